Background: an optimization exercise with open tools, aiming at small area, a short achievable clock period and few clock cycles per item. Do not read the settings as production practice. RTL that was checked went through simulation tests only; none was proved equivalent to the original. Runs are listed by start time; runs that overlapped did not see each other's results, and the first one shown may already differ from the original design. The series may have gaps, and a smaller design here may also do less where the tests do not look. For runs 7 and 8, only the layout was checked, not whether the RTL still works.

`flow/config.mk`:
```
export PLATFORM = sky130hd
export DESIGN_NAME = gorilla_enc
export DESIGN_NICKNAME = gorilla_enc
export VERILOG_FILES = /design/flow/design.v
export SDC_FILE = /design/flow/constraint.sdc
export NUM_CORES = 4
export LEC_CHECK = 0
export CAP_MARGIN = 20
export CORE_MARGIN = 2
export CORE_UTILIZATION = 25
export SLEW_MARGIN = 20
```
`flow/run.sh`:
```
#!/bin/bash
# synth_recipe.tcl (not shown) runs the flow's synth.tcl, then flattens the netlist and writes it again
# the make line also repeats each setting of config.mk as NAME=value (left out here)
make -C /OpenROAD-flow-scripts/flow DESIGN_CONFIG=/design/flow/config.mk WORK_HOME=/design/flow/orfs CLKGATE_MAP_FILE= SYNTH_SCRIPT=/design/flow/synth_recipe.tcl finish
```
`flow/constraint.sdc`:
```
create_clock -name core_clock -period 18.0 [get_ports {clk}]
set_input_delay 3.6000 -clock core_clock [delete_from_list [all_inputs] [get_ports {clk}]]
set_output_delay 3.6000 -clock core_clock [all_outputs]
set_load 0.01 [all_outputs]
```
`flow/design.v`:
```
module gorilla_enc (
    input  wire        clk,
    input  wire        rst,
    input  wire        in_valid,
    output wire        in_ready,
    input  wire [63:0] in_data,
    input  wire        in_first,
    input  wire        in_last,
    input  wire [1:0]  in_wc,
    output wire        out_valid,
    input  wire        out_ready,
    output wire [63:0] out_data,
    output wire        out_last,
    output wire [3:0]  out_nbytes
);
    reg  [1:0]   wc;         
    reg  [63:0]  prev;       
    reg  [6:0]   win_lz;     
    reg  [6:0]   win_db;     
    reg  [6:0]   win_tz;     
    reg  [143:0] acc;        
    reg  [7:0]   cnt;        
    reg          flushing;   
    wire [1:0] cur_wc = in_first ? in_wc : wc;
    reg  [6:0]  w;           
    reg  [2:0]  lzb;         
    reg  [2:0]  dbb;         
    reg  [63:0] mask;
    always @* begin
        case (cur_wc)
            2'd0:    begin w = 7'd8;  lzb = 3'd3; dbb = 3'd4; mask = 64'h00000000000000FF; end
            2'd1:    begin w = 7'd16; lzb = 3'd4; dbb = 3'd5; mask = 64'h000000000000FFFF; end
            2'd2:    begin w = 7'd32; lzb = 3'd5; dbb = 3'd6; mask = 64'h00000000FFFFFFFF; end
            default: begin w = 7'd64; lzb = 3'd6; dbb = 3'd7; mask = 64'hFFFFFFFFFFFFFFFF; end
        endcase
    end
    wire [63:0] cur   = in_data & mask;
    wire [63:0] xored = cur ^ prev;
    wire        nz    = |xored;
    wire [63:0] xtop = xored << (7'd64 - w);
    reg [6:0] lz;
    reg [6:0] tz;
    integer i;
    always @* begin
        lz = 7'd0;
        for (i = 0; i < 64; i = i + 1)
            if (xtop[i]) lz = 7'd63 - i[6:0];
        tz = 7'd0;
        for (i = 63; i >= 0; i = i - 1)
            if (xored[i]) tz = i[6:0];
    end
    wire [6:0] db = w - lz - tz;
    wire reuse = nz && (win_db != 7'd0) && (win_lz <= lz) && (win_tz <= tz);
    wire [63:0] payload_reuse = xored >> win_tz;
    wire [63:0] payload_new   = xored >> tz;
    wire [15:0] hdr     = ((({14'd0, 2'b11} << lzb) | {9'd0, lz}) << dbb) | {9'd0, db};
    wire [6:0]  hdr_len = 7'd2 + {4'd0, lzb} + {4'd0, dbb};
    reg [79:0] code;         
    reg [6:0]  clen;         
    always @* begin
        if (!nz) begin
            code = 80'd0;
            clen = 7'd1;
        end else if (reuse) begin
            code = (80'd2 << win_db) | {16'd0, payload_reuse};
            clen = 7'd2 + win_db;
        end else begin
            code = ({64'd0, hdr} << db) | {16'd0, payload_new};
            clen = hdr_len + db;
        end
    end
    wire [79:0]  code_top = code << (7'd80 - clen);
    wire [143:0] acc_add  = {code_top, 64'd0} >> cnt;
    assign in_ready   = !flushing && (cnt < 8'd64);
    assign out_valid  = flushing || (cnt >= 8'd64);
    assign out_data   = acc[143:80];
    assign out_last   = flushing && (cnt <= 8'd64);
    wire [7:0] cnt_bytes = (cnt + 8'd7) >> 3;
    assign out_nbytes = out_last ? cnt_bytes[3:0] : 4'd8;
    wire take_in  = in_valid && in_ready;
    wire take_out = out_valid && out_ready;
    always @(posedge clk) begin
        if (rst) begin
            wc       <= 2'd0;
            prev     <= 64'd0;
            win_lz   <= 7'd0;
            win_db   <= 7'd0;
            win_tz   <= 7'd0;
            acc      <= 144'd0;
            cnt      <= 8'd0;
            flushing <= 1'b0;
        end else if (take_out) begin
            if (out_last) begin
                acc      <= 144'd0;
                cnt      <= 8'd0;
                flushing <= 1'b0;
            end else begin
                acc <= acc << 64;
                cnt <= cnt - 8'd64;
            end
        end else if (take_in) begin
            prev <= cur;
            if (in_first) begin
                wc     <= in_wc;
                win_lz <= 7'd0;
                win_db <= 7'd0;
                win_tz <= 7'd0;
            end else begin
                acc <= acc | acc_add;
                cnt <= cnt + {1'b0, clen};
                if (nz && !reuse) begin
                    win_lz <= lz;
                    win_db <= db;
                    win_tz <= tz;
                end
            end
            if (in_last)
                flushing <= 1'b1;
        end
    end
endmodule
```
==> results_dict.tcl, run 1 <==
set metrics [dict create \
    synth_seq_cells 238 \
    clockRootBuffer "clkbuf_16" \
    synth_enable_flop_cells 0 \
    finalSetupViolCount 0 \
    synth-seq-area-share_pct 9.45 \
    die_width_um 453 \
    routed-wl-met3_mm 44.0 \
    finalHoldViolations 0 \
    area_delta_synth_final_pct 25.4 \
    layout-drive-gt1-share_pct 20.7 \
    min_period_over_period_pct 96.7 \
    crit_arrival_ps 17870 \
    layout.cells.most_common_list "buf_4 (1203), nand2_1 (857), nor2_1 (857), a21oi_1 (596), o21ai_0 (431)" \
    hp-start "acc[36]$_SDFFE_PP0P_" \
    synthCells 7602 \
    start_util_pct 25.2 \
    r2r_cells 41 \
    cts.sinks 238 \
    first_pass_iters 7 \
    min_path_type "flip-flop to flip-flop" \
    remaining_drc_errors 0 \
    drv_slew 0 \
    min_to "acc[36]$_SDFFE_PP0P_" \
    run_status "no timing/DRC/antenna violations" \
    grt_overflow_total 0 \
    slowest_stage "xor2_1" \
    crit_path_max_fanout 41 \
    slowest_delay_ps 870 \
    start_kind "primary input" \
    finalWirelength_mm 467 \
    avgRoutedWirePerCell_um 42.5 \
    path_class "primary input to flip-flop" \
    drt-vias-per-instance 6.87 \
    final_common_cell "buf_4" \
    top_layer "met5" \
    async_flop_share_pct 0 \
    htree_levels 2 \
    utilization_pct 31.6 \
    crit_top_cell "buf_4" \
    post_cts_buffers 0 \
    grt_first_pass_wirelength_mm 627 \
    cts_tree "done" \
    die_y_um 453 \
    vias 75525 \
    hpwl_mm 373 \
    ys.flop_type "dfxtp_1" \
    cts_buffer_depth 3 \
    r2r-end "acc[9]$_SDFFE_PP0P_" \
    final_area_mm2 0.0632 \
    synth.distinct_cells 122 \
    dr_wl_met2_mm 200 \
    grt_max_degree 78 \
    r2r_start "wc[0]$_SDFFE_PP0P_" \
    clkLatencyLatePin_ps 660 \
    netlist_area_mm2 0.0504 \
    fp.dieArea_mm2 0.205 \
    synth_warnings 1 \
    timing.reg2reg.setup_slack_ps 4000 \
    crit_required_ps 18470 \
    relSlewSlack_pct 7.78 \
    worstMarginPinSlew_ps 1370 \
    placed_cell_area_mm2 0.0619 \
    placementRows 164 \
    nets 8415 \
    cp-end-kind "flip-flop" \
    hold_path_depth 2 \
    drt-met1-wl_mm 170 \
    ant_nets 0 \
    cts_hold_buf 0 \
    cts_inserted_buffers 37 \
    rsz0062_at_grt "no" \
    io_buffers 142 \
    synth_nets 7725 \
    fin_skew_ps 53.9 \
    antenna_found_initial 22 \
    ios 143 \
    fin_setup_tns_ps 0 \
    nFillCells 22177 \
    min_period_ps 17400 \
    ctsResizeCount 0 \
    cp-startpoint "in_first" \
    gp_congestion 1.07 \
    grt_pass1_vias 70496 \
    syn_area_per_cell_um2 6.63 \
    cts.clk_slew.worst_paths_ps 60 \
    drv_cap 0 \
    fp.coreArea_mm2 0.200 \
    fmax_ghz 0.0575 \
    grt_use_total_pct 43.6 \
    drtIter0Drc 11561 \
]
==> stage by stage <==
| step | cells | setup WS [ps] | hold slack (ps) |
|---|---|---|---|
| detailed placement | 10904 | 1140 | 451 |
| global placement | 10903 | 920 | 444 |
| CTS | 10969 | 1710 | 465 |
| global route | 10975 | 646 | 492 |
| finish | 10991 | 596 | 463 |
| floorplan | 7602 | 1450 | 425 |
==> layout make-up <==
cell class                      count  area (um^2)  area share, %
Clock buffer                       48         1030           1.62
Antenna cell                       17         42.5         0.0673
Inverter                           82          310          0.491
Timing Repair Buffer             1372        11000           17.3
Sequential cell                   238         4790           7.57
Clock inverter                     17          213          0.336
Multi-Input combinational cell   6561        42600           67.3
Tap cell                         2656         3320           5.25
==> cells in the mapped netlist (180+ instances only) <==
| cell type | count | area share [%] |
|---|---|---|
| o22ai_1 | 180 | 2.2 |
| o211ai_1 | 182 | 2.7 |
| clkbuf_1 | 435 | 3.2 |
| dfxtp_1 | 238 | 9.4 |
| nor2_1 | 871 | 6.5 |
| o21ai_0 | 435 | 4.3 |
| a21oi_1 | 599 | 5.9 |
| nand2_1 | 862 | 6.4 |
| nand3_1 | 319 | 3.2 |
| nor3_1 | 344 | 3.4 |
| a22oi_1 | 185 | 2.8 |
| a211oi_1 | 245 | 3.6 |
| mux2i_1 | 188 | 3.7 |
==> worst max-delay path: cells and delay by family <==
kind / cells / cell delay, ps
xor gates and xnor gates: 2 / 1090
and+or+nand+nor: 5 / 2370
muxes: 1 / 430
AOI/OAI and AO/OA: 18 / 5870
adders and majority gates: 3 / 1260
buffers and inverters: 13 / 3120
==> registers in the layout (all words and copies together), names as in the netlist <==
register / cells
win_db: 7
wc: 2
win_tz: 6
win_lz: 6
prev: 64
cnt: 8
flushing: 1
acc: 144
==> routing by layer <==
layer,track usage (%),vias to the layer above
met1,50.6,36834
li1,-,31144
met5,0,-
met2,66.9,5881
met3,9.41,1656
met4,40.0,10
==> kinds of logic after synthesis <==
group | count (synthesis) | synth area share (%)
xor+xnor | 163 | 2.85
buf+inv | 803 | 7.08
mux | 378 | 10.5
simple gates | 2965 | 27.2
fa+ha+maj | 51 | 1.35
compound gates | 3004 | 41.6
flops | 238 | 9.45
==> how the worst max path moves through the flow <==
stage,cells after the start,to,slack [ps]
5_1_grt,42,acc[9]$_SDFFE_PP0P_,650
3_3_place_gp,38,acc[68]$_SDFFE_PP0P_,920
3_5_place_dp,39,acc[78]$_SDFFE_PP0P_,1140
2_1_floorplan,65,acc[68]$_SDFFE_PP0P_,1450
6_report,42,acc[9]$_SDFFE_PP0P_,600
4_1_cts,39,acc[78]$_SDFFE_PP0P_,1710
Testbench counts, summed over its fixed seeds: cycles 25,487, items 18,380.
Power of run 1 is not shown: default switching activity piles up to over one toggle a cycle in this logic, so the estimate is an artifact.
==> run 2, diff against run 1 <==
==> flow/design.v (replaced) <==
module gorilla_enc (
    input  wire        clk,
    input  wire        rst,
    input  wire        in_valid,
    output wire        in_ready,
    input  wire [63:0] in_data,
    input  wire        in_first,
    input  wire        in_last,
    input  wire [1:0]  in_wc,
    output wire        out_valid,
    input  wire        out_ready,
    output wire [63:0] out_data,
    output wire        out_last,
    output wire [3:0]  out_nbytes
);
    reg  [1:0]  wc_in;       
    reg  [63:0] prev;        
    reg         s1_v;
    reg         s1_first;
    reg         s1_last;
    reg  [1:0]  s1_wc;
    reg  [63:0] s1_x;        
    reg         s1_nz;
    reg  [5:0]  s1_lz;       
    reg  [5:0]  s1_tz;       
    wire [1:0] cur_wc = in_first ? in_wc : wc_in;
    reg  [63:0] mask;
    always @* begin
        case (cur_wc)
            2'd0:    mask = 64'h00000000000000FF;
            2'd1:    mask = 64'h000000000000FFFF;
            2'd2:    mask = 64'h00000000FFFFFFFF;
            default: mask = 64'hFFFFFFFFFFFFFFFF;
        endcase
    end
    wire [63:0] cur = in_data & mask;
    wire [63:0] x   = cur ^ prev;
    function automatic [6:0] lzc64(input [63:0] v);
        reg [31:0] v1;  reg [31:0] c1;       
        reg [15:0] v2;  reg [31:0] c2;       
        reg [7:0]  v3;  reg [23:0] c3;       
        reg [3:0]  v4;  reg [15:0] c4;       
        reg [1:0]  v5;  reg [9:0]  c5;       
        integer j;
        begin
            for (j = 0; j < 32; j = j + 1) begin
                v1[j] = v[63-2*j] | v[62-2*j];
                c1[j] = ~v[63-2*j];
            end
            for (j = 0; j < 16; j = j + 1) begin
                v2[j] = v1[2*j] | v1[2*j+1];
                c2[2*j +: 2] = v1[2*j] ? {1'b0, c1[2*j]} : {1'b1, c1[2*j+1]};
            end
            for (j = 0; j < 8; j = j + 1) begin
                v3[j] = v2[2*j] | v2[2*j+1];
                c3[3*j +: 3] = v2[2*j] ? {1'b0, c2[4*j +: 2]} : {1'b1, c2[4*j+2 +: 2]};
            end
            for (j = 0; j < 4; j = j + 1) begin
                v4[j] = v3[2*j] | v3[2*j+1];
                c4[4*j +: 4] = v3[2*j] ? {1'b0, c3[6*j +: 3]} : {1'b1, c3[6*j+3 +: 3]};
            end
            for (j = 0; j < 2; j = j + 1) begin
                v5[j] = v4[2*j] | v4[2*j+1];
                c5[5*j +: 5] = v4[2*j] ? {1'b0, c4[8*j +: 4]} : {1'b1, c4[8*j+4 +: 4]};
            end
            lzc64 = {~(v5[0] | v5[1]), v5[0] ? {1'b0, c5[4:0]} : {1'b1, c5[9:5]}};
        end
    endfunction
    function automatic [63:0] rev64(input [63:0] v);
        integer j;
        begin
            for (j = 0; j < 64; j = j + 1)
                rev64[j] = v[63-j];
        end
    endfunction
    wire [6:0] x_lz = lzc64(x);
    wire [6:0] x_tz = lzc64(rev64(x));
    reg        w_v;          
    reg  [5:0] w_lz;         
    reg  [5:0] w_tz;         
    reg  [6:0] w_db;         
    reg        hdr_done;     
    reg  [63:0] ring0, ring1, ring2;    
    reg  [2:0]  m_last;      
    reg  [3:0]  m_nb0, m_nb1, m_nb2;    
    reg  [2:0]  sp;          
    reg  [5:0]  off;         
    reg  [2:0]  rp;          
    reg  [1:0]  npend;       
    wire [2:0] sp1 = {sp[1:0], sp[2]};      
    wire [2:0] sp2 = {sp[0], sp[2:1]};      
    wire room  = (npend[1] == 1'b0) || (npend == 2'd2 && off == 6'd0);
    wire can   = s1_v && room;
    wire reuse_c = s1_nz && w_v && (w_lz <= s1_lz) && (w_tz <= s1_tz);
    wire reuse   = hdr_done || reuse_c;             
    wire newwin  = !hdr_done && s1_nz && !reuse_c;
    wire [6:0] db_new = 7'd64 - {1'b0, s1_lz} - {1'b0, s1_tz};
    wire [4:0] h_new  = 5'd9 + {2'd0, s1_wc, 1'b0};
    reg  [4:0]  hl;
    reg  [6:0]  pl;
    reg  [15:0] hdr;         
    reg  [5:0]  plz;         
    always @* begin
        plz = reuse ? w_lz : s1_lz;
        if (hdr_done) begin
            hl = 5'd0; pl = w_db; hdr = 16'd0;
        end else if (!s1_nz) begin
            hl = 5'd1; pl = 7'd0; hdr = 16'd0;
        end else if (reuse_c) begin
            hl = 5'd2; pl = w_db; hdr = 16'h8000;
        end else begin
            hl = h_new; pl = db_new;
            case (s1_wc)
                2'd0:    hdr = {2'b11, s1_lz[2:0], db_new[3:0], 7'd0};
                2'd1:    hdr = {2'b11, s1_lz[3:0], db_new[4:0], 5'd0};
                2'd2:    hdr = {2'b11, s1_lz[4:0], db_new[5:0], 3'd0};
                default: hdr = {2'b11, s1_lz[5:0], db_new[6:0], 1'b0};
            endcase
        end
    end
    wire [7:0] full_len = {3'd0, hl} + {1'b0, pl};
    wire       is_long  = !s1_first && (full_len > 8'd64);
    wire [6:0] len      = s1_first ? 7'd0 : is_long ? {2'd0, hl} : full_len[6:0];
    wire       done     = can && !is_long;      
    wire       wr       = can && !s1_first && !rst;  
    wire       seal     = done && s1_last;
    wire [5:0]  rot_a = plz - off - {1'b0, hl};
    wire [63:0] xr    = rev64(s1_x);
    wire [63:0] hrev  = rev64({hdr, 48'd0});
    wire [15:0] hs    = hrev[15:0];
    wire [64*7-1:0] yr;
    wire [64*7-1:0] hr;
    assign yr[63:0] = xr;
    assign hr[63:0] = {48'd0, hs};
    genvar gb;
    generate
        for (gb = 0; gb < 6; gb = gb + 1) begin : g_rot
            wire [63:0] yi = yr[64*gb +: 64];
            wire [63:0] hi = hr[64*gb +: 64];
            assign yr[64*(gb+1) +: 64] = rot_a[gb] ? {yi[(1<<gb)-1:0], yi[63:(1<<gb)]} : yi;
            assign hr[64*(gb+1) +: 64] = off[gb] ? {hi[63-(1<<gb):0], hi[63:64-(1<<gb)]} : hi;
        end
    endgenerate
    wire [63:0] ywr = is_long ? 64'd0 : yr[64*6 +: 64];
    wire [63:0] v   = ywr | hr[64*6 +: 64];
    wire [63:0] at_or_after;
    genvar gk;
    generate
        for (gk = 0; gk < 64; gk = gk + 1) begin : g_th
            assign at_or_after[gk] = (gk >= off);
        end
    endgenerate
    wire [2:0] wsel_a = wr ? sp  : 3'd0;
    wire [2:0] wsel_b = wr ? sp1 : 3'd0;
    wire [63:0] w0 = v & ((at_or_after & {64{wsel_a[0]}}) | (~at_or_after & {64{wsel_b[0]}}));
    wire [63:0] w1 = v & ((at_or_after & {64{wsel_a[1]}}) | (~at_or_after & {64{wsel_b[1]}}));
    wire [63:0] w2 = v & ((at_or_after & {64{wsel_a[2]}}) | (~at_or_after & {64{wsel_b[2]}}));
    wire [6:0] endp = {1'b0, off} + len;           
    wire       wrap = endp[6];                    
    wire [3:0] nb_last = wrap ? ((endp[5:0] == 6'd0) ? 4'd8 : ({1'b0, endp[5:3]} + {3'd0, |endp[2:0]}))
                               : ({1'b0, endp[5:3]} + {3'd0, |endp[2:0]});
    wire       fin_in_next = wrap && (endp[5:0] != 6'd0);
    wire [63:0] seg_out = ({64{rp[0]}} & ring0) | ({64{rp[1]}} & ring1) | ({64{rp[2]}} & ring2);
    assign out_data   = rev64(seg_out);
    assign out_valid  = (npend != 2'd0);
    assign out_last   = |(rp & m_last);
    assign out_nbytes = !out_last ? 4'd8 :
                        (({4{rp[0]}} & m_nb0) | ({4{rp[1]}} & m_nb1) | ({4{rp[2]}} & m_nb2));
    wire take = out_valid && out_ready;
    wire [2:0] clr = rst ? 3'b111 : (take ? rp : 3'd0);
    assign in_ready = !s1_v || done;
    wire take_in = in_valid && in_ready;
    wire [1:0] ncomp = !done ? {1'b0, wrap && wr} :
                       s1_last ? (fin_in_next ? 2'd2 : 2'd1) :
                       {1'b0, wrap};
    always @(posedge clk) begin
        if (take_in) begin
            prev     <= cur;
            wc_in    <= cur_wc;
            s1_first <= in_first;
            s1_last  <= in_last;
            s1_wc    <= cur_wc;
            s1_x     <= x;
            s1_nz    <= ~x_lz[6];
            s1_lz    <= x_lz[5:0];
            s1_tz    <= x_tz[5:0];
        end
        if (rst)
            s1_v <= 1'b0;
        else if (take_in)
            s1_v <= 1'b1;
        else if (done)
            s1_v <= 1'b0;
        ring0 <= (clr[0] ? 64'd0 : ring0) | w0;
        ring1 <= (clr[1] ? 64'd0 : ring1) | w1;
        ring2 <= (clr[2] ? 64'd0 : ring2) | w2;
        if (rst) begin
            m_last   <= 3'd0;
            sp       <= 3'b001;
            rp       <= 3'b001;
            off      <= 6'd0;
            npend    <= 2'd0;
            w_v      <= 1'b0;
            hdr_done <= 1'b0;
        end else begin
            if (take) begin
                m_last <= m_last & ~rp;
                rp     <= {rp[1:0], rp[2]};
            end
            npend <= npend - {1'b0, take} + ncomp;
            if (can) begin
                if (s1_first)
                    w_v <= 1'b0;
                else if (newwin) begin
                    w_v  <= 1'b1;
                    w_lz <= s1_lz;
                    w_tz <= s1_tz;
                    w_db <= db_new;
                end
                hdr_done <= is_long;
                if (seal) begin
                    off <= 6'd0;
                    sp  <= fin_in_next ? sp2 : sp1;
                    if (fin_in_next) begin
                        if (sp1[0]) begin m_nb0 <= nb_last; end
                        if (sp1[1]) begin m_nb1 <= nb_last; end
                        if (sp1[2]) begin m_nb2 <= nb_last; end
                    end else begin
                        if (sp[0]) begin m_nb0 <= nb_last; end
                        if (sp[1]) begin m_nb1 <= nb_last; end
                        if (sp[2]) begin m_nb2 <= nb_last; end
                    end
                    m_last <= (m_last & ~(take ? rp : 3'd0)) | (fin_in_next ? sp1 : sp);
                end else begin
                    off <= endp[5:0];
                    if (wrap)
                        sp <= sp1;
                end
            end
        end
    end
endmodule
==> run 2 against run 1 <==
First-iteration DRC count fell by 73%. Worst hold slack got worse by 18 ps. Sequential cell count rose by 150. Fmax rose by 84%.
==> results_dict.tcl, run 2 <==
set metrics [dict create \
    fp.dieArea_mm2 0.111 \
    htree_levels 2 \
    layout-drive-gt1-share_pct 9.12 \
    timing.reg2reg.setup_slack_ps 9460 \
    drt-vias-per-instance 5.36 \
    placed_cells 4481 \
    cts_inserted_buffers 44 \
    yosys.cell_count.top_type "nand2_1" \
    synth_warnings 1 \
    grt_first_pass_wirelength_mm 143 \
    synthCells 3099 \
    dr_wl_met2_mm 41.8 \
    cts_tree "done" \
    die_width_um 333 \
    min_to "m_last[1]$_SDFF_PP0_" \
    hold_path_depth 2 \
    min_path_type "flip-flop to flip-flop" \
    r2r-end "npend[1]$_SDFF_PP0_" \
    fp.coreArea_mm2 0.107 \
    drt-met1-wl_mm 42.9 \
    finalSetupViolCount 0 \
    synth-seq-area-share_pct 35.3 \
    antenna_found_initial 1 \
    drv_slew 0 \
    finalWirelength_mm 94.6 \
    worstMarginPinSlew_ps 1060 \
    post_cts_buffers 0 \
    nFillCells 11429 \
    remaining_drc_errors 0 \
    cp-end-kind "output port" \
    synth_enable_flop_cells 176 \
    rsz0062_at_grt "no" \
    min_period_over_period_pct 52.4 \
    synthTopCellsByCount "nand2_1 (419), nor2_1 (295), a21oi_1 (217)" \
    grt_pass1_vias 22457 \
    placementRows 120 \
    start_util_pct 25.2 \
    async_flop_share_pct 0 \
    cts_hold_buf 0 \
    num_antenna_cells 0 \
    synth_seq_cells 388 \
    r2r_cells 36 \
    clockRootBuffer "clkbuf_16" \
    start_kind "flip-flop" \
    fin_skew_ps 31.6 \
    vias 24451 \
    r2r_start "s1_tz[4]$_DFFE_PP_" \
    finalHoldViolations 0 \
    crit_arrival_ps 5830 \
    drtIter0Drc 3145 \
    grt_overflow_total 0 \
    syn_area_per_cell_um2 8.72 \
    ys.flop_type "dfxtp_1" \
    cts.clk_slew.worst_paths_ps 60 \
    io_buffers 142 \
    netlist_area_mm2 0.0270 \
    top_layer "met5" \
    first_pass_iters 7 \
    drv_cap 0 \
    crit_required_ps 14400 \
    gp_congestion 0.971 \
    final_area_mm2 0.0313 \
    fmax_ghz 0.106 \
    ys_top_cells_by_area "edfxtp_1 (20%), dfxtp_1 (16%), mux4_2 (6.9%)" \
    whs_ps 445 \
    hp-start "m_last[1]$_SDFF_PP0_" \
    ctsResizeCount 0 \
    run_status "no timing/DRC/antenna violations" \
    hpwl_mm 67.6 \
    avgRoutedWirePerCell_um 20.8 \
    relSlewSlack_pct 29.2 \
    routed-wl-met3_mm 7.24 \
    ios 143 \
    fin_setup_tns_ps 0 \
    synth.distinct_cells 90 \
    min_period_ps 9430 \
    die_y_um 333 \
    synth_nets 3219 \
    clkLatencyLatePin_ps 600 \
    crit_path_max_fanout 19 \
    placed_cell_area_mm2 0.0299 \
    area_delta_synth_final_pct 15.9 \
    final_common_cell "nand2_1" \
    ant_nets 0 \
    path_class "flip-flop to output port" \
    cts_buffer_depth 3 \
    yosysTopAreaCell "edfxtp_1" \
    layout.cells.most_common_list "nand2_1 (416), nor2_1 (295), a21oi_1 (214), dfxtp_1 (208), o21ai_0 (187)" \
    stdcell_count 4560 \
    grt_max_degree 75 \
    grt_use_total_pct 16.5 \
    cts.sinks 388 \
    nets 3244 \
    yosys.area.top_type_share_pct 19.6 \
]
[run 2: changes by cell type after synthesis, sizes merged, moves of 243 or more]
| cell | change |
|---|---|
| nand2 | -445 |
| buf | -243 |
| nor3 | -312 |
| a21oi | -384 |
| nand3 | -268 |
| clkbuf | -274 |
| nor2 | -576 |
[run 2: area by class of cell]
cell class	instances	area, um^2	share of cell area, %
Clock buffer	55	1190	3.82
Clock inverter	24	251	0.803
Inverter	190	713	2.28
Multi-Input combinational cell	2317	16100	51.5
Sequential cell	388	9530	30.4
Tap cell	1403	1760	5.61
Timing Repair Buffer	183	1730	5.52
[run 2: how the worst max path moves through the flow]
stage,from,end,depth (start not counted)
2_1_floorplan,s1_tz[4]$_DFFE_PP_,prev[0]$_DFFE_PP_,19
3_3_place_gp,s1_tz[4]$_DFFE_PP_,in_ready,18
3_5_place_dp,s1_tz[4]$_DFFE_PP_,in_ready,18
4_1_cts,s1_tz[5]$_DFFE_PP_,in_ready,18
5_1_grt,s1_tz[4]$_DFFE_PP_,in_ready,18
6_report,s1_tz[4]$_DFFE_PP_,in_ready,18
[run 2: cells by family after synthesis]
group | share of synthesized area [%]
adder cells (fa/ha/maj) | 2.39
multiplexers | 14.7
buffers and inverters | 5.65
AND/OR/NAND/NOR | 15.1
AO/OA/AOI/OAI | 23.2
flip-flops | 35.3
XOR/XNOR | 3.68
[run 2: worst max-delay path, stage by stage, from the launching register on]
cell and delay, ps:
edfxtp_1 370, inv_1 90, ha_1 270, a21o_1 200, a2111oi_4 560, a21o_1 210, a21oi_1 70, buf_4 220
inv_1 400, o21ai_0 150, ha_1 260, or3_1 360, o221a_2 250, a21o_1 190, a221o_1 370, o211ai_2 230
nand2_2 110, o21ai_1 250, clkdlybuf4s50_1 650
[run 2: metrics by stage]
| step | utilization [%] | setup WS [ps] |
|---|---|---|
| floorplan | - | 9600 |
| global placement | 27.9 | 9290 |
| detailed placement | 27.9 | 9220 |
| CTS | 29.2 | 8560 |
| global route | 29.2 | 8150 |
| finish | 29.2 | 8570 |
[run 2: metal layers]
layer  GRT usage (%)  up-vias
met5               0        -
met4            4.73        2
met3            2.65      152
met2            25.1     1014
met1            23.8    11751
li1                -    11532
Testbench counts for the RTL of run 2, summed over its fixed seeds: cycles 18,422, items 18,380.
Power of run 2 is left out for the same reason.
==> run 3, diff against run 2 <==
==> flow/design.v (replaced) <==
module gorilla_enc (
    input  wire        clk,
    input  wire        rst,
    input  wire        in_valid,
    output wire        in_ready,
    input  wire [63:0] in_data,
    input  wire        in_first,
    input  wire        in_last,
    input  wire [1:0]  in_wc,
    output wire        out_valid,
    input  wire        out_ready,
    output wire [63:0] out_data,
    output wire        out_last,
    output wire [3:0]  out_nbytes
);
    function automatic [63:0] rev64(input [63:0] v);
        integer j;
        begin
            for (j = 0; j < 64; j = j + 1)
                rev64[j] = v[63-j];
        end
    endfunction
    function automatic [2:0] lzc8(input [7:0] v);
        begin
            lzc8[2] = ~|v[7:4];
            lzc8[1] = lzc8[2] ? ~|v[3:2] : ~|v[7:6];
            lzc8[0] = lzc8[2] ? (lzc8[1] ? ~v[1] : ~v[3]) : (lzc8[1] ? ~v[5] : ~v[7]);
        end
    endfunction
    function automatic [5:0] lzc_bytes(input [7:0] nzb, input [23:0] cb);
        reg [3:0] v2;  reg [15:0] c2;    
        reg [1:0] v3;  reg [9:0]  c3;    
        integer j;
        begin
            for (j = 0; j < 4; j = j + 1) begin
                v2[j] = nzb[2*j] | nzb[2*j+1];
                c2[4*j +: 4] = nzb[2*j] ? {1'b0, cb[6*j +: 3]} : {1'b1, cb[6*j+3 +: 3]};
            end
            for (j = 0; j < 2; j = j + 1) begin
                v3[j] = v2[2*j] | v2[2*j+1];
                c3[5*j +: 5] = v2[2*j] ? {1'b0, c2[8*j +: 4]} : {1'b1, c2[8*j+4 +: 4]};
            end
            lzc_bytes = v3[0] ? {1'b0, c3[4:0]} : {1'b1, c3[9:5]};
        end
    endfunction
    reg  [1:0]  wc_in;       
    reg  [63:0] prev;        
    reg         s1_v;
    reg         s1_first;
    reg         s1_last;
    reg  [1:0]  s1_wc;
    reg  [63:0] s1_x;        
    reg         s1_nz;
    reg  [5:0]  s1_lz;       
    reg  [5:0]  s1_tz;       
    reg         s1_lg;       
    wire [1:0] cur_wc = in_first ? in_wc : wc_in;
    wire m16 = cur_wc != 2'd0;           
    wire m32 = cur_wc[1];                
    wire m64 = cur_wc == 2'd3;           
    wire [63:0] mask = {{32{m64}}, {16{m32}}, {8{m16}}, 8'hFF};
    wire [63:0] xu   = in_data ^ prev;   
    wire [63:0] x    = xu & mask;
    wire [63:0] cur  = in_data & mask;
    wire [7:0]  nzb_m;
    wire [7:0]  nzb_t;                   
    wire [23:0] cb_l;
    wire [23:0] cb_t;
    wire [7:0]  bmask = {m64, m64, m64, m64, m32, m32, m16, 1'b1};
    wire [63:0] xur = rev64(xu);
    genvar gb;
    generate
        for (gb = 0; gb < 8; gb = gb + 1) begin : g_byte
            assign nzb_m[gb]        = (|xu[63-8*gb -: 8]) & bmask[7-gb];
            assign cb_l[3*gb +: 3]  = lzc8(xu[63-8*gb -: 8]);
            assign nzb_t[gb]        = |xur[63-8*gb -: 8];
            assign cb_t[3*gb +: 3]  = lzc8(xur[63-8*gb -: 8]);
        end
    endgenerate
    wire [5:0] x_lz = lzc_bytes(nzb_m, cb_l);
    wire [5:0] x_tz = lzc_bytes(nzb_t, cb_t);    
    wire       x_nz = |nzb_m;
    wire [14:0] low_any;     
    wire [14:0] span_t;
    genvar gs;
    generate
        for (gs = 0; gs < 15; gs = gs + 1) begin : g_span
            assign low_any[gs] = |xu[gs:0];
            assign span_t[gs]  = xu[63-gs] & low_any[14-gs];
        end
    endgenerate
    wire x_lg = m64 && (|span_t);
    reg        w_v;          
    reg  [5:0] w_lz;         
    reg  [5:0] w_tz;         
    reg  [6:0] w_db;         
    reg        w_big;        
    reg        hdr_done;     
    reg  [63:0] q0, q1, q2;  
    reg  [2:0]  ql;          
    reg  [3:0]  qn0, qn1, qn2;  
    reg  [1:0]  c;           
    reg  [5:0]  off;         
    reg  [5:0]  r_wo;        
    reg  [5:0]  r_wo2;       
    reg  [5:0]  r_no;        
    reg         rdy;         
    wire room  = !c[1] || (c == 2'd2 && off == 6'd0);
    wire can   = s1_v && room;
    wire reuse_c = s1_nz && w_v && (w_lz <= s1_lz) && (w_tz <= s1_tz);
    wire newwin  = !hdr_done && s1_nz && !reuse_c;
    wire [6:0] db_new = 7'd64 - {1'b0, s1_lz} - {1'b0, s1_tz};
    wire [4:0] h_new  = 5'd9 + {2'd0, s1_wc, 1'b0};
    wire       is_long  = !s1_first && !hdr_done && s1_nz && (s1_lg || w_big);
    wire       done     = can && !is_long;      
    wire       wr       = can && !s1_first && !rst;  
    wire       seal     = done && s1_last;
    reg  [15:0] hdr;
    always @* begin
        if (hdr_done || !s1_nz)
            hdr = 16'd0;
        else if (reuse_c)
            hdr = 16'h8000;
        else
            case (s1_wc)
                2'd0:    hdr = {2'b11, s1_lz[2:0], db_new[3:0], 7'd0};
                2'd1:    hdr = {2'b11, s1_lz[3:0], db_new[4:0], 5'd0};
                2'd2:    hdr = {2'b11, s1_lz[4:0], db_new[5:0], 3'd0};
                default: hdr = {2'b11, s1_lz[5:0], db_new[6:0], 1'b0};
            endcase
    end
    wire [6:0] off7  = {1'b0, off};
    wire [6:0] e_rep = off7 + 7'd1;
    wire [6:0] e_reu = off7 + 7'd2 + w_db;
    wire [6:0] e_new = off7 + {2'd0, h_new} + db_new;
    wire [6:0] e_hd  = off7 + w_db;
    wire [6:0] e_lgr = off7 + 7'd2;
    wire [6:0] e_lgn = off7 + {2'd0, h_new};
    reg  [6:0] endp;
    always @* begin
        if (s1_first)      endp = off7;
        else if (hdr_done) endp = e_hd;
        else if (!s1_nz)   endp = e_rep;
        else if (is_long)  endp = reuse_c ? e_lgr : e_lgn;
        else if (reuse_c)  endp = e_reu;
        else               endp = e_new;
    end
    wire [5:0]  a_new = s1_lz + r_no;
    wire [5:0]  rot_a = hdr_done ? r_wo : reuse_c ? r_wo2 : a_new;
    wire [63:0] xr    = rev64(s1_x);
    wire [63:0] hrev  = rev64({hdr, 48'd0});
    wire [15:0] hs    = hrev[15:0];
    wire [64*7-1:0] yr;
    wire [64*7-1:0] hr;
    assign yr[63:0] = xr;
    assign hr[63:0] = {48'd0, hs};
    generate
        for (gb = 0; gb < 6; gb = gb + 1) begin : g_rot
            wire [63:0] yi = yr[64*gb +: 64];
            wire [63:0] hi = hr[64*gb +: 64];
            assign yr[64*(gb+1) +: 64] = rot_a[gb] ? {yi[(1<<gb)-1:0], yi[63:(1<<gb)]} : yi;
            assign hr[64*(gb+1) +: 64] = off[gb] ? {hi[63-(1<<gb):0], hi[63:64-(1<<gb)]} : hi;
        end
    endgenerate
    wire [63:0] ywr = is_long ? 64'd0 : yr[64*6 +: 64];
    wire [63:0] v   = ywr | hr[64*6 +: 64];
    wire [63:0] at_or_after;
    genvar gk;
    generate
        for (gk = 0; gk < 64; gk = gk + 1) begin : g_th
            assign at_or_after[gk] = (gk >= off);
        end
    endgenerate
    wire [63:0] v_a = v & at_or_after;
    wire [63:0] v_b = v & ~at_or_after;
    wire       wrap = endp[6];                    
    wire [3:0] nb_end = {1'b0, endp[5:3]} + {3'd0, |endp[2:0]};
    wire [3:0] nb_last = (wrap && endp[5:0] == 6'd0) ? 4'd8 : nb_end;
    wire       fin_in_next = wrap && (endp[5:0] != 6'd0);
    assign out_data   = rev64(q0);
    assign out_valid  = (c != 2'd0);
    assign out_last   = ql[0];
    assign out_nbytes = ql[0] ? qn0 : 4'd8;
    wire take = out_valid && out_ready;
    assign in_ready = rdy;
    wire take_in = in_valid && rdy;
    wire [1:0] ncomp = !done ? {1'b0, wrap && wr} :
                       s1_last ? (fin_in_next ? 2'd2 : 2'd1) :
                       {1'b0, wrap};
    wire [1:0] c_sh  = c - {1'b0, take};
    wire [3:0] sa    = wr ? (4'b0001 << c_sh) : 4'd0;           
    wire [3:0] sb    = wr ? (4'b0010 << c_sh) : 4'd0;           
    wire [3:0] sf    = seal ? ((fin_in_next ? 4'b0010 : 4'b0001) << c_sh) : 4'd0;
    wire [1:0] c_nx   = c_sh + ncomp;
    wire [5:0] off_nx = !can ? off : seal ? 6'd0 : endp[5:0];
    wire       s1_v_nx     = take_in ? 1'b1 : done ? 1'b0 : s1_v;
    wire       s1_first_nx = take_in ? in_first : s1_first;
    wire       s1_nz_nx    = take_in ? x_nz : s1_nz;
    wire       s1_lg_nx    = take_in ? x_lg : s1_lg;
    wire       hd_nx       = can ? is_long : hdr_done;
    wire       w_big_nx    = !can ? w_big : s1_first ? 1'b0 :
                             newwin ? (db_new >= 7'd63) : w_big;
    wire       room_nx     = !c_nx[1] || (c_nx == 2'd2 && off_nx == 6'd0);
    wire       long_nx     = !s1_first_nx && !hd_nx && s1_nz_nx && (s1_lg_nx || w_big_nx);
    wire       rdy_nx      = !s1_v_nx || (room_nx && !long_nx);
    wire [5:0] w_lz_nx = (can && newwin) ? s1_lz : w_lz;
    always @(posedge clk) begin
        if (take_in) begin
            prev     <= cur;
            wc_in    <= cur_wc;
            s1_first <= in_first;
            s1_last  <= in_last;
            s1_wc    <= cur_wc;
            s1_x     <= x;
            s1_nz    <= x_nz;
            s1_lz    <= x_lz;
            s1_tz    <= x_tz;
            s1_lg    <= x_lg;
        end
        q0 <= (rst ? 64'd0 : take ? q1 : q0) | (v_a & {64{sa[0]}}) | (v_b & {64{sb[0]}});
        q1 <= (rst ? 64'd0 : take ? q2 : q1) | (v_a & {64{sa[1]}}) | (v_b & {64{sb[1]}});
        q2 <= (rst || take ? 64'd0 : q2)     | (v_a & {64{sa[2]}}) | (v_b & {64{sb[2]}});
        if (sf[0]) qn0 <= nb_last; else if (take) qn0 <= qn1;
        if (sf[1]) qn1 <= nb_last; else if (take) qn1 <= qn2;
        if (sf[2]) qn2 <= nb_last;
        r_wo  <= w_lz_nx - off_nx;
        r_wo2 <= w_lz_nx - off_nx - 6'd2;
        r_no  <= 6'd0 - off_nx - {1'b0, 5'd9 + {2'd0, wc_in, 1'b0}};
        if (rst) begin
            s1_v     <= 1'b0;
            rdy      <= 1'b1;
            ql       <= 3'd0;
            c        <= 2'd0;
            off      <= 6'd0;
            w_v      <= 1'b0;
            w_big    <= 1'b0;
            hdr_done <= 1'b0;
        end else begin
            s1_v  <= s1_v_nx;
            rdy   <= rdy_nx;
            ql    <= ((take ? {1'b0, ql[2:1]} : ql) | sf[2:0]);
            c     <= c_nx;
            off   <= off_nx;
            w_big <= w_big_nx;
            hdr_done <= hd_nx;
            if (can) begin
                if (s1_first)
                    w_v <= 1'b0;
                else if (newwin) begin
                    w_v  <= 1'b1;
                    w_lz <= s1_lz;
                    w_tz <= s1_tz;
                    w_db <= db_new;
                end
            end
        end
    end
endmodule
==> run 3 against run 2 <==
Final cell count is 16% higher. Sequential cell count is 14 higher. Count of clock-buffer cells in the layout is 10 higher. Synthesized area is 12% higher. Synthesized cell count is 17% higher. Non-clock buffer count is 25 higher. First-iteration DRC count is 24% higher. Global-route usage is 1.7 points higher. Fmax is 32% higher.
==> results_dict.tcl, run 3 <==
set metrics [dict create \
    cts_hold_buf 0 \
    grt_max_degree 82 \
    rsz0062_at_grt "no" \
    drtIter0Drc 3886 \
    crit_required_ps 18450 \
    run_status "no timing/DRC/antenna violations" \
    first_pass_iters 6 \
    async_flop_share_pct 0 \
    critPathBufInv 4 \
    ant_nets 0 \
    syn_area_per_cell_um2 8.32 \
    cp-end-kind "flip-flop" \
    min_path_type "flip-flop to flip-flop" \
    crit_arrival_ps 7570 \
    nets 3767 \
    crit_family "compound AO/OA/AOI/OAI gates" \
    relSlewSlack_pct 19.7 \
    min_period_over_period_pct 39.6 \
    ys.flop_type "dfxtp_1" \
    fin_skew_ps 35.5 \
    ios 143 \
    fin_setup_tns_ps 0 \
    worstMarginPinSlew_ps 1200 \
    path_class "primary input to flip-flop" \
    fp.coreArea_mm2 0.120 \
    ctsResizeCount 0 \
    yosys.cell_count.top_type "nand2_1" \
    synth_enable_flop_cells 174 \
    gp_congestion 0.973 \
    area_delta_synth_final_pct 14.9 \
    start_util_pct 25.2 \
    cts.clk_slew.worst_paths_ps 60 \
    synth-seq-area-share_pct 32.5 \
    fmax_ghz 0.140 \
    crit_path_max_fanout 47 \
    die_width_um 351 \
    grt_pass1_vias 26711 \
    final_common_cell "nand2_1" \
    multiInputGateArea_mm2 0.0190 \
    synthTopCellsByCount "nand2_1 (473), nor2_1 (315), mux2i_1 (287)" \
    drv_slew 0 \
    fp.dieArea_mm2 0.123 \
    layout-drive-gt1-share_pct 7.82 \
    cts.sinks 402 \
    netlist_area_mm2 0.0301 \
    drv_cap 0 \
    layout.cells.most_common_list "nand2_1 (470), nor2_1 (312), mux2i_1 (286), a21oi_1 (279), o21ai_0 (230)" \
    cp-startpoint "in_first" \
    cts_buffer_depth 3 \
    remaining_drc_errors 0 \
    drt-vias-per-instance 5.57 \
    nFillCells 12852 \
    hp-start "s1_tz[5]$_DFFE_PP_" \
    start_kind "primary input" \
    r2r-end "q2[50]$_DFF_P_" \
    htree_levels 2 \
    clockRootBuffer "clkbuf_16" \
    avgRoutedWirePerCell_um 22.1 \
    crit_chain "clkdlybuf4s50_1, nand2_1, o21a_1, buf_4, inv_1, buf_4, nand2_1, a41oi_1, a21oi_1, a2bb2oi_1, o2111a_1, nor4b_1, nand3_1, o211ai_1" \
    die_y_um 351 \
    post_cts_buffers 0 \
    grt_first_pass_wirelength_mm 173 \
    placementRows 127 \
    vias 29339 \
    min_to "w_tz[5]$_DFFE_PP_" \
    grt_use_total_pct 18.1 \
    clkLatencyLatePin_ps 610 \
    crit_cells 14 \
    synthCells 3623 \
    finalWirelength_mm 116 \
    cts_tree "done" \
    r2r_cells 15 \
    cts_inserted_buffers 45 \
    finalSetupViolCount 0 \
    io_buffers 142 \
    r2r_start "s1_lz[5]$_DFFE_PP_" \
    min_period_ps 7120 \
    synth_warnings 1 \
    timing.reg2reg.setup_slack_ps 11710 \
    synth.distinct_cells 92 \
    ys_top_cells_by_area "edfxtp_1 (17%), dfxtp_1 (15%), mux2i_1 (9.5%)" \
    yosysTopAreaCell "edfxtp_1" \
    hpwl_mm 83.8 \
    regArea_mm2 0.00979 \
    whs_ps 445 \
    slowest_delay_ps 640 \
    finalHoldViolations 0 \
    hold_path_depth 0 \
    synth_seq_cells 402 \
    synth_nets 3769 \
    slowest_stage "a41oi_1" \
    yosys.area.top_type_share_pct 17.3 \
    grt_overflow_total 0 \
    antenna_found_initial 1 \
]
==> run 3: worst max-delay path by stage <==
stage and to:
2_1_floorplan rdy$_SDFF_PP1_, 5_1_grt rdy$_SDFF_PP1_, 6_report rdy$_SDFF_PP1_, 3_3_place_gp rdy$_SDFF_PP1_
4_1_cts rdy$_SDFF_PP1_, 3_5_place_dp rdy$_SDFF_PP1_
==> run 3: layout make-up <==
type,count,share of cell area (%)
multi-input cells,2881,55.0
diodes,1,0.00723
inverters,83,0.929
repair buffers,208,5.56
flip-flops and latches,402,28.3
clock inverters,18,0.603
clock buffers,65,3.83
well taps,1612,5.82
==> run 3: layer usage <==
layer | GRT usage, % | vias up | routed length, um
li1 | - | 13439 | -
met1 | 25.8 | 14132 | 50600
met2 | 27.4 | 1553 | 50100
met3 | 3.52 | 215 | 11600
met4 | 5.42 | 0 | 3830
met5 | 0 | - | 0
==> run 3: kinds of logic after synthesis <==
logic type,after synthesis,share of synthesized area [%]
simple gates,1173,17.2
compound gates,1133,24.8
flops,402,32.5
mux,375,13.8
buf+inv,340,4.69
xor+xnor,123,3.62
fa+ha+maj,77,3.37
==> run 3: through the flow <==
step | util [%] | setup slack [ps] | std cells | cell area [um^2]
after floorplan | - | 10740 | 3623 | 30100
after global routing | 28.9 | 10610 | 5269 | 34600
after global placement | 27.6 | 10290 | 5184 | 33100
after detailed placement | 27.6 | 10310 | 5184 | 33100
final | 28.9 | 10880 | 5270 | 34600
after CTS | 28.9 | 10910 | 5267 | 34600
Testbench counts for the RTL of run 3, summed over its fixed seeds: cycles 18,478, items 18,380.
Power of run 3 is left out for the same reason.
==> run 4, diff against run 3 <==
--- a/flow/design.v
+++ b/flow/design.v
@@ -58,10 +58,7 @@
     wire m16 = cur_wc != 2'd0;           
     wire m32 = cur_wc[1];                
     wire m64 = cur_wc == 2'd3;           
-    wire [63:0] mask = {{32{m64}}, {16{m32}}, {8{m16}}, 8'hFF};
     wire [63:0] xu   = in_data ^ prev;   
-    wire [63:0] x    = xu & mask;
-    wire [63:0] cur  = in_data & mask;
     wire [7:0]  nzb_m;
     wire [7:0]  nzb_t;                   
     wire [23:0] cb_l;
@@ -80,16 +77,7 @@
     wire [5:0] x_lz = lzc_bytes(nzb_m, cb_l);
     wire [5:0] x_tz = lzc_bytes(nzb_t, cb_t);    
     wire       x_nz = |nzb_m;
-    wire [14:0] low_any;     
-    wire [14:0] span_t;
-    genvar gs;
-    generate
-        for (gs = 0; gs < 15; gs = gs + 1) begin : g_span
-            assign low_any[gs] = |xu[gs:0];
-            assign span_t[gs]  = xu[63-gs] & low_any[14-gs];
-        end
-    endgenerate
-    wire x_lg = m64 && (|span_t);
+    wire x_lg = m64 && (|xu[63:49]) && (|xu[14:0]);
     reg        w_v;          
     reg  [5:0] w_lz;         
     reg  [5:0] w_tz;         
@@ -147,7 +135,8 @@
     end
     wire [5:0]  a_new = s1_lz + r_no;
     wire [5:0]  rot_a = hdr_done ? r_wo : reuse_c ? r_wo2 : a_new;
-    wire [63:0] xr    = rev64(s1_x);
+    wire [63:0] s1_mask = {{32{s1_wc == 2'd3}}, {16{s1_wc[1]}}, {8{s1_wc != 2'd0}}, 8'hFF};
+    wire [63:0] xr    = rev64(s1_x & s1_mask);
     wire [63:0] hrev  = rev64({hdr, 48'd0});
     wire [15:0] hs    = hrev[15:0];
     wire [64*7-1:0] yr;
@@ -187,31 +176,36 @@
     wire [1:0] ncomp = !done ? {1'b0, wrap && wr} :
                        s1_last ? (fin_in_next ? 2'd2 : 2'd1) :
                        {1'b0, wrap};
+    wire [3:0] ch    = 4'b0001 << c;
+    wire [2:0] sa0   = wr ? ch[2:0] : 3'd0;                      
+    wire [2:0] sa1   = wr ? ch[3:1] : 3'd0;
+    wire [2:0] sb0   = wr ? {ch[1:0], 1'b0} : 3'd0;              
+    wire [2:0] sb1   = wr ? ch[2:0] : 3'd0;
+    wire [2:0] sa    = take ? sa1 : sa0;
+    wire [2:0] sb    = take ? sb1 : sb0;
+    wire [3:0] fsl   = fin_in_next ? {ch[2:0], 1'b0} : ch;       
+    wire [2:0] sf    = !seal ? 3'd0 : take ? fsl[3:1] : fsl[2:0];
     wire [1:0] c_sh  = c - {1'b0, take};
-    wire [3:0] sa    = wr ? (4'b0001 << c_sh) : 4'd0;           
-    wire [3:0] sb    = wr ? (4'b0010 << c_sh) : 4'd0;           
-    wire [3:0] sf    = seal ? ((fin_in_next ? 4'b0010 : 4'b0001) << c_sh) : 4'd0;
     wire [1:0] c_nx   = c_sh + ncomp;
     wire [5:0] off_nx = !can ? off : seal ? 6'd0 : endp[5:0];
     wire       s1_v_nx     = take_in ? 1'b1 : done ? 1'b0 : s1_v;
     wire       s1_first_nx = take_in ? in_first : s1_first;
-    wire       s1_nz_nx    = take_in ? x_nz : s1_nz;
     wire       s1_lg_nx    = take_in ? x_lg : s1_lg;
     wire       hd_nx       = can ? is_long : hdr_done;
     wire       w_big_nx    = !can ? w_big : s1_first ? 1'b0 :
                              newwin ? (db_new >= 7'd63) : w_big;
     wire       room_nx     = !c_nx[1] || (c_nx == 2'd2 && off_nx == 6'd0);
-    wire       long_nx     = !s1_first_nx && !hd_nx && s1_nz_nx && (s1_lg_nx || w_big_nx);
+    wire       long_nx     = !s1_first_nx && !hd_nx && (s1_lg_nx || w_big_nx);
     wire       rdy_nx      = !s1_v_nx || (room_nx && !long_nx);
     wire [5:0] w_lz_nx = (can && newwin) ? s1_lz : w_lz;
     always @(posedge clk) begin
         if (take_in) begin
-            prev     <= cur;
+            prev     <= in_data;
             wc_in    <= cur_wc;
             s1_first <= in_first;
             s1_last  <= in_last;
             s1_wc    <= cur_wc;
-            s1_x     <= x;
+            s1_x     <= xu;
             s1_nz    <= x_nz;
             s1_lz    <= x_lz;
             s1_tz    <= x_tz;
==> run 4 against run 3 <==
Still clean. Synthesized area fell by 3.4%. Non-clock buffer count is 10 higher. Global-route usage is 1.7 points higher. Register-to-register slack worse by 420 ps. Cell area decreased by 2.8%. Worst hold slack worse by 8.6 ps. Wire length up 6.9%. Via count fell by 0.51%. Clock skew fell by 9.6 ps. Synthesized cell count decreased by 3.6%. Final cell count fell by 4.2%.
==> results_dict.tcl, run 4 <==
set metrics [dict create \
    htree_levels 2 \
    avgRoutedWirePerCell_um 24.6 \
    drv_slew 0 \
    ios 143 \
    placed_cell_area_mm2 0.0321 \
    use_met1_pct 28.3 \
    cts_inserted_buffers 43 \
    synth-seq-area-share_pct 33.6 \
    die_width_um 345 \
    synth_nets 3639 \
    fmax_ghz 0.149 \
    cp-startpoint "s1_lz[3]$_DFFE_PP_" \
    yosys.cell_count.top_type "nand2_1" \
    r2r_cells 15 \
    synthCells 3491 \
    num_antenna_cells 0 \
    antenna_found_initial 0 \
    min_period_over_period_pct 37.3 \
    cp-end-kind "flip-flop" \
    syn_area_per_cell_um2 8.35 \
    area_delta_synth_final_pct 15.6 \
    cts.sinks 402 \
    synth_seq_cells 402 \
    ctsResizeCount 0 \
    start_kind "flip-flop" \
    grt.busiest_layer "met2" \
    first_pass_iters 9 \
    finalWirelength_mm 124 \
    synth_enable_flop_cells 175 \
    fin_skew_ps 25.9 \
    dp_slack_ps 10780 \
    io_buffers 142 \
    yosys.area.top_type_share_pct 18.0 \
    clkLatencyLatePin_ps 600 \
    fin_setup_tns_ps 0 \
    finalHoldViolations 0 \
    drtIter0Drc 3710 \
    synth_warnings 1 \
    grt_max_degree 82 \
    layout.cells.most_common_list "nand2_1 (449), nor2_1 (294), o21ai_0 (260), a21oi_1 (229), dfxtp_1 (225)" \
    finalWorstSetupSlack_ps 11290 \
    synthTopCellsByCount "nand2_1 (450), nor2_1 (296), o21ai_0 (263)" \
    gp_congestion 1.00 \
    die_y_um 345 \
    drv_cap 0 \
    grt_pass1_vias 26845 \
    grt_overflow_total 0 \
    cts_tree "done" \
    grt_use_met3_pct 3.26 \
    final_common_cell "nand2_1" \
    run_status "no timing/DRC/antenna violations" \
    fp.dieArea_mm2 0.119 \
    grtUsageMet2_pct 30.4 \
    ys_top_cells_by_area "edfxtp_1 (18%), dfxtp_1 (16%), mux2i_1 (6.7%)" \
    cts_buffer_depth 3 \
    crit_required_ps 18440 \
    hold_path_depth 2 \
    min_path_type "flip-flop to flip-flop" \
    hpwl_mm 91.0 \
    ant_nets 0 \
    drt-vias-per-instance 5.78 \
    vias 29188 \
    layout-drive-gt1-share_pct 8.39 \
    ys.flop_type "dfxtp_1" \
    hp-start "q2[15]$_DFF_P_" \
    async_flop_share_pct 0 \
    worstMarginPinSlew_ps 1240 \
    final_area_mm2 0.0337 \
    netlist_area_mm2 0.0291 \
    grt_first_pass_wirelength_mm 183 \
    cts.clk_slew.worst_paths_ps 60 \
    start_util_pct 25.1 \
    crit_path_max_fanout 44 \
    path_class "flip-flop to flip-flop" \
    finalSetupViolCount 0 \
    remaining_drc_errors 0 \
    grt_use_total_pct 19.9 \
    relSlewSlack_pct 17.3 \
    cts_hold_buf 0 \
    fp.coreArea_mm2 0.116 \
    post_cts_buffers 0 \
    placementRows 125 \
    min_period_ps 6710 \
    yosysTopAreaCell "edfxtp_1" \
    nets 3641 \
    rsz0062_at_grt "no" \
    clockRootBuffer "clkbuf_16" \
    synth.distinct_cells 100 \
    crit_arrival_ps 7150 \
    r2r_start "s1_lz[3]$_DFFE_PP_" \
]
run 4: changes by cell type after synthesis, sizes merged, moves of 25 or more:
cell,change
mux2i,-93
a21oi,-51
nand3,-40
o22ai,+39
xnor2,-35
nor2b,-29
a2111oi,+25
o21ai,+25
run 4: final cells by class:
type                    count  area, um^2
fillers                 12340       82200
multi-input cells        2734       18000
flip-flops and latches    402        9800
repair buffers            218        1990
well taps                1524        1910
clock buffers              56        1220
inverters                  94         363
clock inverters            23         354
run 4: path summary, 6_finish.rpt:
kind | end | slack (ps)
hold / removal | q2[15]$_DFF_P_ | 440
setup reg to reg | q1[49]$_DFF_P_ | 11290
hold reg to reg | q2[15]$_DFF_P_ | 440
setup / recovery | q1[49]$_DFF_P_ | 11290
run 4: layer usage:
layer,wire [um],vias up
met1,54800,14253
met4,4220,0
met3,10900,206
met2,54300,1576
li1,-,13153
met5,0,-
run 4: logic make-up after synthesis:
| kind of cell | share of synthesized area (%) |
|---|---|
| AO/OA/AOI/OAI | 28.1 |
| AND/OR/NAND/NOR | 16.4 |
| flip-flops | 33.6 |
| buffers and inverters | 4.92 |
| multiplexers | 10.3 |
| XOR/XNOR | 3.13 |
| adder cells (fa/ha/maj) | 3.47 |
run 4: through the flow:
step | hold slack [ps] | std cells | utilization (%)
global placement | 429 | 4972 | 27.7
detailed placement | 432 | 4972 | 27.7
CTS | 440 | 5051 | 29.1
finish | 436 | 5051 | 29.1
global route | 458 | 5051 | 29.1
floorplan | 415 | 3491 | -
run 4: worst max-delay path, stage by stage (launching register included):
cell and delay (ps):
edfxtp_1 580, inv_1 150, ha_1 330, and4_1 180
o21a_1 150, o31ai_4 240, buf_4 400, nand4_2 470
nand2_2 990, mux2i_1 430, o21ai_2 440, mux2i_1 110
a2111oi_0 820, a31oi_1 130, a221oi_1 950, o22ai_1 140
Testbench counts for the RTL of run 4, summed over its fixed seeds: cycles 18,496, items 18,380.
Power of run 4 is left out for the same reason.
==> run 5, diff against run 4 <==
==> flow/flow/run.sh (new file) <==
#!/bin/bash
# Standard layout, with timing repair aimed below the design's period
# (repair_timing keeps a setup margin) and plain buffers on the ports.
set -e
export SETUP_SLACK_MARGIN=12
export BUFFER_PORTS_ARGS="-buffer_cell sky130_fd_sc_hd__buf_2"
bash standard.sh > standard.log 2>&1
==> flow/standard.sh (new file) <==
#!/bin/bash
# synth_recipe.tcl (not shown) runs the flow's synth.tcl, then flattens the netlist and writes it again
# the make line also repeats each setting of config.mk as NAME=value (left out here)
make -C /OpenROAD-flow-scripts/flow DESIGN_CONFIG=/design/flow/config.mk WORK_HOME=/design/flow/orfs CLKGATE_MAP_FILE= SYNTH_SCRIPT=/design/flow/synth_recipe.tcl "${@:-finish}"
removed: flow/run.sh
==> run 5 against run 4 <==
Via count increased by 0.52%. Largest cell class unchanged. Critical path depth decreased by 6. Sequential share of layout area increased by 0.51 points. Non-clock buffer count increased by 16. Wire length decreased by 0.46%. Die area unchanged. Cell area decreased by 1.7%. Synthesized cell count unchanged. Global-route usage decreased by 0.085 points. Highest routed layer is now met5. Synthesized area unchanged. Worst hold slack improved by 8.5 ps.
==> results_dict.tcl, run 5 <==
set metrics [dict create \
    run_status "no timing/DRC/antenna violations" \
    crit_path_max_fanout 85 \
    placementRows 125 \
    grt_use_total_pct 19.8 \
    synth_compound_area_share_pct 28.1 \
    cts.clk_slew.worst_paths_ps 60 \
    synth-xor-area-share_pct 3.13 \
    min_path_type "flip-flop to flip-flop" \
    finalHoldViolations 0 \
    crit_cells 9 \
    remaining_drc_errors 0 \
    hpwl_mm 90.8 \
    synth_mux_area_share_pct 10.3 \
    synth_warnings 1 \
    avgRoutedWirePerCell_um 24.4 \
    synth-seq-area-share_pct 33.6 \
    drv_cap 0 \
    cts_hold_buf 0 \
    synth_nets 3639 \
    synth-simple-area-share_pct 16.4 \
    layout.cells.most_common_list "nand2_1 (448), nor2_1 (293), o21ai_0 (254), a21oi_1 (228), dfxtp_1 (224)" \
    num_antenna_cells 0 \
    hold_path_depth 0 \
    slowest_delay_ps 580 \
    die_y_um 345 \
    async_flop_share_pct 0 \
    die_width_um 345 \
    worstMarginPinSlew_ps 1250 \
    crit_top_cell "buf_4" \
    grt_first_pass_wirelength_mm 183 \
    ys_top_cells_by_area "edfxtp_1 (18%), dfxtp_1 (16%), mux2i_1 (6.7%)" \
    synthTopCellsByCount "nand2_1 (450), nor2_1 (296), o21ai_0 (263)" \
    yosys.cell_count.top_type "nand2_1" \
    cts.sinks 402 \
    grt_pass1_vias 26956 \
    clkLatencyLatePin_ps 600 \
    synth_enable_flop_cells 175 \
    cts_buffer_depth 3 \
    r2r_cells 16 \
    gp_congestion 1.01 \
    drt-vias-per-instance 5.79 \
    min_period_ps 5930 \
    drv_slew 0 \
    clockRootBuffer "clkbuf_16" \
    fp.coreArea_mm2 0.116 \
    finalWirelength_mm 124 \
    ios 143 \
    htree_levels 2 \
    yosysTopAreaCell "edfxtp_1" \
    rsz0062_at_grt "no" \
    start_kind "primary input" \
    synth_seq_cells 402 \
    grt_overflow_total 0 \
    synth.distinct_cells 100 \
    crit_family "buffers and inverters" \
    synth_comb_area_leader "compound AO/OA/AOI/OAI gates" \
    netlist_area_mm2 0.0291 \
    nets 3659 \
    first_pass_iters 7 \
    synth_fa_ha_area_share_pct 3.47 \
    vias 29341 \
    ant_nets 0 \
    crit_arrival_ps 6450 \
    final_common_cell "nand2_1" \
    crit_chain "buf_2, nand2_1, buf_4, inv_12, buf_6, nor2_4, buf_4, a22oi_1, o21ai_0" \
    crit_required_ps 18520 \
    io_buffers 142 \
    fp.dieArea_mm2 0.119 \
    layout-drive-gt1-share_pct 13.3 \
    synthCells 3491 \
    syn_area_per_cell_um2 8.35 \
    start_util_pct 25.1 \
    area_delta_synth_final_pct 13.6 \
    yosys.area.top_type_share_pct 18.0 \
    cts_tree "done" \
    antenna_found_initial 2 \
    cts_inserted_buffers 44 \
    relSlewSlack_pct 15.9 \
    path_class "primary input to flip-flop" \
    grt_max_degree 86 \
    slowest_stage "buf_4" \
    min_period_over_period_pct 32.9 \
    fmax_ghz 0.169 \
    fin_setup_tns_ps 0 \
    finalSetupViolCount 0 \
    drtIter0Drc 4281 \
    nFillCells 12450 \
    cp-end-kind "flip-flop" \
    critPathBufInv 5 \
    ys.flop_type "dfxtp_1" \
    fin_skew_ps 18.3 \
]
[run 5: layout make-up]
cell class	instances	area [um^2]	area share [%]
Clock inverter	25	235	0.711
Tap cell	1524	1910	5.76
Sequential cell	402	9800	29.6
Inverter	94	373	1.13
Multi-Input combinational cell	2735	18200	54.9
Clock buffer	56	1210	3.65
Timing Repair Buffer	234	1420	4.29
[run 5: worst paths after layout]
| kind | start | to | slack (ps) |
|---|---|---|---|
| worst max register to register | s1_lz[4]$_DFFE_PP_ | q0[50]$_DFF_P_ | 12130 |
| worst min-delay path | s1_tz[4]$_DFFE_PP_ | w_tz[4]$_DFFE_PP_ | 440 |
| worst max-delay path | out_ready | q2[2]$_DFF_P_ | 12070 |
| worst min register to register | s1_tz[4]$_DFFE_PP_ | w_tz[4]$_DFFE_PP_ | 440 |
[run 5: metal layers]
metal  track usage (%)  routed length, um  part of all wire [%]
met1              27.8              53400                    43
met4              7.53               5050                   4.1
met2              29.5              52300                    42
met3              4.11              13000                    10
met5                 0                 12                0.0097
[run 5: stage by stage]
stage	worst slack [ps]	instance area [um^2]	cells	util (%)	hold slack [ps]
after floorplan	11730	29200	3491	-	415
after global placement	11100	31400	4971	27.1	433
after detailed placement	11060	31400	4971	27.1	435
after CTS	11950	32900	5053	28.4	446
after global routing	12000	33100	5070	28.6	463
final	12070	33100	5070	28.6	445
[run 5: cell families (layout without fill, tap and decap cells)]
kind of cell	count (synthesis)	count (layout)
AOI/OAI and AO/OA	1215	1215
xor gates and xnor gates	104	104
adders and majority gates	76	76
and+or+nand+nor	1074	1075
muxes	265	265
buffers and inverters	355	409
DFF	402	402
[run 5: what timing repair did]
item                                    4_1_cts  5_1_grt
endpoints found under the setup margin       76      126
setup buffers                                 0       17
gates resized for setup                       8       28
pin swaps                                     1        3
gates cloned                                  1        0
[run 5: worst register-to-register path, stage by stage, from the launching register on]
cell and delay, ps:
edfxtp_1 470, inv_1 120, ha_1 320, and4_1 230, o21a_1 140, o31ai_4 230, buf_4 380, nand4_2 470
nand2_2 270, buf_6 360, mux2i_1 630, nand2_1 210, a31oi_1 280, mux2i_1 140, a221oi_1 810, o211ai_1 370
a31o_2 330
Power of run 5 is left out for the same reason.
==> run 6, diff against run 5 <==
==> flow/run.sh (new file) <==
#!/bin/bash
# synth_recipe.tcl (not shown) runs the flow's synth.tcl, then flattens the netlist and writes it again
# the make line also repeats each setting of config.mk as NAME=value (left out here)
make -C /OpenROAD-flow-scripts/flow DESIGN_CONFIG=/design/flow/config.mk WORK_HOME=/design/flow/orfs CLKGATE_MAP_FILE= SYNTH_SCRIPT=/design/flow/synth_recipe.tcl finish
--- a/flow/config.mk
+++ b/flow/config.mk
@@ -7,5 +7,7 @@
 export LEC_CHECK = 0
 export CAP_MARGIN = 20
 export CORE_MARGIN = 2
-export CORE_UTILIZATION = 25
+export CORE_UTILIZATION = 45
+export CTS_BUF_LIST = sky130_fd_sc_hd__clkbuf_8
+export PLACE_DENSITY = 0.75
 export SLEW_MARGIN = 20
removed: flow/flow/run.sh
removed: flow/standard.sh
==> run 6 against run 5 <==
Synthesized cell count did not move. Highest routed layer is now met4. Via count rose by 1.5%. Count of clock-buffer cells in the layout rose by 28. Non-clock buffer count fell by 11.
==> results_dict.tcl, run 6 <==
set metrics [dict create \
    start_kind "flip-flop" \
    fp.coreArea_mm2 0.0642 \
    avgRoutedWirePerCell_um 26.0 \
    synth_seq_cells 402 \
    cts_buffer_depth 3 \
    first_pass_iters 8 \
    grt_pass1_vias 27859 \
    grtUsageMet2_pct 51.8 \
    placed_cells 4308 \
    area_delta_synth_final_pct 12.9 \
    synth-seq-area-share_pct 33.6 \
    placementRows 93 \
    die_y_um 258 \
    yosys.cell_count.top_type "nand2_1" \
    crit_chain "inv_1, ha_1, nor2b_1, o21a_1, o31ai_4, buf_4, nand4_2, nand2_2, buf_4, mux2i_1, mux4_2, o22ai_1, a211oi_1, nor2_1, a211oi_1, o22ai_1" \
    min_period_over_period_pct 36.1 \
    netlist_area_mm2 0.0291 \
    run_status "no timing/DRC/antenna violations" \
    layout.cells.most_common_list "nand2_1 (450), nor2_1 (294), o21ai_0 (259), a21oi_1 (229), dfxtp_1 (225)" \
    io_buffers 142 \
    slowest_stage "a211oi_1" \
    synthCells 3491 \
    drtIter0Drc 4462 \
    fin_skew_ps 58.4 \
    finalSetupViolCount 0 \
    fp.dieArea_mm2 0.0668 \
    nFillCells 6059 \
    grt_max_degree 85 \
    cts.clk_slew.worst_paths_ps 70 \
    use_met1_pct 43.4 \
    crit_required_ps 18550 \
    min_path_type "flip-flop to flip-flop" \
    crit_path_max_fanout 41 \
    worstMarginPinSlew_ps 1220 \
    vias 29792 \
    fin_setup_tns_ps 0 \
    remaining_drc_errors 0 \
    ys_top_cells_by_area "edfxtp_1 (18%), dfxtp_1 (16%), mux2i_1 (6.7%)" \
    die_width_um 258 \
    syn_area_per_cell_um2 8.35 \
    grt.busiest_layer "met2" \
    ys.flop_type "dfxtp_1" \
    grt_use_met3_pct 6.92 \
    grt_overflow_total 0 \
    async_flop_share_pct 0 \
    cts_tree "done" \
    layout-drive-gt1-share_pct 9.43 \
    cts_hold_buf 0 \
    fmax_ghz 0.154 \
    stdcell_count 4442 \
    yosysTopAreaCell "edfxtp_1" \
    ant_nets 0 \
    timing.reg2reg.setup_slack_ps 11510 \
    cts.sinks 402 \
    crit_arrival_ps 7040 \
    synth_nets 3639 \
    start_util_pct 45.4 \
    synth.distinct_cells 100 \
    rsz0062_at_grt "no" \
    relSlewSlack_pct 18.3 \
    antenna_found_initial 0 \
    synthTopCellsByCount "nand2_1 (450), nor2_1 (296), o21ai_0 (263)" \
    hpwl_mm 83.7 \
    drv_slew 0 \
    post_cts_buffers 0 \
    synth_warnings 1 \
    htree_levels 3 \
    grt_use_total_pct 33.8 \
    ctsResizeCount 0 \
    clkLatencyLatePin_ps 720 \
    final_common_cell "nand2_1" \
    slowest_delay_ps 890 \
    gp_congestion 1.05 \
    cp-end-kind "flip-flop" \
    finalWirelength_mm 116 \
    nets 3676 \
    synth_enable_flop_cells 175 \
    crit_family "compound AO/OA/AOI/OAI gates" \
    finalHoldViolations 0 \
    path_class "flip-flop to flip-flop" \
    drt-vias-per-instance 6.71 \
    ios 143 \
    drv_cap 0 \
    clockRootBuffer "clkbuf_8" \
    cts_inserted_buffers 73 \
    min_period_ps 6490 \
    critPathBufInv 3 \
    yosys.area.top_type_share_pct 18.0 \
    grt_first_pass_wirelength_mm 175 \
]
[run 6: cell count changes in the layout (fill, tap and decap cells not counted), sizes merged]
| cell | change |
|---|---|
| clkbuf | +28 |
| inv | +26 |
| nor2 | -1 |
| clkinv | -1 |
| buf | -152 |
| diode | +1 |
| clkdlybuf4s50 | +141 |
| bufinv | +4 |
| clkinvlp | -5 |
[run 6: metal layers]
| metal | vias to the layer above | part of all wire [%] |
|---|---|---|
| met5 | - | 0 |
| met4 | 0 | 7.1 |
| met3 | 466 | 10 |
| li1 | 13259 | - |
| met2 | 1997 | 44 |
| met1 | 14070 | 39 |
[run 6: worst reg2reg max path, cell delays in order (launching register included)]
cell and delay (ps):
edfxtp_1 590, inv_1 140, ha_1 340, nor2b_1 140
o21a_1 200, o31ai_4 230, buf_4 410, nand4_2 500
nand2_2 270, buf_4 490, mux2i_1 660, mux4_2 460
o22ai_1 110, a211oi_1 630, nor2_1 80, a211oi_1 890
o22ai_1 210
[run 6: per-stage QoR]
| stage | util [%] | cell area [um^2] | hold WS, ps | setup slack [ps] |
|---|---|---|---|---|
| after floorplan | - | 29100 | 415 | 10650 |
| after global placement | 48.7 | 31300 | 432 | 11170 |
| after detailed placement | 48.7 | 31300 | 436 | 11130 |
| after CTS | 51.2 | 32900 | 445 | 11760 |
| after global routing | 51.2 | 32900 | 463 | 11420 |
| final | 51.2 | 32900 | 449 | 11510 |
[run 6: cells by family (layout without fill, tap and decap cells)]
kind of cell    count (synthesis)  after routing  synth area share, %
mux                           265            265                 10.3
simple gates                 1074           1074                 16.4
flops                         402            402                 33.6
compound gates               1215           1215                 28.1
other cells                     0              1                    0
fa+ha+maj                      76             76                 3.47
buf+inv                       355            450                 4.92
xor+xnor                      104            104                 3.13
[run 6: worst paths after layout]
kind	startpoint	endpoint	cells past startpoint
max	s1_lz[1]$_DFFE_PP_	q1[39]$_DFF_P_	16
max reg2reg	s1_lz[1]$_DFFE_PP_	q1[39]$_DFF_P_	16
min reg2reg	q2[57]$_DFF_P_	q2[57]$_DFF_P_	2
min	q2[57]$_DFF_P_	q2[57]$_DFF_P_	2
[run 6: layout make-up]
cell class / instances / area (um^2) / area share [%]
Sequential cell: 402 / 9800 / 29.8
Antenna cell: 1 / 2.50 / 0.00761
Multi-Input combinational cell: 2734 / 18000 / 54.8
Tap cell: 855 / 1070 / 3.25
Timing Repair Buffer: 223 / 2030 / 6.16
Clock inverter: 49 / 454 / 1.38
Inverter: 94 / 363 / 1.10
Clock buffer: 84 / 1160 / 3.51
Power of run 6 is left out for the same reason.
==> run 7, diff against run 6 <==
--- a/flow/design.v
+++ b/flow/design.v
@@ -84,16 +84,20 @@
     reg  [6:0] w_db;         
     reg        w_big;        
     reg        hdr_done;     
-    reg  [63:0] q0, q1, q2;  
-    reg  [2:0]  ql;          
-    reg  [3:0]  qn0, qn1, qn2;  
-    reg  [1:0]  c;           
+    reg  [63:0] ring0, ring1, ring2;    
+    reg  [2:0]  m_last;      
+    reg  [3:0]  m_nb0, m_nb1, m_nb2;    
+    reg  [2:0]  sp;          
     reg  [5:0]  off;         
+    reg  [2:0]  rp;          
+    reg  [1:0]  npend;       
     reg  [5:0]  r_wo;        
     reg  [5:0]  r_wo2;       
     reg  [5:0]  r_no;        
     reg         rdy;         
-    wire room  = !c[1] || (c == 2'd2 && off == 6'd0);
+    wire [2:0] sp1 = {sp[1:0], sp[2]};      
+    wire [2:0] sp2 = {sp[0], sp[2:1]};      
+    wire room  = !npend[1] || (npend == 2'd2 && off == 6'd0);
     wire can   = s1_v && room;
     wire reuse_c = s1_nz && w_v && (w_lz <= s1_lz) && (w_tz <= s1_tz);
     wire newwin  = !hdr_done && s1_nz && !reuse_c;
@@ -166,35 +170,35 @@
     wire [3:0] nb_end = {1'b0, endp[5:3]} + {3'd0, |endp[2:0]};
     wire [3:0] nb_last = (wrap && endp[5:0] == 6'd0) ? 4'd8 : nb_end;
     wire       fin_in_next = wrap && (endp[5:0] != 6'd0);
-    assign out_data   = rev64(q0);
-    assign out_valid  = (c != 2'd0);
-    assign out_last   = ql[0];
-    assign out_nbytes = ql[0] ? qn0 : 4'd8;
+    wire [63:0] seg_out = ({64{rp[0]}} & ring0) | ({64{rp[1]}} & ring1) | ({64{rp[2]}} & ring2);
+    assign out_data   = rev64(seg_out);
+    assign out_valid  = (npend != 2'd0);
+    assign out_last   = |(rp & m_last);
+    assign out_nbytes = !out_last ? 4'd8 :
+                        (({4{rp[0]}} & m_nb0) | ({4{rp[1]}} & m_nb1) | ({4{rp[2]}} & m_nb2));
     wire take = out_valid && out_ready;
     assign in_ready = rdy;
     wire take_in = in_valid && rdy;
     wire [1:0] ncomp = !done ? {1'b0, wrap && wr} :
                        s1_last ? (fin_in_next ? 2'd2 : 2'd1) :
                        {1'b0, wrap};
-    wire [3:0] ch    = 4'b0001 << c;
-    wire [2:0] sa0   = wr ? ch[2:0] : 3'd0;                      
-    wire [2:0] sa1   = wr ? ch[3:1] : 3'd0;
-    wire [2:0] sb0   = wr ? {ch[1:0], 1'b0} : 3'd0;              
-    wire [2:0] sb1   = wr ? ch[2:0] : 3'd0;
-    wire [2:0] sa    = take ? sa1 : sa0;
-    wire [2:0] sb    = take ? sb1 : sb0;
-    wire [3:0] fsl   = fin_in_next ? {ch[2:0], 1'b0} : ch;       
-    wire [2:0] sf    = !seal ? 3'd0 : take ? fsl[3:1] : fsl[2:0];
-    wire [1:0] c_sh  = c - {1'b0, take};
-    wire [1:0] c_nx   = c_sh + ncomp;
+    wire [2:0] sa   = wr ? sp  : 3'd0;
+    wire [2:0] sb   = wr ? sp1 : 3'd0;
+    wire [2:0] sf   = seal ? (fin_in_next ? sp1 : sp) : 3'd0;
+    wire [2:0] rp1  = {rp[1:0], rp[2]};
+    wire [2:0] pend = (npend == 2'd0) ? 3'd0 : (npend == 2'd1) ? rp :
+                      (npend == 2'd2) ? (rp | rp1) : 3'b111;
+    wire [2:0] freeseg = rst ? 3'b111 : ~pend & (~sp | {3{off == 6'd0}});
+    wire [2:0] sp_nx = ncomp[1] ? sp2 : ncomp[0] ? sp1 : sp;
+    wire [1:0] npend_nx = npend - {1'b0, take} + ncomp;
     wire [5:0] off_nx = !can ? off : seal ? 6'd0 : endp[5:0];
-    wire       s1_v_nx     = take_in ? 1'b1 : done ? 1'b0 : s1_v;
-    wire       s1_first_nx = take_in ? in_first : s1_first;
-    wire       s1_lg_nx    = take_in ? x_lg : s1_lg;
+    wire       s1_v_nx     = rdy ? in_valid : (s1_v && !done);
+    wire       s1_first_nx = rdy ? in_first : s1_first;
+    wire       s1_lg_nx    = rdy ? x_lg : s1_lg;
     wire       hd_nx       = can ? is_long : hdr_done;
     wire       w_big_nx    = !can ? w_big : s1_first ? 1'b0 :
                              newwin ? (db_new >= 7'd63) : w_big;
-    wire       room_nx     = !c_nx[1] || (c_nx == 2'd2 && off_nx == 6'd0);
+    wire       room_nx     = !npend_nx[1] || (npend_nx == 2'd2 && off_nx == 6'd0);
     wire       long_nx     = !s1_first_nx && !hd_nx && (s1_lg_nx || w_big_nx);
     wire       rdy_nx      = !s1_v_nx || (room_nx && !long_nx);
     wire [5:0] w_lz_nx = (can && newwin) ? s1_lz : w_lz;
@@ -202,6 +206,8 @@
         if (take_in) begin
             prev     <= in_data;
             wc_in    <= cur_wc;
+        end
+        if (rdy) begin
             s1_first <= in_first;
             s1_last  <= in_last;
             s1_wc    <= cur_wc;
@@ -211,20 +217,22 @@
             s1_tz    <= x_tz;
             s1_lg    <= x_lg;
         end
-        q0 <= (rst ? 64'd0 : take ? q1 : q0) | (v_a & {64{sa[0]}}) | (v_b & {64{sb[0]}});
-        q1 <= (rst ? 64'd0 : take ? q2 : q1) | (v_a & {64{sa[1]}}) | (v_b & {64{sb[1]}});
-        q2 <= (rst || take ? 64'd0 : q2)     | (v_a & {64{sa[2]}}) | (v_b & {64{sb[2]}});
-        if (sf[0]) qn0 <= nb_last; else if (take) qn0 <= qn1;
-        if (sf[1]) qn1 <= nb_last; else if (take) qn1 <= qn2;
-        if (sf[2]) qn2 <= nb_last;
+        ring0 <= (ring0 & {64{~freeseg[0]}}) | (v_a & {64{sa[0]}}) | (v_b & {64{sb[0]}});
+        ring1 <= (ring1 & {64{~freeseg[1]}}) | (v_a & {64{sa[1]}}) | (v_b & {64{sb[1]}});
+        ring2 <= (ring2 & {64{~freeseg[2]}}) | (v_a & {64{sa[2]}}) | (v_b & {64{sb[2]}});
+        if (sf[0]) m_nb0 <= nb_last;
+        if (sf[1]) m_nb1 <= nb_last;
+        if (sf[2]) m_nb2 <= nb_last;
         r_wo  <= w_lz_nx - off_nx;
         r_wo2 <= w_lz_nx - off_nx - 6'd2;
         r_no  <= 6'd0 - off_nx - {1'b0, 5'd9 + {2'd0, wc_in, 1'b0}};
         if (rst) begin
             s1_v     <= 1'b0;
             rdy      <= 1'b1;
-            ql       <= 3'd0;
-            c        <= 2'd0;
+            m_last   <= 3'd0;
+            sp       <= 3'b001;
+            rp       <= 3'b001;
+            npend    <= 2'd0;
             off      <= 6'd0;
             w_v      <= 1'b0;
             w_big    <= 1'b0;
@@ -232,8 +240,11 @@
         end else begin
             s1_v  <= s1_v_nx;
             rdy   <= rdy_nx;
-            ql    <= ((take ? {1'b0, ql[2:1]} : ql) | sf[2:0]);
-            c     <= c_nx;
+            m_last <= (m_last & ~(take ? rp : 3'd0)) | sf;
+            if (take)
+                rp <= {rp[1:0], rp[2]};
+            sp    <= sp_nx;
+            npend <= npend_nx;
             off   <= off_nx;
             w_big <= w_big_nx;
             hdr_done <= hd_nx;
==> flow/flow/run.sh (new file) <==
#!/bin/bash
# Standard layout, with timing repair aimed below the design's period
# (repair_timing keeps a setup margin) and plain buffers on the ports.
set -e
export SETUP_SLACK_MARGIN=12
export BUFFER_PORTS_ARGS="-buffer_cell sky130_fd_sc_hd__buf_2"
bash standard.sh > standard.log 2>&1
==> flow/standard.sh (new file) <==
#!/bin/bash
# synth_recipe.tcl (not shown) runs the flow's synth.tcl, then flattens the netlist and writes it again
# the make line also repeats each setting of config.mk as NAME=value (left out here)
make -C /OpenROAD-flow-scripts/flow DESIGN_CONFIG=/design/flow/config.mk WORK_HOME=/design/flow/orfs CLKGATE_MAP_FILE= SYNTH_SCRIPT=/design/flow/synth_recipe.tcl "${@:-finish}"
--- a/flow/config.mk
+++ b/flow/config.mk
@@ -7,7 +7,5 @@
 export LEC_CHECK = 0
 export CAP_MARGIN = 20
 export CORE_MARGIN = 2
-export CORE_UTILIZATION = 45
-export CTS_BUF_LIST = sky130_fd_sc_hd__clkbuf_8
-export PLACE_DENSITY = 0.75
+export CORE_UTILIZATION = 25
 export SLEW_MARGIN = 20
removed: flow/run.sh
==> run 7 against run 6 <==
Sequential share of layout area up 0.24 points. Non-clock buffer count is 12 higher. Utilization down 22 points. Global-route usage decreased by 15 points. Register-to-register slack improved by 630 ps. Fmax is 7.9% higher. Setup slack improved by 470 ps. Count of clock-buffer cells in the layout fell by 22.
==> results_dict.tcl, run 7 <==
set metrics [dict create \
    final_area_mm2 0.0333 \
    fp.coreArea_mm2 0.116 \
    path_class "flip-flop to output port" \
    placed_cell_area_mm2 0.0313 \
    min_period_ps 6020 \
    relSlewSlack_pct 29.0 \
    drtIter0Drc 4535 \
    min_period_over_period_pct 33.4 \
    grt_first_pass_wirelength_mm 174 \
    gp_congestion 1.01 \
    drv_cap 0 \
    crit_chain "buf_16, a222oi_1, inv_1, buf_2" \
    cts_buffer_depth 3 \
    yosys.cell_count.top_type "nand2_1" \
    crit_family "compound AO/OA/AOI/OAI gates" \
    fin_skew_ps 43.9 \
    utilization_pct 28.8 \
    slowest_stage "a222oi_1" \
    drv_slew 0 \
    first_pass_iters 8 \
    cts_inserted_buffers 46 \
    cp-end-kind "output port" \
    start_util_pct 25.1 \
    slowest_delay_ps 920 \
    synthCells 3473 \
    remaining_drc_errors 0 \
    clkLatencyLatePin_ps 630 \
    placementRows 125 \
    antenna_found_initial 1 \
    layout-drive-gt1-share_pct 13.6 \
    grt_max_degree 75 \
    ys.flop_type "dfxtp_1" \
    ios 143 \
    avgRoutedWirePerCell_um 23.1 \
    final_common_cell "nand2_1" \
    synth-seq-area-share_pct 34.3 \
    cts.sinks 410 \
    start_kind "flip-flop" \
    rsz0062_at_grt "yes" \
    drt-vias-per-instance 5.65 \
    hpwl_mm 82.0 \
    finalHoldViolations 0 \
    fmax_ghz 0.166 \
    run_status "no timing/DRC/antenna violations" \
    nets 3646 \
    synthTopCellsByCount "nand2_1 (414), nor2_1 (322), o21ai_0 (311)" \
    synth.distinct_cells 99 \
    netlist_area_mm2 0.0291 \
    crit_arrival_ps 2420 \
    layout.cells.most_common_list "nand2_1 (409), nor2_1 (321), o21ai_0 (310), a21oi_1 (276), dfxtp_1 (228)" \
    area_delta_synth_final_pct 14.5 \
    crit_path_max_fanout 20 \
    crit_required_ps 14400 \
    grt_pass1_vias 25925 \
    async_flop_share_pct 0 \
    synth_nets 3618 \
    cts_tree "done" \
    synth_seq_cells 410 \
    worstMarginPinSlew_ps 1060 \
    grt_use_total_pct 18.8 \
    ant_nets 0 \
    critPathBufInv 3 \
    fin_setup_tns_ps 0 \
    finalSetupViolCount 0 \
    io_buffers 142 \
    htree_levels 2 \
    synth_enable_flop_cells 177 \
    fp.dieArea_mm2 0.119 \
    ys_top_cells_by_area "edfxtp_1 (18%), dfxtp_1 (16%), o21ai_0 (5.4%)" \
    finalWirelength_mm 117 \
    min_path_type "flip-flop to flip-flop" \
    yosys.area.top_type_share_pct 18.3 \
    clockRootBuffer "clkbuf_16" \
    timing.reg2reg.setup_slack_ps 12140 \
    die_y_um 345 \
    cts.clk_slew.worst_paths_ps 60 \
    yosysTopAreaCell "edfxtp_1" \
    vias 28597 \
    syn_area_per_cell_um2 8.37 \
    synth_warnings 1 \
    grt_overflow_total 0 \
    die_width_um 345 \
    nFillCells 12369 \
]
-- run 7: cell types whose count changed in the layout (fill, tap and decap cells not counted), moves of 41 or more --
cell	delta
o22ai_1	-85
a222oi_1	+66
a21oi_1	+47
clkdlybuf4s50_1	-141
o21ai_0	+51
mux2i_1	-94
nand2_1	-41
clkbuf_16	+47
inv_1	+54
clkbuf_8	-80
buf_2	+142
-- run 7: worst paths after layout --
check	depth (start not counted)	end	start
worst min-delay path	2	ring0[37]$_DFF_P_	ring0[37]$_DFF_P_
worst max register to register	15	ring2[29]$_DFF_P_	s1_tz[1]$_DFFE_PP_
worst min register to register	2	ring0[37]$_DFF_P_	ring0[37]$_DFF_P_
worst max-delay path	4	out_data[50]	rp[1]$_SDFFE_PP0P_
-- run 7: cell families after synthesis --
group / synth area share (%)
adder cells (fa/ha/maj): 3.42
multiplexers: 8.76
AND/OR/NAND/NOR: 15.3
buffers and inverters: 5.82
AO/OA/AOI/OAI: 29.0
XOR/XNOR: 3.37
flip-flops: 34.3
-- run 7: worst register-to-register path: stages (launching register included) --
cell and delay (ps):
edfxtp_1 500, inv_1 80, ha_1 300, nand3_1 60, or2_2 280, o21a_1 380
o21ai_1 540, o21a_2 200, buf_6 460, mux4_1 750, nand2_1 130, o21ai_0 90
o21ai_0 680, a21oi_1 300, a222oi_1 790, o21ai_0 190
-- run 7: cell type report --
type | instances | area, um^2 | share of cell area (%)
Multi-Input combinational cell | 2639 | 17600 | 53.0
Antenna cell | 1 | 2.50 | 0.00752
Inverter | 169 | 638 | 1.92
Clock buffer | 62 | 1270 | 3.82
Clock inverter | 21 | 238 | 0.714
Timing Repair Buffer | 235 | 1590 | 4.77
Sequential cell | 410 | 10000 | 30.0
Tap cell | 1524 | 1910 | 5.73
-- run 7: routing by layer --
metal	global-route usage, %	up-vias	part of all wire (%)
met5	0	-	0
met4	5.69	0	3.3
met3	3.26	199	9.5
met2	28.5	1601	43
met1	27.0	13758	44
li1	-	13039	-
-- run 7: what timing repair did --
action	in CTS	in global routing
hold buffers	0	0
gates cloned	3	0
pin swaps	1	3
setup buffers	11	11
setup endpoints to repair	48	93
resized for setup	15	33
-- run 7: metrics by stage --
step | hold slack [ps] | setup slack [ps] | instances
detailed placement | 439 | 11540 | 4952
floorplan | 425 | 12220 | 3473
global placement | 434 | 11530 | 4952
global route | 478 | 11950 | 5060
CTS | 453 | 11960 | 5049
finish | 455 | 11980 | 5061
Power of run 7 is left out for the same reason.
==> run 8, diff against run 7 <==
==> flow/flow/run.sh (replaced) <==
#!/bin/bash
# Standard layout, with timing repair aimed below the design's period
# (repair_timing keeps a setup margin) and plain buffers on the ports.
set -e
export SETUP_SLACK_MARGIN=13
export BUFFER_PORTS_ARGS="-buffer_cell sky130_fd_sc_hd__buf_2"
bash standard.sh > standard.log 2>&1
==> run 8 against run 7 <==
Register-to-register slack improved by 740 ps. Non-clock buffer count rose by 92. Setup slack improved by 130 ps. Clock skew fell by 11 ps. Final cell count rose by 1.8%. Sequential share of layout area fell by 2.1 points. First-iteration DRC count fell by 2.6%. Critical path depth rose by 1. Sequential cell count did not move. Die area did not move. Utilization rose by 2.2 points. Highest routed layer unchanged.
==> results_dict.tcl, run 8 <==
set metrics [dict create \
    cp-end-kind "output port" \
    drv_slew 0 \
    async_flop_share_pct 0 \
    ys_top_cells_by_area "edfxtp_1 (18%), dfxtp_1 (16%), o21ai_0 (5.4%)" \
    remaining_drc_errors 0 \
    cts_hold_buf 0 \
    fmax_ghz 0.170 \
    cts_inserted_buffers 45 \
    synth_nets 3618 \
    placementRows 125 \
    cts_tree "done" \
    rsz0062_at_grt "yes" \
    fp.coreArea_mm2 0.116 \
    yosys.area.top_type_share_pct 18.3 \
    layout-drive-gt1-share_pct 20.8 \
    crit_arrival_ps 2290 \
    crit_required_ps 14400 \
    area_delta_synth_final_pct 23.1 \
    ios 143 \
    avgRoutedWirePerCell_um 23.4 \
    synth_enable_flop_cells 177 \
    io_buffers 142 \
    finalWirelength_mm 121 \
    min_period_ps 5890 \
    synth.distinct_cells 99 \
    timing.reg2reg.setup_slack_ps 12880 \
    cts_buffer_depth 3 \
    grt_overflow_total 0 \
    crit_path_max_fanout 7 \
    yosysTopAreaCell "edfxtp_1" \
    die_width_um 345 \
    netlist_area_mm2 0.0291 \
    synth_seq_cells 410 \
    run_status "no timing/DRC/antenna violations" \
    grt_pass1_vias 26920 \
    synthTopCellsByCount "nand2_1 (414), nor2_1 (322), o21ai_0 (311)" \
    fp.dieArea_mm2 0.119 \
    drtIter0Drc 4416 \
    relSlewSlack_pct 27.3 \
    die_y_um 345 \
    fin_setup_tns_ps 0 \
    nets 3737 \
    synthCells 3473 \
    placed_cells 4950 \
    min_path_type "flip-flop to flip-flop" \
    drv_cap 0 \
    clkLatencyLatePin_ps 610 \
    synth_warnings 1 \
    yosys.cell_count.top_type "nand2_1" \
    hpwl_mm 81.1 \
    worstMarginPinSlew_ps 1090 \
    min_period_over_period_pct 32.7 \
    ant_nets 0 \
    cts.sinks 410 \
    antenna_found_initial 4 \
    placed_cell_area_mm2 0.0315 \
    grt_first_pass_wirelength_mm 178 \
    finalSetupViolCount 0 \
    cts.clk_slew.worst_paths_ps 60 \
    path_class "flip-flop to output port" \
    gp_congestion 0.980 \
    htree_levels 2 \
    final_common_cell "nand2_1" \
    grt_use_total_pct 19.1 \
    layout.cells.most_common_list "nand2_1 (395), nor2_1 (297), o21ai_0 (292), a21oi_1 (261), dfxtp_1 (226)" \
    final_area_mm2 0.0358 \
    start_util_pct 25.1 \
    finalHoldViolations 0 \
    stdcell_count 5152 \
    ys.flop_type "dfxtp_1" \
    first_pass_iters 7 \
    synth-seq-area-share_pct 34.3 \
    start_kind "flip-flop" \
    drt-vias-per-instance 5.70 \
    grt_max_degree 75 \
    fin_skew_ps 32.4 \
    clockRootBuffer "clkbuf_16" \
    vias 29351 \
    syn_area_per_cell_um2 8.37 \
]
## run 8: path summary, 6_finish.rpt
| kind | from | end | depth (start not counted) |
|---|---|---|---|
| max | rp[0]$_SDFFE_PP1P_ | out_data[60] | 5 |
| min | ring0[1]$_DFF_P_ | ring0[1]$_DFF_P_ | 2 |
| max reg2reg | s1_lz[1]$_DFFE_PP_ | rdy$_SDFF_PP1_ | 25 |
| min reg2reg | ring0[1]$_DFF_P_ | ring0[1]$_DFF_P_ | 2 |
## run 8: stage by stage
step | utilization [%] | setup slack, ps | hold WS [ps]
2_1_floorplan | - | 12460 | 425
3_3_place_gp | 27.2 | 11740 | 432
3_5_place_dp | 27.2 | 11800 | 442
4_1_cts | 30.0 | 12190 | 455
5_1_grt | 30.9 | 12090 | 477
6_report | 30.9 | 12110 | 453
## run 8: worst max-delay path: stages (launching register included)
cell and delay (ps):
dfxtp_4 390, buf_4 160, clkbuf_16 160, a222oi_1 720, inv_1 90, buf_2 160
## run 8: metal layers
metal	part of all wire [%]	track usage, %	wire [um]	vias up
met5	0	0	0	-
met4	3.9	7.08	4760	0
met3	9.7	3.43	11700	269
met2	43	28.8	51800	1714
met1	43	27.0	52200	14150
li1	-	-	-	13218
## run 8: cell families after synthesis
group	after synthesis	synth area share, %
xor+xnor	112	3.37
compound gates	1242	29.0
fa+ha+maj	75	3.42
simple gates	1019	15.3
mux	191	8.76
flops	410	34.3
buf+inv	424	5.82
## run 8: final cells by class
type / instances / area (um^2)
diodes: 1 / 2.50
clock buffers: 53 / 1200
clock inverters: 29 / 263
fillers: 12152 / 80000
inverters: 169 / 638
multi-input cells: 2639 / 19100
flip-flops and latches: 410 / 10000
well taps: 1524 / 1910
repair buffers: 327 / 2670
## run 8: timing repair
item | CTS | global route
gates cloned | 8 | 1
endpoints found under the setup margin | 297 | 277
resized for setup | 205 | 151
hold endpoints to repair | 0 | 0
setup buffers | 69 | 41
pin swaps | 80 | 73
Power of run 8 is left out for the same reason.
==> run 9, diff against run 8 <==
--- a/flow/design.v
+++ b/flow/design.v
@@ -84,20 +84,16 @@
     reg  [6:0] w_db;         
     reg        w_big;        
     reg        hdr_done;     
-    reg  [63:0] ring0, ring1, ring2;    
-    reg  [2:0]  m_last;      
-    reg  [3:0]  m_nb0, m_nb1, m_nb2;    
-    reg  [2:0]  sp;          
+    reg  [63:0] q0, q1, q2;  
+    reg  [2:0]  ql;          
+    reg  [3:0]  qn0, qn1, qn2;  
+    reg  [1:0]  c;           
     reg  [5:0]  off;         
-    reg  [2:0]  rp;          
-    reg  [1:0]  npend;       
     reg  [5:0]  r_wo;        
     reg  [5:0]  r_wo2;       
     reg  [5:0]  r_no;        
     reg         rdy;         
-    wire [2:0] sp1 = {sp[1:0], sp[2]};      
-    wire [2:0] sp2 = {sp[0], sp[2:1]};      
-    wire room  = !npend[1] || (npend == 2'd2 && off == 6'd0);
+    wire room  = !c[1] || (c == 2'd2 && off == 6'd0);
     wire can   = s1_v && room;
     wire reuse_c = s1_nz && w_v && (w_lz <= s1_lz) && (w_tz <= s1_tz);
     wire newwin  = !hdr_done && s1_nz && !reuse_c;
@@ -170,27 +166,27 @@
     wire [3:0] nb_end = {1'b0, endp[5:3]} + {3'd0, |endp[2:0]};
     wire [3:0] nb_last = (wrap && endp[5:0] == 6'd0) ? 4'd8 : nb_end;
     wire       fin_in_next = wrap && (endp[5:0] != 6'd0);
-    wire [63:0] seg_out = ({64{rp[0]}} & ring0) | ({64{rp[1]}} & ring1) | ({64{rp[2]}} & ring2);
-    assign out_data   = rev64(seg_out);
-    assign out_valid  = (npend != 2'd0);
-    assign out_last   = |(rp & m_last);
-    assign out_nbytes = !out_last ? 4'd8 :
-                        (({4{rp[0]}} & m_nb0) | ({4{rp[1]}} & m_nb1) | ({4{rp[2]}} & m_nb2));
+    assign out_data   = rev64(q0);
+    assign out_valid  = (c != 2'd0);
+    assign out_last   = ql[0];
+    assign out_nbytes = ql[0] ? qn0 : 4'd8;
     wire take = out_valid && out_ready;
     assign in_ready = rdy;
     wire take_in = in_valid && rdy;
     wire [1:0] ncomp = !done ? {1'b0, wrap && wr} :
                        s1_last ? (fin_in_next ? 2'd2 : 2'd1) :
                        {1'b0, wrap};
-    wire [2:0] sa   = wr ? sp  : 3'd0;
-    wire [2:0] sb   = wr ? sp1 : 3'd0;
-    wire [2:0] sf   = seal ? (fin_in_next ? sp1 : sp) : 3'd0;
-    wire [2:0] rp1  = {rp[1:0], rp[2]};
-    wire [2:0] pend = (npend == 2'd0) ? 3'd0 : (npend == 2'd1) ? rp :
-                      (npend == 2'd2) ? (rp | rp1) : 3'b111;
-    wire [2:0] freeseg = rst ? 3'b111 : ~pend & (~sp | {3{off == 6'd0}});
-    wire [2:0] sp_nx = ncomp[1] ? sp2 : ncomp[0] ? sp1 : sp;
-    wire [1:0] npend_nx = npend - {1'b0, take} + ncomp;
+    wire [3:0] ch    = 4'b0001 << c;
+    wire [2:0] sa0   = wr ? ch[2:0] : 3'd0;                      
+    wire [2:0] sa1   = wr ? ch[3:1] : 3'd0;
+    wire [2:0] sb0   = wr ? {ch[1:0], 1'b0} : 3'd0;              
+    wire [2:0] sb1   = wr ? ch[2:0] : 3'd0;
+    wire [2:0] sa    = take ? sa1 : sa0;
+    wire [2:0] sb    = take ? sb1 : sb0;
+    wire [3:0] fsl   = fin_in_next ? {ch[2:0], 1'b0} : ch;       
+    wire [2:0] sf    = !seal ? 3'd0 : take ? fsl[3:1] : fsl[2:0];
+    wire [1:0] c_sh  = c - {1'b0, take};
+    wire [1:0] c_nx   = c_sh + ncomp;
     wire [5:0] off_nx = !can ? off : seal ? 6'd0 : endp[5:0];
     wire       s1_v_nx     = rdy ? in_valid : (s1_v && !done);
     wire       s1_first_nx = rdy ? in_first : s1_first;
@@ -198,7 +194,7 @@
     wire       hd_nx       = can ? is_long : hdr_done;
     wire       w_big_nx    = !can ? w_big : s1_first ? 1'b0 :
                              newwin ? (db_new >= 7'd63) : w_big;
-    wire       room_nx     = !npend_nx[1] || (npend_nx == 2'd2 && off_nx == 6'd0);
+    wire       room_nx     = !c_nx[1] || (c_nx == 2'd2 && off_nx == 6'd0);
     wire       long_nx     = !s1_first_nx && !hd_nx && (s1_lg_nx || w_big_nx);
     wire       rdy_nx      = !s1_v_nx || (room_nx && !long_nx);
     wire [5:0] w_lz_nx = (can && newwin) ? s1_lz : w_lz;
@@ -217,22 +213,20 @@
             s1_tz    <= x_tz;
             s1_lg    <= x_lg;
         end
-        ring0 <= (ring0 & {64{~freeseg[0]}}) | (v_a & {64{sa[0]}}) | (v_b & {64{sb[0]}});
-        ring1 <= (ring1 & {64{~freeseg[1]}}) | (v_a & {64{sa[1]}}) | (v_b & {64{sb[1]}});
-        ring2 <= (ring2 & {64{~freeseg[2]}}) | (v_a & {64{sa[2]}}) | (v_b & {64{sb[2]}});
-        if (sf[0]) m_nb0 <= nb_last;
-        if (sf[1]) m_nb1 <= nb_last;
-        if (sf[2]) m_nb2 <= nb_last;
+        q0 <= (rst ? 64'd0 : take ? q1 : q0) | (v_a & {64{sa[0]}}) | (v_b & {64{sb[0]}});
+        q1 <= (rst ? 64'd0 : take ? q2 : q1) | (v_a & {64{sa[1]}}) | (v_b & {64{sb[1]}});
+        q2 <= (rst || take ? 64'd0 : q2)     | (v_a & {64{sa[2]}}) | (v_b & {64{sb[2]}});
+        if (sf[0]) qn0 <= nb_last; else if (take) qn0 <= qn1;
+        if (sf[1]) qn1 <= nb_last; else if (take) qn1 <= qn2;
+        if (sf[2]) qn2 <= nb_last;
         r_wo  <= w_lz_nx - off_nx;
         r_wo2 <= w_lz_nx - off_nx - 6'd2;
         r_no  <= 6'd0 - off_nx - {1'b0, 5'd9 + {2'd0, wc_in, 1'b0}};
         if (rst) begin
             s1_v     <= 1'b0;
             rdy      <= 1'b1;
-            m_last   <= 3'd0;
-            sp       <= 3'b001;
-            rp       <= 3'b001;
-            npend    <= 2'd0;
+            ql       <= 3'd0;
+            c        <= 2'd0;
             off      <= 6'd0;
             w_v      <= 1'b0;
             w_big    <= 1'b0;
@@ -240,11 +234,8 @@
         end else begin
             s1_v  <= s1_v_nx;
             rdy   <= rdy_nx;
-            m_last <= (m_last & ~(take ? rp : 3'd0)) | sf;
-            if (take)
-                rp <= {rp[1:0], rp[2]};
-            sp    <= sp_nx;
-            npend <= npend_nx;
+            ql    <= ((take ? {1'b0, ql[2:1]} : ql) | sf[2:0]);
+            c     <= c_nx;
             off   <= off_nx;
             w_big <= w_big_nx;
             hdr_done <= hd_nx;
==> run 9 against run 8 <==
Still clean on timing, DRC and antenna. Setup slack gained 700 ps. Utilization shrank 0.28 points. Critical path depth grew 6. Cell area shrank 4.1%. Wire length shrank 3.4%. Synthesized area shrank 3.2%. Fmax grew 14%. Global-route usage shrank 0.12 points. Sequential share of layout area grew 0.80 points. Worst hold slack lost 3.0 ps. Critical path type is now primary input to flip-flop.
==> results_dict.tcl, run 9 <==
set metrics [dict create \
    run_status "no timing/DRC/antenna violations" \
    yosysTopAreaCell "edfxtp_1" \
    async_flop_share_pct 0 \
    worstMarginPinSlew_ps 1060 \
    cp-startpoint "in_data[62]" \
    antenna_found_initial 4 \
    first_pass_iters 6 \
    ys.flop_type "dfxtp_1" \
    min_period_ps 5190 \
    crit_required_ps 18510 \
    nets 3503 \
    yosys.cell_count.top_type "nand2_1" \
    rsz0062_at_grt "yes" \
    r2r_cells 24 \
    area_delta_synth_final_pct 22.0 \
    gp_congestion 0.978 \
    synth-seq-area-share_pct 35.0 \
    min_period_over_period_pct 28.8 \
    cts_inserted_buffers 44 \
    syn_area_per_cell_um2 8.66 \
    synth.distinct_cells 104 \
    synthTopCellsByCount "nand2_1 (431), mux2i_1 (271), nor2_1 (241)" \
    timing.reg2reg.setup_slack_ps 12820 \
    crit_arrival_ps 5700 \
    synth_seq_cells 404 \
    min_path_type "flip-flop to flip-flop" \
    hold_path_depth 2 \
    remaining_drc_errors 0 \
    die_width_um 340 \
    placed_cells 4727 \
    cts.clk_slew.worst_paths_ps 70 \
    grt_first_pass_wirelength_mm 169 \
    ant_nets 0 \
    cts_buffer_depth 3 \
    yosys.area.top_type_share_pct 18.9 \
    r2r-end "rdy$_SDFF_PP1_" \
    cp-end-kind "flip-flop" \
    cts.sinks 404 \
    relSlewSlack_pct 28.7 \
    drv_slew 0 \
    start_kind "primary input" \
    hpwl_mm 81.9 \
    placed_cell_area_mm2 0.0306 \
    final_common_cell "nand2_1" \
    layout-drive-gt1-share_pct 21.9 \
    crit_family "simple AND/OR/NAND/NOR gates" \
    fp.coreArea_mm2 0.112 \
    finalWirelength_mm 116 \
    die_y_um 340 \
    synthCells 3248 \
    htree_levels 2 \
    grt.busiest_layer "met2" \
    fin_setup_tns_ps 0 \
    cts_tree "done" \
    crit_end "rdy$_SDFF_PP1_" \
    fin_skew_ps 27.4 \
    clockRootBuffer "clkbuf_16" \
    grtUsageMet2_pct 28.9 \
    r2r_start "s1_lz[1]$_DFFE_PP_" \
    use_met1_pct 26.6 \
    grt_pass1_vias 25163 \
    finalHoldViolations 0 \
    fmax_ghz 0.193 \
    io_buffers 142 \
    grt_use_met3_pct 3.94 \
    stdcell_count 4891 \
    ios 143 \
    ys_top_cells_by_area "edfxtp_1 (19%), dfxtp_1 (16%), mux2i_1 (9.6%)" \
    finalSetupViolCount 0 \
    crit_chain "buf_2, xor2_1, or2_2, nor3_4, nand3_1, nand4_1, o21ai_1, inv_1, a21oi_1, nand3b_1, o221ai_1" \
    netlist_area_mm2 0.0281 \
    drt-vias-per-instance 5.56 \
    path_class "primary input to flip-flop" \
    critPathBufInv 2 \
    clkLatencyLatePin_ps 610 \
    grt_overflow_total 0 \
    crit_path_max_fanout 6 \
    drv_cap 0 \
    slowest_stage "or2_2" \
    slowest_delay_ps 370 \
    utilization_pct 30.6 \
    layout.cells.most_common_list "nand2_1 (417), mux2i_1 (256), a21oi_1 (223), dfxtp_1 (221), nor2_1 (217)" \
    start_util_pct 25.1 \
    synth_enable_flop_cells 177 \
    fp.dieArea_mm2 0.115 \
    grt_max_degree 80 \
    grt_use_total_pct 19.0 \
    drtIter0Drc 3554 \
    vias 27217 \
    crit_cells 11 \
    synth_nets 3395 \
    placementRows 123 \
    final_area_mm2 0.0343 \
    synth_warnings 1 \
    avgRoutedWirePerCell_um 23.8 \
]
run 9: cell type report:
| class | count | area [um^2] |
|---|---|---|
| multi-input cells | 2517 | 18600 |
| well taps | 1500 | 1880 |
| clock inverters | 25 | 263 |
| repair inverters | 1 | 16.3 |
| clock buffers | 54 | 1180 |
| fillers | 11810 | 77700 |
| inverters | 108 | 439 |
| repair buffers | 280 | 2030 |
| flip-flops and latches | 404 | 9870 |
| diodes | 2 | 5.00 |
run 9: worst reg2reg max path: cells and delay by family (launching register included):
kind                     cells  cell delay, ps
AO/OA/AOI/OAI                6             950
buffers and inverters        4             310
flip-flops                   1             490
adder cells (fa/ha/maj)      6            1530
AND/OR/NAND/NOR              3             890
XOR/XNOR                     5             890
run 9: timing repair:
action	CTS	global route
endpoints found under the hold margin	0	0
gates cloned	3	5
pin swaps	28	58
setup buffers	25	50
hold buffers	0	0
gates resized for setup	152	162
endpoints found under the setup margin	240	179
run 9: worst min-delay path by stage:
stage | startpoint | end
after detailed placement | q2[21]$_DFF_P_ | q2[21]$_DFF_P_
after global routing | q2[62]$_DFF_P_ | q2[62]$_DFF_P_
after floorplan | q2[62]$_DFF_P_ | q2[62]$_DFF_P_
final | q2[62]$_DFF_P_ | q2[62]$_DFF_P_
after CTS | q2[29]$_DFF_P_ | q2[29]$_DFF_P_
after global placement | s1_tz[2]$_DFFE_PP_ | w_tz[2]$_DFFE_PP_
run 9: metal layers:
metal,vias up,part of all wire [%]
met4,2,3.9
li1,12294,-
met2,1519,43
met3,270,9.9
met1,13132,43
met5,-,0.016
run 9: logic make-up (layout without fill, tap and decap cells):
logic type                 count (synthesis)  after routing  synth area share, %
other                                      0              2                    0
xor gates and xnor gates                 107            107                 3.33
DFF                                      404            404                 35.0
adders and majority gates                 75             75                 3.55
buffers and inverters                    330            468                 4.97
and+or+nand+nor                          933            936                 14.6
muxes                                    349            349                 13.3
AOI/OAI and AO/OA                       1050           1050                 25.2
run 9: per-stage QoR:
stage          setup WS (ps)  hold slack (ps)
2_1_floorplan          12660              415
3_3_place_gp           11300              437
3_5_place_dp           11280              439
4_1_cts                12830              449
5_1_grt                12530              471
6_report               12810              450
Testbench counts for the RTL of run 9, summed over its fixed seeds: cycles 18,496, items 18,380.
Power of run 9 is left out for the same reason.
==> run 10, diff against run 9 <==
==> flow/flow/run.sh (replaced) <==
#!/bin/bash
# Standard layout, with timing repair aimed below the design's period
# (repair_timing keeps a setup margin) and plain buffers on the ports.
set -e
export SETUP_SLACK_MARGIN=12.7
export BUFFER_PORTS_ARGS="-buffer_cell sky130_fd_sc_hd__buf_2"
bash standard.sh > standard.log 2>&1
==> run 10 against run 9 <==
Register-to-register slack worse by 100 ps. Non-clock buffer count decreased by 69. Worst hold slack worse by 11 ps. Global-route usage down 0.22 points. Clock skew is 10 ps higher. Cell area is 5.0% lower. Utilization decreased by 1.5 points. Final cell count shrank 1.6%. Die area stayed put. First-iteration DRC count shrank 5.7%. Largest cell class unchanged.
==> results_dict.tcl, run 10 <==
set metrics [dict create \
    drt-vias-per-instance 5.57 \
    slowest_delay_ps 710 \
    synth_seq_cells 404 \
    cts_inserted_buffers 45 \
    cts_hold_buf 0 \
    crit_path_max_fanout 65 \
    die_y_um 340 \
    finalHoldViolations 0 \
    path_class "flip-flop to flip-flop" \
    synth_enable_flop_cells 177 \
    avgRoutedWirePerCell_um 23.7 \
    gp_congestion 0.998 \
    drv_cap 0 \
    hp-start "q2[62]$_DFF_P_" \
    ios 143 \
    slowest_stage "mux2i_1" \
    use_met1_pct 26.5 \
    clkLatencyLatePin_ps 600 \
    grt_first_pass_wirelength_mm 167 \
    fin_setup_tns_ps 0 \
    synth-xor-area-share_pct 3.33 \
    htree_levels 2 \
    ys_top_cells_by_area "edfxtp_1 (19%), dfxtp_1 (16%), mux2i_1 (9.6%)" \
    worstMarginPinSlew_ps 1070 \
    grt_use_total_pct 18.8 \
    area_delta_synth_final_pct 15.9 \
    crit_chain "inv_1, ha_1, and4_4, a2111oi_4, buf_4, o211a_1, a211oi_4, buf_8, mux2i_1, mux2i_1, a221oi_1, a21oi_1, mux2i_1, o22ai_1, o211ai_1, o21ai_0" \
    cts.clk_slew.worst_paths_ps 60 \
    synth_fa_ha_area_share_pct 3.55 \
    antenna_found_initial 8 \
    ant_nets 0 \
    crit_arrival_ps 5740 \
    vias 26813 \
    synthCells 3248 \
    nFillCells 12003 \
    yosys.area.top_type_share_pct 18.9 \
    start_kind "flip-flop" \
    critPathBufInv 3 \
    finalWirelength_mm 114 \
    first_pass_iters 6 \
    final_common_cell "nand2_1" \
    remaining_drc_errors 0 \
    hpwl_mm 83.8 \
    drv_slew 0 \
    fp.coreArea_mm2 0.112 \
    finalSetupViolCount 0 \
    layout-drive-gt1-share_pct 16.9 \
    cts_tree "done" \
    placementRows 123 \
    cp-end-kind "flip-flop" \
    synth_comb_area_leader "compound AO/OA/AOI/OAI gates" \
    ys.flop_type "dfxtp_1" \
    die_width_um 340 \
    fp.dieArea_mm2 0.115 \
    relSlewSlack_pct 28.6 \
    layout.cells.most_common_list "nand2_1 (425), mux2i_1 (270), a21oi_1 (231), nor2_1 (225), dfxtp_1 (223)" \
    yosysTopAreaCell "edfxtp_1" \
    utilization_pct 29.1 \
    grtUsageMet2_pct 28.5 \
    synth_nets 3395 \
    nets 3432 \
    drtIter0Drc 3352 \
    min_period_ps 5280 \
    synth_warnings 1 \
    crit_top_cell "mux2i_1" \
    synth_mux_area_share_pct 13.3 \
    r2r_start "s1_lz[5]$_DFFE_PP_" \
    crit_required_ps 18460 \
    synth.distinct_cells 104 \
    synth-seq-area-share_pct 35.0 \
    min_period_over_period_pct 29.3 \
    yosys.cell_count.top_type "nand2_1" \
    clockRootBuffer "clkbuf_16" \
    start_util_pct 25.1 \
    io_buffers 142 \
    fin_skew_ps 37.4 \
    cts.sinks 404 \
    grt_max_degree 67 \
    cts_buffer_depth 3 \
    regArea_mm2 0.00987 \
    fmax_ghz 0.189 \
    multiInputGateArea_mm2 0.0177 \
    run_status "no timing/DRC/antenna violations" \
    synth_compound_area_share_pct 25.2 \
    cp-startpoint "s1_lz[5]$_DFFE_PP_" \
    crit_family "compound AO/OA/AOI/OAI gates" \
    synthTopCellsByCount "nand2_1 (431), mux2i_1 (271), nor2_1 (241)" \
    syn_area_per_cell_um2 8.66 \
    min_path_type "flip-flop to flip-flop" \
    grt_use_met3_pct 3.91 \
    grt.busiest_layer "met2" \
    rsz0062_at_grt "yes" \
    netlist_area_mm2 0.0281 \
    grt_pass1_vias 24412 \
    async_flop_share_pct 0 \
    grt_overflow_total 0 \
    synth-simple-area-share_pct 14.6 \
]
[run 10: cell counts after synthesis]
Identical to the previous run, type by type.
[run 10: cell type report]
type | count | area share [%]
flip-flops and latches | 404 | 30.3
clock inverters | 17 | 0.625
well taps | 1500 | 5.76
inverters | 108 | 1.29
diodes | 1 | 0.00767
multi-input cells | 2515 | 54.3
clock buffers | 59 | 3.83
repair buffers | 211 | 3.94
[run 10: per-stage QoR]
step	std cells	cell area [um^2]	worst slack [ps]	hold WS, ps
3_5_place_dp	4723	30400	11700	434
3_3_place_gp	4723	30400	11690	429
5_1_grt	4814	32600	12560	469
4_1_cts	4807	32200	12610	442
2_1_floorplan	3248	28300	12660	415
6_report	4815	32600	12720	440
[run 10: cells by family after synthesis]
logic type	after synthesis
AO/OA/AOI/OAI	1050
adder cells (fa/ha/maj)	75
XOR/XNOR	107
buffers and inverters	330
flip-flops	404
multiplexers	349
AND/OR/NAND/NOR	933
[run 10: worst paths after layout]
| kind | to | slack [ps] | depth (start not counted) |
|---|---|---|---|
| worst min register to register | q2[62]$_DFF_P_ | 440 | 2 |
| worst min-delay path | q2[62]$_DFF_P_ | 440 | 2 |
| worst max-delay path | q0[26]$_DFF_P_ | 12720 | 16 |
| worst max register to register | q0[26]$_DFF_P_ | 12720 | 16 |
[run 10: routing by layer]
layer,vias to the layer above,part of all wire (%)
met4,4,3.5
met3,219,9.7
met2,1483,43
met1,12967,44
li1,12140,-
met5,-,0.023
[run 10: tightest hold or removal path, stage by stage (launching register included)]
cell and delay (ps):
dfxtp_1 310, nand2_1 50, nand2_1 40
[run 10: timing repair]
action / CTS / global route
pin swaps: 5 / 20
gates resized for setup: 49 / 80
gates cloned: 0 / 1
endpoints found under the setup margin: 219 / 128
setup buffers: 8 / 6
Power of run 10 is left out for the same reason.
==> run 11, diff against run 10 <==
==> flow/flow/run.sh (replaced) <==
#!/bin/bash
# Standard layout, with timing repair aimed below the design's period
# (repair_timing keeps a setup margin) and plain buffers on the ports.
set -e
export SETUP_SLACK_MARGIN=12.4
export BUFFER_PORTS_ARGS="-buffer_cell sky130_fd_sc_hd__buf_2"
bash standard.sh > standard.log 2>&1
==> run 11 against run 10 <==
Worst hold slack better by 5.6 ps. Cell area down 0.91%. Via count shrank 0.38%. Synthesized cell count did not move. Synthesized area is the same. Sequential cell count unchanged. Final cell count grew 0.12%. Critical path depth is 8 lower. Register-to-register slack lost 270 ps. First-iteration DRC count grew 4.7%. Critical endpoint is now q0[21]$_DFF_P_.
==> results_dict.tcl, run 11 <==
set metrics [dict create \
    synth_warnings 1 \
    finalWorstSetupSlack_ps 12380 \
    cts_hold_buf 0 \
    ys.flop_type "dfxtp_1" \
    synth-seq-area-share_pct 35.0 \
    worstMarginPinSlew_ps 1040 \
    layout-drive-gt1-share_pct 15.1 \
    htree_levels 2 \
    r2r-end "q0[47]$_DFF_P_" \
    vias 26710 \
    grt_first_pass_wirelength_mm 167 \
    hpwl_mm 82.9 \
    drtIter0Drc 3510 \
    r2r_start "s1_lz[5]$_DFFE_PP_" \
    drt-vias-per-instance 5.54 \
    cp-end-kind "flip-flop" \
    synth_enable_flop_cells 177 \
    fin_setup_tns_ps 0 \
    drv_cap 0 \
    fmax_ghz 0.178 \
    run_status "no timing/DRC/antenna violations" \
    timing.reg2reg.setup_slack_ps 12450 \
    grt_use_total_pct 18.8 \
    io_buffers 142 \
    die_y_um 340 \
    crit_required_ps 18550 \
    ios 143 \
    synth_seq_cells 404 \
    final_common_cell "nand2_1" \
    yosys.area.top_type_share_pct 18.9 \
    ys_top_cells_by_area "edfxtp_1 (19%), dfxtp_1 (16%), mux2i_1 (9.6%)" \
    synth.distinct_cells 104 \
    antenna_found_initial 7 \
    min_period_over_period_pct 31.2 \
    finalSetupViolCount 0 \
    die_width_um 340 \
    hp-start "q2[62]$_DFF_P_" \
    path_class "primary input to flip-flop" \
    cts.clk_slew.worst_paths_ps 60 \
    remaining_drc_errors 0 \
    min_period_ps 5620 \
    layout.cells.most_common_list "nand2_1 (428), mux2i_1 (269), a21oi_1 (234), nor2_1 (233), dfxtp_1 (224)" \
    min_path_type "flip-flop to flip-flop" \
    synthTopCellsByCount "nand2_1 (431), mux2i_1 (271), nor2_1 (241)" \
    gp_congestion 0.979 \
    first_pass_iters 9 \
    yosysTopAreaCell "edfxtp_1" \
    grt_pass1_vias 24367 \
    grt_max_degree 67 \
    fp.dieArea_mm2 0.115 \
    num_antenna_cells 0 \
    syn_area_per_cell_um2 8.66 \
    synth_nets 3395 \
    fin_skew_ps 31.4 \
    crit_path_max_fanout 66 \
    relSlewSlack_pct 28.5 \
    clockRootBuffer "clkbuf_16" \
    rsz0062_at_grt "yes" \
    nets 3435 \
    final_area_mm2 0.0323 \
    start_util_pct 25.1 \
    fp.coreArea_mm2 0.112 \
    area_delta_synth_final_pct 14.8 \
    drv_slew 0 \
    cts_tree "done" \
    netlist_area_mm2 0.0281 \
    cts.sinks 404 \
    start_kind "primary input" \
    cts_inserted_buffers 45 \
    r2r_cells 15 \
    cp-startpoint "rst" \
    placed_cell_area_mm2 0.0303 \
    finalHoldViolations 0 \
    async_flop_share_pct 0 \
    crit_arrival_ps 6170 \
    placementRows 123 \
    synthCells 3248 \
    dp_slack_ps 10920 \
    finalWirelength_mm 114 \
    avgRoutedWirePerCell_um 23.6 \
    yosys.cell_count.top_type "nand2_1" \
    clkLatencyLatePin_ps 600 \
    ant_nets 0 \
    cts_buffer_depth 3 \
    crit_end "q0[21]$_DFF_P_" \
    grt_overflow_total 0 \
    hold_path_depth 2 \
]
## run 11: cell counts after synthesis
Identical to the previous run, type by type.
## run 11: per-layer routing
layer / wire, um / global-route usage [%] / up-vias / part of all wire (%)
met5: 13 / 0 / - / 0.011
met1: 50000 / 26.8 / 12878 / 44
met4: 3510 / 5.26 / 2 / 3.1
li1: - / - / 12165 / -
met3: 11200 / 3.79 / 200 / 9.8
met2: 49000 / 28.5 / 1465 / 43
## run 11: how the worst min path moves through the flow
stage	slack (ps)	end
final	450	q2[62]$_DFF_P_
after global routing	470	q2[29]$_DFF_P_
after CTS	440	q2[62]$_DFF_P_
after detailed placement	430	q2[62]$_DFF_P_
after global placement	430	q2[62]$_DFF_P_
after floorplan	420	q2[62]$_DFF_P_
## run 11: critical path: stages
cell and delay (ps):
buf_4 250, nor2_2 460, nand3_2 130, buf_6 270, nor3_2 610, a22oi_1 200, a21oi_1 340, a221o_1 190
## run 11: layout make-up
| cell class | instances | area (um^2) |
|---|---|---|
| clock buffer | 62 | 1280 |
| inverter | 108 | 418 |
| timing repair inverter | 1 | 5.00 |
| clock inverter | 18 | 265 |
| sequential | 404 | 9870 |
| tap | 1500 | 1880 |
| multi-input combinational | 2515 | 17300 |
| fill | 11991 | 79700 |
| timing repair buffer | 213 | 1290 |
## run 11: cell families (layout without fill, tap and decap cells)
| kind of cell | Yosys count | after routing | synth area share (%) |
|---|---|---|---|
| buffers and inverters | 330 | 402 | 4.97 |
| flip-flops | 404 | 404 | 35.0 |
| multiplexers | 349 | 349 | 13.3 |
| XOR/XNOR | 107 | 107 | 3.33 |
| AO/OA/AOI/OAI | 1050 | 1050 | 25.2 |
| AND/OR/NAND/NOR | 933 | 934 | 14.6 |
| adder cells (fa/ha/maj) | 75 | 75 | 3.55 |
## run 11: repair_timing
action,in CTS,in global routing
resized for setup,33,49
endpoints found under the setup margin,119,128
cloned,2,0
setup buffers,6,8
pin swaps,4,8
## run 11: stage by stage
stage               utilization (%)  std cells  hold slack, ps
finish                         28.8       4821             445
global route                   28.8       4821             465
CTS                            28.6       4813             441
detailed placement             27.0       4725             432
global placement               27.0       4725             428
floorplan                         -       3248             415
Power of run 11 is left out for the same reason.
==> run 12, diff against run 11 <==
==> flow/flow/run.sh (replaced) <==
#!/bin/bash
# Standard layout, with timing repair aimed below the design's period
# (repair_timing keeps a setup margin) and plain buffers on the ports.
set -e
export SETUP_SLACK_MARGIN=12.7
export BUFFER_PORTS_ARGS="-buffer_cell sky130_fd_sc_hd__buf_2"
bash standard.sh > standard.log 2>&1
--- a/flow/config.mk
+++ b/flow/config.mk
@@ -7,5 +7,6 @@
 export LEC_CHECK = 0
 export CAP_MARGIN = 20
 export CORE_MARGIN = 2
-export CORE_UTILIZATION = 25
+export CORE_UTILIZATION = 45
+export PLACE_DENSITY = 0.7
 export SLEW_MARGIN = 20
==> run 12 against run 11 <==
Still clean on timing, DRC and antenna. First-iteration DRC count up 10%. Die area down 44%. Final cell count down 14%. Via count up 1.5%. Synthesized area unchanged. Critical endpoint is now rdy$_SDFF_PP1_. Largest cell class unchanged.
==> results_dict.tcl, run 12 <==
set metrics [dict create \
    synthCells 3248 \
    avgRoutedWirePerCell_um 24.7 \
    ys_top_cells_by_area "edfxtp_1 (19%), dfxtp_1 (16%), mux2i_1 (9.6%)" \
    grt_max_degree 83 \
    cp-end-kind "flip-flop" \
    drtIter0Drc 3860 \
    htree_levels 2 \
    netlist_area_mm2 0.0281 \
    run_status "no timing/DRC/antenna violations" \
    relSlewSlack_pct 24.3 \
    crit_required_ps 18510 \
    finalWirelength_mm 103 \
    die_y_um 254 \
    async_flop_share_pct 0 \
    nFillCells 5816 \
    crit_path_max_fanout 6 \
    fp.dieArea_mm2 0.0646 \
    crit_arrival_ps 5830 \
    grt_overflow_total 0 \
    ys.flop_type "dfxtp_1" \
    min_period_over_period_pct 29.5 \
    grt_pass1_vias 24375 \
    placed_cell_area_mm2 0.0296 \
    fmax_ghz 0.188 \
    final_common_cell "nand2_1" \
    yosys.area.top_type_share_pct 18.9 \
    cts.sinks 404 \
    clkLatencyLatePin_ps 610 \
    finalHoldViolations 0 \
    hpwl_mm 73.1 \
    nets 3442 \
    slowest_stage "nor3_2" \
    drt-vias-per-instance 6.50 \
    rsz0062_at_grt "yes" \
    layout.cells.most_common_list "nand2_1 (423), mux2i_1 (269), a21oi_1 (233), nor2_1 (226), dfxtp_1 (222)" \
    synth_seq_cells 404 \
    placementRows 91 \
    cts.clk_slew.worst_paths_ps 60 \
    crit_family "simple AND/OR/NAND/NOR gates" \
    min_period_ps 5310 \
    finalSetupViolCount 0 \
    fin_setup_tns_ps 0 \
    drv_cap 0 \
    cts_hold_buf 0 \
    fp.coreArea_mm2 0.0618 \
    ios 143 \
    drv_slew 0 \
    worstMarginPinSlew_ps 1130 \
    yosysTopAreaCell "edfxtp_1" \
    crit_top_cell "inv_1" \
    area_delta_synth_final_pct 13.1 \
    min_path_type "flip-flop to flip-flop" \
    vias 27102 \
    antenna_found_initial 5 \
    crit_chain "buf_2, xnor2_1, inv_1, nor2_1, inv_1, nor3_2, nand3_1, nand4_1, o21ai_0, inv_1, a21oi_1, nand3b_1, o221ai_1" \
    cts_tree "done" \
    yosys.cell_count.top_type "nand2_1" \
    final_area_mm2 0.0318 \
    layout-drive-gt1-share_pct 16.9 \
    critPathBufInv 4 \
    grt_first_pass_wirelength_mm 152 \
    synthTopCellsByCount "nand2_1 (431), mux2i_1 (271), nor2_1 (241)" \
    regArea_mm2 0.00987 \
    start_kind "primary input" \
    synth_enable_flop_cells 177 \
    fin_skew_ps 35.3 \
    grt_use_total_pct 30.9 \
    slowest_delay_ps 330 \
    die_width_um 254 \
    syn_area_per_cell_um2 8.66 \
    first_pass_iters 14 \
    synth-seq-area-share_pct 35.0 \
    start_util_pct 45.5 \
    remaining_drc_errors 0 \
    path_class "primary input to flip-flop" \
    multiInputGateArea_mm2 0.0176 \
    gp_congestion 1.05 \
    synth.distinct_cells 104 \
    synth_warnings 1 \
    io_buffers 142 \
    clockRootBuffer "clkbuf_16" \
    ant_nets 0 \
    cts_buffer_depth 3 \
    cts_inserted_buffers 45 \
    synth_nets 3395 \
]
==> run 12: cell counts after synthesis <==
No cell type changed its count.
==> run 12: layout make-up <==
cell class              instances  share of cell area [%]
diodes                          1                 0.00786
clock buffers                  63                    3.97
clock inverters                20                   0.652
inverters                     108                    1.40
multi-input cells            2514                    55.4
flip-flops and latches        404                    31.0
well taps                     837                    3.29
repair buffers                220                    4.26
repair inverters                2                  0.0511
==> run 12: what timing repair did <==
action | 4_1_cts | 5_1_grt
endpoints found under the setup margin | 190 | 159
pin swaps | 5 | 27
resized for setup | 48 | 78
setup buffers | 11 | 16
cloned | 1 | 1
==> run 12: worst paths after layout <==
| check | from | to | slack [ps] | cells past startpoint |
|---|---|---|---|---|
| hold / removal | q2[62]$_DFF_P_ | q2[62]$_DFF_P_ | 440 | 2 |
| setup reg to reg | s1_tz[1]$_DFFE_PP_ | rdy$_SDFF_PP1_ | 12760 | 22 |
| setup / recovery | in_data[61] | rdy$_SDFF_PP1_ | 12690 | 13 |
| hold reg to reg | q2[62]$_DFF_P_ | q2[62]$_DFF_P_ | 440 | 2 |
==> run 12: routing by layer <==
metal	wire, um	vias up	global-route usage, %
met5	34	-	0
met4	7030	6	18.2
met3	12100	387	7.82
met2	43800	1874	45.8
met1	40000	12643	40.5
li1	-	12192	-
==> run 12: logic make-up (layout without fill, tap and decap cells) <==
| group | count (synthesis) | count (layout) | share of synthesized area [%] |
|---|---|---|---|
| muxes | 349 | 349 | 13.3 |
| other | 0 | 1 | 0 |
| and+or+nand+nor | 933 | 933 | 14.6 |
| buffers and inverters | 330 | 413 | 4.97 |
| DFF | 404 | 404 | 35.0 |
| adders and majority gates | 75 | 75 | 3.55 |
| AOI/OAI and AO/OA | 1050 | 1050 | 25.2 |
| xor gates and xnor gates | 107 | 107 | 3.33 |
==> run 12: worst reg2reg max path, cell delays in order (launching register included) <==
cell and delay, ps:
edfxtp_1 470, ha_1 340, inv_2 50, ha_4 160, fa_2 590, ha_4 220, nor2b_1 150, o21ai_2 220
nor3b_2 230, or3_1 140, a31oi_1 90, o221a_2 290, or4b_4 560, nand2_2 110, o221ai_2 100, or2_4 260
ha_4 260, inv_1 30, ha_1 170, xnor2_1 180, xnor2_1 150, xor2_1 210, o221ai_1 150
==> run 12: through the flow <==
step	util [%]	worst slack, ps	cells	hold WS (ps)
floorplan	-	12660	3248	415
global placement	47.8	11170	4056	432
detailed placement	47.8	11140	4056	428
CTS	50.7	12590	4151	438
global route	51.5	12580	4169	465
finish	51.5	12690	4169	438
Power of run 12 is left out for the same reason.
==> run 13, diff against run 12 <==
--- a/flow/design.v
+++ b/flow/design.v
@@ -41,6 +41,24 @@
                 c3[5*j +: 5] = v2[2*j] ? {1'b0, c2[8*j +: 4]} : {1'b1, c2[8*j+4 +: 4]};
             end
             lzc_bytes = v3[0] ? {1'b0, c3[4:0]} : {1'b1, c3[9:5]};
+        end
+    endfunction
+    function automatic le6(input [5:0] a, input [5:0] b);
+        reg [5:0] g, e;          
+        reg [2:0] g2, e2;        
+        reg       g4, e4;
+        integer j;
+        begin
+            for (j = 0; j < 6; j = j + 1) begin
+                g[j] = a[j] & ~b[j];
+                e[j] = ~(g[j] | (~a[j] & b[j]));
+            end
+            for (j = 0; j < 3; j = j + 1) begin
+                g2[j] = g[2*j+1] | (e[2*j+1] & g[2*j]);
+                e2[j] = e[2*j+1] & e[2*j];
+            end
+            g4 = g2[2] | (e2[2] & g2[1]);
+            le6 = ~(g4 | (e2[2] & e2[1] & g2[0]));
         end
     endfunction
     reg  [1:0]  wc_in;       
@@ -95,7 +113,7 @@
     reg         rdy;         
     wire room  = !c[1] || (c == 2'd2 && off == 6'd0);
     wire can   = s1_v && room;
-    wire reuse_c = s1_nz && w_v && (w_lz <= s1_lz) && (w_tz <= s1_tz);
+    wire reuse_c = s1_nz && w_v && le6(w_lz, s1_lz) && le6(w_tz, s1_tz);
     wire newwin  = !hdr_done && s1_nz && !reuse_c;
     wire [6:0] db_new = 7'd64 - {1'b0, s1_lz} - {1'b0, s1_tz};
     wire [4:0] h_new  = 5'd9 + {2'd0, s1_wc, 1'b0};
--- a/flow/config.mk
+++ b/flow/config.mk
@@ -7,6 +7,5 @@
 export LEC_CHECK = 0
 export CAP_MARGIN = 20
 export CORE_MARGIN = 2
-export CORE_UTILIZATION = 45
-export PLACE_DENSITY = 0.7
+export CORE_UTILIZATION = 25
 export SLEW_MARGIN = 20
==> run 13 against run 12 <==
First-iteration DRC count is 5.4% higher. Critical path depth is 2 lower. Non-clock buffer count is 16 higher. Clock skew is 21 ps higher. Synthesized cell count is 12% higher. Worst hold slack better by 5.8 ps. Largest cell class unchanged. Sequential share of layout area is 2.2 points lower. Die area is 88% higher. Sequential cell count stayed put. Setup slack worse by 5.3 ps. Cell area is 7.7% higher.
==> results_dict.tcl, run 13 <==
set metrics [dict create \
    crit_arrival_ps 5850 \
    min_period_over_period_pct 29.5 \
    rsz0062_at_grt "yes" \
    yosysTopAreaCell "edfxtp_1" \
    relSlewSlack_pct 27.6 \
    fmax_ghz 0.188 \
    yosys.area.top_type_share_pct 17.9 \
    vias 30370 \
    min_path_type "flip-flop to flip-flop" \
    start_kind "primary input" \
    placementRows 126 \
    cp-end-kind "flip-flop" \
    finalWirelength_mm 125 \
    netlist_area_mm2 0.0297 \
    ant_nets 0 \
    syn_area_per_cell_um2 8.19 \
    grt_max_degree 91 \
    area_delta_synth_final_pct 15.4 \
    yosys.cell_count.top_type "nand2_1" \
    fin_skew_ps 56.7 \
    clockRootBuffer "clkbuf_16" \
    finalHoldViolations 0 \
    num_antenna_cells 0 \
    die_width_um 349 \
    r2r_start "s1_lz[5]$_DFFE_PP_" \
    grt_overflow_total 0 \
    cts_inserted_buffers 44 \
    synth_enable_flop_cells 177 \
    cts.sinks 404 \
    synth.distinct_cells 111 \
    fp.coreArea_mm2 0.118 \
    cp-startpoint "in_data[60]" \
    nets 3787 \
    synth_seq_cells 404 \
    hpwl_mm 90.4 \
    synthTopCellsByCount "nand2_1 (446), nor2_1 (334), a21oi_1 (277)" \
    drtIter0Drc 4069 \
    fp.dieArea_mm2 0.122 \
    drt-vias-per-instance 5.83 \
    finalSetupViolCount 0 \
    async_flop_share_pct 0 \
    drv_cap 0 \
    clkLatencyLatePin_ps 640 \
    antenna_found_initial 4 \
    path_class "primary input to flip-flop" \
    fin_setup_tns_ps 0 \
    synth_warnings 1 \
    cts.clk_slew.worst_paths_ps 60 \
    start_util_pct 25.2 \
    layout.cells.most_common_list "nand2_1 (439), nor2_1 (323), a21oi_1 (275), o21ai_0 (232), dfxtp_1 (225)" \
    die_y_um 349 \
    crit_required_ps 18540 \
    cts_hold_buf 0 \
    first_pass_iters 6 \
    ys.flop_type "dfxtp_1" \
    hp-start "q2[3]$_DFF_P_" \
    cts_tree "done" \
    ys_top_cells_by_area "edfxtp_1 (18%), dfxtp_1 (15%), mux2i_1 (5.8%)" \
    crit_path_max_fanout 4 \
    gp_congestion 0.998 \
    drv_slew 0 \
    layout-drive-gt1-share_pct 15.0 \
    io_buffers 142 \
    final_common_cell "nand2_1" \
    min_period_ps 5320 \
    grt_use_total_pct 19.6 \
    synth_nets 3769 \
    avgRoutedWirePerCell_um 24.1 \
    htree_levels 2 \
    worstMarginPinSlew_ps 1070 \
    grt_first_pass_wirelength_mm 184 \
    synthCells 3626 \
    grt_pass1_vias 27461 \
    ios 143 \
    run_status "no timing/DRC/antenna violations" \
    synth-seq-area-share_pct 33.2 \
    remaining_drc_errors 0 \
    cts_buffer_depth 3 \
]
## run 13: cell count changes after synthesis, sizes merged, moves of 42 or more
cell / previous run / this run
nor2: 244 / 337
nand3: 54 / 99
nor4: 14 / 59
o21ai: 220 / 277
o22ai: 112 / 154
mux2i: 271 / 171
## run 13: kinds of logic after synthesis
family | Yosys count | share of synthesized area (%)
simple gates | 1188 | 18.3
compound gates | 1270 | 28.3
buf+inv | 359 | 5.14
flops | 404 | 33.2
xor+xnor | 104 | 3.07
mux | 229 | 8.83
fa+ha+maj | 72 | 3.23
## run 13: critical path, stage by stage
cell and delay (ps):
buf_2 110, xor2_1 190, or2_4 280, nor3_4 210, nand2_1 150, or4_4 500
a41oi_4 270, buf_12 160, a211oi_1 90, nand2b_1 150, o221ai_1 140
## run 13: stage by stage
stage          setup slack (ps)  util (%)  cells  hold slack, ps  area, um^2
3_5_place_dp              11050      27.1   5107             433       31900
3_3_place_gp              11190      27.1   5107             434       31900
5_1_grt                   12500      29.1   5213             460       34300
6_report                  12680      29.1   5213             444       34300
4_1_cts                   12690      28.7   5200             442       33800
2_1_floorplan             12580         -   3626             415       29900
## run 13: worst paths after layout
kind | end | slack, ps | cells past startpoint
setup reg to reg | q0[54]$_DFF_P_ | 12720 | 14
setup / recovery | rdy$_SDFF_PP1_ | 12680 | 11
hold / removal | q2[3]$_DFF_P_ | 440 | 2
hold reg to reg | q2[3]$_DFF_P_ | 440 | 2
## run 13: layout make-up
class                           instances  area [um^2]
Fill cell                           12583        83600
Clock inverter                         19          229
Inverter                               92          360
Sequential cell                       404         9860
Timing Repair Buffer                  236         1510
Tap cell                             1536         1920
Timing Repair inverter                  1         5.00
Multi-Input combinational cell       2865        19200
Clock buffer                           60         1210
## run 13: metal layers
layer  wire length, um  up-vias  GRT usage (%)
li1                  -    13719              -
met1             54800    14685           28.0
met2             53600     1674           29.2
met3             12300      290           4.03
met4              4760        2           6.71
met5                13        -              0
## run 13: timing repair
item	CTS	global route
setup buffers	13	11
gates resized for setup	71	75
pin swaps	13	21
cloned	1	2
endpoints found under the setup margin	211	187
hold endpoints to repair	0	0
Testbench counts for the RTL of run 13, summed over its fixed seeds: cycles 18,496, items 18,380.
Power of run 13 is left out for the same reason.
==> run 14, diff against run 13 <==
--- a/flow/design.v
+++ b/flow/design.v
@@ -41,24 +41,6 @@
                 c3[5*j +: 5] = v2[2*j] ? {1'b0, c2[8*j +: 4]} : {1'b1, c2[8*j+4 +: 4]};
             end
             lzc_bytes = v3[0] ? {1'b0, c3[4:0]} : {1'b1, c3[9:5]};
-        end
-    endfunction
-    function automatic le6(input [5:0] a, input [5:0] b);
-        reg [5:0] g, e;          
-        reg [2:0] g2, e2;        
-        reg       g4, e4;
-        integer j;
-        begin
-            for (j = 0; j < 6; j = j + 1) begin
-                g[j] = a[j] & ~b[j];
-                e[j] = ~(g[j] | (~a[j] & b[j]));
-            end
-            for (j = 0; j < 3; j = j + 1) begin
-                g2[j] = g[2*j+1] | (e[2*j+1] & g[2*j]);
-                e2[j] = e[2*j+1] & e[2*j];
-            end
-            g4 = g2[2] | (e2[2] & g2[1]);
-            le6 = ~(g4 | (e2[2] & e2[1] & g2[0]));
         end
     endfunction
     reg  [1:0]  wc_in;       
@@ -113,7 +95,7 @@
     reg         rdy;         
     wire room  = !c[1] || (c == 2'd2 && off == 6'd0);
     wire can   = s1_v && room;
-    wire reuse_c = s1_nz && w_v && le6(w_lz, s1_lz) && le6(w_tz, s1_tz);
+    wire reuse_c = s1_nz && w_v && (w_lz <= s1_lz) && (w_tz <= s1_tz);
     wire newwin  = !hdr_done && s1_nz && !reuse_c;
     wire [6:0] db_new = 7'd64 - {1'b0, s1_lz} - {1'b0, s1_tz};
     wire [4:0] h_new  = 5'd9 + {2'd0, s1_wc, 1'b0};
==> flow/flow/run.sh (replaced) <==
#!/bin/bash
# Standard layout, with timing repair aimed below the design's period
# (repair_timing keeps a setup margin) and plain buffers on the ports.
set -e
export SETUP_SLACK_MARGIN=12.85
export BUFFER_PORTS_ARGS="-buffer_cell sky130_fd_sc_hd__buf_2"
bash standard.sh > standard.log 2>&1
--- a/flow/config.mk
+++ b/flow/config.mk
@@ -5,6 +5,7 @@
 export SDC_FILE = /design/flow/constraint.sdc
 export NUM_CORES = 4
 export LEC_CHECK = 0
+export ABC_AREA = 1
 export CAP_MARGIN = 20
 export CORE_MARGIN = 2
 export CORE_UTILIZATION = 25
==> run 14 against run 13 <==
Utilization rose by 0.34 points. Highest routed layer unchanged. Via count fell by 2.0%. Still clean. Register-to-register slack improved by 380 ps.
==> results_dict.tcl, run 14 <==
set metrics [dict create \
    crit_required_ps 18360 \
    remaining_drc_errors 0 \
    async_flop_share_pct 0 \
    syn_area_per_cell_um2 6.86 \
    synth.distinct_cells 60 \
    avgRoutedWirePerCell_um 19.0 \
    hpwl_mm 81.1 \
    r2r-end "rdy$_SDFF_PP1_" \
    grt_overflow_total 0 \
    layout.cells.most_common_list "nand3_1 (1438), nand2_1 (526), inv_1 (453), o21ai_0 (244), dfxtp_1 (225)" \
    ios 143 \
    synth-seq-area-share_pct 34.4 \
    rsz0062_at_grt "yes" \
    synth_enable_flop_cells 177 \
    fp.coreArea_mm2 0.114 \
    cp-end-kind "flip-flop" \
    cts_tree "done" \
    vias 29777 \
    cts_buffer_depth 3 \
    htree_levels 2 \
    gp_congestion 0.985 \
    die_y_um 343 \
    synth_nets 4330 \
    synthCells 4183 \
    yosys.area.top_type_share_pct 25.2 \
    crit_top_cell "nor2_4" \
    timing.reg2reg.setup_slack_ps 13100 \
    ys.flop_type "dfxtp_1" \
    r2r_start "s1_lz[1]$_DFFE_PP_" \
    fin_skew_ps 20.3 \
    r2r_cells 30 \
    cts.sinks 404 \
    drv_cap 0 \
    grt_use_total_pct 18.1 \
    crit_chain "buf_2, xnor2_2, inv_2, nor2_4, inv_2, nor2_4, inv_2, nor3_4, nor2_4, a21oi_4, inv_4, nor2_4, o31ai_2, o32a_1" \
    ys_top_cells_by_area "nand3_1 (25%), edfxtp_1 (19%), dfxtp_1 (16%)" \
    final_common_cell "nand3_1" \
    fp.dieArea_mm2 0.117 \
    cts_inserted_buffers 49 \
    fin_setup_tns_ps 0 \
    path_class "primary input to flip-flop" \
    drt-vias-per-instance 5.15 \
    finalWirelength_mm 110 \
    slowest_stage "o32a_1" \
    worstMarginPinSlew_ps 959 \
    placed_cells 5638 \
    grt_first_pass_wirelength_mm 165 \
    stdcell_count 5782 \
    synth_warnings 1 \
    placementRows 124 \
    whs_ps 445 \
    antenna_found_initial 4 \
    slowest_delay_ps 350 \
    cp-startpoint "in_data[58]" \
    cts_hold_buf 0 \
    start_util_pct 25.2 \
    die_width_um 343 \
    ant_nets 0 \
    start_kind "primary input" \
    finalHoldViolations 0 \
    yosys.cell_count.top_type "nand3_1" \
    io_buffers 142 \
    area_delta_synth_final_pct 16.9 \
    first_pass_iters 8 \
    clkLatencyLatePin_ps 620 \
    run_status "no timing/DRC/antenna violations" \
    nets 4377 \
    grt_max_degree 95 \
    cts.clk_slew.worst_paths_ps 60 \
    crit_path_max_fanout 5 \
    min_period_over_period_pct 28.8 \
    finalSetupViolCount 0 \
    netlist_area_mm2 0.0287 \
    crit_arrival_ps 5550 \
    yosysTopAreaCell "nand3_1" \
    min_path_type "flip-flop to flip-flop" \
    crit_end "s1_lz[0]$_DFFE_PP_" \
    drv_slew 0 \
    synthTopCellsByCount "nand3_1 (1442), nand2_1 (536), inv_1 (491)" \
    relSlewSlack_pct 36.0 \
    fmax_ghz 0.193 \
    layout-drive-gt1-share_pct 13.7 \
    clockRootBuffer "clkbuf_16" \
    grt_pass1_vias 26944 \
    drtIter0Drc 3535 \
    utilization_pct 29.4 \
    synth_seq_cells 404 \
    min_period_ps 5190 \
]
==> run 14: cell types whose count changed after synthesis, moves of 53 or more <==
| cell | previous run | this run |
|---|---|---|
| nor3_1 | 64 | 11 |
| clkbuf_1 | 160 | 92 |
| inv_1 | 87 | 491 |
| nor4_1 | 53 | 0 |
| mux2i_1 | 171 | 0 |
| nand3_1 | 99 | 1442 |
| a31oi_1 | 69 | 11 |
| o22ai_1 | 154 | 8 |
| a21oi_1 | 277 | 142 |
| a21o_1 | 57 | 2 |
| nor2_1 | 334 | 221 |
| nand2_1 | 446 | 536 |
==> run 14: kinds of logic after synthesis <==
kind of cell               Yosys count  share of synthesized area, %
AOI/OAI and AO/OA                  554                          10.6
xor gates and xnor gates            94                          2.87
adders and majority gates           75                          3.48
and+or+nand+nor                   2307                          38.0
buffers and inverters              749                          10.7
DFF                                404                          34.4
==> run 14: through the flow <==
stage	area, um^2	setup WS, ps
after floorplan	28800	12510
after global placement	30600	11340
after detailed placement	30600	11350
after CTS	32700	12840
after global routing	33500	12720
final	33500	12810
==> run 14: worst max-delay path, delay by kind of cell <==
family | cells | cell delay (ps)
compound gates | 3 | 620
xor+xnor | 1 | 180
buf+inv | 5 | 390
simple gates | 5 | 750
==> run 14: metal layers <==
layer,up-vias,GRT usage (%),share of wire [%]
li1,14446,-,-
met1,13845,24.6,43
met2,1264,28.1,44
met3,218,2.44,7.4
met4,4,8.88,5.3
met5,-,0,0.025
==> run 14: how the worst min path moves through the flow <==
stage / startpoint / end / slack [ps] / cells after the start
CTS: w_v$_SDFFE_PP0P_ / w_v$_SDFFE_PP0P_ / 450 / 2
finish: w_v$_SDFFE_PP0P_ / w_v$_SDFFE_PP0P_ / 450 / 2
global placement: q2[63]$_DFF_P_ / q2[63]$_DFF_P_ / 430 / 2
global route: s1_tz[3]$_DFFE_PP_ / w_tz[3]$_DFFE_PP_ / 460 / 0
floorplan: q2[63]$_DFF_P_ / q2[63]$_DFF_P_ / 420 / 2
detailed placement: s1_tz[2]$_DFFE_PP_ / w_tz[2]$_DFFE_PP_ / 440 / 0
==> run 14: cell type report <==
cell class,instances,area [um^2]
clock inverter,24,204
clock buffer,65,1350
timing repair buffer,230,1470
multi-input combinational,3031,16800
sequential,404,9860
fill,12455,80500
tap,1512,1890
inverter,513,1970
timing repair inverter,1,5.00
antenna,2,5.00
==> run 14: repair_timing <==
action,4_1_cts,5_1_grt
gates resized for setup,86,142
gates cloned,1,1
pin swaps,13,49
setup buffers,13,37
setup endpoints to repair,218,208
Testbench counts for the RTL of run 14, summed over its fixed seeds: cycles 18,496, items 18,380.
Power of run 14 is left out for the same reason.
==> run 15, diff against run 14 <==
==> flow/flow/run.sh (replaced) <==
#!/bin/bash
# Standard layout, with timing repair aimed below the design's period
# (repair_timing keeps a setup margin) and plain buffers on the ports.
set -e
export SETUP_SLACK_MARGIN=12.7
export BUFFER_PORTS_ARGS="-buffer_cell sky130_fd_sc_hd__buf_2"
bash standard.sh > standard.log 2>&1
==> run 15 against run 14 <==
Wire length up 1.1%. Largest cell class unchanged. Critical path depth unchanged. Sequential cell count unchanged. Sequential share of layout area is 0.55 points higher. Utilization shrank 0.54 points. Still clean. Setup slack got worse by 49 ps. Register-to-register slack worse by 80 ps.
==> results_dict.tcl, run 15 <==
set metrics [dict create \
    nFillCells 12544 \
    path_class "primary input to flip-flop" \
    synth_warnings 1 \
    worstMarginPinSlew_ps 1020 \
    clockRootBuffer "clkbuf_16" \
    min_period_ps 5240 \
    vias 29722 \
    critPathBufInv 6 \
    antenna_found_initial 0 \
    placementRows 124 \
    io_buffers 142 \
    fin_skew_ps 27.5 \
    synth_compound_area_share_pct 10.6 \
    cts_tree "done" \
    drv_cap 0 \
    hpwl_mm 82.1 \
    yosys.cell_count.top_type "nand3_1" \
    fmax_ghz 0.191 \
    gp_congestion 1.01 \
    yosys.area.top_type_share_pct 25.2 \
    cts_buffer_depth 3 \
    synth_fa_ha_area_share_pct 3.48 \
    slowest_delay_ps 340 \
    die_width_um 343 \
    synthTopCellsByCount "nand3_1 (1442), nand2_1 (536), inv_1 (491)" \
    synth_seq_cells 404 \
    top_layer "met4" \
    finalHoldViolations 0 \
    fp.coreArea_mm2 0.114 \
    fp.dieArea_mm2 0.117 \
    min_path_type "flip-flop to flip-flop" \
    netlist_area_mm2 0.0287 \
    finalSetupViolCount 0 \
    nets 4349 \
    cts_hold_buf 0 \
    yosysTopAreaCell "nand3_1" \
    cts.clk_slew.worst_paths_ps 60 \
    grt_first_pass_wirelength_mm 168 \
    dr_wl_met2_mm 49.2 \
    area_delta_synth_final_pct 14.7 \
    ys_top_cells_by_area "nand3_1 (25%), edfxtp_1 (19%), dfxtp_1 (16%)" \
    grt_overflow_total 0 \
    synth_comb_area_leader "simple AND/OR/NAND/NOR gates" \
    rsz0062_at_grt "yes" \
    run_status "no timing/DRC/antenna violations" \
    slowest_stage "o32a_1" \
    cts.sinks 404 \
    stdcell_count 5753 \
    multiInputGateArea_mm2 0.0164 \
    crit_arrival_ps 5580 \
    start_kind "primary input" \
    ios 143 \
    synth_enable_flop_cells 177 \
    layout-drive-gt1-share_pct 11.4 \
    clkLatencyLatePin_ps 610 \
    cp-end-kind "flip-flop" \
    num_antenna_cells 0 \
    drtIter0Drc 3651 \
    drv_slew 0 \
    synth_nets 4330 \
    ys.flop_type "dfxtp_1" \
    crit_chain "buf_2, xnor2_1, inv_1, nor2_1, inv_1, nor2_4, inv_1, nor2_4, inv_2, a21oi_4, inv_2, nor2_4, o31ai_1, o32a_1" \
    layout.cells.most_common_list "nand3_1 (1440), nand2_1 (530), inv_1 (484), o21ai_0 (247), dfxtp_1 (226)" \
    grt_pass1_vias 27040 \
    first_pass_iters 8 \
    syn_area_per_cell_um2 6.86 \
    crit_required_ps 18350 \
    fin_setup_tns_ps 0 \
    synth.distinct_cells 60 \
    cts_inserted_buffers 48 \
    finalWirelength_mm 111 \
    relSlewSlack_pct 32.2 \
    placed_cells 5641 \
    crit_path_max_fanout 5 \
    synth-simple-area-share_pct 38.0 \
    start_util_pct 25.2 \
    drt-met1-wl_mm 49.0 \
    ant_nets 0 \
    avgRoutedWirePerCell_um 19.3 \
    remaining_drc_errors 0 \
    regArea_mm2 0.00986 \
    routed-wl-met3_mm 8.31 \
    synth-seq-area-share_pct 34.4 \
    synth-xor-area-share_pct 2.87 \
    synthCells 4183 \
    grt_max_degree 99 \
    min_period_over_period_pct 29.1 \
    final_common_cell "nand3_1" \
    grt_use_total_pct 18.3 \
    async_flop_share_pct 0 \
    crit_family "buffers and inverters" \
    drt-vias-per-instance 5.17 \
    htree_levels 2 \
    die_y_um 343 \
    synth_mux_area_share_pct 0 \
]
-- run 15: routing by layer --
metal | track usage [%] | up-vias
li1 | - | 14371
met1 | 25.4 | 13884
met2 | 28.8 | 1280
met3 | 2.65 | 187
met4 | 6.71 | 0
met5 | 0 | -
-- run 15: what timing repair did --
action	CTS	global route
cloned	1	0
pin swaps	4	14
setup endpoints to repair	155	206
resized for setup	34	75
setup buffers	5	17
-- run 15: cells by family after synthesis --
group,count (synthesis)
fa+ha+maj,75
buf+inv,749
compound gates,554
flops,404
xor+xnor,94
simple gates,2307
-- run 15: path summary, 6_finish.rpt --
path,endpoint,startpoint,slack (ps),cells after the start
max,s1_lz[0]$_DFFE_PP_,in_data[55],12760,14
min,w_v$_SDFFE_PP0P_,w_v$_SDFFE_PP0P_,450,2
min reg2reg,w_v$_SDFFE_PP0P_,w_v$_SDFFE_PP0P_,450,2
max reg2reg,rdy$_SDFF_PP1_,s1_lz[2]$_DFFE_PP_,13020,30
-- run 15: worst min-delay path, cell delays in order, from the launching register on --
cell and delay (ps):
dfxtp_1 310, inv_1 50, a21oi_1 50
-- run 15: area by class of cell --
class,count,area share (%)
clock buffer,66,4.20
clock inverter,23,0.669
inverter,513,5.91
multi-input combinational,3031,49.8
sequential,404,30.0
tap,1512,5.75
timing repair buffer,204,3.71
-- run 15: through the flow --
stage	setup slack, ps	hold WS (ps)	util [%]	cell area [um^2]
5_1_grt	12640	467	28.9	32900
3_3_place_gp	11720	436	26.8	30600
3_5_place_dp	11640	437	26.8	30600
6_report	12760	452	28.9	32900
4_1_cts	12640	447	28.4	32400
2_1_floorplan	12510	421	-	28800
Power of run 15 is left out for the same reason.
==> run 16, diff against run 15 <==
==> flow/flow/run.sh (replaced) <==
#!/bin/bash
# Standard layout, with timing repair aimed below the design's period
# (repair_timing keeps a setup margin) and plain buffers on the ports.
set -e
export SETUP_SLACK_MARGIN=12.6
export BUFFER_PORTS_ARGS="-buffer_cell sky130_fd_sc_hd__buf_2"
bash standard.sh > standard.log 2>&1
==> run 16 against run 15 <==
Still clean. Fmax fell by 1.2%. Clock skew decreased by 1.5 ps. Cell area fell by 0.68%. Synthesized area unchanged. Critical endpoint unchanged.
==> results_dict.tcl, run 16 <==
set metrics [dict create \
    grt_max_degree 94 \
    synth-xor-area-share_pct 2.87 \
    relSlewSlack_pct 28.2 \
    synthCells 4183 \
    r2r_cells 31 \
    hpwl_mm 82.0 \
    drv_cap 0 \
    fin_setup_tns_ps 0 \
    grt_first_pass_wirelength_mm 166 \
    final_area_mm2 0.0327 \
    yosys.cell_count.top_type "nand3_1" \
    synthTopCellsByCount "nand3_1 (1442), nand2_1 (536), inv_1 (491)" \
    slowest_delay_ps 300 \
    yosys.area.top_type_share_pct 25.2 \
    antenna_found_initial 1 \
    placed_cell_area_mm2 0.0306 \
    ys.flop_type "dfxtp_1" \
    die_y_um 343 \
    fmax_ghz 0.189 \
    synth_nets 4330 \
    cp-startpoint "in_first" \
    drt-vias-per-instance 5.18 \
    vias 29749 \
    run_status "no timing/DRC/antenna violations" \
    cts.clk_slew.worst_paths_ps 70 \
    io_buffers 142 \
    rsz0062_at_grt "yes" \
    clkLatencyLatePin_ps 610 \
    clockRootBuffer "clkbuf_16" \
    ys_top_cells_by_area "nand3_1 (25%), edfxtp_1 (19%), dfxtp_1 (16%)" \
    grt_overflow_total 0 \
    crit_arrival_ps 5670 \
    netlist_area_mm2 0.0287 \
    layout-drive-gt1-share_pct 10.7 \
    synth_warnings 1 \
    worstMarginPinSlew_ps 1080 \
    start_util_pct 25.2 \
    final_common_cell "nand3_1" \
    yosysTopAreaCell "nand3_1" \
    r2r_start "s1_lz[1]$_DFFE_PP_" \
    synth_enable_flop_cells 177 \
    drtIter0Drc 3582 \
    cp-end-kind "flip-flop" \
    cts_buffer_depth 3 \
    fin_skew_ps 26.0 \
    grt_use_total_pct 18.2 \
    crit_path_max_fanout 6 \
    min_path_type "flip-flop to flip-flop" \
    gp_congestion 0.998 \
    slowest_stage "nor2_2" \
    synth_fa_ha_area_share_pct 3.48 \
    cts_tree "done" \
    nets 4341 \
    finalWirelength_mm 111 \
    avgRoutedWirePerCell_um 19.3 \
    grt_pass1_vias 26823 \
    first_pass_iters 6 \
    syn_area_per_cell_um2 6.86 \
    fp.coreArea_mm2 0.114 \
    drv_slew 0 \
    crit_required_ps 18360 \
    synth_compound_area_share_pct 10.6 \
    area_delta_synth_final_pct 13.9 \
    htree_levels 2 \
    timing.reg2reg.setup_slack_ps 12990 \
    synth_comb_area_leader "simple AND/OR/NAND/NOR gates" \
    min_period_over_period_pct 29.5 \
    start_kind "primary input" \
    utilization_pct 28.7 \
    die_width_um 343 \
    remaining_drc_errors 0 \
    ant_nets 0 \
    crit_chain "buf_2, nand2_1, o21ai_0, buf_4, nor2_1, inv_1, nor2_2, o221ai_1, nand3_1, o311ai_0, o32a_1" \
    finalSetupViolCount 0 \
    hp-start "ql[2]$_SDFF_PP0_" \
    async_flop_share_pct 0 \
    min_period_ps 5300 \
    fp.dieArea_mm2 0.117 \
    synth-simple-area-share_pct 38.0 \
    layout.cells.most_common_list "nand3_1 (1441), nand2_1 (533), inv_1 (488), o21ai_0 (247), dfxtp_1 (226)" \
    synth_mux_area_share_pct 0 \
    cts_inserted_buffers 48 \
    placementRows 124 \
    synth.distinct_cells 60 \
    cts.sinks 404 \
    synth_seq_cells 404 \
    synth-seq-area-share_pct 34.4 \
    crit_end "s1_lz[0]$_DFFE_PP_" \
    ios 143 \
    finalHoldViolations 0 \
    path_class "primary input to flip-flop" \
    r2r-end "rdy$_SDFF_PP1_" \
]
-- run 16: stage by stage --
step                      hold slack (ps)  cells  worst slack (ps)
after floorplan                       421   4183             12510
after global placement                437   5640             11750
after detailed placement              440   5641             11700
after CTS                             452   5732             12600
after global routing                  480   5740             12580
final                                 454   5741             12700
-- run 16: final cells by class --
cell class,count,area (um^2)
Fill cell,12466,81300
Multi-Input combinational cell,3031,16100
Sequential cell,404,9860
Inverter,513,1940
Tap cell,1512,1890
Clock buffer,67,1500
Timing Repair Buffer,196,1180
Clock inverter,17,163
Antenna cell,1,2.50
-- run 16: timing repair --
action,in CTS,in global routing
hold buffers,0,0
pin swaps,2,7
setup buffers,7,6
endpoints found under the hold margin,0,0
cloned,0,1
setup endpoints to repair,131,209
resized for setup,9,54
-- run 16: worst min-delay path by stage --
stage	cells past startpoint	slack, ps	to
6_report	2	450	ql[2]$_SDFF_PP0_
2_1_floorplan	2	420	q2[63]$_DFF_P_
3_5_place_dp	2	440	ql[2]$_SDFF_PP0_
4_1_cts	2	450	w_v$_SDFFE_PP0P_
5_1_grt	2	480	q2[53]$_DFF_P_
3_3_place_gp	2	440	w_v$_SDFFE_PP0P_
-- run 16: logic make-up after synthesis --
group,after synthesis
AND/OR/NAND/NOR,2307
buffers and inverters,749
AO/OA/AOI/OAI,554
flip-flops,404
XOR/XNOR,94
adder cells (fa/ha/maj),75
-- run 16: worst max-delay path, delay by kind of cell --
| family | cells | cell delay, ps |
|---|---|---|
| AO/OA/AOI/OAI | 4 | 800 |
| buffers and inverters | 3 | 490 |
| AND/OR/NAND/NOR | 4 | 780 |
-- run 16: layer usage --
metal  wire [um]  part of all wire, %  GRT usage (%)  vias up
li1            -                    -              -    14354
met1       48100                   44           24.9    13878
met2       48600                   44           28.5     1293
met3        8290                  7.5           2.35      222
met4        5550                  5.0           8.08        2
met5          13                0.012              0        -
Power of run 16 is left out for the same reason.
==> run 17, diff against run 16 <==
--- a/flow/design.v
+++ b/flow/design.v
@@ -41,6 +41,24 @@
                 c3[5*j +: 5] = v2[2*j] ? {1'b0, c2[8*j +: 4]} : {1'b1, c2[8*j+4 +: 4]};
             end
             lzc_bytes = v3[0] ? {1'b0, c3[4:0]} : {1'b1, c3[9:5]};
+        end
+    endfunction
+    function automatic le6(input [5:0] a, input [5:0] b);
+        reg [5:0] g, e;          
+        reg [2:0] g2, e2;        
+        reg       g4, e4;
+        integer j;
+        begin
+            for (j = 0; j < 6; j = j + 1) begin
+                g[j] = a[j] & ~b[j];
+                e[j] = ~(g[j] | (~a[j] & b[j]));
+            end
+            for (j = 0; j < 3; j = j + 1) begin
+                g2[j] = g[2*j+1] | (e[2*j+1] & g[2*j]);
+                e2[j] = e[2*j+1] & e[2*j];
+            end
+            g4 = g2[2] | (e2[2] & g2[1]);
+            le6 = ~(g4 | (e2[2] & e2[1] & g2[0]));
         end
     endfunction
     reg  [1:0]  wc_in;       
@@ -95,7 +113,7 @@
     reg         rdy;         
     wire room  = !c[1] || (c == 2'd2 && off == 6'd0);
     wire can   = s1_v && room;
-    wire reuse_c = s1_nz && w_v && (w_lz <= s1_lz) && (w_tz <= s1_tz);
+    wire reuse_c = s1_nz && w_v && le6(w_lz, s1_lz) && le6(w_tz, s1_tz);
     wire newwin  = !hdr_done && s1_nz && !reuse_c;
     wire [6:0] db_new = 7'd64 - {1'b0, s1_lz} - {1'b0, s1_tz};
     wire [4:0] h_new  = 5'd9 + {2'd0, s1_wc, 1'b0};
==> flow/flow/run.sh (replaced) <==
#!/bin/bash
# Standard layout, with timing repair aimed below the design's period
# (repair_timing keeps a setup margin) and plain buffers on the ports.
set -e
export SETUP_SLACK_MARGIN=12.7
export BUFFER_PORTS_ARGS="-buffer_cell sky130_fd_sc_hd__buf_2"
bash standard.sh > standard.log 2>&1
==> run 17 against run 16 <==
Setup slack improved by 110 ps. Non-clock buffer count is 5 lower. Fmax is 2.0% higher. Clock skew rose by 14 ps. Die area about the same. Global-route usage rose by 0.23 points. Register-to-register slack better by 70 ps. Count of clock-buffer cells in the layout down 2. Cell area hardly changed. Sequential share of layout area about the same. Critical path depth increased by 2. Critical path type unchanged. Critical endpoint unchanged. Highest routed layer is now met4.
==> results_dict.tcl, run 17 <==
set metrics [dict create \
    fin_setup_tns_ps 0 \
    cts.clk_slew.worst_paths_ps 60 \
    first_pass_iters 9 \
    multiInputGateArea_mm2 0.0162 \
    regArea_mm2 0.00986 \
    start_kind "primary input" \
    synth.distinct_cells 60 \
    whs_ps 454 \
    vias 29741 \
    avgRoutedWirePerCell_um 19.3 \
    remaining_drc_errors 0 \
    io_buffers 142 \
    ys.flop_type "dfxtp_1" \
    layout.cells.most_common_list "nand3_1 (1396), nand2_1 (544), inv_1 (479), o21ai_0 (227), dfxtp_1 (226)" \
    cts_tree "done" \
    min_path_type "flip-flop to flip-flop" \
    min_period_ps 5200 \
    htree_levels 2 \
    worstMarginPinSlew_ps 1090 \
    fmax_ghz 0.192 \
    cts_inserted_buffers 48 \
    start_util_pct 25.2 \
    area_delta_synth_final_pct 13.8 \
    ios 143 \
    synth_fa_ha_area_share_pct 3.30 \
    nFillCells 12567 \
    grt_use_total_pct 18.4 \
    die_width_um 343 \
    cts_hold_buf 0 \
    fin_skew_ps 39.7 \
    crit_path_max_fanout 6 \
    synth_mux_area_share_pct 0.0698 \
    min_period_over_period_pct 28.9 \
    nets 4338 \
    synth_seq_cells 404 \
    grt_max_degree 87 \
    yosysTopAreaCell "nand3_1" \
    synth_enable_flop_cells 177 \
    antenna_found_initial 0 \
    die_y_um 343 \
    cts.sinks 404 \
    drv_slew 0 \
    synth_nets 4324 \
    synthTopCellsByCount "nand3_1 (1397), nand2_1 (546), inv_1 (487)" \
    run_status "no timing/DRC/antenna violations" \
    drv_cap 0 \
    slowest_stage "xnor2_1" \
    finalSetupViolCount 0 \
    drt-vias-per-instance 5.18 \
    synth_compound_area_share_pct 10.5 \
    syn_area_per_cell_um2 6.86 \
    synth_warnings 1 \
    fp.dieArea_mm2 0.118 \
    synth_comb_area_leader "simple AND/OR/NAND/NOR gates" \
    grt_first_pass_wirelength_mm 168 \
    path_class "primary input to flip-flop" \
    grt_overflow_total 0 \
    async_flop_share_pct 0 \
    ys_top_cells_by_area "nand3_1 (24%), edfxtp_1 (19%), dfxtp_1 (16%)" \
    rsz0062_at_grt "yes" \
    finalHoldViolations 0 \
    drtIter0Drc 3622 \
    yosys.area.top_type_share_pct 24.4 \
    cp-end-kind "flip-flop" \
    ant_nets 0 \
    synth-seq-area-share_pct 34.4 \
    crit_chain "buf_2, xnor2_1, inv_1, nor2_1, nand2_1, nor2_1, inv_1, nor2_2, nor2_1, inv_1, o311ai_0, o21ai_0, a32oi_1" \
    synth-xor-area-share_pct 2.72 \
    synthCells 4181 \
    clockRootBuffer "clkbuf_16" \
    layout-drive-gt1-share_pct 11.6 \
    placed_cells 5643 \
    hpwl_mm 82.5 \
    clkLatencyLatePin_ps 630 \
    fp.coreArea_mm2 0.114 \
    synth-simple-area-share_pct 38.3 \
    grt_pass1_vias 27072 \
    relSlewSlack_pct 27.3 \
    placementRows 124 \
    crit_required_ps 18350 \
    final_common_cell "nand3_1" \
    slowest_delay_ps 260 \
    netlist_area_mm2 0.0287 \
    finalWirelength_mm 111 \
    crit_arrival_ps 5540 \
    yosys.cell_count.top_type "nand3_1" \
    cts_buffer_depth 3 \
    gp_congestion 0.987 \
    stdcell_count 5745 \
]
## run 17: cell count changes after synthesis, sizes merged, moves of 4 or more
cell     change
a21oi       +10
a22oi        -4
buf         -14
clkbuf       +6
ha           -4
inv          +6
nand2       +33
nand3       -39
nand4        +9
o2111ai      +5
o211ai       -5
o21ai       -13
o22ai        +9
## run 17: worst paths after layout
kind | startpoint | to | slack, ps | cells past startpoint
worst max-delay path | in_data[24] | s1_lz[0]$_DFFE_PP_ | 12800 | 13
worst max register to register | s1_lz[2]$_DFFE_PP_ | r_wo2[5]$_DFF_P_ | 13060 | 27
worst min-delay path | s1_tz[4]$_DFFE_PP_ | w_tz[4]$_DFFE_PP_ | 450 | 0
worst min register to register | s1_tz[4]$_DFFE_PP_ | w_tz[4]$_DFFE_PP_ | 450 | 0
## run 17: logic make-up (layout without fill, tap and decap cells)
family,count (synthesis),in the layout
compound gates,551,551
xor+xnor,89,89
fa+ha+maj,71,71
buf+inv,748,798
flops,404,404
mux,2,2
other cells,0,1
simple gates,2316,2317
## run 17: worst max-delay path, delay by kind of cell
kind,cells,cell delay (ps)
AOI/OAI and AO/OA,3,400
xor gates and xnor gates,1,260
buffers and inverters,4,470
and+or+nand+nor,5,810
## run 17: routing by layer
metal,routed length (um),GRT usage (%),vias to the layer above
li1,-,-,14312
met1,48100,25.0,13886
met2,48600,28.5,1310
met3,8270,2.57,233
met4,6090,9.20,0
met5,0,0,-
## run 17: metrics by stage
step	util (%)	setup WS, ps	area, um^2
4_1_cts	28.3	12700	32300
2_1_floorplan	-	12600	28800
3_3_place_gp	26.8	11940	30600
3_5_place_dp	26.8	11960	30600
6_report	28.6	12800	32700
5_1_grt	28.6	12640	32700
## run 17: layout make-up
| cell class | count | share of cell area (%) |
|---|---|---|
| sequential | 404 | 30.2 |
| clock buffer | 65 | 4.13 |
| multi-input combinational | 3030 | 49.6 |
| inverter | 520 | 6.04 |
| clock inverter | 22 | 0.801 |
| timing repair buffer | 191 | 3.43 |
| tap | 1512 | 5.79 |
| antenna | 1 | 0.00766 |
## run 17: timing repair
item,CTS,global route
setup buffers,7,5
gates resized for setup,10,60
cloned,0,1
pin swaps,1,9
setup endpoints to repair,189,194
hold endpoints to repair,0,0
Testbench counts for the RTL of run 17, summed over its fixed seeds: cycles 18,496, items 18,380.
Power of run 17 is left out for the same reason.
==> run 18, diff against run 17 <==
--- a/flow/design.v
+++ b/flow/design.v
@@ -41,24 +41,6 @@
                 c3[5*j +: 5] = v2[2*j] ? {1'b0, c2[8*j +: 4]} : {1'b1, c2[8*j+4 +: 4]};
             end
             lzc_bytes = v3[0] ? {1'b0, c3[4:0]} : {1'b1, c3[9:5]};
-        end
-    endfunction
-    function automatic le6(input [5:0] a, input [5:0] b);
-        reg [5:0] g, e;          
-        reg [2:0] g2, e2;        
-        reg       g4, e4;
-        integer j;
-        begin
-            for (j = 0; j < 6; j = j + 1) begin
-                g[j] = a[j] & ~b[j];
-                e[j] = ~(g[j] | (~a[j] & b[j]));
-            end
-            for (j = 0; j < 3; j = j + 1) begin
-                g2[j] = g[2*j+1] | (e[2*j+1] & g[2*j]);
-                e2[j] = e[2*j+1] & e[2*j];
-            end
-            g4 = g2[2] | (e2[2] & g2[1]);
-            le6 = ~(g4 | (e2[2] & e2[1] & g2[0]));
         end
     endfunction
     reg  [1:0]  wc_in;       
@@ -113,7 +95,7 @@
     reg         rdy;         
     wire room  = !c[1] || (c == 2'd2 && off == 6'd0);
     wire can   = s1_v && room;
-    wire reuse_c = s1_nz && w_v && le6(w_lz, s1_lz) && le6(w_tz, s1_tz);
+    wire reuse_c = s1_nz && w_v && (w_lz <= s1_lz) && (w_tz <= s1_tz);
     wire newwin  = !hdr_done && s1_nz && !reuse_c;
     wire [6:0] db_new = 7'd64 - {1'b0, s1_lz} - {1'b0, s1_tz};
     wire [4:0] h_new  = 5'd9 + {2'd0, s1_wc, 1'b0};
--- a/flow/config.mk
+++ b/flow/config.mk
@@ -9,4 +9,5 @@
 export CAP_MARGIN = 20
 export CORE_MARGIN = 2
 export CORE_UTILIZATION = 25
+export CTS_BUF_LIST = sky130_fd_sc_hd__clkbuf_8
 export SLEW_MARGIN = 20
==> run 18 against run 17 <==
Worst hold slack worse by 6.6 ps. Fmax up 0.39%. Register-to-register slack worse by 100 ps. Sequential cell count unchanged. Synthesized cell count about the same. Clock skew rose by 13 ps. Die area about the same. Synthesized area about the same. Critical path depth up 1. First-iteration DRC count up 0.55%. Critical endpoint is now rdy$_SDFF_PP1_. Largest cell class unchanged. Highest routed layer unchanged.
==> results_dict.tcl, run 18 <==
set metrics [dict create \
    rsz0062_at_grt "yes" \
    final_common_cell "nand3_1" \
    first_pass_iters 6 \
    die_y_um 343 \
    cts_buffer_depth 3 \
    cts.clk_slew.worst_paths_ps 60 \
    fin_setup_tns_ps 0 \
    yosysTopAreaCell "nand3_1" \
    grt_pass1_vias 27201 \
    layout.cells.most_common_list "nand3_1 (1441), nand2_1 (531), inv_1 (511), o21ai_0 (250), dfxtp_1 (226)" \
    ios 143 \
    worstMarginPinSlew_ps 1020 \
    drv_slew 0 \
    fin_skew_ps 52.3 \
    fp.coreArea_mm2 0.114 \
    htree_levels 3 \
    min_path_type "flip-flop to flip-flop" \
    hold_path_depth 2 \
    cts_inserted_buffers 75 \
    crit_required_ps 18550 \
    ant_nets 0 \
    grt_max_degree 99 \
    fmax_ghz 0.193 \
    synth_nets 4330 \
    remaining_drc_errors 0 \
    finalSetupViolCount 0 \
    r2r-end "rdy$_SDFF_PP1_" \
    ys_top_cells_by_area "nand3_1 (25%), edfxtp_1 (19%), dfxtp_1 (16%)" \
    grt_first_pass_wirelength_mm 168 \
    synth-seq-area-share_pct 34.4 \
    async_flop_share_pct 0 \
    fp.dieArea_mm2 0.117 \
    ys.flop_type "dfxtp_1" \
    finalWirelength_mm 111 \
    synth_warnings 1 \
    min_period_ps 5180 \
    synth_seq_cells 404 \
    yosys.cell_count.top_type "nand3_1" \
    placementRows 124 \
    crit_path_max_fanout 5 \
    crit_arrival_ps 5730 \
    drv_cap 0 \
    grt_overflow_total 0 \
    drt-vias-per-instance 5.12 \
    vias 29621 \
    start_kind "primary input" \
    io_buffers 142 \
    synth.distinct_cells 60 \
    placed_cell_area_mm2 0.0306 \
    die_width_um 343 \
    grt_use_total_pct 18.4 \
    nets 4371 \
    stdcell_count 5785 \
    start_util_pct 25.2 \
    r2r_cells 29 \
    run_status "no timing/DRC/antenna violations" \
    hpwl_mm 82.1 \
    synthTopCellsByCount "nand3_1 (1442), nand2_1 (536), inv_1 (491)" \
    cp-end-kind "flip-flop" \
    cts_hold_buf 0 \
    cts.sinks 404 \
    finalHoldViolations 0 \
    placed_cells 5641 \
    syn_area_per_cell_um2 6.86 \
    min_period_over_period_pct 28.8 \
    synthCells 4183 \
    netlist_area_mm2 0.0287 \
    min_to "w_v$_SDFFE_PP0P_" \
    timing.reg2reg.setup_slack_ps 12960 \
    relSlewSlack_pct 32.0 \
    r2r_start "s1_tz[1]$_DFFE_PP_" \
    avgRoutedWirePerCell_um 19.1 \
    clkLatencyLatePin_ps 710 \
    drtIter0Drc 3642 \
    final_area_mm2 0.0325 \
    yosys.area.top_type_share_pct 25.2 \
    layout-drive-gt1-share_pct 11.1 \
    gp_congestion 1.01 \
    clockRootBuffer "clkbuf_8" \
    antenna_found_initial 1 \
    cts_tree "done" \
    synth_enable_flop_cells 177 \
    path_class "primary input to flip-flop" \
    hp-start "w_v$_SDFFE_PP0P_" \
    area_delta_synth_final_pct 13.3 \
]
run 18: cell count changes after synthesis, moves of 8 or more:
cell / change
a21oi_1: -8
buf_2: +30
inv_2: -11
nand2_1: -10
nand2_2: -20
nand3_1: +45
nand4_1: -9
o21ai_0: +23
o21ai_1: -10
o22ai_1: -9
run 18: cell type report:
class	instances	area, um^2
Antenna cell	1	2.50
Clock buffer	86	1180
Clock inverter	39	231
Fill cell	12606	81500
Inverter	513	1950
Multi-Input combinational cell	3031	16200
Sequential cell	404	9860
Tap cell	1512	1890
Timing Repair Buffer	199	1180
run 18: stage by stage:
stage                     hold WS, ps  util, %  worst slack (ps)
after floorplan                   421        -             12510
after global placement            436     26.8             11720
after detailed placement          437     26.8             11640
after CTS                         446     28.2             12650
after global routing              467     28.5             12620
final                             447     28.5             12820
run 18: repair_timing:
action / CTS / global route
gates resized for setup: 15 / 54
setup endpoints to repair: 153 / 209
pin swaps: 3 / 5
cloned: 0 / 1
hold endpoints to repair: 0 / 0
setup buffers: 8 / 9
run 18: how the worst max path moves through the flow:
stage,endpoint,cells past startpoint,from,slack [ps]
after global placement,s1_tz[0]$_DFFE_PP_,15,in_data[7],11720
after floorplan,s1_lz[0]$_DFFE_PP_,13,in_data[52],12510
after CTS,s1_tz[0]$_DFFE_PP_,15,in_data[7],12650
final,rdy$_SDFF_PP1_,14,in_first,12820
after global routing,rdy$_SDFF_PP1_,31,s1_tz[1]$_DFFE_PP_,12620
after detailed placement,q1[18]$_DFF_P_,8,out_ready,11640
run 18: critical path: stages:
cell,delay (ps)
buf_2,120
nand2_1,60
o21ai_0,70
buf_4,170
nor2_1,290
inv_1,210
a31oi_1,360
o21ai_0,260
o21ai_0,170
inv_1,70
a21oi_1,150
nand2_1,70
nand2_1,70
nand2_1,50
run 18: cells by family (layout without fill, tap and decap cells):
family          Yosys count  after routing  synth area share, %
other cells               0              1                    0
compound gates          554            554                 10.6
simple gates           2307           2308                 38.0
buf+inv                 749            837                 10.7
flops                   404            404                 34.4
xor+xnor                 94             94                 2.87
fa+ha+maj                75             75                 3.48
run 18: layer usage:
metal	global-route usage [%]	share of wire, %
met5	0	0
met1	25.2	44
met2	28.5	44
met3	3.17	7.4
met4	7.36	3.9
Testbench counts for the RTL of run 18, summed over its fixed seeds: cycles 18,496, items 18,380.
Power of run 18 is left out for the same reason.
==> run 19, diff against run 18 <==
--- a/flow/design.v
+++ b/flow/design.v
@@ -41,6 +41,24 @@
                 c3[5*j +: 5] = v2[2*j] ? {1'b0, c2[8*j +: 4]} : {1'b1, c2[8*j+4 +: 4]};
             end
             lzc_bytes = v3[0] ? {1'b0, c3[4:0]} : {1'b1, c3[9:5]};
+        end
+    endfunction
+    function automatic le6(input [5:0] a, input [5:0] b);
+        reg [5:0] g, e;          
+        reg [2:0] g2, e2;        
+        reg       g4, e4;
+        integer j;
+        begin
+            for (j = 0; j < 6; j = j + 1) begin
+                g[j] = a[j] & ~b[j];
+                e[j] = ~(g[j] | (~a[j] & b[j]));
+            end
+            for (j = 0; j < 3; j = j + 1) begin
+                g2[j] = g[2*j+1] | (e[2*j+1] & g[2*j]);
+                e2[j] = e[2*j+1] & e[2*j];
+            end
+            g4 = g2[2] | (e2[2] & g2[1]);
+            le6 = ~(g4 | (e2[2] & e2[1] & g2[0]));
         end
     endfunction
     reg  [1:0]  wc_in;       
@@ -95,7 +113,7 @@
     reg         rdy;         
     wire room  = !c[1] || (c == 2'd2 && off == 6'd0);
     wire can   = s1_v && room;
-    wire reuse_c = s1_nz && w_v && (w_lz <= s1_lz) && (w_tz <= s1_tz);
+    wire reuse_c = s1_nz && w_v && le6(w_lz, s1_lz) && le6(w_tz, s1_tz);
     wire newwin  = !hdr_done && s1_nz && !reuse_c;
     wire [6:0] db_new = 7'd64 - {1'b0, s1_lz} - {1'b0, s1_tz};
     wire [4:0] h_new  = 5'd9 + {2'd0, s1_wc, 1'b0};
==> run 19 against run 18 <==
First-iteration DRC count up 8.0%. Worst hold slack improved by 7.0 ps. Count of clock-buffer cells in the layout up 2. Global-route usage rose by 0.14 points. Critical path type unchanged.
==> results_dict.tcl, run 19 <==
set metrics [dict create \
    run_status "no timing/DRC/antenna violations" \
    fin_setup_tns_ps 0 \
    synth_enable_flop_cells 177 \
    io_buffers 142 \
    avgRoutedWirePerCell_um 19.2 \
    synth_nets 4324 \
    ios 143 \
    area_delta_synth_final_pct 13.0 \
    ant_nets 0 \
    gp_congestion 0.987 \
    path_class "primary input to flip-flop" \
    yosys.cell_count.top_type "nand3_1" \
    vias 29832 \
    clkLatencyLatePin_ps 740 \
    antenna_found_initial 2 \
    first_pass_iters 8 \
    synth_seq_cells 404 \
    synthCells 4181 \
    finalHoldViolations 0 \
    die_y_um 343 \
    grt_first_pass_wirelength_mm 168 \
    min_path_type "flip-flop to flip-flop" \
    cts_tree "done" \
    worstMarginPinSlew_ps 1070 \
    grt_overflow_total 0 \
    hpwl_mm 82.5 \
    nets 4361 \
    cp-end-kind "flip-flop" \
    placementRows 124 \
    final_common_cell "nand3_1" \
    drtIter0Drc 3933 \
    ys_top_cells_by_area "nand3_1 (24%), edfxtp_1 (19%), dfxtp_1 (16%)" \
    relSlewSlack_pct 28.5 \
    yosys.area.top_type_share_pct 24.4 \
    clockRootBuffer "clkbuf_8" \
    grt_use_total_pct 18.5 \
    drt-vias-per-instance 5.15 \
    die_width_um 343 \
    crit_required_ps 18640 \
    remaining_drc_errors 0 \
    fp.coreArea_mm2 0.114 \
    async_flop_share_pct 0 \
    min_period_ps 5170 \
    drv_cap 0 \
    ys.flop_type "dfxtp_1" \
    cts_buffer_depth 3 \
    netlist_area_mm2 0.0287 \
    layout-drive-gt1-share_pct 11.6 \
    cts_inserted_buffers 75 \
    cts.sinks 404 \
    min_period_over_period_pct 28.7 \
    htree_levels 3 \
    finalWirelength_mm 111 \
    crit_path_max_fanout 72 \
    fmax_ghz 0.193 \
    finalSetupViolCount 0 \
    grt_max_degree 87 \
    syn_area_per_cell_um2 6.86 \
    fin_skew_ps 75.9 \
    layout.cells.most_common_list "nand3_1 (1397), nand2_1 (544), inv_1 (500), o21ai_0 (227), dfxtp_1 (226)" \
    synthTopCellsByCount "nand3_1 (1397), nand2_1 (546), inv_1 (487)" \
    synth-seq-area-share_pct 34.4 \
    start_util_pct 25.2 \
    cts.clk_slew.worst_paths_ps 60 \
    drv_slew 0 \
    rsz0062_at_grt "yes" \
    grt_pass1_vias 27186 \
    start_kind "primary input" \
    fp.dieArea_mm2 0.118 \
    synth.distinct_cells 60 \
    crit_arrival_ps 5810 \
    synth_warnings 1 \
    yosysTopAreaCell "nand3_1" \
]
run 19: timing repair:
action | 4_1_cts | 5_1_grt
hold buffers | 0 | 0
resized for setup | 4 | 35
pin swaps | 1 | 8
setup buffers | 4 | 4
cloned | 0 | 1
endpoints found under the setup margin | 137 | 181
run 19: metrics by stage:
stage / std cells / util (%) / area [um^2] / hold slack [ps] / setup WS [ps]
global placement: 5643 / 26.8 / 30600 / 442 / 11940
detailed placement: 5643 / 26.8 / 30600 / 441 / 11960
CTS: 5780 / 28.2 / 32100 / 455 / 12710
global route: 5787 / 28.4 / 32400 / 484 / 12490
finish: 5788 / 28.4 / 32400 / 454 / 12830
floorplan: 4181 / - / 28800 / 421 / 12600
run 19: cell families after synthesis:
kind of cell	count (synthesis)	synth area share (%)
adder cells (fa/ha/maj)	71	3.30
buffers and inverters	748	10.7
flip-flops	404	34.4
AO/OA/AOI/OAI	551	10.5
multiplexers	2	0.0698
AND/OR/NAND/NOR	2316	38.3
XOR/XNOR	89	2.72
run 19: critical path, stage by stage:
cell     delay (ps)
buf_4           220
nor3_2          300
inv_2           120
a21oi_4         110
buf_4           520
buf_6           560
nand3_1         160
nand3_1         110
run 19: layout make-up:
cell class                 instances  area [um^2]
clock buffer                      88         1210
antenna                            2         5.00
timing repair buffer             187         1080
fill                           12584        81600
inverter                         520         1970
sequential                       404         9860
tap                             1512         1890
clock inverter                    45          318
multi-input combinational       3030        16100
run 19: routing by layer:
layer	GRT usage [%]	routed length (um)
met1	25.1	48500
met2	28.4	48600
met3	2.92	8340
met4	9.51	5910
met5	0	30
run 19: final timing paths:
kind	startpoint	endpoint	slack (ps)	depth (start not counted)
worst max-delay path	rst	q2[15]$_DFF_P_	12830	8
worst min register to register	q2[63]$_DFF_P_	q2[63]$_DFF_P_	450	2
worst min-delay path	q2[63]$_DFF_P_	q2[63]$_DFF_P_	450	2
worst max register to register	off[1]$_SDFF_PP0_	rdy$_SDFF_PP1_	12890	36
Testbench counts for the RTL of run 19, summed over its fixed seeds: cycles 18,496, items 18,380.
Power of run 19 is left out for the same reason.
==> run 20, diff against run 19 <==
--- a/flow/config.mk
+++ b/flow/config.mk
@@ -10,4 +10,5 @@
 export CORE_MARGIN = 2
 export CORE_UTILIZATION = 25
 export CTS_BUF_LIST = sky130_fd_sc_hd__clkbuf_8
+export CTS_CLUSTER_SIZE = 20
 export SLEW_MARGIN = 20
==> run 20 against run 19 <==
Utilization unchanged. Synthesized cell count unchanged. Final cell count unchanged. Clock skew did not move. Sequential cell count unchanged. Setup slack did not move. Cell area did not move. Fmax unchanged. Die area stayed put. Worst hold slack unchanged. Critical path type unchanged. Critical endpoint unchanged.
==> results_dict.tcl, run 20 <==
set metrics [dict create \
    run_status "no timing/DRC/antenna violations" \
    async_flop_share_pct 0 \
    synth_seq_cells 404 \
    drv_slew 0 \
    drt-vias-per-instance 5.15 \
    cts_tree "done" \
    hpwl_mm 82.5 \
    fin_skew_ps 75.9 \
    min_to "q2[63]$_DFF_P_" \
    grt_first_pass_wirelength_mm 168 \
    synth_nets 4324 \
    cts_inserted_buffers 75 \
    r2r_start "off[1]$_SDFF_PP0_" \
    hp-start "q2[63]$_DFF_P_" \
    synth_enable_flop_cells 177 \
    synth.distinct_cells 60 \
    die_y_um 343 \
    cts.clk_slew.worst_paths_ps 60 \
    finalHoldViolations 0 \
    gp_congestion 0.987 \
    ant_nets 0 \
    clockRootBuffer "clkbuf_8" \
    start_util_pct 25.2 \
    drtIter0Drc 3933 \
    grt_use_total_pct 18.5 \
    drv_cap 0 \
    worstMarginPinSlew_ps 1070 \
    final_common_cell "nand3_1" \
    fmax_ghz 0.193 \
    finalWirelength_mm 111 \
    crit_required_ps 18640 \
    nets 4361 \
    area_delta_synth_final_pct 13.0 \
    synthCells 4181 \
    antenna_found_initial 2 \
    synth-seq-area-share_pct 34.4 \
    grt_max_degree 87 \
    htree_levels 3 \
    ys_top_cells_by_area "nand3_1 (24%), edfxtp_1 (19%), dfxtp_1 (16%)" \
    finalSetupViolCount 0 \
    placed_cells 5643 \
    ios 143 \
    path_class "primary input to flip-flop" \
    io_buffers 142 \
    synth_warnings 1 \
    yosys.area.top_type_share_pct 24.4 \
    layout-drive-gt1-share_pct 11.6 \
    grt_overflow_total 0 \
    hold_path_depth 2 \
    min_period_over_period_pct 28.7 \
    die_width_um 343 \
    crit_arrival_ps 5810 \
    syn_area_per_cell_um2 6.86 \
    placementRows 124 \
    cp-end-kind "flip-flop" \
    cts.sinks 404 \
    remaining_drc_errors 0 \
    synthTopCellsByCount "nand3_1 (1397), nand2_1 (546), inv_1 (487)" \
    r2r_cells 36 \
    whs_ps 454 \
    first_pass_iters 8 \
    vias 29832 \
    fin_setup_tns_ps 0 \
    stdcell_count 5788 \
    yosys.cell_count.top_type "nand3_1" \
    cts_hold_buf 0 \
    avgRoutedWirePerCell_um 19.2 \
    cts_buffer_depth 3 \
    clkLatencyLatePin_ps 740 \
    crit_path_max_fanout 72 \
    slowest_stage "buf_6" \
    start_kind "primary input" \
    ys.flop_type "dfxtp_1" \
    slowest_delay_ps 560 \
    relSlewSlack_pct 28.5 \
    crit_chain "buf_4, nor3_2, inv_2, a21oi_4, buf_4, buf_6, nand3_1, nand3_1" \
    timing.reg2reg.setup_slack_ps 12890 \
    rsz0062_at_grt "yes" \
    fp.dieArea_mm2 0.118 \
    yosysTopAreaCell "nand3_1" \
    min_period_ps 5170 \
    layout.cells.most_common_list "nand3_1 (1397), nand2_1 (544), inv_1 (500), o21ai_0 (227), dfxtp_1 (226)" \
    grt_pass1_vias 27186 \
    fp.coreArea_mm2 0.114 \
    netlist_area_mm2 0.0287 \
    r2r-end "rdy$_SDFF_PP1_" \
    min_path_type "flip-flop to flip-flop" \
]
==> run 20: cell type report <==
class                           instances  area (um^2)
Clock buffer                           88         1210
Antenna cell                            2         5.00
Sequential cell                       404         9860
Tap cell                             1512         1890
Inverter                              520         1970
Fill cell                           12584        81600
Clock inverter                         45          318
Multi-Input combinational cell       3030        16100
Timing Repair Buffer                  187         1080
==> run 20: cells by family after synthesis <==
logic type / share of synthesized area (%)
compound gates: 10.5
xor+xnor: 2.72
fa+ha+maj: 3.30
buf+inv: 10.7
flops: 34.4
mux: 0.0698
simple gates: 38.3
==> run 20: through the flow <==
step	util [%]	worst slack [ps]	instance area, um^2
after floorplan	-	12600	28800
after global placement	26.8	11940	30600
after detailed placement	26.8	11960	30600
after CTS	28.2	12710	32100
after global routing	28.4	12490	32400
final	28.4	12830	32400
==> run 20: timing repair <==
item | in CTS | in global routing
endpoints found under the setup margin | 137 | 181
gates resized for setup | 4 | 35
pin swaps | 1 | 8
cloned | 0 | 1
setup buffers | 4 | 4
==> run 20: worst max path at each step <==
| stage | from | end | slack (ps) | cells past startpoint |
|---|---|---|---|---|
| floorplan | out_ready | rdy$_SDFF_PP1_ | 12600 | 13 |
| global placement | in_data[23] | s1_lz[0]$_DFFE_PP_ | 11940 | 15 |
| detailed placement | rst | q2[35]$_DFF_P_ | 11960 | 8 |
| CTS | s1_lz[1]$_DFFE_PP_ | rdy$_SDFF_PP1_ | 12710 | 34 |
| global route | s1_lz[1]$_DFFE_PP_ | rdy$_SDFF_PP1_ | 12490 | 35 |
| finish | rst | q2[15]$_DFF_P_ | 12830 | 8 |
==> run 20: critical path: cells and delay by family <==
| kind | cells | cell delay [ps] |
|---|---|---|
| compound gates | 1 | 110 |
| buf+inv | 4 | 1420 |
| simple gates | 3 | 570 |
==> run 20: per-layer routing <==
metal / vias to the layer above / share of wire (%) / track usage (%)
met1: 13872 / 44 / 25.1
met2: 1353 / 44 / 28.4
li1: 14369 / - / -
met3: 234 / 7.5 / 2.92
met5: - / 0.027 / 0
met4: 4 / 5.3 / 9.51
Power of run 20 is left out for the same reason.

static timing again, ports no longer ideal:
The results above use ideal ports. As a check the final layouts listed here were re-extracted and re-timed, cells and wires unchanged. Step 1, drivers: a clkbuf_16 drives clk and a buf_2 each remaining input, both assumed. Step 2 times the ports against the registers' clock, not the clock port: input delays grow and output delays shrink by t, the midpoint of the rising clock arrivals with the driver on. Slacks: no drivers / after step 1 / after step 2; pairs: no drivers / after step 1.
| run | t, ns | setup WS [ns] | worst setup path after step 2 | worst slew at a driven data input, ns | pins driven straight from the clock port |
|---|---|---|---|---|---|
| run 1 | 0.723 | 0.596 / 0.625 / -0.098 | input to register | 0.15 | 1 |
| run 2 | 0.641 | 8.566 / 8.512 / 9.152 | register to output | 0.08 | 1 |
| run 3 | 0.653 | 10.879 / 10.867 / 10.213 | input to register | 0.07 | 1 |
| run 4 | 0.659 | 11.288 / 11.288 / 10.656 | input to register | 0.06 | 1 |
| run 5 | 0.651 | 12.071 / 12.083 / 11.432 | input to register | 0.07 | 1 |
| run 6 | 0.749 | 11.510 / 11.510 / 10.916 | input to register | 0.05 | 1 |
| run 7 | 0.674 | 11.983 / 11.914 / 11.614 | input to register | 0.08 | 1 |
| run 8 | 0.656 | 12.111 / 12.048 / 12.096 | input to register | 0.08 | 1 |
| run 9 | 0.652 | 12.812 / 12.817 / 12.192 | input to register | 0.08 | 1 |
| run 10 | 0.643 | 12.720 / 12.720 / 12.122 | input to register | 0.08 | 1 |
| run 11 | 0.649 | 12.377 / 12.407 / 11.759 | input to register | 0.08 | 1 |
| run 12 | 0.661 | 12.687 / 12.725 / 12.065 | input to register | 0.10 | 1 |
| run 13 | 0.666 | 12.682 / 12.721 / 12.055 | input to register | 0.09 | 1 |
| run 14 | 0.681 | 12.810 / 12.849 / 12.168 | input to register | 0.06 | 1 |
| run 15 | 0.662 | 12.762 / 12.801 / 12.139 | input to register | 0.07 | 1 |
| run 16 | 0.667 | 12.699 / 12.734 / 12.067 | input to register | 0.06 | 1 |
| run 17 | 0.679 | 12.804 / 12.783 / 12.157 | input to register | 0.06 | 1 |
| run 18 | 0.743 | 12.824 / 12.806 / 12.096 | input to register | 0.07 | 1 |
| run 19 | 0.769 | 12.829 / 12.767 / 12.103 | input to register | 0.07 | 1 |
| run 20 | 0.769 | 12.829 / 12.767 / 12.103 | input to register | 0.07 | 1 |
With both steps, setup timing fails in run 1, where it was met with ideal ports. For run 18, which loses most, drivers alone change the setup slack by -0.018 ns; drivers and shift together by -0.728 ns.
